This design comes from an exercise in tuning for small area, a short achievable clock period and few clock cycles on the open sky130 flow, not from production work. Function was checked by simulation only, so behaviour that the tests miss may differ from the original. Order is by start time. A run may have started before the one above it ended, and the first run may already hold edits. Some runs may be left out. An edit can pass the tests and still lose a function that they never use. Power is estimated from default activity; no workload was simulated.

### flow/config.mk
export PLATFORM = sky130hd
export DESIGN_NAME = tfx
export DESIGN_NICKNAME = tfx
export VERILOG_FILES = /design/flow/design.v
export SDC_FILE = /design/flow/constraint.sdc
export NUM_CORES = 4
export LEC_CHECK = 0
export CAP_MARGIN = 20
export CORE_MARGIN = 2
export CORE_UTILIZATION = 30
export PLACE_DENSITY = 0.4
export SETUP_SLACK_MARGIN = 0.5
export SLEW_MARGIN = 20
### flow/constraint.sdc
create_clock -name core_clock -period 20.0 [get_ports {clk}]
set_input_delay 4.0000 -clock core_clock [delete_from_list [all_inputs] [get_ports {clk}]]
set_output_delay 4.0000 -clock core_clock [all_outputs]
set_load 0.01 [all_outputs]
### flow/design.v
module tfx #(
  parameter PREMUL_ROUND = 0           
) (
  input  wire        clk,
  input  wire        rst,              
  input  wire        req,
  input  wire        we,
  input  wire [3:0]  addr,             
  input  wire [31:0] wdata,
  output wire        ready,
  output reg  [31:0] rdata
);
  localparam [31:0] ID_VALUE = 32'h31584654;
  localparam [3:0] A_ID = 4'h0, A_STATUS = 4'h1, A_CMD = 4'h2, A_ORDER = 4'h3,
                   A_NREQ = 4'h4, A_WIDTH = 4'h5, A_HEIGHT = 4'h6, A_DIST = 4'h7,
                   A_COORD = 4'h8, A_FLO = 4'h9, A_FHI = 4'hA, A_QBYTE = 4'hB,
                   A_ABYTE = 4'hC, A_NATIVE = 4'hD;
  localparam [7:0] OP_NOP = 8'h00, OP_CLEAR = 8'h01, OP_SETN = 8'h02, OP_SETDIM = 8'h03,
                   OP_D2XY = 8'h04, OP_XY2D = 8'h05, OP_BOUNDS = 8'h06,
                   OP_QH = 8'h10, OP_QC = 8'h11, OP_QL = 8'h12, OP_QA = 8'h13,
                   OP_DQH = 8'h18, OP_DQC = 8'h19, OP_DQL = 8'h1A,
                   OP_PREMUL = 8'h20, OP_UNPREMUL = 8'h21, OP_NALPHA = 8'h22;
  localparam [3:0] E_NONE = 4'd0, E_ILLEGAL = 4'd1, E_ORDER = 4'd2, E_DIMS = 4'd3,
                   E_DIST = 4'd4, E_COORD = 4'd5;
  localparam [2:0] ST_IDLE = 3'd0, ST_CURVE = 3'd1, ST_DIV = 3'd2, ST_MUL = 3'd3,
                   ST_ADD = 3'd4, ST_FIN = 3'd5;
  localparam [52:0] M_360   = 53'h16800000000000;    
  localparam [52:0] M_255   = 53'h1FE00000000000;    
  localparam [52:0] M_65535 = 53'h1FFFE000000000;    
  reg [16:0] order;
  reg [31:0] nreq, width, height, dist_r, coord, native;
  reg [63:0] f;
  reg [7:0]  qbyte, abyte;
  reg [3:0]  err_last, err_first;
  reg        inb, nan_flag;
  reg [2:0]  state;
  reg [7:0]  cop;                      
  reg [3:0]  ci;
  reg [15:0] cx, cy;
  reg [31:0] ct;                       
  reg               w_zero, w_sign;
  reg signed [12:0] w_exp;
  reg [52:0]        w_mant;
  reg [55:0]        dv_r;
  reg [52:0]        dv_b;
  reg [54:0]        dv_q;
  reg [5:0]         dv_cnt;
  reg signed [12:0] dv_eb;
  assign ready = (state == ST_IDLE);
  wire acc    = req & ready;
  wire wr_acc = acc & we;
  function is_pow2(input [31:0] v);
    is_pow2 = (v != 32'd0) && ((v & (v - 32'd1)) == 32'd0);
  endfunction
  function [16:0] npot(input [15:0] m);
    reg [15:0] v;
    begin
      if (m <= 16'd1) begin
        npot = 17'd1;
      end else begin
        v = m - 16'd1;                        
        v = v | (v >> 1);
        v = v | (v >> 2);
        v = v | (v >> 4);
        v = v | (v >> 8);
        npot = {1'b0, v} + 17'd1;
      end
    end
  endfunction
  function [4:0] log2p(input [16:0] n);
    integer i;
    begin
      log2p = 5'd0;
      for (i = 0; i < 17; i = i + 1)
        if (n[i]) log2p = i[4:0];
    end
  endfunction
  function [5:0] msb64(input [63:0] v);
    reg [63:0] t;
    begin
      t = v;
      msb64[5] = (t[63:32] != 32'd0);
      t = msb64[5] ? (t >> 32) : t;
      msb64[4] = (t[31:16] != 16'd0);
      t = msb64[4] ? (t >> 16) : t;
      msb64[3] = (t[15:8] != 8'd0);
      t = msb64[3] ? (t >> 8) : t;
      msb64[2] = (t[7:4] != 4'd0);
      t = msb64[2] ? (t >> 4) : t;
      msb64[1] = (t[3:2] != 2'd0);
      t = msb64[1] ? (t >> 2) : t;
      msb64[0] = t[1];
    end
  endfunction
  function [65:0] norm_round(input [63:0] val, input stk, input signed [12:0] eb);
    reg [5:0]         l;
    reg [63:0]        v2;
    reg [52:0]        m;
    reg [53:0]        mr;
    reg               g, st;
    reg signed [12:0] e;
    begin
      l  = msb64(val);
      v2 = val << (6'd63 - l);
      m  = v2[63:11];
      g  = v2[10];
      st = (v2[9:0] != 10'd0) | stk;
      mr = {1'b0, m} + {53'd0, g & (st | m[0])};
      e  = eb + $signed({7'd0, l});
      if (mr[53]) begin
        m = mr[53:1];
        e = e + 13'sd1;
      end else begin
        m = mr[52:0];
      end
      norm_round = {e, m};
    end
  endfunction
  function [65:0] int_to_w(input [15:0] k);
    reg [5:0] l;
    begin
      l = msb64({48'd0, k});
      int_to_w = {$signed({7'd0, l}), 53'({37'd0, k} << (6'd52 - l))};
    end
  endfunction
  function [7:0] to_byte(input zero, input sign, input signed [12:0] e,
                         input [52:0] m, input trunc_mode);
    reg [8:0]  r;
    reg [52:0] ip;
    reg        half;
    begin
      if (zero || sign) begin
        to_byte = 8'd0;
      end else if (e >= 13'sd8) begin
        to_byte = 8'd255;
      end else if (e < -13'sd1) begin
        to_byte = 8'd0;
      end else if (e == -13'sd1) begin
        to_byte = trunc_mode ? 8'd0 : 8'd1;
      end else begin
        ip   = m >> (13'sd52 - e);
        half = m[13'sd51 - e];
        r    = ip[8:0] + {8'd0, half & ~trunc_mode};
        to_byte = (r > 9'd255) ? 8'd255 : r[7:0];
      end
    end
  endfunction
  always @(*) begin
    case (addr)
      A_ID:     rdata = ID_VALUE;
      A_STATUS: rdata = {22'd0, nan_flag, inb, err_first, err_last};
      A_ORDER:  rdata = {15'd0, order};
      A_NREQ:   rdata = nreq;
      A_WIDTH:  rdata = width;
      A_HEIGHT: rdata = height;
      A_DIST:   rdata = dist_r;
      A_COORD:  rdata = coord;
      A_FLO:    rdata = f[31:0];
      A_FHI:    rdata = f[63:32];
      A_QBYTE:  rdata = {24'd0, qbyte};
      A_ABYTE:  rdata = {24'd0, abyte};
      A_NATIVE: rdata = native;
      default:  rdata = 32'd0;
    endcase
  end
  wire [7:0]  c_op  = wdata[7:0];
  wire        c_rsv = (wdata[31:8] != 24'd0);
  wire        f_sign = f[63];
  wire [10:0] f_bexp = f[62:52];
  wire [51:0] f_frac = f[51:0];
  wire        f_nan  = (f_bexp == 11'h7FF) && (f_frac != 52'd0);
  wire        f_inf  = (f_bexp == 11'h7FF) && (f_frac == 52'd0);
  wire        f_tiny = (f_bexp == 11'd0);             
  wire signed [12:0] f_exp = $signed({2'b00, f_bexp}) - 13'sd1023;
  wire [52:0] f_mant = {1'b1, f_frac};
  wire        f_gt1  = (f_bexp > 11'd1023) || ((f_bexp == 11'd1023) && (f_frac != 52'd0));
  wire [4:0]  ord_log = log2p(order);
  wire [15:0] nat_nc  = native[15:0];
  wire [15:0] nat_na  = native[31:16];
  wire [15:0] s16 = 16'd1 << ci;
  wire        c_active = ({1'b0, s16} < order);
  wire [15:0] nm1 = order[15:0] - 16'd1;           
  reg  [8:0]  mul_k;
  always @(*) begin
    case (cop)
      OP_PREMUL: mul_k = {1'b0, abyte};
      OP_DQH:    mul_k = 9'd359;
      default:   mul_k = 9'd255;
    endcase
  end
  wire [61:0] mul_p = w_mant * mul_k;
  wire [65:0] mul_n = norm_round({2'b00, mul_p}, 1'b0, w_exp - 13'sd52);
  wire [65:0] div_n = norm_round({9'd0, dv_q}, (dv_r != 56'd0), dv_eb);
  wire        add_neg_c = (cop == OP_DQC) || (cop == OP_DQL);
  reg  [57:0] ad_x;
  reg         ad_stk;
  reg signed [60:0] ad_r;
  reg  [60:0] ad_mag;
  reg         ad_sign;
  reg  signed [12:0] ad_sh;
  reg  [6:0]  ad_rs;
  always @(*) begin
    ad_sh  = w_exp + 13'sd4;
    ad_x   = 58'd0;
    ad_stk = 1'b0;
    ad_rs  = 7'd0;
    if (!w_zero) begin
      if (ad_sh >= 13'sd0) begin
        ad_x = {5'd0, w_mant} << ad_sh[2:0];
      end else if (ad_sh < -13'sd63) begin
        ad_stk = 1'b1;
      end else begin
        ad_rs  = 7'(-ad_sh);
        ad_x   = {5'd0, w_mant >> ad_rs};
        ad_stk = ((w_mant & ((53'd1 << ad_rs) - 53'd1)) != 53'd0);
      end
    end
    ad_r = w_sign ? (-$signed({3'b000, ad_x}) - $signed({60'd0, ad_stk}))
                  :   $signed({3'b000, ad_x});
    ad_r = ad_r + (add_neg_c ? -(61'sd1 <<< 56) : (61'sd1 <<< 56));
    if (ad_r >= 0) begin
      ad_mag  = ad_r;
      ad_sign = 1'b0;
    end else begin
      ad_mag  = -ad_r - {60'd0, ad_stk};
      ad_sign = 1'b1;
    end
  end
  wire        ad_zero = (ad_mag == 61'd0) && !ad_stk;
  wire [65:0] add_n   = norm_round({3'd0, ad_mag}, ad_stk, -13'sd56);
  task automatic fail(input [3:0] e);
    begin
      err_last <= e;
      if (err_first == E_NONE) err_first <= e;
    end
  endtask
  task automatic start_div(input [52:0] am, input signed [12:0] ae,
                           input [52:0] bm, input signed [12:0] be);
    begin
      dv_r   <= {3'd0, am};
      dv_b   <= bm;
      dv_q   <= 55'd0;
      dv_cnt <= 6'd55;
      dv_eb  <= ae - be - 13'sd54;
      state  <= ST_DIV;
    end
  endtask
  reg [65:0] iw;        
  reg [65:0] iw2;
  reg [15:0] nx, ny;
  reg        rx, ry;
  reg [1:0]  dd;
  always @(posedge clk) begin
    if (rst) begin
      order     <= 17'd1;
      nreq      <= 32'd1;
      width     <= 32'd0;
      height    <= 32'd0;
      dist_r      <= 32'd0;
      coord     <= 32'd0;
      f         <= 64'd0;
      qbyte     <= 8'd0;
      abyte     <= 8'd0;
      native    <= 32'd0;
      err_last  <= 4'd0;
      err_first <= 4'd0;
      inb       <= 1'b0;
      nan_flag  <= 1'b0;
      state     <= ST_IDLE;
      cop       <= 8'd0;
    end else begin
      case (state)
        ST_IDLE: if (wr_acc) begin
          case (addr)
            A_NREQ:   nreq   <= wdata;
            A_WIDTH:  width  <= wdata;
            A_HEIGHT: height <= wdata;
            A_DIST:   dist_r   <= wdata;
            A_COORD:  coord  <= wdata;
            A_FLO:    f[31:0]  <= wdata;
            A_FHI:    f[63:32] <= wdata;
            A_QBYTE:  qbyte  <= wdata[7:0];
            A_ABYTE:  abyte  <= wdata[7:0];
            A_NATIVE: native <= wdata;
            A_CMD: begin
              cop <= c_op;
              if (c_rsv) begin
                fail(E_ILLEGAL);
              end else begin
                case (c_op)
                  OP_NOP: err_last <= E_NONE;
                  OP_CLEAR: begin
                    err_last  <= E_NONE;
                    err_first <= E_NONE;
                    nan_flag  <= 1'b0;
                  end
                  OP_SETN:
                    if (!is_pow2(nreq) || (nreq > 32'd65536)) fail(E_ORDER);
                    else begin
                      order    <= nreq[16:0];
                      err_last <= E_NONE;
                    end
                  OP_SETDIM:
                    if ((width > 32'd65535) || (height > 32'd65535)) fail(E_DIMS);
                    else begin
                      order    <= npot((width > height) ? width[15:0] : height[15:0]);
                      err_last <= E_NONE;
                    end
                  OP_BOUNDS: begin
                    inb      <= ({16'd0, coord[15:0]} < width) && ({16'd0, coord[31:16]} < height);
                    err_last <= E_NONE;
                  end
                  OP_D2XY:
                    if ((ord_log < 5'd16) && ((dist_r >> {ord_log, 1'b0}) != 32'd0)) fail(E_DIST);
                    else begin
                      cx    <= 16'd0;
                      cy    <= 16'd0;
                      ct    <= dist_r;
                      ci    <= 4'd0;
                      state <= ST_CURVE;
                    end
                  OP_XY2D:
                    if (({1'b0, coord[15:0]} >= order) || ({1'b0, coord[31:16]} >= order)) fail(E_COORD);
                    else begin
                      cx    <= coord[15:0];
                      cy    <= coord[31:16];
                      ct    <= 32'd0;
                      ci    <= 4'd15;
                      state <= ST_CURVE;
                    end
                  OP_QH, OP_QA, OP_PREMUL:
                    if (f_nan || (c_op == OP_PREMUL && f_inf && abyte == 8'd0)) begin
                      qbyte    <= 8'd0;
                      nan_flag <= 1'b1;
                      err_last <= E_NONE;
                    end else if (f_sign || f_tiny || (c_op == OP_PREMUL && abyte == 8'd0)) begin
                      qbyte    <= 8'd0;
                      err_last <= E_NONE;
                    end else if (f_inf) begin
                      qbyte    <= 8'd255;
                      err_last <= E_NONE;
                    end else begin
                      w_zero <= 1'b0;
                      w_sign <= 1'b0;
                      w_exp  <= f_exp;
                      w_mant <= f_mant;
                      if (c_op == OP_QH) start_div(f_mant, f_exp, M_360, 13'sd8);
                      else               state <= ST_MUL;
                    end
                  OP_QC, OP_QL:
                    if (f_nan) begin
                      qbyte    <= 8'd0;
                      nan_flag <= 1'b1;
                      err_last <= E_NONE;
                    end else begin
                      w_sign <= f_sign;
                      if (f_gt1) begin
                        w_zero <= 1'b0;
                        w_exp  <= 13'sd0;
                        w_mant <= {1'b1, 52'd0};
                      end else begin
                        w_zero <= f_tiny;
                        w_exp  <= f_exp;
                        w_mant <= f_mant;
                      end
                      state <= ST_ADD;
                    end
                  OP_DQH, OP_DQC, OP_DQL:
                    if (qbyte == 8'd0) begin
                      w_zero <= 1'b1;
                      w_sign <= 1'b0;
                      state  <= (c_op == OP_DQH) ? ST_FIN : ST_ADD;
                    end else begin
                      iw = int_to_w({8'd0, qbyte});
                      w_zero <= 1'b0;
                      w_sign <= 1'b0;
                      start_div(iw[52:0], $signed(iw[65:53]), M_255, 13'sd7);
                    end
                  OP_UNPREMUL:
                    if (nat_na == 16'd0 || nat_nc == 16'd0) begin
                      w_zero <= 1'b1;
                      w_sign <= 1'b0;
                      state  <= ST_FIN;
                    end else begin
                      iw  = int_to_w(nat_nc);
                      iw2 = int_to_w(nat_na);
                      w_zero <= 1'b0;
                      w_sign <= 1'b0;
                      start_div(iw[52:0], $signed(iw[65:53]), iw2[52:0], $signed(iw2[65:53]));
                    end
                  OP_NALPHA:
                    if (nat_na == 16'd0) begin
                      w_zero <= 1'b1;
                      w_sign <= 1'b0;
                      state  <= ST_FIN;
                    end else begin
                      iw = int_to_w(nat_na);
                      w_zero <= 1'b0;
                      w_sign <= 1'b0;
                      start_div(iw[52:0], $signed(iw[65:53]), M_65535, 13'sd15);
                    end
                  default: fail(E_ILLEGAL);
                endcase
              end
            end
            default: ;    
          endcase
        end
        ST_CURVE: begin
          nx = cx;
          ny = cy;
          if (cop == OP_D2XY) begin
            if (c_active) begin
              rx = ct[1];
              ry = ct[0] ^ rx;
              if (!ry) begin
                if (rx) begin
                  nx = (s16 - 16'd1) - nx;
                  ny = (s16 - 16'd1) - ny;
                end
                {nx, ny} = {ny, nx};
              end
              if (rx) nx = nx + s16;
              if (ry) ny = ny + s16;
              ct <= ct >> 2;
            end
            cx <= nx;
            cy <= ny;
            ci <= ci + 4'd1;
            if (ci == 4'd15) begin
              coord    <= {ny, nx};
              err_last <= E_NONE;
              state    <= ST_IDLE;
            end
          end else begin
            dd = 2'd0;
            if (c_active) begin
              rx = ((nx & s16) != 16'd0);
              ry = ((ny & s16) != 16'd0);
              dd = {rx, rx} ^ {1'b0, ry};
              if (!ry) begin
                if (rx) begin
                  nx = nm1 - nx;
                  ny = nm1 - ny;
                end
                {nx, ny} = {ny, nx};
              end
            end
            cx <= nx;
            cy <= ny;
            ci <= ci - 4'd1;
            if (ci == 4'd0) begin
              dist_r     <= ct | {30'd0, dd};
              err_last <= E_NONE;
              state    <= ST_IDLE;
            end else begin
              ct <= ct | ({30'd0, dd} << {ci, 1'b0});
            end
          end
        end
        ST_DIV: begin
          if (dv_cnt != 6'd0) begin
            if (dv_r >= {3'd0, dv_b}) begin
              dv_q <= {dv_q[53:0], 1'b1};
              dv_r <= (dv_r - {3'd0, dv_b}) << 1;
            end else begin
              dv_q <= {dv_q[53:0], 1'b0};
              dv_r <= dv_r << 1;
            end
            dv_cnt <= dv_cnt - 6'd1;
          end else begin
            w_exp  <= $signed(div_n[65:53]);
            w_mant <= div_n[52:0];
            case (cop)
              OP_QH, OP_DQH: state <= ST_MUL;
              OP_DQC, OP_DQL: begin
                w_exp <= $signed(div_n[65:53]) + 13'sd1;     
                state <= ST_ADD;
              end
              OP_UNPREMUL: begin
                if ($signed(div_n[65:53]) >= 13'sd1 ||
                    ($signed(div_n[65:53]) == 13'sd0 && div_n[51:0] != 52'd0)) begin
                  w_exp  <= 13'sd0;                           
                  w_mant <= {1'b1, 52'd0};
                end
                state <= ST_FIN;
              end
              default: state <= ST_FIN;
            endcase
          end
        end
        ST_MUL: begin
          if (w_zero || mul_k == 9'd0) begin
            w_zero <= 1'b1;
          end else begin
            w_exp  <= $signed(mul_n[65:53]);
            w_mant <= mul_n[52:0];
          end
          state <= ST_FIN;
        end
        ST_ADD: begin
          w_zero <= ad_zero;
          w_sign <= ad_sign;
          w_mant <= add_n[52:0];
          if (add_neg_c) begin
            w_exp <= $signed(add_n[65:53]);
            state <= ST_FIN;
          end else begin
            w_exp <= $signed(add_n[65:53]) - 13'sd1;            
            state <= ST_MUL;
          end
        end
        ST_FIN: begin
          case (cop)
            OP_QH, OP_QC, OP_QL, OP_QA:
              qbyte <= to_byte(w_zero, w_sign, w_exp, w_mant, 1'b0);
            OP_PREMUL:
              qbyte <= to_byte(w_zero, w_sign, w_exp, w_mant, PREMUL_ROUND != 0);
            default:
              f <= w_zero ? {w_sign, 63'd0}
                          : {w_sign, 11'(w_exp + 13'sd1023), w_mant[51:0]};
          endcase
          err_last <= E_NONE;
          state    <= ST_IDLE;
        end
        default: state <= ST_IDLE;
      endcase
    end
  end
endmodule
### flow/run.sh
#!/bin/bash
# synth_recipe.tcl (not shown) runs the flow's synth.tcl, then flattens the netlist and writes it again
# the make line also repeats each setting of config.mk as NAME=value (left out here)
make -C /OpenROAD-flow-scripts/flow DESIGN_CONFIG=/design/flow/config.mk WORK_HOME=/design/flow/orfs CLKGATE_MAP_FILE= SYNTH_SCRIPT=/design/flow/synth_recipe.tcl finish
==> results of run 1 <==
## final timing paths
check	from	end	slack [ns]	cells after the start
max	w_exp[2]$_DFFE_PP_	w_exp[10]$_DFFE_PP_	1.30	74
min	nreq[17]$_SDFFE_PP0P_	nreq[17]$_SDFFE_PP0P_	0.49	2
max reg2reg	w_exp[2]$_DFFE_PP_	w_exp[10]$_DFFE_PP_	1.30	74
min reg2reg	nreq[17]$_SDFFE_PP0P_	nreq[17]$_SDFFE_PP0P_	0.49	2
## power groups by stage
stage	registers, W	logic (W)	clock network [W]
CTS	0.00129	0.00173	0.00149
detailed placement	0.00132	0.00172	0
finish	0.00129	0.00182	0.00148
global placement	0.00132	0.00173	0
floorplan	0.00131	0.000952	0
global route	0.00129	0.00186	0.00154
## cell usage after synthesis (all sizes together) (113+ instances only)
cell type	instances
nor4	175
a21oi	1152
nand3	314
nand2	1702
nor2b	122
a21o	172
clkbuf	732
xnor2	338
nor3	326
o221ai	130
edfxtp	287
inv	806
mux2	156
xor2	198
nand4	169
nor2	1153
a22oi	246
o211ai	173
a31oi	113
dfxtp	309
a211oi	253
ha	513
fa	369
buf	322
mux2i	513
o21ai	822
a221oi	130
and2	388
o22ai	136
## worst max-delay path: cells and delay by family (launching register included)
family / cells / cell delay [ns]
adder cells (fa/ha/maj): 6 / 1.55
XOR/XNOR: 2 / 0.69
flip-flops: 1 / 0.53
AND/OR/NAND/NOR: 15 / 3.65
multiplexers: 3 / 0.54
buffers and inverters: 13 / 2.08
AO/OA/AOI/OAI: 35 / 9.35
## layout make-up
type                            instances  area, µm²
Inverter                              809       3040
Sequential cell                       596      14800
Clock buffer                          101       2050
Multi-Input combinational cell      11498      82000
Tap cell                             4557       5700
Clock inverter                         31        502
Timing Repair Buffer                  930       7390
Antenna cell                           19       47.5
Fill cell                           36873     228000
## cell families (layout without fill, tap and decap cells)
kind of cell    count (synthesis)  after routing  share of synthesized area, %
simple gates                 4900           4900                          22.7
compound gates               4404           4405                          28.8
buf+inv                      1863           1871                          7.33
fa+ha+maj                     885            885                          13.4
mux                           772            772                          8.91
flops                         596            596                          14.3
xor+xnor                      536            536                          4.60
other cells                     0             19                             0
## per-stage QoR
step	utilization [%]	power, W
6_report	33.7	0.00459
5_1_grt	33.6	0.00469
4_1_cts	33.5	0.00451
3_5_place_dp	32.8	0.00304
3_3_place_gp	32.8	0.00305
2_1_floorplan	-	0.00226
## registers in the layout, summed over array words and instances (netlist names), 13 cells and up
register	flops
dv_r	56
width	32
f	64
native	32
dv_b	21
coord	32
order	17
ct	32
w_exp	13
height	32
cy	16
nreq	32
dist_r	32
dv_eb	13
w_mant	53
dv_q	55
cx	16
## per-layer routing
metal	vias to the layer above	global-route usage [%]
met5	-	0
met4	24	18.6
met3	1519	6.86
met2	6598	55.5
met1	59281	47.5
li1	51219	-
## timing repair
action,CTS,global route
setup buffers,0,13
pin swaps,0,4
cloned,0,1
resized for setup,3,43
setup endpoints to repair,20,66
==> results.txt, run 1 <==
Placed design
The number of cells after detailed placement is between 15000 and 20000. Input and output buffers added on the ports amount to slightly above 70. After legalization and detailed placement, the total HPWL measured roughly 500000 µm.

At the end of routability-driven placement, the weighted congestion stood at between 1 and 1.5. The post-placement setup slack is between 0.2 and 0.3 ns. The cell area reported after detailed placement is around 110000 µm².

STA
Derived from the worst setup path, the maximum achievable clock frequency is about 0.053 GHz. The worst path meets setup with 1.30 ns of slack. In this run the tightest slew margin relative to its limit is 9.26%. The number of hold violations in the final report is 0. On the final layout, the worst hold slack is between 0.4 and 0.5 ns. The time the worst path needs with I/O delays and setup is approximately 19 ns. The share of the cycle needed by the critical path after routing is around 93%. Setup repair after global routing left no endpoint under its margin. Setup violations remaining at the end of the flow were counted as 0. The actual transition at the worst max-transition pin is roughly 1.4 ns.

The clock skew after layout is around 0.10 ns. The number of max-slew violations in the final report was 0. The summed negative setup slack over all endpoints is 0 ns.

Cells and area
Cells with a size suffix above 1 make up between 10% and 20% of the layout. The top cell types in the final layout, fill and taps aside, are sky130_fd_sc_hd__nand2_1, sky130_fd_sc_hd__a21oi_1, sky130_fd_sc_hd__nor2_1, sky130_fd_sc_hd__buf_4, sky130_fd_sc_hd__inv_1. After routing the design area is roughly 120000 µm². Leaving out fill and tap cells, the most frequent cell in the layout is sky130_fd_sc_hd__nand2_1.

The number of nets at the end of the flow is roughly 15000. After the flow finishes, the layout carries non-filler instances totaling about 19000. From synthesis to final layout, the design area changed by 11.6%.

Global route
The global routing usage summed across all routing layers is a little over a third. The leftover overflow at the end of global routing is 0. The pin count of the biggest net entering global routing is 177. The first global-routing pass estimated a little over 900000 µm of wire. The number of global-route vias before repair was ~110k.

The number of antenna violations at the first check in global routing is 54.

Setup path
The type of element launching the critical path is a flop. The cell type of the slowest stage on the worst timing path is sky130_fd_sc_hd__a221oi_2. The largest single stage delay on the critical path is between 0.6 and 0.7 ns. The nature of the critical path endpoint is a flop.

STA puts the critical path data arrival time at around 19 ns. The critical path is of the flop to flop type. The required time at the worst-slack endpoint is approximately 20 ns. The most numerous cell type found on the critical path is sky130_fd_sc_hd__buf_4. The top fanout value on the critical path is 13.

Power and ir drop
The share of total power consumed by net switching is about 44%. The sequential group share of total power is between 20% and 30%. The peak supply drop is 0.0000587 V. The net switching power is between 0.0015 and 0.002 W. The share of total power dissipated in the clock network is roughly a third.

The share of total power dissipated in combinational logic is 39.6%. The internal power of the cells totals approximately 0.0026 W. The power per unit of standard cell area is 39.7 nW/µm². The leakage power summed over all cells is around 45 nW.

Floorplanning
The number of primary I/O pins is 73. The initial core utilization is a little under a third. Measured along the x axis, the die boundary spans slightly below 600 µm. The floorplan has around 220 rows.

The region available for standard cell placement spans 343000 µm². The die covers around 350000 µm². In this run the vertical extent of the chip is 591 µm.

Synthesis
Summed over all instances, the cell type with the most area after synthesis is sky130_fd_sc_hd__edfxtp_1. The average instance in the mapped netlist occupies around 7.4 µm². After synthesis, the cell types taking the most area are sky130_fd_sc_hd__edfxtp_1, sky130_fd_sc_hd__fa_1, sky130_fd_sc_hd__ha_1. Yosys mapped a number of flops with a built-in enable equal to 287.

The synthesized netlist net count is between 10000 and 15000. The count of mapped cells out of synthesis is roughly 14000. After synthesis the netlist holds a flip-flop and latch count of about 600.

The synthesized design devotes to its leading area cell type 8.33% of total area. Sequential cells were found to cover ~14% of the synthesized design area. For this run, the number of Yosys warnings is 1. The leading register cell type out of synthesis is sky130_fd_sc_hd__dfxtp_1.

The synthesized netlist occupies a cell area of 104000 µm². The fraction of registers with async set or reset after synthesis is 0%. Yosys mapped the design onto between 100 and 150 distinct sky130hd cell types.

Route
After detailed routing, the met2 layer carries ~280000 µm of wire. The detailed router put a total of roughly 270000 µm of wire on met1. The number of routed nets with antenna violations is 0. The detailed-routing iteration count for the pre-antenna-repair pass is 9.

Routed signal wires occupy layers up through met5. The per-cell via count in the routed design is ~6.4. The wire length reported by the detailed router is approximately 650000 µm. The detailed-route DRC error count is 0. Summed over all nets, wire length on met3 after detailed routing comes to 56400 µm.

Dividing the detail-routed wire length by the instance count gives roughly 35 µm. The vias after detailed routing is ~120k. The DRC marker count from the first detailed-route iteration is around 15000.

Clock tree
The root cell of the clock tree is sky130_fd_sc_hd__clkbuf_16. After clock tree synthesis, the clock-pin slew on the worst setup and hold paths is around 0.070 ns. In this run, CTS created clock tree buffers numbering 74. For this design, the CTS-stage hold fixing added 0 buffers. The clock insertion delay at the later pin of the skew report is between 0.7 and 0.8 ns. The H-tree generated during clock tree synthesis spans 3 levels. TritonCTS built the clock tree. The maximum buffer depth of the clock tree is 3. The clock sink count is around 600.

Hold path
The type of the worst min-delay path is flop to flop.

Status
The run finished with no timing, DRC or antenna violations.

Flow run
The number of max-capacitance violations reported is 0.
Testbench counts, summed over its fixed seeds: cycles 143,151.
==> run 2: changes to the inputs <==
==> flow/design.v (replaced) <==
module tfx #(
  parameter PREMUL_ROUND = 0           
) (
  input  wire        clk,
  input  wire        rst,              
  input  wire        req,
  input  wire        we,
  input  wire [3:0]  addr,             
  input  wire [31:0] wdata,
  output wire        ready,
  output reg  [31:0] rdata
);
  localparam [31:0] ID_VALUE = 32'h31584654;
  localparam [3:0] A_ID = 4'h0, A_STATUS = 4'h1, A_CMD = 4'h2, A_ORDER = 4'h3,
                   A_NREQ = 4'h4, A_WIDTH = 4'h5, A_HEIGHT = 4'h6, A_DIST = 4'h7,
                   A_COORD = 4'h8, A_FLO = 4'h9, A_FHI = 4'hA, A_QBYTE = 4'hB,
                   A_ABYTE = 4'hC, A_NATIVE = 4'hD;
  localparam [7:0] OP_NOP = 8'h00, OP_CLEAR = 8'h01, OP_SETN = 8'h02, OP_SETDIM = 8'h03,
                   OP_D2XY = 8'h04, OP_XY2D = 8'h05, OP_BOUNDS = 8'h06,
                   OP_QH = 8'h10, OP_QC = 8'h11, OP_QL = 8'h12, OP_QA = 8'h13,
                   OP_DQH = 8'h18, OP_DQC = 8'h19, OP_DQL = 8'h1A,
                   OP_PREMUL = 8'h20, OP_UNPREMUL = 8'h21, OP_NALPHA = 8'h22;
  localparam [3:0] E_NONE = 4'd0, E_ILLEGAL = 4'd1, E_ORDER = 4'd2, E_DIMS = 4'd3,
                   E_DIST = 4'd4, E_COORD = 4'd5;
  localparam [2:0] M_DIV = 3'd0, M_QH = 3'd1, M_SET = 3'd2, M_MOD = 3'd3, M_ZT = 3'd4;
  localparam [1:0] S_QA = 2'd0, S_PM = 2'd1, S_QC = 2'd2, S_QH = 2'd3;
  reg [4:0]  olog;                     
  reg [31:0] nreq, width, height, dist_r, coord, native;
  reg [63:0] f;
  reg [7:0]  qbyte, abyte;
  reg [3:0]  err_last, err_first;
  reg        inb, nan_flag;
  reg        busy;
  reg [2:0]  mode;
  reg [6:0]  cnt;
  assign ready = ~busy;
  wire wr_acc = req & ~busy & we;
  function [4:0] lzc16(input [15:0] v);
    integer i;
    reg found;
    begin
      lzc16 = 5'd16;
      found = 1'b0;
      for (i = 15; i >= 0; i = i - 1)
        if (!found && v[i]) begin
          lzc16 = 5'(15 - i);
          found = 1'b1;
        end
    end
  endfunction
  function [3:0] msb16(input [15:0] v);
    integer i;
    begin
      msb16 = 4'd0;
      for (i = 0; i < 16; i = i + 1)
        if (v[i]) msb16 = i[3:0];
    end
  endfunction
  function [4:0] clog2_16(input [15:0] m);
    reg [15:0] t;
    begin
      if (m <= 16'd1) clog2_16 = 5'd0;
      else begin
        t = m - 16'd1;
        clog2_16 = {1'b0, msb16(t)} + 5'd1;
      end
    end
  endfunction
  function [18:0] ks19(input [18:0] a, input [18:0] b, input ci);
    reg [18:0] g, p, gg, pp, c;
    integer i, d;
    begin
      g = a & b;
      p = a ^ b;
      gg = g;
      pp = p;
      for (d = 1; d < 19; d = d * 2)
        for (i = 18; i >= d; i = i - 1) begin
          gg[i] = gg[i] | (pp[i] & gg[i-d]);
          pp[i] = pp[i] & pp[i-d];
        end
      c[0] = ci;
      for (i = 1; i < 19; i = i + 1)
        c[i] = gg[i-1] | (pp[i-1] & ci);
      ks19 = p ^ c;
    end
  endfunction
  function [25:0] ks26(input [25:0] a, input [25:0] b, input ci);
    reg [25:0] g, p, gg, pp, c;
    integer i, d;
    begin
      g = a & b;
      p = a ^ b;
      gg = g;
      pp = p;
      for (d = 1; d < 26; d = d * 2)
        for (i = 25; i >= d; i = i - 1) begin
          gg[i] = gg[i] | (pp[i] & gg[i-d]);
          pp[i] = pp[i] & pp[i-d];
        end
      c[0] = ci;
      for (i = 1; i < 26; i = i + 1)
        c[i] = gg[i-1] | (pp[i-1] & ci);
      ks26 = p ^ c;
    end
  endfunction
  function [49:0] inc50(input [49:0] v);
    reg [49:0] pp;
    integer i, d;
    begin
      pp = v;
      for (d = 1; d < 50; d = d * 2)
        for (i = 49; i >= d; i = i - 1)
          pp[i] = pp[i] & pp[i-d];
      inc50[0] = ~v[0];
      for (i = 1; i < 50; i = i + 1)
        inc50[i] = v[i] ^ pp[i-1];
    end
  endfunction
  wire [16:0] order = 17'd1 << olog;
  always @(*) begin
    case (addr)
      A_ID:     rdata = ID_VALUE;
      A_STATUS: rdata = {22'd0, nan_flag, inb, err_first, err_last};
      A_ORDER:  rdata = {15'd0, order};
      A_NREQ:   rdata = nreq;
      A_WIDTH:  rdata = width;
      A_HEIGHT: rdata = height;
      A_DIST:   rdata = dist_r;
      A_COORD:  rdata = coord;
      A_FLO:    rdata = f[31:0];
      A_FHI:    rdata = f[63:32];
      A_QBYTE:  rdata = {24'd0, qbyte};
      A_ABYTE:  rdata = {24'd0, abyte};
      A_NATIVE: rdata = native;
      default:  rdata = 32'd0;
    endcase
  end
  wire [7:0] c_op  = wdata[7:0];
  wire       c_rsv = (wdata[31:8] != 24'd0);
  wire [31:0] nreq_m1  = nreq - 32'd1;
  wire        setn_ok  = (nreq != 32'd0) && ((nreq & nreq_m1) == 32'd0) && (nreq[31:17] == 15'd0);
  reg  [4:0]  setn_log;
  integer si;
  always @(*) begin
    setn_log = 5'd0;
    for (si = 0; si < 17; si = si + 1)
      if (nreq[si]) setn_log = si[4:0];
  end
  wire        dim_bad  = (width[31:16] != 16'd0) || (height[31:16] != 16'd0);
  wire [4:0]  cl_w     = clog2_16(width[15:0]);
  wire [4:0]  cl_h     = clog2_16(height[15:0]);
  wire [4:0]  dim_log  = (cl_w > cl_h) ? cl_w : cl_h;
  wire        bounds_v = ((width[31:16] != 16'd0) || (coord[15:0] < width[15:0])) &&
                         ((height[31:16] != 16'd0) || (coord[31:16] < height[15:0]));
  wire [15:0] lvl_act;
  genvar gi;
  generate
    for (gi = 0; gi < 16; gi = gi + 1) begin : g_act
      assign lvl_act[gi] = (olog > gi);
    end
  endgenerate
  wire d2xy_bad = (olog < 5'd16) && ((dist_r >> {olog, 1'b0}) != 32'd0);
  reg [15:0] d_x, d_y;
  reg        d_sw, d_cm, d_rx, d_ry;
  integer di;
  always @(*) begin
    d_sw = 1'b0;
    d_cm = 1'b0;
    d_x  = 16'd0;
    d_y  = 16'd0;
    for (di = 15; di >= 0; di = di - 1) begin
      d_rx = dist_r[2*di+1];
      d_ry = dist_r[2*di] ^ d_rx;
      if (lvl_act[di]) begin
        d_x[di] = (d_sw ? d_ry : d_rx) ^ d_cm;
        d_y[di] = (d_sw ? d_rx : d_ry) ^ d_cm;
        d_sw = d_sw ^ ~d_ry;
        d_cm = d_cm ^ (~d_ry & d_rx);
      end
    end
  end
  wire xy2d_bad = (({1'b0, coord[15:0]} >> olog) != 17'd0) || (({1'b0, coord[31:16]} >> olog) != 17'd0);
  reg [31:0] x_d;
  reg        x_s, x_c, x_rx, x_ry;
  integer xi;
  always @(*) begin
    x_s = 1'b0;
    x_c = 1'b0;
    x_d = 32'd0;
    for (xi = 15; xi >= 0; xi = xi - 1) begin
      if (lvl_act[xi]) begin
        x_rx = (x_s ? coord[16+xi] : coord[xi]) ^ x_c;
        x_ry = (x_s ? coord[xi] : coord[16+xi]) ^ x_c;
        x_d[2*xi+1] = x_rx;
        x_d[2*xi]   = x_rx ^ x_ry;
        x_c = x_c ^ (~x_ry & x_rx);
        x_s = x_s ^ ~x_ry;
      end
    end
  end
  wire        f_sign = f[63];
  wire [10:0] f_bexp = f[62:52];
  wire [51:0] f_frac = f[51:0];
  wire        f_nan  = (f_bexp == 11'h7FF) && (f_frac != 52'd0);
  wire        f_inf  = (f_bexp == 11'h7FF) && (f_frac == 52'd0);
  wire        f_tiny = (f_bexp == 11'd0);
  wire signed [12:0] f_e = $signed({2'b00, f_bexp}) - 13'sd1023;
  wire        f_gt1  = (f_bexp > 11'd1023) || ((f_bexp == 11'd1023) && (f_frac != 52'd0));
  wire [15:0] n_na  = native[31:16];
  wire [15:0] n_nc  = native[15:0];
  wire [4:0]  na_lz = lzc16(n_na);
  wire [31:0] na_rr = {n_na, n_na} << na_lz[3:0];
  wire [15:0] na_r  = na_rr[31:16];                        
  wire [20:0] na_lo = {na_r, na_r[15:11]} + {20'd0, na_r[10]};
  wire [63:0] nalpha_f = (n_na == 16'd0)      ? 64'd0 :
                         (n_na == 16'hFFFF)   ? 64'h3FF0000000000000 :
                         {1'b0, 11'(11'd1022 - {6'd0, na_lz}), na_r[14:0], na_r, na_lo};
  localparam [255:0] dqc_f_0 = 256'h0000000000000000000000000000000000000000000000001818181838383838;
  localparam [255:0] dqc_f_1 = 256'h0ff00ff00ff00ff00000000000000000000000003c3c3c3c07f807f807f807f8;
  localparam [255:0] dqc_f_2 = 256'h0ffff0000ffff0000ff00ff00000000000003c3c03fc03fc0007fff80007fff8;
  localparam [255:0] dqc_f_3 = 256'h0ffffffff00000000ffff0000ff00000003c03fc0003fffc00000007fffffff8;
  localparam [255:0] dqc_f_4 = 256'h0fffffffffffffff0fffffff0fff0f000cfcfffcfffffffcfffffffffffffff8;
  localparam [255:0] dqc_f_5 = 256'h0ffffffffffffffff0000000f000f0f03303000300000003fffffffffffffff8;
  localparam [255:0] dqc_f_6 = 256'h5aaaaaaaaaaaaaaaffffffff0000000000000000ffffffff5555555555555552;
  localparam [255:0] dqc_f_7 = 256'h6cccccccccccccccaaaaaaaaffff00000000ffff555555553333333333333336;
  localparam [255:0] dqc_f_8 = 256'h70f0f0f0f0f0f0f0ccccccccaaaaff0000ff5555333333330f0f0f0f0f0f0f0e;
  localparam [255:0] dqc_f_9 = 256'h7f00ff00ff00ff00f0f0f0f0ccccaaf00f5533330f0f0f0f00ff00ff00ff00fe;
  localparam [255:0] dqc_f_10 = 256'h7fff0000ffff0000ff00ff00f0f0ccac35330f0f00ff00ff0000ffff0000fffe;
  localparam [255:0] dqc_f_11 = 256'h7fffffff00000000ffff0000ff00f0ca530f00ff0000ffff00000000fffffffe;
  localparam [255:0] dqc_f_12 = 256'h7ffffffffffffffffffffffffffffffffffffffffffffffffffffffffffffffe;
  localparam [255:0] dqc_f_13 = 256'h7fffffffffffffff00000000000000000000000000000000fffffffffffffffe;
  localparam [255:0] dqc_f_14 = 256'h2aaaaaaaaaaaaaaaffffffff0000000000000000ffffffff5555555555555554;
  localparam [255:0] dqc_f_15 = 256'h4cccccccccccccccaaaaaaaaffff00000000ffff555555553333333333333332;
  localparam [255:0] dqc_f_16 = 256'h70f0f0f0f0f0f0f0ccccccccaaaaff0000ff5555333333330f0f0f0f0f0f0f0e;
  localparam [255:0] dqc_f_17 = 256'h7f00ff00ff00ff00f0f0f0f0ccccaaf00f5533330f0f0f0f00ff00ff00ff00fe;
  localparam [255:0] dqc_f_18 = 256'h7fff0000ffff0000ff00ff00f0f0ccac35330f0f00ff00ff0000ffff0000fffe;
  localparam [255:0] dqc_f_19 = 256'h7fffffff00000000ffff0000ff00f0ca530f00ff0000ffff00000000fffffffe;
  localparam [255:0] dqc_f_20 = 256'h7ffffffffffffffffffffffffffffffffffffffffffffffffffffffffffffffe;
  localparam [255:0] dqc_f_21 = 256'h7fffffffffffffff00000000000000000000000000000000fffffffffffffffe;
  localparam [255:0] dqc_f_22 = 256'h2aaaaaaaaaaaaaaaffffffff0000000000000000ffffffff5555555555555554;
  localparam [255:0] dqc_f_23 = 256'h4cccccccccccccccaaaaaaaaffff00000000ffff555555553333333333333332;
  localparam [255:0] dqc_f_24 = 256'h70f0f0f0f0f0f0f0ccccccccaaaaff0000ff5555333333330f0f0f0f0f0f0f0e;
  localparam [255:0] dqc_f_25 = 256'h7f00ff00ff00ff00f0f0f0f0ccccaaf00f5533330f0f0f0f00ff00ff00ff00fe;
  localparam [255:0] dqc_f_26 = 256'h7fff0000ffff0000ff00ff00f0f0ccac35330f0f00ff00ff0000ffff0000fffe;
  localparam [255:0] dqc_f_27 = 256'h7fffffff00000000ffff0000ff00f0ca530f00ff0000ffff00000000fffffffe;
  localparam [255:0] dqc_f_28 = 256'h7ffffffffffffffffffffffffffffffffffffffffffffffffffffffffffffffe;
  localparam [255:0] dqc_f_29 = 256'h7fffffffffffffff00000000000000000000000000000000fffffffffffffffe;
  localparam [255:0] dqc_f_30 = 256'h2aaaaaaaaaaaaaaaffffffff0000000000000000ffffffff5555555555555554;
  localparam [255:0] dqc_f_31 = 256'h4cccccccccccccccaaaaaaaaffff00000000ffff555555553333333333333332;
  localparam [255:0] dqc_f_32 = 256'h70f0f0f0f0f0f0f0ccccccccaaaaff0000ff5555333333330f0f0f0f0f0f0f0e;
  localparam [255:0] dqc_f_33 = 256'h7f00ff00ff00ff00f0f0f0f0ccccaaf00f5533330f0f0f0f00ff00ff00ff00fe;
  localparam [255:0] dqc_f_34 = 256'h7fff0000ffff0000ff00ff00f0f0ccac35330f0f00ff00ff0000ffff0000fffe;
  localparam [255:0] dqc_f_35 = 256'h7fffffff00000000ffff0000ff00f0ca530f00ff0000ffff00000000fffffffe;
  localparam [255:0] dqc_f_36 = 256'h7ffffffffffffffffffffffffffffffffffffffffffffffffffffffffffffffe;
  localparam [255:0] dqc_f_37 = 256'h7fffffffffffffff00000000000000000000000000000000fffffffffffffffe;
  localparam [255:0] dqc_f_38 = 256'h2aaaaaaaaaaaaaaaffffffff0000000000000000ffffffff5555555555555554;
  localparam [255:0] dqc_f_39 = 256'h4cccccccccccccccaaaaaaaaffff00000000ffff555555553333333333333332;
  localparam [255:0] dqc_f_40 = 256'h70f0f0f0f0f0f0f0ccccccccaaaaff0000ff5555333333330f0f0f0f0f0f0f0e;
  localparam [255:0] dqc_f_41 = 256'h7f00ff00ff00ff00f0f0f0f0ccccaaf00f5533330f0f0f0f00ff00ff00ff00fe;
  localparam [255:0] dqc_f_42 = 256'h7fff0000ffff0000ff00ff00f0f0ccac35330f0f00ff00ff0000ffff0000fffe;
  localparam [255:0] dqc_f_43 = 256'h7fffffff00000000ffff0000ff00f0ca530f00ff0000ffff00000000fffffffe;
  localparam [255:0] dqc_f_44 = 256'h7ffffffffffffffffffffffffffffffffffffffffffffffffffffffffffffffe;
  localparam [255:0] dqc_f_45 = 256'h7fffffffffffffff00000000000000000000000000000000fffffffffffffffe;
  localparam [255:0] dqc_f_46 = 256'h2aaaaaaaaaaaaaaaffffffff0000000000000000ffffffff5555555555555554;
  localparam [255:0] dqc_f_47 = 256'h4cccccccccccccccaaaaaaaaffff00000000ffff555555553333333333333332;
  localparam [255:0] dqc_f_48 = 256'h70f0f0f0f0f0f0f0ccccccccaaaaff0000ff5555333333330f0f0f0f0f0f0f0e;
  localparam [255:0] dqc_f_49 = 256'h7f00ff00ff00ff00f0f0f0f0ccccaaf00f5533330f0f0f0f00ff00ff00ff00fe;
  localparam [255:0] dqc_f_50 = 256'h7fff0000ffff0000ff00ff00f0f0ccac35330f0f00ff00ff0000ffff0000fffe;
  localparam [255:0] dqc_f_51 = 256'h7fffffff00000000ffff0000ff00f0ca530f00ff0000ffff00000000fffffffe;
  localparam [255:0] dqc_f_52 = 256'h8000000000000000ffffffff0000ff0db0ff0000ffffffff0000000000000001;
  localparam [255:0] dqc_f_53 = 256'hffffffffffffffff000000000000fff18fff000000000000ffffffffffffffff;
  localparam [255:0] dqc_f_54 = 256'hffffffffffffffffffffffffffff00018000ffffffffffffffffffffffffffff;
  localparam [255:0] dqc_f_55 = 256'hfffffffffffffffffffffffffffffffe7fffffffffffffffffffffffffffffff;
  localparam [255:0] dqc_f_56 = 256'hffffffffffffffffffffffffffffffffffffffffffffffffffffffffffffffff;
  localparam [255:0] dqc_f_57 = 256'hffffffffffffffffffffffffffffffffffffffffffffffffffffffffffffffff;
  localparam [255:0] dqc_f_58 = 256'hffffffffffffffffffffffffffffffffffffffffffffffffffffffffffffffff;
  localparam [255:0] dqc_f_59 = 256'hffffffffffffffffffffffffffffffffffffffffffffffffffffffffffffffff;
  localparam [255:0] dqc_f_60 = 256'hffffffffffffffffffffffffffffffffffffffffffffffffffffffffffffffff;
  localparam [255:0] dqc_f_61 = 256'hffffffffffffffffffffffffffffffffffffffffffffffffffffffffffffffff;
  localparam [255:0] dqc_f_62 = 256'h0000000000000000000000000000000000000000000000000000000000000000;
  localparam [255:0] dqc_f_63 = 256'h00000000000000000000000000000000ffffffffffffffffffffffffffffffff;
  wire [63:0] dqc_f;
  assign dqc_f[0] = dqc_f_0[qbyte];
  assign dqc_f[1] = dqc_f_1[qbyte];
  assign dqc_f[2] = dqc_f_2[qbyte];
  assign dqc_f[3] = dqc_f_3[qbyte];
  assign dqc_f[4] = dqc_f_4[qbyte];
  assign dqc_f[5] = dqc_f_5[qbyte];
  assign dqc_f[6] = dqc_f_6[qbyte];
  assign dqc_f[7] = dqc_f_7[qbyte];
  assign dqc_f[8] = dqc_f_8[qbyte];
  assign dqc_f[9] = dqc_f_9[qbyte];
  assign dqc_f[10] = dqc_f_10[qbyte];
  assign dqc_f[11] = dqc_f_11[qbyte];
  assign dqc_f[12] = dqc_f_12[qbyte];
  assign dqc_f[13] = dqc_f_13[qbyte];
  assign dqc_f[14] = dqc_f_14[qbyte];
  assign dqc_f[15] = dqc_f_15[qbyte];
  assign dqc_f[16] = dqc_f_16[qbyte];
  assign dqc_f[17] = dqc_f_17[qbyte];
  assign dqc_f[18] = dqc_f_18[qbyte];
  assign dqc_f[19] = dqc_f_19[qbyte];
  assign dqc_f[20] = dqc_f_20[qbyte];
  assign dqc_f[21] = dqc_f_21[qbyte];
  assign dqc_f[22] = dqc_f_22[qbyte];
  assign dqc_f[23] = dqc_f_23[qbyte];
  assign dqc_f[24] = dqc_f_24[qbyte];
  assign dqc_f[25] = dqc_f_25[qbyte];
  assign dqc_f[26] = dqc_f_26[qbyte];
  assign dqc_f[27] = dqc_f_27[qbyte];
  assign dqc_f[28] = dqc_f_28[qbyte];
  assign dqc_f[29] = dqc_f_29[qbyte];
  assign dqc_f[30] = dqc_f_30[qbyte];
  assign dqc_f[31] = dqc_f_31[qbyte];
  assign dqc_f[32] = dqc_f_32[qbyte];
  assign dqc_f[33] = dqc_f_33[qbyte];
  assign dqc_f[34] = dqc_f_34[qbyte];
  assign dqc_f[35] = dqc_f_35[qbyte];
  assign dqc_f[36] = dqc_f_36[qbyte];
  assign dqc_f[37] = dqc_f_37[qbyte];
  assign dqc_f[38] = dqc_f_38[qbyte];
  assign dqc_f[39] = dqc_f_39[qbyte];
  assign dqc_f[40] = dqc_f_40[qbyte];
  assign dqc_f[41] = dqc_f_41[qbyte];
  assign dqc_f[42] = dqc_f_42[qbyte];
  assign dqc_f[43] = dqc_f_43[qbyte];
  assign dqc_f[44] = dqc_f_44[qbyte];
  assign dqc_f[45] = dqc_f_45[qbyte];
  assign dqc_f[46] = dqc_f_46[qbyte];
  assign dqc_f[47] = dqc_f_47[qbyte];
  assign dqc_f[48] = dqc_f_48[qbyte];
  assign dqc_f[49] = dqc_f_49[qbyte];
  assign dqc_f[50] = dqc_f_50[qbyte];
  assign dqc_f[51] = dqc_f_51[qbyte];
  assign dqc_f[52] = dqc_f_52[qbyte];
  assign dqc_f[53] = dqc_f_53[qbyte];
  assign dqc_f[54] = dqc_f_54[qbyte];
  assign dqc_f[55] = dqc_f_55[qbyte];
  assign dqc_f[56] = dqc_f_56[qbyte];
  assign dqc_f[57] = dqc_f_57[qbyte];
  assign dqc_f[58] = dqc_f_58[qbyte];
  assign dqc_f[59] = dqc_f_59[qbyte];
  assign dqc_f[60] = dqc_f_60[qbyte];
  assign dqc_f[61] = dqc_f_61[qbyte];
  assign dqc_f[62] = dqc_f_62[qbyte];
  assign dqc_f[63] = dqc_f_63[qbyte];
  localparam [255:0] dqh_dl_0 = 256'h500a002005500a0020380f701c00380fc0003c00043c60438060268908210116;
  localparam [255:0] dqh_dl_1 = 256'h000a000005000a0000080f000c00080f00003000003020030040040108210116;
  wire [1:0] dqh_dl;
  assign dqh_dl[0] = dqh_dl_0[qbyte];
  assign dqh_dl[1] = dqh_dl_1[qbyte];
  wire [14:0] dh_p   = {qbyte, 6'd0} + {1'b0, qbyte, 5'd0} + {3'd0, qbyte, 3'd0};   
  wire [8:0]  dh_s   = {2'b00, dh_p[14:8]} + {1'b0, dh_p[7:0]};
  wire        dh_w   = (dh_s >= 9'd255);
  wire [7:0]  dh_m   = dh_w ? 8'(dh_s - 9'd255) : dh_s[7:0];
  wire [8:0]  dh_i   = {1'b0, qbyte} + {2'b00, dh_p[14:8]} + {8'd0, dh_w};
  reg  [3:0]  dh_n;
  integer hi;
  always @(*) begin
    dh_n = 4'd0;
    for (hi = 0; hi < 9; hi = hi + 1)
      if (dh_i[hi]) dh_n = hi[3:0];
  end
  wire [3:0]  dh_sh  = 4'd8 - dh_n;
  wire [16:0] dh_top = {dh_i, dh_m} << dh_sh;
  wire [15:0] dh_mm  = {dh_m, dh_m} << dh_sh[2:0];
  wire [7:0]  dh_blk = dh_mm[15:8];                         
  wire [1:0]  dh_dl  = dqh_dl;
  wire [11:0] dh_lo  = {dh_blk, dh_blk[7:4]} + {{10{dh_dl[1]}}, dh_dl} + {11'd0, dh_blk[3]};
  wire [63:0] dqh_f  = (qbyte == 8'd0)   ? 64'd0 :
                       (qbyte == 8'hFF)  ? 64'h4076700000000000 :
                       {1'b0, 11'(11'd1023 + {7'd0, dh_n}), dh_top[15:8],
                        dh_blk, dh_blk, dh_blk, dh_blk, dh_lo};
  reg  [17:0] dv_r;                    
  reg  [15:0] dv_d;                    
  reg  signed [5:0] dv_e;              
  wire [31:0] nat_nx = (wr_acc && addr == A_NATIVE) ? wdata : native;
  wire [4:0]  px_la  = lzc16(nat_nx[31:16]);
  wire [4:0]  px_lc  = lzc16(nat_nx[15:0]);
  wire [15:0] px_d   = nat_nx[31:16] << px_la[3:0];
  wire [15:0] px_x   = nat_nx[15:0] << px_lc[3:0];
  wire        px_lt  = (px_x < px_d);
  function [17:0] dv_step(input [17:0] r, input [15:0] d);
    reg [18:0] t;
    begin
      t = ks19({r, 1'b0}, r[17] ? {2'b00, d, 1'b0} : ~{2'b00, d, 1'b0}, ~r[17]);
      dv_step = t[17:0];
    end
  endfunction
  wire [17:0] dv_r1 = dv_step(dv_r,  dv_d);
  wire [17:0] dv_r2 = dv_step(dv_r1, dv_d);
  wire [17:0] dv_r3 = dv_step(dv_r2, dv_d);
  wire [17:0] dv_r4 = dv_step(dv_r3, dv_d);
  wire [17:0] dv_r5 = dv_step(dv_r4, dv_d);
  wire [4:0]  dv_q5 = {~dv_r1[17], ~dv_r2[17], ~dv_r3[17], ~dv_r4[17], ~dv_r5[17]};
  wire [17:0] dv_n2d = 18'd0 - {1'b0, dv_d, 1'b0};
  wire        pk_rz  = dv_r[17] ? (dv_r != dv_n2d) : (dv_r != 18'd0);
  wire        pk_rnd = f[1] & (f[0] | pk_rz | f[2]);
  wire [49:0] pk_hi  = (pk_rnd && f[4:2] == 3'b111) ? inc50(f[54:5]) : f[54:5];
  wire [2:0]  pk_lo  = f[4:2] + {2'd0, pk_rnd};
  wire [10:0] pk_ex  = 11'(11'sd1023 + {{5{dv_e[5]}}, dv_e});
  wire [63:0] pk_f   = {1'b0, pk_ex, pk_hi[48:0], pk_lo};
  wire [17:0] m18    = {1'b1, f_frac[51:35]};
  wire        qh_cyc = busy && (mode == M_QH);
  wire [7:0]  mul_c  = qh_cyc ? 8'd17 : abyte;
  reg  [25:0] mul_s, mul_cy;
  reg  [25:0] pp0, pp1, pp2, pp3, pp4, pp5, pp6, pp7;
  reg  [25:0] s1a, c1a, s1b, c1b, s2a, c2a, s2b, c2b, s3, c3;
  always @(*) begin
    pp0 = mul_c[0] ? {8'd0, m18}       : 26'd0;
    pp1 = mul_c[1] ? {7'd0, m18, 1'b0} : 26'd0;
    pp2 = mul_c[2] ? {6'd0, m18, 2'd0} : 26'd0;
    pp3 = mul_c[3] ? {5'd0, m18, 3'd0} : 26'd0;
    pp4 = mul_c[4] ? {4'd0, m18, 4'd0} : 26'd0;
    pp5 = mul_c[5] ? {3'd0, m18, 5'd0} : 26'd0;
    pp6 = mul_c[6] ? {2'd0, m18, 6'd0} : 26'd0;
    pp7 = mul_c[7] ? {1'd0, m18, 7'd0} : 26'd0;
    s1a = pp0 ^ pp1 ^ pp2;  c1a = ((pp0 & pp1) | (pp0 & pp2) | (pp1 & pp2)) << 1;
    s1b = pp3 ^ pp4 ^ pp5;  c1b = ((pp3 & pp4) | (pp3 & pp5) | (pp4 & pp5)) << 1;
    s2a = s1a ^ c1a ^ s1b;  c2a = ((s1a & c1a) | (s1a & s1b) | (c1a & s1b)) << 1;
    s2b = c1b ^ pp6 ^ pp7;  c2b = ((c1b & pp6) | (c1b & pp7) | (pp6 & pp7)) << 1;
    s3  = s2a ^ c2a ^ s2b;  c3  = ((s2a & c2a) | (s2a & s2b) | (c2a & s2b)) << 1;
    mul_s  = s3 ^ c3 ^ c2b;
    mul_cy = ((s3 & c3) | (s3 & c2b) | (c3 & c2b)) << 1;
  end
  wire [25:0] mul_p  = ks26(mul_s, mul_cy, 1'b0);
  wire [12:0] sh_r13 = 13'(13'sd8 - f_e);
  wire [4:0]  sh_r   = (sh_r13 > 13'd18) ? 5'd18 : sh_r13[4:0];
  wire [33:0] sh_q34 = {mul_p, 8'd0} >> sh_r;
  wire [30:0] sh_q   = sh_q34[30:0];
  wire        sh_ovf = (sh_q34[33:31] != 3'd0);
  wire [12:0] fx_r13 = 13'd0 - f_e;
  wire [3:0]  fx_r   = (fx_r13 > 13'd10) ? 4'd10 : fx_r13[3:0];
  wire [17:0] fx     = m18 >> fx_r;
  wire [25:0] q255   = ks26({fx, 8'd0}, ~{8'd0, fx}, 1'b1);
  wire        pm_sat  = sh_ovf || (sh_q[30:25] != 6'd0) || (sh_q[24:17] == 8'hFF) ||
                        (sh_q[24:17] == 8'hFE && sh_q[16]);
  wire [7:0]  pm_b    = pm_sat ? 8'hFF : (sh_q[24:17] + {7'd0, sh_q[16]});
  wire        pm_amb  = !pm_sat && !sh_q[16] && (sh_q[15:9] == 7'h7F);
  wire        qa_sat  = (q255[25] != 1'b0) || (q255[24:17] == 8'hFF) ||
                        (q255[24:17] == 8'hFE && q255[16]);
  wire [7:0]  qa_b    = qa_sat ? 8'hFF : (q255[24:17] + {7'd0, q255[16]});
  wire        qa_amb  = !qa_sat && !q255[16] && (q255[15:10] == 6'h3F);
  wire [24:0] qc_w    = f_sign ? {1'b0, ~q255[24:1]} : {1'b1, q255[24:1]};
  wire [7:0]  qc_b0   = qc_w[24:17];
  wire        qc_top  = (qc_w[16:9] == 8'hFF) && (qc_b0 != 8'hFF);
  wire        qc_bot  = (qc_w[16:9] == 8'h00) && (qc_b0 != 8'h00);
  wire [7:0]  qc_k    = qc_bot ? (qc_b0 - 8'd1) : qc_b0;
  wire [11:0] qh_yh   = sh_q[30:19] + 12'd3;
  wire [27:0] qh_y    = {qh_yh, sh_q[18:3]};
  wire [10:0] qh_i    = qh_y[27:17];
  wire        qh_big  = sh_ovf || (qh_i >= 11'd768);
  wire [9:0]  qh_i10  = qh_i[9:0];
  wire [7:0]  qh_q3   = 8'(qh_i10 / 10'd3);
  wire [1:0]  qh_r3   = 2'(qh_i10 % 10'd3);
  wire        qh_top  = !qh_big && (qh_r3 == 2'd2) && (qh_y[16:10] == 7'h7F) && (qh_q3 != 8'd255);
  wire        qh_bot  = !qh_big && (qh_r3 == 2'd0) && (qh_y[16:10] == 7'h00) && (qh_q3 != 8'd0);
  wire [7:0]  qh_b    = qh_big ? 8'hFF : qh_bot ? (qh_q3 - 8'd1) : qh_q3;
  reg [1:0]  sop;
  reg [6:0]  sl_p1, sl_p2, sl_ep;
  reg [2:0]  sl_off, sl_g;
  reg signed [13:0] zacc;
  reg        sc_car, sc_g, sc_st, sq, rbq, sl_sig;
  wire [6:0]  st_t    = cnt - {4'd0, sl_off};
  wire        st_pre  = (cnt < {4'd0, sl_off});
  wire        st_rot  = !st_pre && (st_t < 7'd64);
  wire        st_m    = st_pre ? 1'b0 : (st_t < 7'd52) ? f[0] : (st_t == 7'd52);
  wire [7:0]  st_c    = (sop == S_PM) ? abyte : (sop == S_QH) ? 8'd17 : 8'd255;
  wire [8:0]  st_k2p1 = {qbyte, 1'b1};
  wire signed [13:0] st_k1 = (sop == S_QH) ? -$signed({3'b000, st_k2p1, 1'b0} + {4'b0000, st_k2p1})
                                           : -$signed({5'b00000, st_k2p1});
  wire signed [13:0] st_k2 = (sop == S_QH) ? 14'sd3 : 14'sd1;
  wire        sc_mm   = sl_sig ? ~st_m : st_m;
  wire        sc_ep   = (cnt == sl_ep);
  wire        sc_bit  = sc_mm ^ sc_ep ^ sc_car;
  wire        sc_carn = (sc_mm & sc_ep) | (sc_mm & sc_car) | (sc_ep & sc_car);
  wire [1:0]  st_b    = (sop == S_QC) ? ({1'b0, sq} + {1'b0, rbq}) : {1'b0, st_m};
  wire signed [13:0] st_s1 = (st_b == 2'd0) ? 14'sd0 :
                             (st_b == 2'd1) ? $signed({6'd0, st_c}) : $signed({5'd0, st_c, 1'b0});
  wire signed [13:0] st_s2 = (cnt == sl_p1) ? st_k1 : (cnt == sl_p2) ? st_k2 : 14'sd0;
  wire signed [13:0] st_sum = zacc + st_s1 + st_s2;
  wire signed [13:0] st_nx  = st_sum >>> 1;
  wire [5:0]  a45     = zacc[5:0];
  wire [5:0]  pw45    = zacc[11:6];
  wire        m45_m   = (cnt < 7'd52) ? f[0] : (cnt == 7'd52);
  wire [6:0]  m45_s   = {1'b0, a45} + (m45_m ? {1'b0, pw45} : 7'd0);
  wire [5:0]  m45_a   = (m45_s >= 7'd45) ? 6'(m45_s - 7'd45) : m45_s[5:0];
  wire [6:0]  m45_p2  = {pw45, 1'b0};
  wire [5:0]  m45_p   = (m45_p2 >= 7'd45) ? 6'(m45_p2 - 7'd45) : m45_p2[5:0];
  wire signed [6:0] m45_rr = (m45_a >= 6'd23) ? ($signed({1'b0, m45_a}) - 7'sd45) : $signed({1'b0, m45_a});
  wire signed [13:0] m45_k0 = -($signed({{7{m45_rr[6]}}, m45_rr}) * 14'sd17);
  reg [6:0] st_j;
  integer ji;
  always @(*) begin
    st_j = 7'h7E;
    for (ji = 0; ji < 8; ji = ji + 1)
      if (qbyte[ji]) st_j = ji[6:0];
  end
  wire [6:0]  e7      = f_e[6:0];
  wire        qh_s5   = (f_frac[51:44] >= 8'h68);         
  wire [6:0]  qh_s    = qh_s5 ? 7'd5 : 7'd6;
  task automatic fail(input [3:0] e);
    begin
      err_last <= e;
      if (err_first == E_NONE) err_first <= e;
    end
  endtask
  task automatic slow_start(input [1:0] so, input [7:0] k);
    begin
      sop   <= so;
      qbyte <= k;
      busy  <= 1'b1;
      mode  <= M_SET;
    end
  endtask
  always @(posedge clk) begin
    if (rst) begin
      olog      <= 5'd0;
      nreq      <= 32'd1;
      width     <= 32'd0;
      height    <= 32'd0;
      dist_r    <= 32'd0;
      coord     <= 32'd0;
      f         <= 64'd0;
      qbyte     <= 8'd0;
      abyte     <= 8'd0;
      native    <= 32'd0;
      err_last  <= 4'd0;
      err_first <= 4'd0;
      inb       <= 1'b0;
      nan_flag  <= 1'b0;
      busy      <= 1'b0;
      mode      <= M_DIV;
      cnt       <= 7'd0;
    end else if (!busy) begin
      dv_r <= {1'b0, px_lt ? {px_x, 1'b0} : {1'b0, px_x}};
      dv_d <= px_d;
      dv_e <= $signed({1'b0, px_la}) - $signed({1'b0, px_lc}) - (px_lt ? 6'sd1 : 6'sd0);
      mode <= M_DIV;
      if (wr_acc) begin
        case (addr)
          A_NREQ:   nreq   <= wdata;
          A_WIDTH:  width  <= wdata;
          A_HEIGHT: height <= wdata;
          A_DIST:   dist_r <= wdata;
          A_COORD:  coord  <= wdata;
          A_FLO:    f[31:0]  <= wdata;
          A_FHI:    f[63:32] <= wdata;
          A_QBYTE:  qbyte  <= wdata[7:0];
          A_ABYTE:  abyte  <= wdata[7:0];
          A_NATIVE: native <= wdata;
          A_CMD: begin
            if (c_rsv) begin
              fail(E_ILLEGAL);
            end else begin
              err_last <= E_NONE;
              case (c_op)
                OP_NOP: ;
                OP_CLEAR: begin
                  err_first <= E_NONE;
                  nan_flag  <= 1'b0;
                end
                OP_SETN:
                  if (setn_ok) olog <= setn_log;
                  else         fail(E_ORDER);
                OP_SETDIM:
                  if (dim_bad) fail(E_DIMS);
                  else         olog <= dim_log;
                OP_BOUNDS: inb <= bounds_v;
                OP_D2XY:
                  if (d2xy_bad) fail(E_DIST);
                  else          coord <= {d_y, d_x};
                OP_XY2D:
                  if (xy2d_bad) fail(E_COORD);
                  else          dist_r <= x_d;
                OP_NALPHA: f <= nalpha_f;
                OP_DQH:    f <= dqh_f;
                OP_DQC, OP_DQL: f <= dqc_f;
                OP_UNPREMUL:
                  if (n_na == 16'd0 || n_nc == 16'd0) f <= 64'd0;
                  else if (n_nc >= n_na)             f <= 64'h3FF0000000000000;
                  else begin
                    dv_r  <= dv_r5;
                    f     <= {f[58:0], dv_q5};
                    busy  <= 1'b1;
                    cnt   <= 7'd0;
                  end
                OP_QA:
                  if (f_nan) begin qbyte <= 8'd0; nan_flag <= 1'b1; end
                  else if (f_sign || f_tiny) qbyte <= 8'd0;
                  else if (f_inf || f_e > 13'sd0) qbyte <= 8'hFF;
                  else if (f_e < -13'sd10) qbyte <= 8'd0;
                  else if (qa_amb) slow_start(S_QA, qa_b);
                  else qbyte <= qa_b;
                OP_PREMUL:
                  if (f_nan || (f_inf && abyte == 8'd0)) begin qbyte <= 8'd0; nan_flag <= 1'b1; end
                  else if (f_sign || f_tiny || abyte == 8'd0) qbyte <= 8'd0;
                  else if (f_inf || f_e > 13'sd7) qbyte <= 8'hFF;
                  else if (f_e < -13'sd10) qbyte <= 8'd0;
                  else if (pm_amb) slow_start(S_PM, pm_b);
                  else qbyte <= pm_b;
                OP_QC, OP_QL:
                  if (f_nan) begin qbyte <= 8'd0; nan_flag <= 1'b1; end
                  else if (f_gt1 || f_bexp == 11'd1023) qbyte <= f_sign ? 8'd0 : 8'hFF;
                  else if (f_tiny) qbyte <= 8'd128;
                  else if (f_e < -13'sd7)
                    qbyte <= (!f_sign || f_e < -13'sd54 || (f_e == -13'sd54 && f_frac == 52'd0)) ? 8'd128 : 8'd127;
                  else if (qc_top || qc_bot) slow_start(S_QC, qc_k);
                  else qbyte <= qc_b0;
                OP_QH:
                  if (f_nan) begin qbyte <= 8'd0; nan_flag <= 1'b1; end
                  else if (f_sign || f_tiny) qbyte <= 8'd0;
                  else if (f_inf || f_e > 13'sd8) qbyte <= 8'hFF;
                  else if (f_e < -13'sd1) qbyte <= 8'd0;
                  else begin
                    busy <= 1'b1;
                    mode <= M_QH;
                  end
                default: fail(E_ILLEGAL);
              endcase
            end
          end
          default: ;
        endcase
      end
    end else begin
      case (mode)
        M_DIV: begin
          dv_r <= dv_r5;
          cnt  <= cnt + 7'd1;
          if (cnt == 7'd10) begin
            f    <= pk_f;
            busy <= 1'b0;
          end else begin
            f <= {f[58:0], dv_q5};
          end
        end
        M_QH: begin
          if (qh_top || qh_bot) slow_start(S_QH, qh_b);
          else begin
            qbyte <= qh_b;
            busy  <= 1'b0;
          end
        end
        M_SET: begin
          cnt    <= 7'd0;
          zacc   <= 14'sd0;
          sc_car <= f_sign;
          sl_sig <= f_sign;
          sc_g   <= 1'b0;
          sc_st  <= 1'b0;
          sq     <= 1'b0;
          rbq    <= 1'b0;
          sl_ep  <= 7'(7'd52 - e7);
          case (sop)
            S_QH: begin
              mode   <= M_MOD;
              zacc   <= {2'b00, qh_s5 ? 6'd32 : 6'd19, 6'd0};
              sl_off <= qh_s[2:0];
              sl_p1  <= 7'(7'd54 + qh_s - e7);
              sl_p2  <= 7'(st_j + 7'd2 + qh_s - e7);
            end
            S_QC: begin
              mode   <= M_ZT;
              sl_off <= 3'd0;
              sl_p1  <= 7'(7'd53 - e7);
              sl_p2  <= 7'(st_j + 7'd1 - e7);
            end
            default: begin
              mode   <= M_ZT;
              sl_off <= 3'd2;
              sl_p1  <= 7'(7'd53 - e7);
              sl_p2  <= 7'(st_j + 7'd1 - e7);
            end
          endcase
          if (!f_sign)              sl_g <= 3'(7'd0 - e7);
          else if (f_e == -13'sd1)  sl_g <= 3'd0;
          else                      sl_g <= 3'(7'h7F - e7);
        end
        M_MOD: begin
          f    <= {f[0], f[63:1]};
          zacc <= {2'b00, m45_p, m45_a};
          cnt  <= cnt + 7'd1;
          if (cnt == 7'd63) begin
            zacc <= m45_k0;
            cnt  <= 7'd0;
            mode <= M_ZT;
          end
        end
        default: begin    
          if (st_rot) f <= {f[0], f[63:1]};
          zacc   <= st_nx;
          sc_car <= sc_carn;
          sq     <= (cnt >= {4'd0, sl_g}) ? sc_bit : 1'b0;
          rbq    <= (cnt == {4'd0, sl_g}) ? (sc_g & (sc_st | sc_bit)) : 1'b0;
          if (cnt + 7'd1 == {4'd0, sl_g}) sc_g <= sc_bit;
          if (cnt + 7'd1 <  {4'd0, sl_g}) sc_st <= sc_st | sc_bit;
          cnt <= cnt + 7'd1;
          if (cnt == 7'd71) begin
            if (!st_nx[13]) qbyte <= qbyte + 8'd1;
            busy <= 1'b0;
          end
        end
      endcase
    end
  end
endmodule
--- a/flow/config.mk
+++ b/flow/config.mk
@@ -9,5 +9,5 @@
 export CORE_MARGIN = 2
-export CORE_UTILIZATION = 30
-export PLACE_DENSITY = 0.4
-export SETUP_SLACK_MARGIN = 0.5
+export CORE_UTILIZATION = 50
+export PLACE_DENSITY = 0.6
+export SETUP_SLACK_MARGIN = 5
 export SLEW_MARGIN = 20
==> run 2 against run 1 <==
Compared with the run above: worst setup slack better by 4.6 ns; final area is 49% lower; die area is 67% lower; clock skew is 0.024 ns lower; sequential share of layout area is 1.7 points higher; hold slack worse by 0.0096 ns; final cell count is 51% lower; via count is 49% lower; routed wire length is 63% lower; synthesized cell count is 44% lower; core utilization is 20 points higher; synthesized area is 46% lower; highest routed layer unchanged.
==> results.txt, run 2 <==
Status
The flow ran to the end and the layout has no timing, DRC or antenna violations.

Floorplanning
The row count is around 120. The die covers 114000 µm². The x dimension of the die is 337 µm. The initial core utilization is between 50% and 60%. The core region is about 110000 µm². The chip height is between 300 and 400 µm. For this design the top-level I/O count stands at 73.

STA
The number of max-slew violations in the final report is 0. For this run, the top clock speed supported by timing is approximately 0.07 GHz. Setup repair after global routing left no endpoint under its margin. The clock skew after layout is approximately 0.079 ns. The actual transition at the worst max-transition pin is approximately 1.2 ns. The share of the cycle needed by the critical path after routing is between 70% and 80%. The summed negative setup slack over all endpoints is 0 ns. Setup violations remaining at the end of the flow were counted as 0.

The headroom to the max-slew limit is 18.4%. After layout, the minimum clock period comes to between 10 and 15 ns. The number of hold violations in the final report is 0.

After layout, the worst setup slack is just under 6 ns.

Route
After detailed routing, the average wire length per cell comes to roughly 27 µm. The detailed-route DRC error count is 0. The routed layout has about 60000 vias.

The detailed router finished its first iteration with approximately 8300 violations. After detailed routing, the number of vias per cell comes to 6.66. The detailed-routing iteration count for the pre-antenna-repair pass is 7. The routed design has between 200000 and 250000 µm of wire. The detail route stage leaves a number of antenna-violating nets equal to 0.

Global route
Global routing used roughly 41% of the available tracks. The first global-routing pass estimated between 300000 and 400000 µm of wire. The number of global-route vias before repair is 55137.

The leftover overflow at the end of global routing is 0. Entering global routing, the biggest net connects 84 pins. The number of antenna violations at the first check in global routing came to 7.

Setup path
The nature of the critical path endpoint is a flop. The critical path endpoint is sop[0]$_SDFFCE_PP1P_. In this run the worst path has a maximum fanout of 18. The depth of the most critical reg-to-reg path is 52.

The most repeated library cell on the critical path is sky130_fd_sc_hd__ha_1. The largest single stage delay on the critical path is roughly 0.64 ns. At the worst endpoint, the required time is approximately 20 ns. The type of element launching the critical path is a flop. The endpoint identified for the worst register-to-register timing path is sop[0]$_SDFFCE_PP1P_. The arrival time at the worst endpoint is 14.44 ns.

The slowest stage of the critical path belongs to the cell sky130_fd_sc_hd__a2111o_2. The launching point of the worst reg2reg path is mode[2]$_SDFFE_PP0P_. The critical path class is flop to flop.

The most critical setup path has its startpoint at mode[2]$_SDFFE_PP0P_. The flop-to-flop setup slack is 5.91 ns.

Placed design
Input and output buffers added on the ports amount to 72. At the end of routability-driven placement, the weighted congestion stood at 1.07. Prior to clock tree synthesis, the placed netlist has a worst setup slack of 4.78 ns. Summing all placed instances gives a cell area of 57700 µm². The detailed placement HPWL is ~180000 µm.

Clock tree
The H-tree was split into 2 levels. The maximum buffer depth of the clock tree is 3. The clock insertion delay at the later pin of the skew report is 0.69 ns. The clock sink count is 386. The number of hold-repair buffers added at the cts stage is 0. TritonCTS built the clock tree. The number of clock buffers added by TritonCTS is 50. Clock-pin slew was measured on the worst setup and hold paths at around 0.060 ns.

The tree is rooted in a sky130_fd_sc_hd__clkbuf_16.

Cells and area
Counting flops per register, the top entry is f. The utilization after layout is 53.8%. The area added between synthesis and finish is 6.98%. Leaving out fill and tap cells, the most frequent cell in the layout is sky130_fd_sc_hd__nand2_1. The number of nets at the end of the flow is approximately 8100.

The library cells used most frequently in the layout, excluding fill and tap cells, are sky130_fd_sc_hd__nand2_1, sky130_fd_sc_hd__nor2_1, sky130_fd_sc_hd__a21oi_1, sky130_fd_sc_hd__ha_1, sky130_fd_sc_hd__o21ai_0. Registers take about 8600 µm². In the final layout, the multi-input gates occupy approximately 44000 µm². After routing the design area is ~59000 µm². The fraction of final layout cells with drive strength greater than 1 is 6.14%. The register with the most flip-flops in the layout has 64 of them.

The layout has roughly 11000 filler cells.

Synthesis
After synthesis, the most frequently instantiated cells are sky130_fd_sc_hd__nand2_1, sky130_fd_sc_hd__nor2_1, sky130_fd_sc_hd__a21oi_1. The number of different library cells in the post-synthesis netlist is around 130. The top cell type by area accounts for between 10% and 20% of the synthesized area. The fraction of the yosys area taken by sequential cells is ~16%. The biggest area contributor in the post-synthesis netlist is sky130_fd_sc_hd__dfxtp_1. For this run, the number of Yosys warnings is 1. After synthesis, the mean cell area works out to between 7 and 8 µm². Yosys attributes the largest share of cell area to sky130_fd_sc_hd__dfxtp_1, sky130_fd_sc_hd__ha_1, sky130_fd_sc_hd__a21oi_1. The count of flip-flops with a built-in enable after synthesis is between 80 and 90. The leading register cell type out of synthesis is sky130_fd_sc_hd__dfxtp_1.

The cell area that synthesis handed to floorplanning was 55600 µm². The most common cell in the synthesized netlist is sky130_fd_sc_hd__nand2_1. Counting flops with an async set or reset pin after synthesis yields a share of 0%.

The count of mapped cells out of synthesis is 7757. The number of nets handed over by synthesis was 8347. Synthesis inferred approximately 390 register bits.

Flow run
The number of max-capacitance violations reported is 0.

Hold path
The type of the worst min-delay path is flop to flop.
==> run 2: changes by cell type in the layout (fill, tap and decap cells not counted), sizes merged, moves of 123 or more <==
cell | before | now
a21oi | 1152 | 717
nor2 | 1153 | 780
edfxtp | 287 | 89
buf | 860 | 192
fa | 369 | 132
mux2 | 156 | 22
a211oi | 253 | 103
and2 | 388 | 143
o21ai | 823 | 431
inv | 811 | 401
a22oi | 246 | 87
mux2i | 513 | 219
nor3 | 326 | 203
nand2 | 1702 | 864
==> run 2: cell families after synthesis <==
logic type | count (synthesis) | synth area share (%)
AOI/OAI and AO/OA | 2261 | 26.6
and+or+nand+nor | 2792 | 23.5
adders and majority gates | 554 | 14.2
xor gates and xnor gates | 567 | 9.02
muxes | 243 | 4.48
buffers and inverters | 954 | 6.57
DFF | 386 | 15.5
==> run 2: cell type report <==
type / instances / share of cell area [%]
well taps: 1488 / 3.13
diodes: 4 / 0.0168
clock buffers: 68 / 2.35
flip-flops and latches: 386 / 14.5
inverters: 403 / 2.54
clock inverters: 23 / 0.429
repair buffers: 263 / 3.63
multi-input cells: 6417 / 73.4
==> run 2: routing by layer <==
layer / track usage, % / vias up / wire length [µm]
met3: 9.53 / 767 / 26800
li1: - / 27442 / -
met4: 23.3 / 8 / 16200
met2: 60.6 / 3476 / 100000
met5: 0 / - / 52
met1: 55.3 / 28593 / 99600
==> run 2: worst max-delay path, delay by kind of cell (launching register included) <==
kind            cells  cell delay, ns
xor+xnor            4            1.07
simple gates       13            3.26
flops               1            0.48
buf+inv             4            0.29
fa+ha+maj           9            3.07
compound gates     22            5.60
==> run 2: worst min-delay path by stage <==
| stage | from | to | slack [ns] | cells past startpoint |
|---|---|---|---|---|
| 2_1_floorplan | err_last[1]$_SDFFE_PP0P_ | err_last[1]$_SDFFE_PP0P_ | 0.43 | 2 |
| 3_3_place_gp | nreq[21]$_SDFFE_PP0P_ | nreq[21]$_SDFFE_PP0P_ | 0.46 | 2 |
| 3_5_place_dp | height[18]$_SDFFE_PP0P_ | height[18]$_SDFFE_PP0P_ | 0.47 | 2 |
| 4_1_cts | err_last[1]$_SDFFE_PP0P_ | err_last[1]$_SDFFE_PP0P_ | 0.47 | 2 |
| 5_1_grt | err_last[0]$_SDFFE_PP0P_ | err_last[0]$_SDFFE_PP0P_ | 0.49 | 2 |
| 6_report | height[23]$_SDFFE_PP0P_ | height[23]$_SDFFE_PP0P_ | 0.48 | 2 |
==> run 2: per-stage QoR <==
stage                     hold slack [ns]  instances
after floorplan                     0.431       7757
after global placement              0.458       8954
after detailed placement            0.466       8954
after CTS                           0.473       9045
after global routing                0.492       9048
final                               0.479       9052
==> run 2: repair_timing <==
item	CTS	global route
gates resized for setup	2	19
setup endpoints to repair	5	13
setup buffers	0	3
pin swaps	0	1
Testbench counts for the RTL of run 2, summed over its fixed seeds: cycles 25,447.
Power of run 2 is left out: the tool's default activity adds up to more than one toggle a clock period on the data nets, which glitch-free logic cannot reach.
==> run 3: changes to the inputs <==
--- a/flow/design.v
+++ b/flow/design.v
@@ -24,3 +24,3 @@
                    E_DIST = 4'd4, E_COORD = 4'd5;
-  localparam [2:0] M_DIV = 3'd0, M_QH = 3'd1, M_SET = 3'd2, M_MOD = 3'd3, M_ZT = 3'd4;
+  localparam [2:0] M_DIV = 3'd0, M_QH = 3'd1, M_SET = 3'd2, M_MOD = 3'd3, M_ZT = 3'd4, M_QH2 = 3'd5;
   localparam [1:0] S_QA = 2'd0, S_PM = 2'd1, S_QC = 2'd2, S_QH = 2'd3;
@@ -383,2 +383,4 @@
   wire        px_lt  = (px_x < px_d);
+  wire [17:0] dv_pr  = {1'b0, px_lt ? {px_x, 1'b0} : {1'b0, px_x}};
+  wire signed [5:0] dv_pe = $signed({1'b0, px_la}) - $signed({1'b0, px_lc}) - (px_lt ? 6'sd1 : 6'sd0);
   function [17:0] dv_step(input [17:0] r, input [15:0] d);
@@ -451,4 +453,6 @@
   wire [27:0] qh_y    = {qh_yh, sh_q[18:3]};
-  wire [10:0] qh_i    = qh_y[27:17];
-  wire        qh_big  = sh_ovf || (qh_i >= 11'd768);
+  wire [10:0] qh_i1   = sh_ovf ? 11'h7FF : qh_y[27:17];
+  wire [10:0] qh_i    = dv_r[17:7];
+  wire [6:0]  qh_fr   = dv_r[6:0];
+  wire        qh_big  = (qh_i >= 11'd768);
   wire [9:0]  qh_i10  = qh_i[9:0];
@@ -456,10 +460,12 @@
   wire [1:0]  qh_r3   = 2'(qh_i10 % 10'd3);
-  wire        qh_top  = !qh_big && (qh_r3 == 2'd2) && (qh_y[16:10] == 7'h7F) && (qh_q3 != 8'd255);
-  wire        qh_bot  = !qh_big && (qh_r3 == 2'd0) && (qh_y[16:10] == 7'h00) && (qh_q3 != 8'd0);
+  wire        qh_top  = !qh_big && (qh_r3 == 2'd2) && (qh_fr == 7'h7F) && (qh_q3 != 8'd255);
+  wire        qh_bot  = !qh_big && (qh_r3 == 2'd0) && (qh_fr == 7'h00) && (qh_q3 != 8'd0);
   wire [7:0]  qh_b    = qh_big ? 8'hFF : qh_bot ? (qh_q3 - 8'd1) : qh_q3;
   reg [1:0]  sop;
-  reg [6:0]  sl_p1, sl_p2, sl_ep;
-  reg [2:0]  sl_off, sl_g;
+  reg [4:0]  sl_e;                     
+  reg        sl_s6;                    
   reg signed [13:0] zacc;
   reg        sc_car, sc_g, sc_st, sq, rbq, sl_sig;
+  wire [2:0]  sl_off  = (sop == S_QH) ? (sl_s6 ? 3'd6 : 3'd5) : (sop == S_QC) ? 3'd0 : 3'd2;
+  wire [7:0]  st_u    = {1'b0, cnt} + {{3{sl_e[4]}}, sl_e};
   wire [6:0]  st_t    = cnt - {4'd0, sl_off};
@@ -474,3 +480,3 @@
   wire        sc_mm   = sl_sig ? ~st_m : st_m;
-  wire        sc_ep   = (cnt == sl_ep);
+  wire        sc_ep   = (st_u == 8'd52);
   wire        sc_bit  = sc_mm ^ sc_ep ^ sc_car;
@@ -480,3 +486,7 @@
                              (st_b == 2'd1) ? $signed({6'd0, st_c}) : $signed({5'd0, st_c, 1'b0});
-  wire signed [13:0] st_s2 = (cnt == sl_p1) ? st_k1 : (cnt == sl_p2) ? st_k2 : 14'sd0;
+  wire [7:0]  st_p1   = (sop == S_QH) ? (sl_s6 ? 8'd60 : 8'd59) : 8'd53;
+  wire [7:0]  st_p2   = (sop == S_QH) ? 8'({st_j[6], st_j} + (sl_s6 ? 8'd8 : 8'd7)) : 8'({st_j[6], st_j} + 8'd1);
+  wire signed [13:0] st_s2 = (st_u == st_p1) ? st_k1 : (st_u == st_p2) ? st_k2 : 14'sd0;
+  wire [7:0]  st_ug   = sl_sig ? 8'hFF : 8'h00;
+  wire signed [7:0] st_ud = $signed(st_u) - $signed(st_ug);      
   wire signed [13:0] st_sum = zacc + st_s1 + st_s2;
@@ -501,3 +511,2 @@
   wire        qh_s5   = (f_frac[51:44] >= 8'h68);         
-  wire [6:0]  qh_s    = qh_s5 ? 7'd5 : 7'd6;
   task automatic fail(input [3:0] e);
@@ -536,5 +545,5 @@
     end else if (!busy) begin
-      dv_r <= {1'b0, px_lt ? {px_x, 1'b0} : {1'b0, px_x}};
+      dv_r <= dv_pr;
       dv_d <= px_d;
-      dv_e <= $signed({1'b0, px_la}) - $signed({1'b0, px_lc}) - (px_lt ? 6'sd1 : 6'sd0);
+      dv_e <= dv_pe;
       mode <= M_DIV;
@@ -627,5 +636,9 @@
     end else begin
+      if (mode != M_DIV || cnt == 7'd10) begin
+        dv_r <= dv_pr;
+        dv_d <= px_d;
+        dv_e <= dv_pe;
+      end
       case (mode)
         M_DIV: begin
-          dv_r <= dv_r5;
           cnt  <= cnt + 7'd1;
@@ -635,3 +648,4 @@
           end else begin
-            f <= {f[58:0], dv_q5};
+            dv_r <= dv_r5;
+            f    <= {f[58:0], dv_q5};
           end
@@ -639,2 +653,6 @@
         M_QH: begin
+          dv_r <= {qh_i1, qh_y[16:10]};
+          mode <= M_QH2;
+        end
+        M_QH2: begin
           if (qh_top || qh_bot) slow_start(S_QH, qh_b);
@@ -654,27 +672,10 @@
           rbq    <= 1'b0;
-          sl_ep  <= 7'(7'd52 - e7);
-          case (sop)
-            S_QH: begin
-              mode   <= M_MOD;
-              zacc   <= {2'b00, qh_s5 ? 6'd32 : 6'd19, 6'd0};
-              sl_off <= qh_s[2:0];
-              sl_p1  <= 7'(7'd54 + qh_s - e7);
-              sl_p2  <= 7'(st_j + 7'd2 + qh_s - e7);
-            end
-            S_QC: begin
-              mode   <= M_ZT;
-              sl_off <= 3'd0;
-              sl_p1  <= 7'(7'd53 - e7);
-              sl_p2  <= 7'(st_j + 7'd1 - e7);
-            end
-            default: begin
-              mode   <= M_ZT;
-              sl_off <= 3'd2;
-              sl_p1  <= 7'(7'd53 - e7);
-              sl_p2  <= 7'(st_j + 7'd1 - e7);
-            end
-          endcase
-          if (!f_sign)              sl_g <= 3'(7'd0 - e7);
-          else if (f_e == -13'sd1)  sl_g <= 3'd0;
-          else                      sl_g <= 3'(7'h7F - e7);
+          sl_e   <= e7[4:0];
+          sl_s6  <= !qh_s5;
+          if (sop == S_QH) begin
+            mode <= M_MOD;
+            zacc <= {2'b00, qh_s5 ? 6'd32 : 6'd19, 6'd0};
+          end else begin
+            mode <= M_ZT;
+          end
         end
@@ -694,6 +695,6 @@
           sc_car <= sc_carn;
-          sq     <= (cnt >= {4'd0, sl_g}) ? sc_bit : 1'b0;
-          rbq    <= (cnt == {4'd0, sl_g}) ? (sc_g & (sc_st | sc_bit)) : 1'b0;
-          if (cnt + 7'd1 == {4'd0, sl_g}) sc_g <= sc_bit;
-          if (cnt + 7'd1 <  {4'd0, sl_g}) sc_st <= sc_st | sc_bit;
+          sq     <= (st_ud >= 8'sd0) ? sc_bit : 1'b0;
+          rbq    <= (st_ud == 8'sd0) ? (sc_g & (sc_st | sc_bit)) : 1'b0;
+          if (st_ud == -8'sd1) sc_g <= sc_bit;
+          if (st_ud <  -8'sd1) sc_st <= sc_st | sc_bit;
           cnt <= cnt + 7'd1;
==> flow/flow/run.sh (new file) <==
#!/bin/bash
set -euo pipefail
bash standard.sh SETUP_SLACK_MARGIN=10 TNS_END_PERCENT=100 finish > orfs_make.log 2>&1
==> flow/standard.sh (new file) <==
#!/bin/bash
# synth_recipe.tcl (not shown) runs the flow's synth.tcl, then flattens the netlist and writes it again
# the make line also repeats each setting of config.mk as NAME=value (left out here)
make -C /OpenROAD-flow-scripts/flow DESIGN_CONFIG=/design/flow/config.mk WORK_HOME=/design/flow/orfs CLKGATE_MAP_FILE= SYNTH_SCRIPT=/design/flow/synth_recipe.tcl "${@:-finish}"
removed: flow/run.sh
==> run 3 against run 2 <==
Compared with the run above: worst setup slack improved by 3.2 ns; fmax increased by 29%; routed wire length increased by 6.0%; sequential share of layout area decreased by 1.6 points; final cell count about the same; synthesized area decreased by 3.3%; global-route usage increased by 2.9 points; count of clock-buffer cells in the layout decreased by 7; via count increased by 2.4%; final area increased by 4.1%; synthesized cell count decreased by 2.2%; highest routed layer unchanged.
==> results.txt, run 3 <==
Synthesis
The fraction of the yosys area taken by sequential cells is 14.9%. The leading cell type by number of instances after synthesis is sky130_fd_sc_hd__nand2_1. The portion of synthesized cell area occupied by the leading cell type is roughly 11%. Sorting the synthesized cells by how often they occur yields sky130_fd_sc_hd__nand2_1, sky130_fd_sc_hd__nor2_1, sky130_fd_sc_hd__a21oi_1.

The synthesized netlist net count is around 8000. For this run, asynchronously set or reset flops after synthesis account for 0%. Counting flops with a built-in enable in the synthesized netlist gives 68.

In this run, distinct cell masters in the synthesized netlist total between 100 and 150. In this run the cell area of the synthesized design comes to between 50000 and 60000 µm². In the synthesized netlist the dominant register cell turns out to be sky130_fd_sc_hd__dfxtp_1.

Of all cell types, the one taking the most synthesized area is sky130_fd_sc_hd__dfxtp_1. In this run, synthesis produced a sequential element count of 365. Synthesis produced a netlist whose cell count is about 7600.

After synthesis, the cell types taking the most area are sky130_fd_sc_hd__dfxtp_1, sky130_fd_sc_hd__ha_1, sky130_fd_sc_hd__a21oi_1. The per-instance average area after synthesis is between 7 and 8 µm². For this run, the number of Yosys warnings is 1.

STA
At the pin with the least slew margin, the transition time is 1.31 ns. The number of hold violations in the final report is 0. The final critical path takes up 54.5% of the cycle.

The total setup violations reported at the end of the flow is 0. The time the worst path needs with I/O delays and setup is 10.90 ns. In this run the tightest slew margin relative to its limit is 11.8%. Setup repair after global routing could not meet its margin everywhere. The number of max-slew violations in the final report is 0. In the post-route analysis, the smallest setup slack over all paths is just over 9 ns. The clock skew after layout is around 0.026 ns. Adding up every negative setup slack in the final design gives 0 ns. Derived from the worst setup path, the maximum achievable clock frequency is 0.0917 GHz.

Cells and area
The most frequent standard cell in the layout excluding fill and tap cells is sky130_fd_sc_hd__nand2_1. The count of filler cells inserted in the layout is around 10000. The number of nets at the end of the flow is between 8000 and 9000.

The fraction of final layout cells with drive strength greater than 1 is about an eighth. The register with the most flip-flops in the layout has 64 of them. In the layout the commonest cells are sky130_fd_sc_hd__nand2_1, sky130_fd_sc_hd__nor2_1, sky130_fd_sc_hd__a21oi_1, sky130_fd_sc_hd__inv_1, sky130_fd_sc_hd__ha_1. The area growth from synthesis to layout is 15.2%. The register with the most flip-flops in the final layout is f.

Route
Summing over every cut layer, the via total after detailed routing is just over 60000. The detailed-route DRC error count is 0. The wire length reported by the detailed router is around 260000 µm.

For this block, the initial DRC count from the detailed router was 8633. The detailed-routing iteration count for the pre-antenna-repair pass is 10. The per-cell via count in the routed design is 6.81. The number of routed nets with antenna violations is 0. The average wire length per cell after detail routing is ~28 µm.

Setup path
The nature of the critical path endpoint is a flop. At the worst endpoint, the required time is 20.37 ns. The worst register-to-register path ends at dv_r[17]$_DFFE_PN_. The startpoint identified for the worst register-to-register timing path is dv_r[17]$_DFFE_PN_. The type of element launching the critical path is a flop. For the worst flop-to-flop path, the logic depth is 63. The critical path's largest stage delay is approximately 0.46 ns. The worst setup path is of the flop to flop kind. The flop-to-flop setup slack is slightly above 9 ns.

In this run the worst path has a maximum fanout of 5. On the critical path, the stage with the largest delay is an instance of sky130_fd_sc_hd__or3b_4. The arrival time at the worst endpoint is 11.27 ns. Counting stages on the worst path, the most repeated cell is sky130_fd_sc_hd__a21o_1.

Clock tree
The clock sink count is around 370. The maximum buffer depth of the clock tree is 3. The tree is rooted in a sky130_fd_sc_hd__clkbuf_16.

The clock transition at the registers of the reported paths is around 0.06 ns. TritonCTS built the clock tree. The later pin in the worst-skew pair is clocked with a latency of 0.66 ns. The number of buffers added by the clock tree synthesis step is 48. In this run the number of H-tree levels came out at 2. The number of hold-repair buffers added at the cts stage is 0.

Placed design
At the placement stage, the worst setup path has a slack of approximately 7.3 ns. The detailed placement HPWL is 188000 µm. The final weighted congestion in routability-driven placement is around 1.1.

The count of buffers added on input and output ports is 72.

Hold path
The startpoint identified for the worst hold timing path is nreq[27]$_SDFFE_PP0P_. The tightest min-delay check is of the flop to flop type. The worst hold endpoint is nreq[27]$_SDFFE_PP0P_. The worst hold path was traced through 2 stages.

Floorplanning
The chip height is 332 µm. The area enclosed by the die boundary is 110000 µm². The initialized floorplan defines 120 standard-cell rows. The initial core utilization is 50.3%.

The die is around 330 µm wide. The core footprint is between 100000 and 150000 µm². Pin placement for this block handled 73 I/O pins.

Global route
The number of global-route vias before repair is approximately 56000. The global routing usage summed across all routing layers is ~44%. The number of antenna violations at the first check in global routing was 14.

The pin count of the biggest net entering global routing is 75. The first global-routing pass estimated roughly 370000 µm of wire. The leftover overflow at the end of global routing is 0.

Status
The flow ran to the end and the layout has no timing, DRC or antenna violations.

Flow run
Max-cap violations in this run came to 0.
[run 3: changes by cell type after synthesis, sizes merged, moves of 17 or more]
cell,change
xnor2,-27
o221ai,+17
clkbuf,-22
and3,+48
nor3,-18
ha,-23
and2,-91
nor2,-32
nand2,+46
edfxtp,-21
mux2i,-21
o21ai,-33
inv,+26
a21o,+34
[run 3: layout make-up]
class	count	area, µm²	share of cell area, %
multi-input cells	6264	44200	71.5
flip-flops and latches	365	8020	13.0
repair buffers	489	4580	7.40
well taps	1403	1760	2.84
inverters	432	1650	2.67
clock buffers	61	1290	2.08
clock inverters	27	295	0.477
diodes	17	42.5	0.0687
repair inverters	1	5.00	0.00809
[run 3: worst max-delay path: cells and delay by family (launching register included)]
kind / cells / cell delay (ns)
adder cells (fa/ha/maj): 5 / 1.53
AO/OA/AOI/OAI: 28 / 4.79
XOR/XNOR: 8 / 1.08
AND/OR/NAND/NOR: 11 / 1.43
flip-flops: 1 / 0.43
buffers and inverters: 11 / 1.35
[run 3: per-layer routing]
layer  track usage (%)  share of wire [%]  vias to the layer above
li1                  -                  -                    27438
met5                 0              0.071                        -
met3              13.7                 13                     1019
met2              63.5                 40                     3974
met1              56.8                 39                    29287
met4              28.5                8.0                       10
[run 3: cell families (layout without fill, tap and decap cells)]
logic type | count (synthesis) | in the layout | share of synthesized area (%)
buf+inv | 965 | 1010 | 6.82
other cells | 0 | 17 | 0
xor+xnor | 527 | 528 | 8.62
compound gates | 2277 | 2280 | 27.7
simple gates | 2695 | 2696 | 23.2
flops | 365 | 365 | 14.9
fa+ha+maj | 526 | 526 | 14.1
mux | 234 | 234 | 4.72
[run 3: how the worst max path moves through the flow]
stage | startpoint | to | cells past startpoint
floorplan | dv_r[17]$_DFFE_PN_ | dv_r[17]$_DFFE_PN_ | 64
global placement | dv_r[17]$_DFFE_PN_ | dv_r[17]$_DFFE_PN_ | 59
detailed placement | dv_r[17]$_DFFE_PN_ | dv_r[17]$_DFFE_PN_ | 57
CTS | mode[0]$_SDFFE_PP0P_ | dv_r[17]$_DFFE_PN_ | 42
global route | dv_r[17]$_DFFE_PN_ | dv_r[17]$_DFFE_PN_ | 63
finish | dv_r[17]$_DFFE_PN_ | dv_r[17]$_DFFE_PN_ | 63
[run 3: what timing repair did]
action                                  4_1_cts  5_1_grt
cloned                                       10       11
setup buffers                               103      116
hold endpoints to repair                      0        0
pin swaps                                    81      104
endpoints found under the setup margin       92       58
gates resized for setup                     301      219
[run 3: metrics by stage]
stage	hold WS, ns	area, µm²	std cells	utilization, %
4_1_cts	0.477	59700	8915	55.9
6_report	0.476	61900	9059	57.9
2_1_floorplan	0.435	54000	7589	-
5_1_grt	0.499	61800	9045	57.9
3_3_place_gp	0.463	55900	8712	52.3
3_5_place_dp	0.468	55900	8714	52.3
Testbench counts for the RTL of run 3, summed over its fixed seeds: cycles 25,622.
Power of run 3 is left out for the same reason.
==> run 4: changes to the inputs <==
--- a/flow/design.v
+++ b/flow/design.v
@@ -396,11 +396,12 @@
   wire [17:0] dv_r4 = dv_step(dv_r3, dv_d);
-  wire [17:0] dv_r5 = dv_step(dv_r4, dv_d);
-  wire [4:0]  dv_q5 = {~dv_r1[17], ~dv_r2[17], ~dv_r3[17], ~dv_r4[17], ~dv_r5[17]};
+  wire [3:0]  dv_q4 = {~dv_r1[17], ~dv_r2[17], ~dv_r3[17], ~dv_r4[17]};
   wire [17:0] dv_n2d = 18'd0 - {1'b0, dv_d, 1'b0};
-  wire        pk_rz  = dv_r[17] ? (dv_r != dv_n2d) : (dv_r != 18'd0);
-  wire        pk_rnd = f[1] & (f[0] | pk_rz | f[2]);
-  wire [49:0] pk_hi  = (pk_rnd && f[4:2] == 3'b111) ? inc50(f[54:5]) : f[54:5];
-  wire [2:0]  pk_lo  = f[4:2] + {2'd0, pk_rnd};
+  wire        pk_rz  = dv_r2[17] ? (dv_r2 != dv_n2d) : (dv_r2 != 18'd0);
+  wire        pk_q52 = ~dv_r1[17];
+  wire        pk_rnd = ~dv_r2[17] & (pk_rz | pk_q52);
+  wire        pk_c   = pk_rnd & pk_q52;
+  wire [49:0] pk_hi  = (pk_c && f[1:0] == 2'b11) ? inc50(f[51:2]) : f[51:2];
+  wire [1:0]  pk_lo  = f[1:0] + {1'b0, pk_c};
   wire [10:0] pk_ex  = 11'(11'sd1023 + {{5{dv_e[5]}}, dv_e});
-  wire [63:0] pk_f   = {1'b0, pk_ex, pk_hi[48:0], pk_lo};
+  wire [63:0] pk_f   = {1'b0, pk_ex, pk_hi[48:0], pk_lo, pk_q52 ^ pk_rnd};
   wire [17:0] m18    = {1'b1, f_frac[51:35]};
@@ -592,4 +593,4 @@
                   else begin
-                    dv_r  <= dv_r5;
-                    f     <= {f[58:0], dv_q5};
+                    dv_r  <= dv_r4;
+                    f     <= {f[59:0], dv_q4};
                     busy  <= 1'b1;
@@ -636,3 +637,3 @@
     end else begin
-      if (mode != M_DIV || cnt == 7'd10) begin
+      if (mode != M_DIV || cnt == 7'd12) begin
         dv_r <= dv_pr;
@@ -644,3 +645,3 @@
           cnt  <= cnt + 7'd1;
-          if (cnt == 7'd10) begin
+          if (cnt == 7'd12) begin
             f    <= pk_f;
@@ -648,4 +649,4 @@
           end else begin
-            dv_r <= dv_r5;
-            f    <= {f[58:0], dv_q5};
+            dv_r <= dv_r4;
+            f    <= {f[59:0], dv_q4};
           end
--- a/flow/config.mk
+++ b/flow/config.mk
@@ -9,4 +9,4 @@
 export CORE_MARGIN = 2
-export CORE_UTILIZATION = 50
-export PLACE_DENSITY = 0.6
+export CORE_UTILIZATION = 40
+export PLACE_DENSITY = 0.5
 export SETUP_SLACK_MARGIN = 5
==> run 4 against run 3 <==
Compared with the run above: still clean; final cell count increased by 2.5%; core utilization decreased by 11 points; sequential share of layout area is essentially flat; first-iteration DRC count down 11%; hold slack lost 0.00053 ns; count of clock-buffer cells in the layout up 16; largest cell class unchanged.
==> results.txt, run 4 <==
Status
The flow ran to the end and the layout has no timing, DRC or antenna violations.

Clock tree
Clock-pin slew was measured on the worst setup and hold paths at 0.06 ns. CTS saw around 370 sinks. TritonCTS built the clock tree. The clock insertion delay at the later pin of the skew report is around 0.71 ns. The tree is rooted in a sky130_fd_sc_hd__clkbuf_16. The maximum buffer depth of the clock tree is 3. The number of buffers added by the clock tree synthesis step is 51. The H-tree was split into 2 levels.

Cells and area
Summing all multi-input logic gate instances after layout gives between 40000 and 50000 µm². Compared with the post-synthesis result, the final layout area differs by 16.8%. The area of all sequential standard cells is approximately 8000 µm². The register bank with the most flops is f. In the layout the commonest cells are sky130_fd_sc_hd__nand2_1, sky130_fd_sc_hd__nor2_1, sky130_fd_sc_hd__a21oi_1, sky130_fd_sc_hd__inv_1, sky130_fd_sc_hd__o21ai_0.

Leaving out fill and tap cells, the most frequent cell in the layout is sky130_fd_sc_hd__nand2_1. The net count of the finished layout is about 8000. The register with the most flip-flops in the layout has 64 of them. The utilization after layout is 47.0%. After routing the design area is just over 60000 µm².

Cells with a size suffix above 1 make up about 14% of the layout. The filler cells instantiated in the layout total 13366.

Synthesis
The fraction of the yosys area taken by sequential cells is between 10% and 20%. The average instance in the mapped netlist occupies slightly above 7 µm². In the synthesized netlist, the cells that appear most often are sky130_fd_sc_hd__nand2_1, sky130_fd_sc_hd__a21oi_1, sky130_fd_sc_hd__nor2_1. After technology mapping, the gate count stands at 7466.

For this run, the leading register cell type out of synthesis is sky130_fd_sc_hd__dfxtp_1. The biggest area contributor in the post-synthesis netlist is sky130_fd_sc_hd__dfxtp_1. The fraction of registers with async set or reset after synthesis is 0%. The post-synthesis sequential element count is ~370. The Yosys warning count is 1. The mapped netlist covers between 50000 and 60000 µm².

The number of different library cells in the post-synthesis netlist is 128. In the post-synthesis netlist, the cell with the most instances is sky130_fd_sc_hd__nand2_1. After synthesis, the cell types taking the most area are sky130_fd_sc_hd__dfxtp_1, sky130_fd_sc_hd__ha_1, sky130_fd_sc_hd__a21oi_1. The count of flip-flops with a built-in enable after synthesis is 68. The portion of synthesized cell area occupied by the leading cell type is 11.2%. The synthesized netlist net count is 8012.

Route
The routed design has roughly 270000 µm of wire. The detailed-routing iteration count for the pre-antenna-repair pass is 6. The DRC marker count from the first detailed-route iteration is approximately 7700. For this run, design rule violations remaining after detail routing come to 0. The number of routed nets with antenna violations is 0.

Using the TritonRoute via totals, the vias-per-cell ratio works out to approximately 6.4. The vias after detailed routing is roughly 59000. The average wire length per cell after detail routing is 29.1 µm.

STA
For the pin with the worst max-slew slack, the measured transition is 1.39 ns. After layout, the minimum clock period comes to between 10 and 15 ns. The total setup violations reported at the end of the flow is 0. The share of the cycle needed by the critical path after routing is between 50% and 60%. The number of hold violations in the final report came to 0. The highest achievable clock rate is 0.0938 GHz. Measured against its own limit, the worst slew margin works out to roughly 6%. Between clock sinks in the finished design, the worst skew comes to slightly below 0.06 ns. Setup total negative slack on the finished layout was measured at 0 ns. Setup repair after global routing could not meet its margin everywhere. The final worst hold slack is roughly 0.48 ns. The number of max-slew violations in the final report is 0.

Floorplanning
Once the floorplan was initialized, standard cells occupied approximately two fifths of the core. The x dimension of the die is around 370 µm. The core footprint is 131000 µm². After floorplanning, the core was divided into between 100 and 150 placement rows. The die covers roughly 140000 µm². The number of primary I/O pins is between 70 and 80.

The chip height is approximately 370 µm.

Setup path
The worst setup path is of the flop to flop kind. The type of element launching the critical path is a flop. Among all stages on the critical path, the largest delay is contributed by sky130_fd_sc_hd__edfxtp_1. The nature of the critical path endpoint is a flop. The most repeated library cell on the critical path is sky130_fd_sc_hd__o21ai_2. The arrival time at the worst endpoint is around 11 ns.

The required time at the worst-slack endpoint is slightly above 20 ns. The critical path's largest stage delay is 0.46 ns. The top fanout value on the critical path is 4.

Global route
The pin count of the biggest net entering global routing is 120. The wire length of the first global-routing pass is 388000 µm. The leftover overflow at the end of global routing is 0. The number of antenna violations at the first check in global routing is 20.

The global routing usage summed across all routing layers is 38.4%. The number of global-route vias before repair was 54823.

Placed design
The wire-length estimate of the detail-placed layout is 200000 µm. Input and output buffers added on the ports amount to 72. The cell area reported after detailed placement is 55500 µm². Routability-driven placement finished with a final weighted congestion of a little over 1.

Flow run
The number of max-capacitance violations reported is 0.

Hold path
The type of the worst min-delay path is flop to flop.
==> run 4: path summary, 6_finish.rpt <==
kind	startpoint	to	slack, ns	depth (start not counted)
hold reg to reg	width[27]$_SDFFE_PP0P_	width[27]$_SDFFE_PP0P_	0.48	2
setup / recovery	dv_d[0]$_DFFE_PP_	f[46]$_SDFFE_PP0P_	9.34	60
setup reg to reg	dv_d[0]$_DFFE_PP_	f[46]$_SDFFE_PP0P_	9.34	60
hold / removal	width[27]$_SDFFE_PP0P_	width[27]$_SDFFE_PP0P_	0.48	2
==> run 4: cell type report <==
class	instances	area share (%)
Clock buffer	77	2.49
Inverter	425	2.62
Tap cell	1755	3.56
Timing Repair Buffer	495	7.24
Sequential cell	365	13.0
Antenna cell	9	0.0365
Clock inverter	17	0.379
Multi-Input combinational cell	6147	70.7
==> run 4: repair_timing <==
item | 4_1_cts | 5_1_grt
pin swaps | 175 | 135
gates resized for setup | 409 | 227
endpoints found under the hold margin | 0 | 0
gates cloned | 4 | 2
setup buffers | 146 | 75
setup endpoints to repair | 121 | 108
hold buffers | 0 | 0
==> run 4: critical path: cells and delay by family, from the launching register on <==
family | cells | cell delay, ns
AO/OA/AOI/OAI | 28 | 4.35
adder cells (fa/ha/maj) | 4 | 1.01
XOR/XNOR | 4 | 0.59
buffers and inverters | 2 | 0.26
flip-flops | 1 | 0.46
AND/OR/NAND/NOR | 22 | 3.91
==> run 4: kinds of logic after synthesis <==
kind of cell             Yosys count  share of synthesized area, %
flip-flops                       365                          15.1
AO/OA/AOI/OAI                   2207                          27.0
adder cells (fa/ha/maj)          511                          13.9
XOR/XNOR                         465                          7.77
buffers and inverters            956                          6.96
AND/OR/NAND/NOR                 2719                          24.1
multiplexers                     243                          5.15
==> run 4: metal layers <==
metal	routed length (µm)	GRT usage, %
met1	111000	49.9
met2	113000	57.4
met3	26400	8.85
met4	20100	23.6
met5	85	0
==> run 4: stage by stage <==
stage               std cells  setup slack (ns)
floorplan                7466              9.74
global placement         8957              7.78
detailed placement       8959              7.73
CTS                      9203              9.57
global route             9281              8.91
finish                   9290              9.34
Testbench counts for the RTL of run 4, summed over its fixed seeds: cycles 26,744.
Power of run 4 is not shown: the default activity estimate is doubtful for this run.
==> run 5: changes to the inputs <==
==> flow/flow/run.sh (replaced) <==
#!/bin/bash
set -euo pipefail
bash standard.sh SETUP_SLACK_MARGIN=11 TNS_END_PERCENT=100 finish > orfs_make.log 2>&1
==> run 5 against run 4 <==
Compared with the run above: fmax is 0.73% lower; still clean on timing, DRC and antenna; routed wire length grew 0.55%; register-to-register slack worse by 0.08 ns; first-iteration DRC count decreased by 2.4%; worst setup slack worse by 0.078 ns; critical path depth rose by 5; sequential cell count did not move; count of clock-buffer cells in the layout decreased by 9; largest cell class unchanged; synthesized cell count is the same; via count is 3.0% higher; critical endpoint is now f[32]$_SDFFE_PP0P_.
==> results.txt, run 5 <==
Status
The flow ran to the end and the layout has no timing, DRC or antenna violations.

Global route
The pin count of the biggest net entering global routing is 79. The number of global-route vias before repair is between 50000 and 60000. The number of antenna violations at the first check in global routing is 13. The first global-routing pass estimated a little under 400000 µm of wire.

The leftover overflow at the end of global routing is 0. In the global route stage, overall resource usage came out at 38.1%.

STA
Setup violations remaining at the end of the flow were counted as 0. The tightest hold path in the finished design has a slack of approximately 0.47 ns. Setup repair after global routing could not meet its margin everywhere. The least setup slack across all paths after layout is 9.26 ns.

The time the worst path needs with I/O delays and setup is 10.74 ns. The clock skew after layout is about 0.063 ns. The actual transition at the worst max-transition pin is ~1.3 ns. The highest achievable clock rate is 0.0931 GHz. The final critical path takes up 53.7% of the cycle. Setup total negative slack on the finished layout was measured at 0 ns. The number of hold violations in the final report came to 0.

The number of max-slew violations in the final report came to 0. Measured against its own limit, the worst slew margin works out to 9.21%.

Synthesis
After synthesis, the cell types taking the most area are sky130_fd_sc_hd__dfxtp_1, sky130_fd_sc_hd__ha_1, sky130_fd_sc_hd__a21oi_1. The fraction of registers with async set or reset after synthesis is 0%. The cell accounting for the most synthesized area is sky130_fd_sc_hd__dfxtp_1. The synthesized netlist net count is between 8000 and 9000. Counting flops with a built-in enable in the synthesized netlist gives between 60 and 70. For this run, the number of Yosys warnings is 1. The synthesized netlist occupies a cell area of between 50000 and 60000 µm². After synthesis, the mean cell area works out to between 7 and 8 µm². For this run, the register share of the synthesized area comes to between 15 and 20%. The portion of synthesized cell area occupied by the leading cell type is approximately 11%.

The number of different library cells used by synthesis comes to 128. Among all cell types in the netlist, the one instantiated most often is sky130_fd_sc_hd__nand2_1. Among all flip-flop cells after synthesis, the most frequent one is sky130_fd_sc_hd__dfxtp_1. The post-synthesis sequential element count is 365. The commonest cells after synthesis are sky130_fd_sc_hd__nand2_1, sky130_fd_sc_hd__a21oi_1, sky130_fd_sc_hd__nor2_1. Synthesis handed over a netlist of 7466 instances.

Flow run
The number of max-capacitance violations reported is 0.

Cells and area
The number of nets at the end of the flow is 8326. The number of cells in the finished layout apart from fillers is 9584. The number of flip-flops in the largest register is 64. In the layout the commonest cells are sky130_fd_sc_hd__nand2_1, sky130_fd_sc_hd__nor2_1, sky130_fd_sc_hd__a21oi_1, sky130_fd_sc_hd__buf_4, sky130_fd_sc_hd__inv_1.

The most frequent standard cell in the layout excluding fill and tap cells is sky130_fd_sc_hd__nand2_1. Cells with a size suffix above 1 make up about a fifth of the layout. The area growth from synthesis to layout is 26.2%. f holds more flip-flops than any other register.

Setup path
The cell type of the slowest stage on the worst timing path is sky130_fd_sc_hd__edfxtp_1. STA classifies the critical path endpoint as a flop. The worst setup path is launched from a flop. The top fanout value on the critical path is 3. At the worst endpoint, the arrival time is between 10 and 15 ns. The required time at the worst-slack endpoint is ~21 ns.

The critical path class is flop to flop. The critical path's largest stage delay is 0.49 ns. The most repeated library cell on the critical path is sky130_fd_sc_hd__buf_4.

Floorplanning
The initial core utilization is around two fifths. The die is about 370 µm tall. The area enclosed by the die boundary is ~140000 µm². The number of primary I/O pins is 73. The floorplan step set the die width to 368 µm. The initialized floorplan defines 133 standard-cell rows. The core footprint is about 130000 µm².

Clock tree
Hold repair after CTS inserted 0 buffers. The root cell of the clock tree is sky130_fd_sc_hd__clkbuf_16. The clock sink count is approximately 370. The clock transition at the registers of the reported paths is about 0.070 ns. TritonCTS built the clock tree. The maximum buffer depth of the clock tree is 3.

The later pin in the worst-skew pair is clocked with a latency of 0.69 ns. The H-tree depth is 2. TritonCTS created approximately 50 clock buffers.

Route
The DRC marker count from the first detailed-route iteration is 7525. The count of nets left with antenna violations once routing finished came out at 0. The per-cell via count in the routed design is around 6.4. The detailed-routing iteration count for the pre-antenna-repair pass is 7. Detailed routing inserted a total of just over 60000 vias. The final layout contains routed wiring with a total length of around 270000 µm.

Dividing the detail-routed wire length by the instance count gives between 20 and 30 µm. The detailed-route DRC error count is 0.

Placed design
The detailed placement HPWL is between 150000 and 200000 µm. The number of cells after detailed placement is 8934. The post-placement setup slack is between 7 and 8 ns. Routability-driven placement finished with a final weighted congestion of between 1 and 1.5. During placement, the flow inserted port buffers numbering 72.

Hold path
The type of the worst min-delay path is flop to flop.
[run 5: cell counts after synthesis]
No cell type changed its count.
[run 5: timing repair]
action	in CTS	in global routing
cloned	23	5
pin swaps	266	303
setup endpoints to repair	129	124
resized for setup	674	460
setup buffers	336	183
[run 5: cell type report]
cell class              count  area, µm²
repair buffers            790       7560
well taps                1755       2200
clock inverters            28        442
multi-input cells        6147      45400
inverters                 425       1650
diodes                      6       15.0
flip-flops and latches    365       8030
clock buffers              68       1440
fillers                 12883      64600
[run 5: path summary, 6_finish.rpt]
kind,from,endpoint,slack [ns],depth (start not counted)
worst max-delay path,dv_d[0]$_DFFE_PP_,f[32]$_SDFFE_PP0P_,9.26,65
worst max register to register,dv_d[0]$_DFFE_PP_,f[32]$_SDFFE_PP0P_,9.26,65
worst min register to register,width[29]$_SDFFE_PP0P_,width[29]$_SDFFE_PP0P_,0.47,2
worst min-delay path,width[29]$_SDFFE_PP0P_,width[29]$_SDFFE_PP0P_,0.47,2
[run 5: kinds of logic after synthesis]
| logic type | after synthesis | share of synthesized area [%] |
|---|---|---|
| compound gates | 2207 | 27.0 |
| mux | 243 | 5.15 |
| simple gates | 2719 | 24.1 |
| buf+inv | 956 | 6.96 |
| xor+xnor | 465 | 7.77 |
| flops | 365 | 15.1 |
| fa+ha+maj | 511 | 13.9 |
[run 5: per-stage QoR]
| stage | area, µm² | utilization, % |
|---|---|---|
| after floorplan | 54000 | - |
| after global placement | 55800 | 42.5 |
| after detailed placement | 55800 | 42.5 |
| after CTS | 63200 | 48.1 |
| after global routing | 66700 | 50.8 |
| final | 66700 | 50.8 |
[run 5: metal layers]
layer | track usage (%) | share of wire, %
met4 | 25.1 | 7.9
met2 | 56.9 | 42
met1 | 49.3 | 40
met5 | 0 | 0.032
met3 | 8.17 | 10
[run 5: critical path: cells and delay by family, from the launching register on]
kind                     cells  cell delay (ns)
adder cells (fa/ha/maj)      4             0.95
XOR/XNOR                     2             0.38
AO/OA/AOI/OAI               19             2.74
buffers and inverters       20             2.43
AND/OR/NAND/NOR             20             3.72
flip-flops                   1             0.49
Power of run 5 is not shown: the default activity estimate is doubtful for this run.
==> run 6: changes to the inputs <==
--- a/flow/design.v
+++ b/flow/design.v
@@ -396,12 +396,11 @@
   wire [17:0] dv_r4 = dv_step(dv_r3, dv_d);
-  wire [3:0]  dv_q4 = {~dv_r1[17], ~dv_r2[17], ~dv_r3[17], ~dv_r4[17]};
+  wire [17:0] dv_r5 = dv_step(dv_r4, dv_d);
+  wire [4:0]  dv_q5 = {~dv_r1[17], ~dv_r2[17], ~dv_r3[17], ~dv_r4[17], ~dv_r5[17]};
   wire [17:0] dv_n2d = 18'd0 - {1'b0, dv_d, 1'b0};
-  wire        pk_rz  = dv_r2[17] ? (dv_r2 != dv_n2d) : (dv_r2 != 18'd0);
-  wire        pk_q52 = ~dv_r1[17];
-  wire        pk_rnd = ~dv_r2[17] & (pk_rz | pk_q52);
-  wire        pk_c   = pk_rnd & pk_q52;
-  wire [49:0] pk_hi  = (pk_c && f[1:0] == 2'b11) ? inc50(f[51:2]) : f[51:2];
-  wire [1:0]  pk_lo  = f[1:0] + {1'b0, pk_c};
+  wire        pk_rz  = dv_r[17] ? (dv_r != dv_n2d) : (dv_r != 18'd0);
+  wire        pk_rnd = f[1] & (f[0] | pk_rz | f[2]);
+  wire [49:0] pk_hi  = (pk_rnd && f[4:2] == 3'b111) ? inc50(f[54:5]) : f[54:5];
+  wire [2:0]  pk_lo  = f[4:2] + {2'd0, pk_rnd};
   wire [10:0] pk_ex  = 11'(11'sd1023 + {{5{dv_e[5]}}, dv_e});
-  wire [63:0] pk_f   = {1'b0, pk_ex, pk_hi[48:0], pk_lo, pk_q52 ^ pk_rnd};
+  wire [63:0] pk_f   = {1'b0, pk_ex, pk_hi[48:0], pk_lo};
   wire [17:0] m18    = {1'b1, f_frac[51:35]};
@@ -593,4 +592,4 @@
                   else begin
-                    dv_r  <= dv_r4;
-                    f     <= {f[59:0], dv_q4};
+                    dv_r  <= dv_r5;
+                    f     <= {f[58:0], dv_q5};
                     busy  <= 1'b1;
@@ -637,3 +636,3 @@
     end else begin
-      if (mode != M_DIV || cnt == 7'd12) begin
+      if (mode != M_DIV || cnt == 7'd10) begin
         dv_r <= dv_pr;
@@ -645,3 +644,3 @@
           cnt  <= cnt + 7'd1;
-          if (cnt == 7'd12) begin
+          if (cnt == 7'd10) begin
             f    <= pk_f;
@@ -649,4 +648,4 @@
           end else begin
-            dv_r <= dv_r4;
-            f    <= {f[59:0], dv_q4};
+            dv_r <= dv_r5;
+            f    <= {f[58:0], dv_q5};
           end
==> run 6 against run 5 <==
Compared with the run above: clock skew decreased by 0.0034 ns; critical path depth decreased by 6; routed wire length increased by 3.4%; non-clock buffer count increased by 27.
==> results.txt, run 6 <==
STA
The number of max-slew violations in the final report is 0. Setup repair after global routing could not meet its margin everywhere. The worst pin sits at a relative slew slack of 17.6%. On the final layout, the worst clock skew is between 0.06 and 0.07 ns. After routing, the total negative slack on setup checks comes to 0 ns. The number of hold violations in the final report is 0. The final worst hold slack is around 0.47 ns. The time the worst path needs with I/O delays and setup is approximately 11 ns. The highest achievable clock rate is approximately 0.093 GHz. In the finished design, the share of the clock period the worst path needs comes to about 54%. Setup violations remaining at the end of the flow were counted as 0. The actual transition at the worst max-transition pin is between 1 and 1.5 ns.

Global route
The first global-routing pass estimated approximately 400000 µm of wire. The number of antenna violations at the first check in global routing came to 24. The leftover overflow at the end of global routing is 0. The number of global-route vias before repair is around 57000. The global routing usage summed across all routing layers is between 30% and 40%. Entering global routing, the biggest net connects between 80 and 90 pins. Global routing consumed, on the met1 layer, around half of the routing resources.

The layer flagged by global routing as most heavily used is met2. Global routing used a little under three fifths of the available met2 tracks. Global routing used 9.21% of the available met3 tracks.

Clock tree
The maximum buffer depth of the clock tree is 3. For this design, the CTS-stage hold fixing added 0 buffers. The CTS tree is done. For the worst-skew pair, the clock arrives at the later sink with an insertion delay of approximately 0.70 ns. The clock sink count is 365. TritonCTS created between 50 and 60 clock buffers.

The H-tree was split into 2 levels. The clock transition at the registers of the reported paths is about 0.06 ns. The root buffer cell chosen for the clock tree is sky130_fd_sc_hd__clkbuf_16.

Synthesis
Among all cell types in the netlist, the one instantiated most often is sky130_fd_sc_hd__nand2_1. After synthesis, the largest area contributor takes up roughly 11% of total cell area. For this run, the number of Yosys warnings is 1. The area of the mapped netlist is 53700 µm². The number of nets in the synthesized netlist is 8154. The per-instance average area after synthesis is just over 7 µm².

The synthesized design contains between 300 and 400 register bits. The number of different library cells used by synthesis comes to between 100 and 150. After synthesis, the cell types taking the most area are sky130_fd_sc_hd__dfxtp_1, sky130_fd_sc_hd__ha_1, sky130_fd_sc_hd__a21oi_1.

Sequential elements use between 10% and 20% of the synthesized area. The leading register cell type out of synthesis is sky130_fd_sc_hd__dfxtp_1. The fraction of registers with async set or reset after synthesis is 0%. By count the netlist is led by sky130_fd_sc_hd__nand2_1, sky130_fd_sc_hd__nor2_1, sky130_fd_sc_hd__a21oi_1. The count of flip-flops with a built-in enable after synthesis is 68. The count of mapped cells out of synthesis is roughly 7600. The cell accounting for the most synthesized area is sky130_fd_sc_hd__dfxtp_1.

Cells and area
The number of nets at the end of the flow is about 8500. The number of cells in the finished layout apart from fillers is 9758. The count of filler cells inserted in the layout is ~13000. The register bank with the most flops is f. The final non-filler cell area is roughly 70000 µm².

In the layout the commonest cells are sky130_fd_sc_hd__nand2_1, sky130_fd_sc_hd__nor2_1, sky130_fd_sc_hd__a21oi_1, sky130_fd_sc_hd__buf_4, sky130_fd_sc_hd__inv_1. The library cell used most frequently in the layout, excluding fill and tap cells, is sky130_fd_sc_hd__nand2_1. The area added between synthesis and finish is 27.4%. Cells with a size suffix above 1 make up 20.6% of the layout. The multi-input logic area is ~47000 µm². The number of flip-flops in the largest register is 64. The area of all sequential standard cells is 8030 µm².

Setup path
The setup check on the worst reg-to-reg path leaves a slack of roughly 9.3 ns. The largest single stage delay on the critical path is approximately 0.43 ns. By startpoint and endpoint, the worst setup path is classified as flop to flop.

The worst setup path is launched from a flop. The most repeated library cell on the critical path is sky130_fd_sc_hd__a21o_1. The worst setup path is captured at a flop. The arrival time at the worst endpoint is roughly 11 ns. At the worst endpoint, the required time is between 20 and 25 ns. Along the worst path, the maximum fanout reaches 6.

The cell type of the slowest stage on the worst timing path is sky130_fd_sc_hd__edfxtp_1.

Route
After detailed routing, the number of vias per cell comes to approximately 6.4. Summing over every cut layer, the via total after detailed routing is 62867. The wire length reported by the detailed router is around 280000 µm. For this run, design rule violations remaining after detail routing come to 0. The detailed-routing iteration count for the pre-antenna-repair pass is 10. The DRC marker count from the first detailed-route iteration is approximately 8000. The number of routed nets with antenna violations is 0.

The average wire length per cell after detail routing is approximately 29 µm.

Hold path
The tightest min-delay check is of the flop to flop type.

Floorplanning
The number of primary I/O pins is 73. The initial utilization of the core area, before any placement, comes to about 40%. Row generation in the floorplan step produced between 100 and 150 rows. The x dimension of the die is roughly 370 µm.

The core region is approximately 130000 µm². The chip height is roughly 370 µm. The die covers 137000 µm².

Placed design
The number of buffers added on ports is between 70 and 80. The detailed placement HPWL is about 200000 µm. In this run, placement finished with an instance count of approximately 9000.

The congestion estimate from routability-driven global placement came to 1.04. Summing all placed instances gives a cell area of ~57000 µm².

Flow run
The number of max-capacitance violations reported is 0.

Status
The run finished with no timing, DRC or antenna violations.
[run 6: cell count changes after synthesis, moves of 19 or more]
| cell | before | now |
|---|---|---|
| sky130_fd_sc_hd__xor2_1 | 150 | 183 |
| sky130_fd_sc_hd__xnor2_1 | 311 | 343 |
| sky130_fd_sc_hd__nand3_1 | 237 | 207 |
| sky130_fd_sc_hd__nor2_1 | 716 | 746 |
| sky130_fd_sc_hd__nor2b_1 | 104 | 77 |
| sky130_fd_sc_hd__o21ai_0 | 413 | 388 |
| sky130_fd_sc_hd__a21o_1 | 97 | 121 |
| sky130_fd_sc_hd__and3_1 | 127 | 105 |
| sky130_fd_sc_hd__a311oi_1 | 42 | 63 |
| sky130_fd_sc_hd__ha_1 | 376 | 395 |
| sky130_fd_sc_hd__nand2_1 | 891 | 910 |
| sky130_fd_sc_hd__o221ai_1 | 26 | 45 |
[run 6: repair_timing]
item / in CTS / in global routing
cloned: 25 / 14
setup buffers: 321 / 220
endpoints found under the setup margin: 121 / 99
gates resized for setup: 686 / 418
pin swaps: 238 / 286
[run 6: logic make-up (layout without fill, tap and decap cells)]
| group | after synthesis | after routing | share of synthesized area [%] |
|---|---|---|---|
| multiplexers | 234 | 234 | 4.72 |
| AND/OR/NAND/NOR | 2695 | 2702 | 23.2 |
| AO/OA/AOI/OAI | 2277 | 2278 | 27.7 |
| XOR/XNOR | 527 | 529 | 8.62 |
| buffers and inverters | 965 | 1343 | 6.82 |
| other | 0 | 13 | 0 |
| flip-flops | 365 | 365 | 14.9 |
| adder cells (fa/ha/maj) | 526 | 526 | 14.1 |
[run 6: path summary, 6_finish.rpt]
| path | endpoint | cells after the start | from |
|---|---|---|---|
| min | height[21]$_SDFFE_PP0P_ | 2 | height[21]$_SDFFE_PP0P_ |
| min reg2reg | height[21]$_SDFFE_PP0P_ | 2 | height[21]$_SDFFE_PP0P_ |
| max reg2reg | dv_r[14]$_DFFE_PN_ | 59 | dv_r[17]$_DFFE_PN_ |
| max | dv_r[14]$_DFFE_PN_ | 59 | dv_r[17]$_DFFE_PN_ |
[run 6: layout make-up]
cell class / instances / area share (%)
multi-input combinational: 6269 / 68.3
sequential: 365 / 11.7
timing repair buffer: 817 / 11.5
tap: 1768 / 3.23
inverter: 432 / 2.44
clock buffer: 68 / 2.17
clock inverter: 25 / 0.588
antenna: 13 / 0.0475
timing repair inverter: 1 / 0.00731
[run 6: worst max-delay path, delay by kind of cell, from the launching register on]
| family | cells | cell delay [ns] |
|---|---|---|
| buffers and inverters | 9 | 1.36 |
| xor gates and xnor gates | 9 | 1.48 |
| AOI/OAI and AO/OA | 29 | 4.90 |
| DFF | 1 | 0.43 |
| and+or+nand+nor | 7 | 0.86 |
| adders and majority gates | 5 | 1.42 |
[run 6: per-layer routing]
| layer | vias up | routed length (µm) |
|---|---|---|
| li1 | 28143 | - |
| met1 | 30142 | 112000 |
| met2 | 3587 | 118000 |
| met3 | 973 | 29300 |
| met4 | 22 | 22000 |
| met5 | - | 126 |
[run 6: per-stage QoR]
stage,util (%),setup WS [ns]
detailed placement,42.7,7.00
floorplan,-,8.62
global placement,42.7,7.07
global route,51.3,8.84
finish,51.3,9.28
CTS,48.3,9.42
Testbench counts for the RTL of run 6, summed over its fixed seeds: cycles 25,622.
Power of run 6 is not shown: default switching activity piles up to over one toggle a cycle in this logic, so the estimate is an artifact.
==> run 7: changes to the inputs <==
--- a/flow/design.v
+++ b/flow/design.v
@@ -396,11 +396,12 @@
   wire [17:0] dv_r4 = dv_step(dv_r3, dv_d);
-  wire [17:0] dv_r5 = dv_step(dv_r4, dv_d);
-  wire [4:0]  dv_q5 = {~dv_r1[17], ~dv_r2[17], ~dv_r3[17], ~dv_r4[17], ~dv_r5[17]};
+  wire [3:0]  dv_q4 = {~dv_r1[17], ~dv_r2[17], ~dv_r3[17], ~dv_r4[17]};
   wire [17:0] dv_n2d = 18'd0 - {1'b0, dv_d, 1'b0};
-  wire        pk_rz  = dv_r[17] ? (dv_r != dv_n2d) : (dv_r != 18'd0);
-  wire        pk_rnd = f[1] & (f[0] | pk_rz | f[2]);
-  wire [49:0] pk_hi  = (pk_rnd && f[4:2] == 3'b111) ? inc50(f[54:5]) : f[54:5];
-  wire [2:0]  pk_lo  = f[4:2] + {2'd0, pk_rnd};
+  wire        pk_rz  = dv_r2[17] ? (dv_r2 != dv_n2d) : (dv_r2 != 18'd0);
+  wire        pk_q52 = ~dv_r1[17];
+  wire        pk_rnd = ~dv_r2[17] & (pk_rz | pk_q52);
+  wire        pk_c   = pk_rnd & pk_q52;
+  wire [49:0] pk_hi  = (pk_c && f[1:0] == 2'b11) ? inc50(f[51:2]) : f[51:2];
+  wire [1:0]  pk_lo  = f[1:0] + {1'b0, pk_c};
   wire [10:0] pk_ex  = 11'(11'sd1023 + {{5{dv_e[5]}}, dv_e});
-  wire [63:0] pk_f   = {1'b0, pk_ex, pk_hi[48:0], pk_lo};
+  wire [63:0] pk_f   = {1'b0, pk_ex, pk_hi[48:0], pk_lo, pk_q52 ^ pk_rnd};
   wire [17:0] m18    = {1'b1, f_frac[51:35]};
@@ -592,4 +593,4 @@
                   else begin
-                    dv_r  <= dv_r5;
-                    f     <= {f[58:0], dv_q5};
+                    dv_r  <= dv_r4;
+                    f     <= {f[59:0], dv_q4};
                     busy  <= 1'b1;
@@ -636,3 +637,3 @@
     end else begin
-      if (mode != M_DIV || cnt == 7'd10) begin
+      if (mode != M_DIV || cnt == 7'd12) begin
         dv_r <= dv_pr;
@@ -644,3 +645,3 @@
           cnt  <= cnt + 7'd1;
-          if (cnt == 7'd10) begin
+          if (cnt == 7'd12) begin
             f    <= pk_f;
@@ -648,4 +649,4 @@
           end else begin
-            dv_r <= dv_r5;
-            f    <= {f[58:0], dv_q5};
+            dv_r <= dv_r4;
+            f    <= {f[59:0], dv_q4};
           end
--- a/flow/config.mk
+++ b/flow/config.mk
@@ -7,2 +7,3 @@
 export LEC_CHECK = 0
+export ABC_AREA = 1
 export CAP_MARGIN = 20
==> run 7 against run 6 <==
Compared with the run above: die area is 4.2% lower; count of clock-buffer cells in the layout did not move; synthesized cell count rose by 8.6%; highest routed layer unchanged; global-route usage is 4.4 points higher; first-iteration DRC count grew 13%.
==> results.txt, run 7 <==
Global route
The number of global-route vias before repair was just under 60000. The number of antenna violations at the first check in global routing was 16. The pin count of the biggest net entering global routing is roughly 170. The global routing usage summed across all routing layers is 43.1%. The leftover overflow at the end of global routing is 0.

The wire length of the first global-routing pass is ~420000 µm.

Setup path
The cell count along the critical path is 12. The number of buffers and inverters on the critical path is 8. The critical path's largest stage delay is 0.33 ns. The depth of the most critical reg-to-reg path is 72.

The required time at the worst-slack endpoint is 16.00 ns. The nature of the critical path endpoint is an output port. The most numerous cell type found on the critical path is sky130_fd_sc_hd__buf_12.

The top fanout value on the critical path is 4. The type of element launching the critical path is a primary input. The slowest stage of the critical path belongs to the cell sky130_fd_sc_hd__nand4_1.

Walking the worst path, the cells encountered are buf_12, inv_12, nor2_4, inv_4, nor2_4, buf_12, buf_12, buf_12, buf_6, a221oi_4, nand4_1, buf_2. At the worst endpoint, the arrival time is between 5 and 6 ns. Among cell families on the critical path, the largest total delay comes from buffers and inverters. The critical path class is primary input to output port.

Placed design
The cell area reported after detailed placement is roughly 54000 µm². The detailed placement HPWL is ~220000 µm. Port buffering added between 70 and 80 buffers. The final weighted congestion in routability-driven placement is around 1.1.

Clock tree
The maximum buffer depth of the clock tree is 3. For this design, the sink count on the clock tree is 365. The number of hold-repair buffers added at the cts stage is 0. The clock transition at the registers of the reported paths is ~0.06 ns. The H-tree was split into 2 levels.

The clock reaches the later pin of the worst-skew pair after roughly 0.70 ns. Clock tree synthesis inserted a total of 51 buffers. TritonCTS built the clock tree.

The root cell of the clock tree is sky130_fd_sc_hd__clkbuf_16.

STA
After layout, the worst path uses 48.7% of the clock period. The highest achievable clock rate is between 0.1 and 0.15 GHz. The total setup violations reported at the end of the flow is 0. The clock skew after layout is roughly 0.045 ns. The number of max-slew violations in the final report came to 0. The actual transition at the worst max-transition pin is approximately 1.2 ns. For the final routed database, the setup TNS stands at 0 ns. The final worst hold slack is about 0.47 ns. Setup repair after global routing could not meet its margin everywhere. After layout, the minimum clock period comes to ~9.7 ns.

The headroom to the max-slew limit is between 20 and 25%. The number of hold violations in the final report is 0.

Cells and area
The count of filler cells inserted in the layout is 12851. The fraction of final layout cells with drive strength greater than 1 is 20.5%. The register bank with the most flops is f. At the end of the flow, the number of nets in the layout was roughly 9300. Leaving out fill and tap cells, the most frequent cell in the layout is sky130_fd_sc_hd__nand2_1. The number of flip-flops in the largest register is 64.

The utilization after layout is a little over half. The area added between synthesis and finish is 29.6%. After routing the design area is 66700 µm². The library cells used most frequently in the layout, excluding fill and tap cells, are sky130_fd_sc_hd__nand2_1, sky130_fd_sc_hd__inv_1, sky130_fd_sc_hd__nor2_1, sky130_fd_sc_hd__o21ai_0, sky130_fd_sc_hd__a21oi_1.

Route
The number of routed nets with antenna violations is 0. For this run, the detailed router's first-pass iteration total came to 10. The wire length reported by the detailed router is around 300000 µm. After detailed routing, the average wire length per cell comes to 28.5 µm. The DRC marker count from the first detailed-route iteration is 8925. The detailed-route DRC error count is 0. The routed layout has roughly 65000 vias. After detailed routing, the number of vias per cell comes to 6.23.

Floorplanning
The initial utilization of the core area, before any placement, comes to about two fifths. The x dimension of the die is between 300 and 400 µm. The chip height is about 360 µm. The row count is 131. 73 I/O pins were placed. The area enclosed by the die boundary is 132000 µm².

After floorplanning, the core was sized to cover around 130000 µm².

Synthesis
The xor/xnor share of the synthesized area is 6.55%. The count of mapped cells out of synthesis is just over 8000. Counting flops with an async set or reset pin after synthesis yields a share of 0%. Summing every instance area after synthesis gives 51500 µm². Yosys mapped the design onto 76 distinct sky130hd cell types. The fraction of the yosys area taken by sequential cells is 15.5%.

The share of synthesized cell area in full adder, half adder and majority cells is 14.2%. The simple-gate area share of the yosys netlist is 26.6%. The synthesized netlist net count is 8788. A synthesized cell averages about 6.2 µm². Yosys attributes the largest share of cell area to sky130_fd_sc_hd__dfxtp_1, sky130_fd_sc_hd__nand2_1, sky130_fd_sc_hd__ha_1. The Yosys warning count is 1.

The portion of synthesized cell area occupied by the leading cell type is between 10% and 20%. Among all flip-flop cells after synthesis, the most frequent one is sky130_fd_sc_hd__dfxtp_1. The count of flip-flops with a built-in enable after synthesis is 68. Summing the areas of all compound-gate instances in the mapped netlist gives between 20% and 30% of the synthesized area. The share of synthesized area spent on multiplexers is less than 1%. The post-synthesis sequential element count is 365. The cell accounting for the most synthesized area is sky130_fd_sc_hd__dfxtp_1. The leading cell type by number of instances after synthesis is sky130_fd_sc_hd__nand2_1. After synthesis, the most frequently instantiated cells are sky130_fd_sc_hd__nand2_1, sky130_fd_sc_hd__inv_1, sky130_fd_sc_hd__nor2_1. After synthesis, the largest family of logic cells by area is simple AND/OR/NAND/NOR gates.

Hold path
The cell depth of the worst min-delay path is 2. The type of the worst min-delay path is flop to flop.

Flow run
The number of max-capacitance violations reported is 0.

Status
The run finished with no timing, DRC or antenna violations.
run 7: final cells by class:
class / instances / area, µm² / share of cell area, %
repair buffers: 768 / 7000 / 10.5
clock inverters: 22 / 210 / 0.315
inverters: 1267 / 5030 / 7.55
multi-input cells: 6312 / 42700 / 64.0
flip-flops and latches: 365 / 8030 / 12.0
diodes: 8 / 20.0 / 0.0300
well taps: 1662 / 2080 / 3.12
clock buffers: 68 / 1430 / 2.15
repair inverters: 17 / 206 / 0.309
run 7: what timing repair did:
item                       4_1_cts  5_1_grt
setup buffers                  371      188
setup endpoints to repair      133      117
resized for setup              843      675
cloned                          33       12
pin swaps                      237      347
run 7: path summary, 6_finish.rpt:
check	endpoint	start	slack (ns)
setup reg to reg	f[0]$_SDFFE_PP0P_	dv_d[0]$_DFFE_PP_	10.31
hold reg to reg	f[62]$_SDFFE_PP0P_	f[62]$_SDFFE_PP0P_	0.47
setup / recovery	rdata[1]	addr[0]	10.26
hold / removal	f[62]$_SDFFE_PP0P_	f[62]$_SDFFE_PP0P_	0.47
run 7: through the flow:
step	worst slack (ns)	std cells
detailed placement	7.30	9786
floorplan	10.63	8242
finish	10.26	10489
global placement	7.44	9786
global route	9.87	10482
CTS	10.38	10280
run 7: cells by family (layout without fill, tap and decap cells):
| logic type | after synthesis | after routing |
|---|---|---|
| compound gates | 2193 | 2193 |
| xor+xnor | 385 | 385 |
| fa+ha+maj | 506 | 506 |
| buf+inv | 1580 | 2142 |
| flops | 365 | 365 |
| mux | 24 | 24 |
| other cells | 0 | 8 |
| simple gates | 3189 | 3204 |
run 7: metal layers:
metal	vias to the layer above	GRT usage, %	wire length [µm]
met4	18	27.8	24500
met3	1068	12.5	35800
li1	29120	-	-
met1	31096	54.7	116000
met5	-	0	112
met2	4018	63.4	122000
run 7: worst reg2reg max path, delay by kind of cell, from the launching register on:
family          cells  cell delay, ns
simple gates       30            2.77
buf+inv            20            2.23
compound gates     13            1.71
xor+xnor            5            1.24
fa+ha+maj           4            1.13
flops               1            0.55
Testbench counts for the RTL of run 7, summed over its fixed seeds: cycles 26,744.
Power of run 7 is left out for the same reason.
==> run 8: changes to the inputs <==
--- a/flow/design.v
+++ b/flow/design.v
@@ -396,12 +396,11 @@
   wire [17:0] dv_r4 = dv_step(dv_r3, dv_d);
-  wire [3:0]  dv_q4 = {~dv_r1[17], ~dv_r2[17], ~dv_r3[17], ~dv_r4[17]};
+  wire [17:0] dv_r5 = dv_step(dv_r4, dv_d);
+  wire [4:0]  dv_q5 = {~dv_r1[17], ~dv_r2[17], ~dv_r3[17], ~dv_r4[17], ~dv_r5[17]};
   wire [17:0] dv_n2d = 18'd0 - {1'b0, dv_d, 1'b0};
-  wire        pk_rz  = dv_r2[17] ? (dv_r2 != dv_n2d) : (dv_r2 != 18'd0);
-  wire        pk_q52 = ~dv_r1[17];
-  wire        pk_rnd = ~dv_r2[17] & (pk_rz | pk_q52);
-  wire        pk_c   = pk_rnd & pk_q52;
-  wire [49:0] pk_hi  = (pk_c && f[1:0] == 2'b11) ? inc50(f[51:2]) : f[51:2];
-  wire [1:0]  pk_lo  = f[1:0] + {1'b0, pk_c};
+  wire        pk_rz  = dv_r[17] ? (dv_r != dv_n2d) : (dv_r != 18'd0);
+  wire        pk_rnd = f[1] & (f[0] | pk_rz | f[2]);
+  wire [49:0] pk_hi  = (pk_rnd && f[4:2] == 3'b111) ? inc50(f[54:5]) : f[54:5];
+  wire [2:0]  pk_lo  = f[4:2] + {2'd0, pk_rnd};
   wire [10:0] pk_ex  = 11'(11'sd1023 + {{5{dv_e[5]}}, dv_e});
-  wire [63:0] pk_f   = {1'b0, pk_ex, pk_hi[48:0], pk_lo, pk_q52 ^ pk_rnd};
+  wire [63:0] pk_f   = {1'b0, pk_ex, pk_hi[48:0], pk_lo};
   wire [17:0] m18    = {1'b1, f_frac[51:35]};
@@ -593,4 +592,4 @@
                   else begin
-                    dv_r  <= dv_r4;
-                    f     <= {f[59:0], dv_q4};
+                    dv_r  <= dv_r5;
+                    f     <= {f[58:0], dv_q5};
                     busy  <= 1'b1;
@@ -637,3 +636,3 @@
     end else begin
-      if (mode != M_DIV || cnt == 7'd12) begin
+      if (mode != M_DIV || cnt == 7'd10) begin
         dv_r <= dv_pr;
@@ -645,3 +644,3 @@
           cnt  <= cnt + 7'd1;
-          if (cnt == 7'd12) begin
+          if (cnt == 7'd10) begin
             f    <= pk_f;
@@ -649,4 +648,4 @@
           end else begin
-            dv_r <= dv_r4;
-            f    <= {f[59:0], dv_q4};
+            dv_r <= dv_r5;
+            f    <= {f[58:0], dv_q5};
           end
==> flow/flow/run.sh (replaced) <==
#!/bin/bash
set -euo pipefail
bash standard.sh SETUP_SLACK_MARGIN=10 TNS_END_PERCENT=100 finish > orfs_make.log 2>&1
==> run 8 against run 7 <==
Compared with the run above: still clean; core utilization is 4.1 points lower; register-to-register slack worse by 0.75 ns; critical endpoint is now f[0]$_SDFFE_PP0P_; critical path depth rose by 57; highest routed layer unchanged; critical path type is now flop to flop.
==> results.txt, run 8 <==
Synthesis
After technology mapping, the gate count stands at approximately 8400. In this run the biggest area consumer among cell types represents around 12% of the synthesized area. Yosys attributes the largest share of cell area to sky130_fd_sc_hd__nand2_1, sky130_fd_sc_hd__dfxtp_1, sky130_fd_sc_hd__ha_1. The share of the Yosys chip area taken by registers is between 15 and 20%. Each instance of the synthesized netlist takes up on average roughly 6.2 µm². Sorting the synthesized cells by how often they occur yields sky130_fd_sc_hd__nand2_1, sky130_fd_sc_hd__inv_1, sky130_fd_sc_hd__nor2_1. Counting flops with a built-in enable in the synthesized netlist gives a little under 70. In the synthesized netlist the async set-or-reset flop fraction comes to 0%. The leading cell type by number of instances after synthesis is sky130_fd_sc_hd__nand2_1. After synthesis the cells add up to around 52000 µm².

Counting every net in the synthesized netlist gives between 8000 and 9000. In the synthesized netlist the dominant register cell turns out to be sky130_fd_sc_hd__dfxtp_1. For this run, the number of Yosys warnings is 1. After synthesis, the netlist uses 74 different library cells. Of all cell types, the one taking the most synthesized area is sky130_fd_sc_hd__nand2_1. The post-synthesis sequential element count is 365.

Setup path
The critical path is of the flop to flop type. The nature of the critical path endpoint is a flop. The destination of the worst register-to-register timing path is f[0]$_SDFFE_PP0P_. Counting cells, the worst reg-to-reg path comes to 69. For the worst setup path, the data arrival time is roughly 11 ns. The launching point of the worst reg2reg path is dv_r[17]$_DFFE_PN_. Among all stages on the critical path, the largest delay is contributed by sky130_fd_sc_hd__edfxtp_1. The most repeated library cell on the critical path is sky130_fd_sc_hd__buf_4. The type of element launching the critical path is a flop. The setup check on the worst reg-to-reg path leaves a slack of 9.56 ns. At the worst endpoint, the required time is 20.55 ns. For this run, the slowest stage of the critical path takes ~0.47 ns. On the critical path the largest part of the delay comes from buffers and inverters.

Together, buffers and inverters on the worst path number 26. In this run the worst path has a maximum fanout of 10.

Global route
The pin count of the biggest net entering global routing is 92. The number of global-route vias before repair is about 58000. The leftover overflow at the end of global routing is 0. The wire length of the first global-routing pass is between 400000 and 500000 µm. The number of antenna violations at the first check in global routing came to 25. The global routing usage summed across all routing layers is a little over two fifths.

Cells and area
The number of flip-flops in the largest register is 64. The multi-input combinational cells in the finished layout cover a total of slightly above 40000 µm². The fraction of final layout cells with drive strength greater than 1 is a little over an eighth.

The area added between synthesis and finish is 19.3%. The number of nets at the end of the flow is ~9000. The library cells used most frequently in the layout, excluding fill and tap cells, are sky130_fd_sc_hd__nand2_1, sky130_fd_sc_hd__inv_1, sky130_fd_sc_hd__nor2_1, sky130_fd_sc_hd__o21ai_0, sky130_fd_sc_hd__a21oi_1. In the final layout, flip-flops and latches occupy approximately 8000 µm². Counting the fill cells in the layout gives around 14000.

The most frequent standard cell in the layout excluding fill and tap cells is sky130_fd_sc_hd__nand2_1. The register bank with the most flops is f.

Route
For this block, the routed nets add up to 292000 µm of wire. The DRC marker count from the first detailed-route iteration is 7687. For this block, the via count after detailed routing is around 64000. The number of routed nets with antenna violations is 0.

The detailed-route DRC error count is 0. The first detailed-routing pass ran for 7 iterations. In the routed layout, each cell is associated on average with a via count of between 6 and 7. The average wire length per cell after detail routing is roughly 28 µm.

Clock tree
The clock insertion delay at the later pin of the skew report is roughly 0.70 ns. The clock sink count is around 370. After clock tree synthesis, the clock-pin slew on the worst setup and hold paths is 0.06 ns. The root cell of the clock tree is sky130_fd_sc_hd__clkbuf_16. TritonCTS built the clock tree. The clock tree synthesis step divided the H-tree into 2 levels. The number of hold-repair buffers added at the cts stage is 0. In this run the deepest clock path goes through 3 buffers.

The number of buffers added by the clock tree synthesis step is 51.

STA
The number of hold violations in the final report is 0. In the finished design, the share of the clock period the worst path needs comes to 52.2%. The number of max-slew violations in the final report was 0. Clock skew on the completed layout was measured at roughly 0.038 ns.

The actual transition at the worst max-transition pin is 1.30 ns. The highest achievable clock rate is 0.0958 GHz. Setup total negative slack on the finished layout was measured at 0 ns. The total setup violations reported at the end of the flow is 0. Setup repair after global routing could not meet its margin everywhere. The worst path needs between 10 and 15 ns of the cycle, external delays included. The headroom to the max-slew limit is a little over an eighth.

Placed design
Once detailed placement completed, the half-perimeter wirelength came to roughly 230000 µm. The count of buffers added on input and output ports is between 70 and 80. At the end of routability-driven placement, the weighted congestion stood at ~1.1.

Floorplanning
The floorplan step set the die height to approximately 370 µm. In this run the core area contains about 130 standard-cell rows. The number of primary I/O pins is between 70 and 80. In this run the standard cell core region covers about 130000 µm². In this run the horizontal extent of the chip is approximately 370 µm. The area enclosed by the die boundary is 133000 µm². The initial utilization of the core area, before any placement, comes to 40.3%.

Hold path
Counting instances, the worst hold path has a depth of 2. The type of the worst min-delay path is flop to flop. The worst hold endpoint is err_last[2]$_SDFFE_PP0P_. The launch point of the worst hold path is err_last[2]$_SDFFE_PP0P_.

Flow run
The number of max-capacitance violations reported is 0.

Status
The run finished with no timing, DRC or antenna violations.
==> run 8: cell count changes in the layout (fill, tap and decap cells not counted), sizes merged, moves of 19 or more <==
cell   change
a21oi     -90
buf      -275
ha        +19
nand2    +139
nand3     -42
nor2      +55
nor3      -23
o21ai     +38
o22ai     -31
xnor2     +23
==> run 8: timing repair <==
action / 4_1_cts / 5_1_grt
setup endpoints to repair: 105 / 73
setup buffers: 160 / 114
cloned: 19 / 7
pin swaps: 116 / 174
gates resized for setup: 424 / 354
==> run 8: worst min-delay path, cell delays in order (launching register included) <==
cell                      delay, ns
sky130_fd_sc_hd__dfxtp_1       0.32
sky130_fd_sc_hd__nand2_1       0.07
sky130_fd_sc_hd__a21oi_1       0.06
==> run 8: worst max-delay path by stage <==
stage	slack, ns	cells after the start	from	end
floorplan	9.11	88	dv_r[17]$_DFFE_PN_	f[0]$_SDFFE_PP0P_
global placement	7.36	41	addr[0]	dv_e[5]$_DFFE_PP_
detailed placement	7.40	41	addr[0]	dv_e[5]$_DFFE_PP_
CTS	9.72	77	dv_d[1]$_DFFE_PP_	f[0]$_SDFFE_PP0P_
global route	9.07	71	dv_r[17]$_DFFE_PN_	f[0]$_SDFFE_PP0P_
finish	9.56	69	dv_r[17]$_DFFE_PN_	f[0]$_SDFFE_PP0P_
==> run 8: cells by family after synthesis <==
group / Yosys count / synth area share [%]
flip-flops: 365 / 15.3
AND/OR/NAND/NOR: 3293 / 26.7
multiplexers: 16 / 0.307
adder cells (fa/ha/maj): 525 / 14.4
AO/OA/AOI/OAI: 2149 / 24.5
XOR/XNOR: 420 / 7.04
buffers and inverters: 1595 / 11.7
==> run 8: final cells by class <==
class / instances / area share (%)
Antenna cell: 12 / 0.0482
Tap cell: 1742 / 3.50
Clock inverter: 27 / 0.976
Inverter: 1280 / 7.91
Multi-Input combinational cell: 6414 / 65.2
Timing Repair inverter: 2 / 0.0241
Timing Repair Buffer: 514 / 7.24
Clock buffer: 69 / 2.25
Sequential cell: 365 / 12.8
==> run 8: layer usage <==
layer | share of wire, % | wire length (µm) | vias up | GRT usage (%)
met2 | 40 | 117000 | 3854 | 60.7
met4 | 8.7 | 25500 | 22 | 30.1
met3 | 11 | 31800 | 975 | 10.1
met5 | 0.058 | 169 | - | 0
li1 | - | - | 28783 | -
met1 | 40 | 118000 | 29970 | 54.8
==> run 8: stage by stage <==
stage	instances	setup WS [ns]	util [%]	instance area, µm²	hold slack, ns
final	10425	9.56	48.1	62300	0.489
after global routing	10413	9.07	48.1	62300	0.494
after CTS	10291	9.72	46.5	60200	0.486
after detailed placement	10016	7.40	42.6	55100	0.472
after global placement	10016	7.36	42.6	55100	0.473
after floorplan	8363	9.11	-	52400	0.430
Testbench counts for the RTL of run 8, summed over its fixed seeds: cycles 25,622.
Power of run 8 is left out for the same reason.
==> run 9: changes to the inputs <==
--- a/flow/design.v
+++ b/flow/design.v
@@ -396,11 +396,12 @@
   wire [17:0] dv_r4 = dv_step(dv_r3, dv_d);
-  wire [17:0] dv_r5 = dv_step(dv_r4, dv_d);
-  wire [4:0]  dv_q5 = {~dv_r1[17], ~dv_r2[17], ~dv_r3[17], ~dv_r4[17], ~dv_r5[17]};
+  wire [3:0]  dv_q4 = {~dv_r1[17], ~dv_r2[17], ~dv_r3[17], ~dv_r4[17]};
   wire [17:0] dv_n2d = 18'd0 - {1'b0, dv_d, 1'b0};
-  wire        pk_rz  = dv_r[17] ? (dv_r != dv_n2d) : (dv_r != 18'd0);
-  wire        pk_rnd = f[1] & (f[0] | pk_rz | f[2]);
-  wire [49:0] pk_hi  = (pk_rnd && f[4:2] == 3'b111) ? inc50(f[54:5]) : f[54:5];
-  wire [2:0]  pk_lo  = f[4:2] + {2'd0, pk_rnd};
+  wire        pk_rz  = dv_r2[17] ? (dv_r2 != dv_n2d) : (dv_r2 != 18'd0);
+  wire        pk_q52 = ~dv_r1[17];
+  wire        pk_rnd = ~dv_r2[17] & (pk_rz | pk_q52);
+  wire        pk_c   = pk_rnd & pk_q52;
+  wire [49:0] pk_hi  = (pk_c && f[1:0] == 2'b11) ? inc50(f[51:2]) : f[51:2];
+  wire [1:0]  pk_lo  = f[1:0] + {1'b0, pk_c};
   wire [10:0] pk_ex  = 11'(11'sd1023 + {{5{dv_e[5]}}, dv_e});
-  wire [63:0] pk_f   = {1'b0, pk_ex, pk_hi[48:0], pk_lo};
+  wire [63:0] pk_f   = {1'b0, pk_ex, pk_hi[48:0], pk_lo, pk_q52 ^ pk_rnd};
   wire [17:0] m18    = {1'b1, f_frac[51:35]};
@@ -592,4 +593,4 @@
                   else begin
-                    dv_r  <= dv_r5;
-                    f     <= {f[58:0], dv_q5};
+                    dv_r  <= dv_r4;
+                    f     <= {f[59:0], dv_q4};
                     busy  <= 1'b1;
@@ -636,3 +637,3 @@
     end else begin
-      if (mode != M_DIV || cnt == 7'd10) begin
+      if (mode != M_DIV || cnt == 7'd12) begin
         dv_r <= dv_pr;
@@ -644,3 +645,3 @@
           cnt  <= cnt + 7'd1;
-          if (cnt == 7'd10) begin
+          if (cnt == 7'd12) begin
             f    <= pk_f;
@@ -648,4 +649,4 @@
           end else begin
-            dv_r <= dv_r5;
-            f    <= {f[58:0], dv_q5};
+            dv_r <= dv_r4;
+            f    <= {f[59:0], dv_q4};
           end
==> run 9 against run 8 <==
Compared with the run above: core utilization fell by 1.5 points; via count decreased by 1.8%; synthesized area down 1.4%; final cell count decreased by 3.1%; routed wire length fell by 3.6%.
==> results.txt, run 9 <==
Cells and area
The register bank with the most flops is f. Excluding fillers, the count of instances in the completed layout stands at 10101. Cells fill between 40% and 50% of the core in the end. The number of nets at the end of the flow is 8929. The area added between synthesis and finish is 15.5%.

In the final layout, the share of cells above drive strength 1 is 11.0%. Leaving out fill and tap cells, the most frequent cells in the layout are sky130_fd_sc_hd__nand2_1, sky130_fd_sc_hd__inv_1, sky130_fd_sc_hd__nor2_1, sky130_fd_sc_hd__o21ai_0, sky130_fd_sc_hd__a21oi_1. The multi-input logic area is around 39000 µm².

The number of flip-flops in the largest register is 64. Fill cells in the final layout number 13609. The most frequent standard cell in the layout excluding fill and tap cells is sky130_fd_sc_hd__nand2_1.

The area of all sequential standard cells is 8000 µm².

Route
Before antenna repair, the detailed router went through 10 iterations. The number of routed nets with antenna violations is 0. The DRC marker count from the first detailed-route iteration is roughly 7500. After detailed routing, the average wire length per cell comes to 27.9 µm. The wire length reported by the detailed router is approximately 280000 µm.

The detailed-route DRC error count is 0. The vias after detailed routing is around 62000. The per-cell via count in the routed design is 6.18.

Placed design
The number of cells after detailed placement is 9790. Routability-driven placement finished with a final weighted congestion of between 1 and 1.5. The number of buffers added on ports is 72.

The detailed placement HPWL is approximately 220000 µm.

Setup path
The worst register-to-register path begins at dv_r[17]$_DFFE_PN_. The type of element launching the critical path is a primary input. The nature of the critical path endpoint is an output port. Of all nets on the critical path, the largest fanout is 27. The critical path launch point is addr[1]. The arrival time at the worst endpoint is about 6 ns. The critical path class is primary input to output port. For the worst setup path, the data required time is approximately 16 ns.

The flop-to-flop setup slack is approximately 10 ns.

Synthesis
The synthesized netlist net count is just under 9000. The leading cell type by number of instances after synthesis is sky130_fd_sc_hd__nand2_1. The per-instance average area after synthesis is roughly 6.2 µm². For this run, asynchronously set or reset flops after synthesis account for 0%. Counting every instance in the synthesized netlist gives roughly 8200. In the post-synthesis netlist, the biggest area contributors are sky130_fd_sc_hd__dfxtp_1, sky130_fd_sc_hd__nand2_1, sky130_fd_sc_hd__ha_1.

After synthesis, flip-flops and latches occupy 15.5% of the total area. The cell accounting for the most synthesized area is sky130_fd_sc_hd__dfxtp_1. The count of flip-flops with a built-in enable after synthesis is between 60 and 70. The post-synthesis sequential element count is between 300 and 400. For this run, the number of Yosys warnings is 1. The number of different library cells in the post-synthesis netlist is 76. Counting instances in the post-synthesis netlist gives the leading cell types as sky130_fd_sc_hd__nand2_1, sky130_fd_sc_hd__inv_1, sky130_fd_sc_hd__nor2_1.

In the synthesized netlist the dominant register cell turns out to be sky130_fd_sc_hd__dfxtp_1. The portion of synthesized cell area occupied by the leading cell type is 11.5%. Summing every instance area after synthesis gives just over 50000 µm².

STA
The clock skew after layout is approximately 0.056 ns. Setup violations remaining at the end of the flow were counted as 0. Setup total negative slack on the finished layout was measured at 0 ns. The number of max-slew violations in the final report is 0. The highest achievable clock rate is between 0.1 and 0.15 GHz. For the pin with the worst max-slew slack, the measured transition is approximately 1.2 ns. Setup repair after global routing could not meet its margin everywhere. The number of hold violations in the final report is 0.

After layout, the minimum clock period comes to 9.98 ns. The headroom to the max-slew limit is between 10% and 20%. The worst path uses approximately half of the clock period.

Clock tree
The clock transition at the registers of the reported paths is 0.06 ns. The CTS tree is done. Clock tree synthesis selected as its root buffer the cell sky130_fd_sc_hd__clkbuf_16. The clock reaches the later pin of the worst-skew pair after between 0.6 and 0.7 ns.

The clock sink count is around 370. The H-tree generated during clock tree synthesis spans 2 levels. The number of clock buffers added by TritonCTS is 51. The number of hold-repair buffers added at the cts stage is 0. The maximum buffer depth of the clock tree is 3.

Global route
The wire length of the first global-routing pass is ~400000 µm. The total overflow left after global routing is 0. For this run, the total global-route usage over all layers was measured as ~41%. The pin count of the biggest net entering global routing is 90. The number of global-route vias before repair is 57015. The number of antenna violations at the first check in global routing is 24.

Flow run
Max-cap violations in this run came to 0.

Hold path
The worst hold path begins at f[62]$_SDFFE_PP0P_. The min-delay analysis places its worst path in the category flop to flop.

Floorplanning
Once the floorplan was initialized, standard cells occupied roughly 40% of the core. The chip height is about 360 µm. The floorplan has roughly 130 rows.

The die covers 132000 µm². The core footprint is approximately 130000 µm². The number of primary I/O pins is 73. The floorplan step set the die width to approximately 360 µm.

Status
The flow ran to the end and the layout has no timing, DRC or antenna violations.
run 9: per-stage QoR:
stage                     instance area [µm²]  hold slack [ns]  setup slack [ns]
final                                   59500            0.467             10.02
after detailed placement                54100            0.457              6.08
after global routing                    59400            0.493              9.63
after CTS                               57700            0.467              9.96
after floorplan                         51500            0.430             10.02
after global placement                  54100            0.453              6.22
run 9: cells by family after synthesis:
kind of cell	after synthesis	share of synthesized area (%)
and+or+nand+nor	3189	26.6
AOI/OAI and AO/OA	2193	25.0
buffers and inverters	1580	11.6
adders and majority gates	506	14.2
xor gates and xnor gates	385	6.55
DFF	365	15.5
muxes	24	0.467
run 9: metal layers:
metal	track usage, %	wire length, µm	vias to the layer above
met3	10.3	31000	888
met4	26.4	21900	14
li1	-	-	28323
met1	52.2	112000	29630
met2	61.5	117000	3613
met5	0	92	-
run 9: repair_timing:
item,CTS,global route
setup buffers,86,96
gates cloned,9,11
resized for setup,341,277
pin swaps,43,110
endpoints found under the setup margin,123,96
run 9: final cells by class:
| cell class | instances | area share (%) |
|---|---|---|
| multi-input cells | 6306 | 66.3 |
| flip-flops and latches | 365 | 13.5 |
| inverters | 1267 | 8.26 |
| repair buffers | 386 | 5.54 |
| well taps | 1662 | 3.50 |
| clock buffers | 70 | 2.45 |
| clock inverters | 23 | 0.364 |
| repair inverters | 6 | 0.0673 |
| diodes | 16 | 0.0673 |
run 9: worst paths after layout:
check | end | depth (start not counted)
setup / recovery | rdata[3] | 11
hold / removal | f[62]$_SDFFE_PP0P_ | 2
setup reg to reg | f[0]$_SDFFE_PP0P_ | 72
hold reg to reg | f[62]$_SDFFE_PP0P_ | 2
run 9: worst max-delay path: stages:
cell	delay, ns
sky130_fd_sc_hd__clkdlybuf4s15_2	0.26
sky130_fd_sc_hd__nor2_4	0.08
sky130_fd_sc_hd__inv_2	0.09
sky130_fd_sc_hd__nor2_4	0.05
sky130_fd_sc_hd__buf_12	0.15
sky130_fd_sc_hd__buf_4	0.17
sky130_fd_sc_hd__clkinv_16	0.10
sky130_fd_sc_hd__o22ai_1	0.08
sky130_fd_sc_hd__a221oi_1	0.39
sky130_fd_sc_hd__nand3_2	0.28
sky130_fd_sc_hd__clkdlybuf4s15_1	0.31
Testbench counts for the RTL of run 9, summed over its fixed seeds: cycles 26,744.
Power of run 9 is left out for the same reason.
==> run 10: changes to the inputs <==
--- a/flow/design.v
+++ b/flow/design.v
@@ -396,12 +396,11 @@
   wire [17:0] dv_r4 = dv_step(dv_r3, dv_d);
-  wire [3:0]  dv_q4 = {~dv_r1[17], ~dv_r2[17], ~dv_r3[17], ~dv_r4[17]};
+  wire [17:0] dv_r5 = dv_step(dv_r4, dv_d);
+  wire [4:0]  dv_q5 = {~dv_r1[17], ~dv_r2[17], ~dv_r3[17], ~dv_r4[17], ~dv_r5[17]};
   wire [17:0] dv_n2d = 18'd0 - {1'b0, dv_d, 1'b0};
-  wire        pk_rz  = dv_r2[17] ? (dv_r2 != dv_n2d) : (dv_r2 != 18'd0);
-  wire        pk_q52 = ~dv_r1[17];
-  wire        pk_rnd = ~dv_r2[17] & (pk_rz | pk_q52);
-  wire        pk_c   = pk_rnd & pk_q52;
-  wire [49:0] pk_hi  = (pk_c && f[1:0] == 2'b11) ? inc50(f[51:2]) : f[51:2];
-  wire [1:0]  pk_lo  = f[1:0] + {1'b0, pk_c};
+  wire        pk_rz  = dv_r[17] ? (dv_r != dv_n2d) : (dv_r != 18'd0);
+  wire        pk_rnd = f[1] & (f[0] | pk_rz | f[2]);
+  wire [49:0] pk_hi  = (pk_rnd && f[4:2] == 3'b111) ? inc50(f[54:5]) : f[54:5];
+  wire [2:0]  pk_lo  = f[4:2] + {2'd0, pk_rnd};
   wire [10:0] pk_ex  = 11'(11'sd1023 + {{5{dv_e[5]}}, dv_e});
-  wire [63:0] pk_f   = {1'b0, pk_ex, pk_hi[48:0], pk_lo, pk_q52 ^ pk_rnd};
+  wire [63:0] pk_f   = {1'b0, pk_ex, pk_hi[48:0], pk_lo};
   wire [17:0] m18    = {1'b1, f_frac[51:35]};
@@ -454,5 +453,4 @@
   wire [27:0] qh_y    = {qh_yh, sh_q[18:3]};
-  wire [10:0] qh_i1   = sh_ovf ? 11'h7FF : qh_y[27:17];
-  wire [10:0] qh_i    = dv_r[17:7];
-  wire [6:0]  qh_fr   = dv_r[6:0];
+  wire [10:0] qh_i    = sh_ovf ? 11'h7FF : qh_y[27:17];
+  wire [6:0]  qh_fr   = qh_y[16:10];
   wire        qh_big  = (qh_i >= 11'd768);
@@ -593,4 +591,4 @@
                   else begin
-                    dv_r  <= dv_r4;
-                    f     <= {f[59:0], dv_q4};
+                    dv_r  <= dv_r5;
+                    f     <= {f[58:0], dv_q5};
                     busy  <= 1'b1;
@@ -637,3 +635,3 @@
     end else begin
-      if (mode != M_DIV || cnt == 7'd12) begin
+      if (mode != M_DIV || cnt == 7'd10) begin
         dv_r <= dv_pr;
@@ -645,3 +643,3 @@
           cnt  <= cnt + 7'd1;
-          if (cnt == 7'd12) begin
+          if (cnt == 7'd10) begin
             f    <= pk_f;
@@ -649,4 +647,4 @@
           end else begin
-            dv_r <= dv_r4;
-            f    <= {f[59:0], dv_q4};
+            dv_r <= dv_r5;
+            f    <= {f[58:0], dv_q5};
           end
@@ -654,6 +652,2 @@
         M_QH: begin
-          dv_r <= {qh_i1, qh_y[16:10]};
-          mode <= M_QH2;
-        end
-        M_QH2: begin
           if (qh_top || qh_bot) slow_start(S_QH, qh_b);
==> run 10 against run 9 <==
Compared with the run above: sequential share of layout area is 1.1 points lower; register-to-register slack worse by 1.5 ns; non-clock buffer count is 311 higher; critical endpoint is now mode[2]$_SDFFE_PP0P_; synthesized cell count is 1.8% higher; fmax is 12% lower; final cell count is 5.2% higher; largest cell class unchanged; routed wire length is 0.90% higher.
==> results.txt, run 10 <==
STA
Based on the critical path, the design can be clocked at up to ~0.09 GHz. The least setup slack across all paths after layout is a little under 9 ns. The headroom to the max-slew limit is about 7.9%. The clock skew after layout is 0.0839 ns.

The summed negative setup slack over all endpoints is 0 ns. At the pin with the least slew margin, the transition time is 1.37 ns. The final critical path takes up between 50% and 60% of the cycle. The number of hold violations in the final report came to 0.

The number of max-slew violations in the final report is 0. Setup repair after global routing could not meet its margin everywhere. The time the worst path needs with I/O delays and setup is between 10 and 15 ns. Setup violations remaining at the end of the flow were counted as 0.

Clock tree
After clock tree synthesis, the clock-pin slew on the worst setup and hold paths is 0.06 ns. The clock insertion delay at the later pin of the skew report is slightly above 0.7 ns. The CTS tree is done. The maximum buffer depth of the clock tree is 3. The tree is rooted in a sky130_fd_sc_hd__clkbuf_16.

The number of buffers added by the clock tree synthesis step is 48. The H-tree generated during clock tree synthesis spans 2 levels. The clock sink count is around 370.

Setup path
The critical path's largest stage delay is between 0.5 and 0.6 ns. Counting stages on the worst path, the most repeated cell is sky130_fd_sc_hd__nand2_2. The endpoint identified for the worst register-to-register timing path is mode[2]$_SDFFE_PP0P_. Data on the critical path is required at its endpoint by a little over 20 ns. The worst setup path is launched from a flop.

The arrival time at the worst endpoint is roughly 12 ns. The startpoint identified for the worst register-to-register timing path is mode[2]$_SDFFE_PP0P_. The flop-to-flop setup slack is 8.68 ns. The cell type of the slowest stage on the worst timing path is sky130_fd_sc_hd__fa_1. The nature of the critical path endpoint is a flop. The depth of the most critical reg-to-reg path is 87. The worst path buffer plus inverter count is 21. The critical path class is flop to flop. Of all nets on the critical path, the largest fanout is 7. The family with the most delay on the worst path is simple AND/OR/NAND/NOR gates.

Placed design
Input and output buffers added on the ports amount to 72. The congestion estimate from routability-driven global placement came to 1.06. Timing analysis after detailed placement gives a worst setup slack of 7.21 ns. The detailed placement HPWL is around 210000 µm. The number of cells after detailed placement is 10014.

Synthesis
For this run, the number of Yosys warnings is 1. The number of different library cells in the post-synthesis netlist is 90. Yosys instantiated no cell more often than sky130_fd_sc_hd__nand2_1. In this run, synthesis produced a sequential element count of around 370. The cell accounting for the most synthesized area is sky130_fd_sc_hd__dfxtp_1.

The count of flip-flops with a built-in enable after synthesis is just under 70. The leading register cell type out of synthesis is sky130_fd_sc_hd__dfxtp_1. Of all flip-flops after synthesis, the portion carrying an async set or reset was 0%. The fraction of the yosys area taken by sequential cells is 15.2%. Ranked by instance count, the synthesized netlist is headed by sky130_fd_sc_hd__nand2_1, sky130_fd_sc_hd__inv_1, sky130_fd_sc_hd__nor2_1. After synthesis, the mean cell area works out to 6.28 µm². After synthesis, the largest area contributor takes up 11.3% of total cell area.

Sorting the synthesized cells by area gives the leading types as sky130_fd_sc_hd__dfxtp_1, sky130_fd_sc_hd__nand2_1, sky130_fd_sc_hd__ha_1. Synthesis produced 8387 cells. When the netlist entered floorplanning its net count stood at around 8900. After synthesis the cells add up to 52700 µm².

Global route
The number of global-route vias before repair is ~59000. The number of antenna violations at the first check in global routing is 27. The first global-routing pass estimated a little over 400000 µm of wire. Entering global routing, the biggest net connects 103 pins. Global routing used ~40% of the available tracks. The leftover overflow at the end of global routing is 0.

Route
The routed wire length on met3 is around 28000 µm. The wire length on met2 is ~120000 µm. Dividing the detail-routed wire length by the instance count gives 26.8 µm. The number of routed nets with antenna violations is 0. After detailed routing, no signal wire sits above met5. After detailed routing, the number of remaining DRC violations is 0. The wire length reported by the detailed router is roughly 280000 µm.

The detailed router finished its first iteration with ~7500 violations. The detailed router put a total of approximately 120000 µm of wire on met1. The pre-antenna-repair detailed-routing pass consisted of 8 iterations. Using the TritonRoute via totals, the vias-per-cell ratio works out to approximately 6.0. The vias after detailed routing is between 60000 and 70000.

Floorplanning
73 I/O pins were placed. After floorplanning, the core was sized to cover 131000 µm². Row generation in the floorplan step produced between 100 and 150 rows. The chip height is ~370 µm.

The x dimension of the die is roughly 370 µm. The floorplan step defined a die boundary enclosing 135000 µm². For this configuration, the core starts out at a cell density of 40.2%.

Status
The run finished with no timing, DRC or antenna violations.

Hold path
The type of the worst min-delay path is flop to flop. The worst hold path terminates at height[28]$_SDFFE_PP0P_. The worst hold path begins at height[28]$_SDFFE_PP0P_.

Along the worst hold path, the cell count comes to 2.

Cells and area
In the final design database the tool counted about 9400 nets. Leaving out fill and tap cells, the most frequent cell in the layout is sky130_fd_sc_hd__nand2_1. The area growth from synthesis to layout is 23.6%. The register with the most flip-flops in the layout has 64 of them. The fraction of final layout cells with drive strength greater than 1 is a little under a fifth. More flip-flops sit in one register than any other, and that register is f. The top cell types in the final layout, fill and taps aside, are sky130_fd_sc_hd__nand2_1, sky130_fd_sc_hd__inv_1, sky130_fd_sc_hd__nor2_1, sky130_fd_sc_hd__o21ai_0, sky130_fd_sc_hd__a21oi_1.

The number of cells in the finished layout apart from fillers is around 11000.

Flow run
Across the run, the number of max-cap violations was 0.
[run 10: changes by cell type after synthesis, moves of 24 or more]
| cell | delta |
|---|---|
| sky130_fd_sc_hd__a21oi_1 | -43 |
| sky130_fd_sc_hd__inv_1 | -99 |
| sky130_fd_sc_hd__nand2_1 | +73 |
| sky130_fd_sc_hd__nand3_1 | -50 |
| sky130_fd_sc_hd__xnor2_1 | +30 |
| sky130_fd_sc_hd__nand2_2 | +24 |
| sky130_fd_sc_hd__o221ai_1 | -24 |
| sky130_fd_sc_hd__o21ai_1 | +36 |
| sky130_fd_sc_hd__inv_2 | +36 |
| sky130_fd_sc_hd__nor2_1 | +73 |
[run 10: cells by family after synthesis]
| group | count (synthesis) | share of synthesized area [%] |
|---|---|---|
| AO/OA/AOI/OAI | 2203 | 24.7 |
| XOR/XNOR | 437 | 7.28 |
| adder cells (fa/ha/maj) | 521 | 14.2 |
| buffers and inverters | 1528 | 11.0 |
| flip-flops | 365 | 15.2 |
| multiplexers | 11 | 0.209 |
| AND/OR/NAND/NOR | 3322 | 27.4 |
[run 10: worst register-to-register path, delay by kind of cell, from the launching register on]
family                   cells  cell delay (ns)
AND/OR/NAND/NOR             43             4.13
adder cells (fa/ha/maj)      8             2.68
buffers and inverters       21             2.07
AO/OA/AOI/OAI               12             1.66
flip-flops                   1             0.34
XOR/XNOR                     2             0.26
multiplexers                 1             0.17
[run 10: metal layers]
metal,GRT usage [%],vias to the layer above
met5,0,-
met3,8.20,831
met1,52.5,30621
met4,22.3,24
li1,-,29288
met2,61.0,3436
[run 10: worst max-delay path by stage]
| stage | start | to | cells past startpoint | slack (ns) |
|---|---|---|---|---|
| floorplan | dv_r[17]$_DFFE_PN_ | f[0]$_SDFFE_PP0P_ | 88 | 9.01 |
| global placement | dv_r[17]$_DFFE_PN_ | f[0]$_SDFFE_PP0P_ | 79 | 7.26 |
| detailed placement | dv_r[17]$_DFFE_PN_ | f[0]$_SDFFE_PP0P_ | 79 | 7.21 |
| CTS | mode[2]$_SDFFE_PP0P_ | mode[2]$_SDFFE_PP0P_ | 88 | 9.03 |
| global route | mode[2]$_SDFFE_PP0P_ | mode[2]$_SDFFE_PP0P_ | 90 | 8.06 |
| finish | mode[2]$_SDFFE_PP0P_ | mode[2]$_SDFFE_PP0P_ | 87 | 8.68 |
[run 10: area by class of cell]
type / instances / area (µm²)
antenna: 9 / 22.5
clock buffer: 63 / 1380
clock inverter: 27 / 395
fill: 13584 / 66000
inverter: 1204 / 4700
multi-input combinational: 6503 / 42300
sequential: 365 / 8020
tap: 1755 / 2200
timing repair buffer: 697 / 6110
timing repair inverter: 4 / 26.3
[run 10: metrics by stage]
stage	utilization, %	hold slack, ns	cell area (µm²)
floorplan	-	0.437	53100
global placement	42.4	0.456	55600
detailed placement	42.4	0.464	55600
CTS	47.6	0.474	62500
global route	49.6	0.504	65100
finish	49.6	0.474	65100
[run 10: repair_timing]
item	in CTS	in global routing
gates resized for setup	551	421
pin swaps	216	259
endpoints found under the setup margin	93	71
setup buffers	364	126
hold buffers	0	0
gates cloned	18	6
Testbench counts for the RTL of run 10, summed over its fixed seeds: cycles 25,447.
Power of run 10 is left out for the same reason.
==> run 11: changes to the inputs <==
--- a/flow/design.v
+++ b/flow/design.v
@@ -396,11 +396,12 @@
   wire [17:0] dv_r4 = dv_step(dv_r3, dv_d);
-  wire [17:0] dv_r5 = dv_step(dv_r4, dv_d);
-  wire [4:0]  dv_q5 = {~dv_r1[17], ~dv_r2[17], ~dv_r3[17], ~dv_r4[17], ~dv_r5[17]};
+  wire [3:0]  dv_q4 = {~dv_r1[17], ~dv_r2[17], ~dv_r3[17], ~dv_r4[17]};
   wire [17:0] dv_n2d = 18'd0 - {1'b0, dv_d, 1'b0};
-  wire        pk_rz  = dv_r[17] ? (dv_r != dv_n2d) : (dv_r != 18'd0);
-  wire        pk_rnd = f[1] & (f[0] | pk_rz | f[2]);
-  wire [49:0] pk_hi  = (pk_rnd && f[4:2] == 3'b111) ? inc50(f[54:5]) : f[54:5];
-  wire [2:0]  pk_lo  = f[4:2] + {2'd0, pk_rnd};
+  wire        pk_rz  = dv_r2[17] ? (dv_r2 != dv_n2d) : (dv_r2 != 18'd0);
+  wire        pk_q52 = ~dv_r1[17];
+  wire        pk_rnd = ~dv_r2[17] & (pk_rz | pk_q52);
+  wire        pk_c   = pk_rnd & pk_q52;
+  wire [49:0] pk_hi  = (pk_c && f[1:0] == 2'b11) ? inc50(f[51:2]) : f[51:2];
+  wire [1:0]  pk_lo  = f[1:0] + {1'b0, pk_c};
   wire [10:0] pk_ex  = 11'(11'sd1023 + {{5{dv_e[5]}}, dv_e});
-  wire [63:0] pk_f   = {1'b0, pk_ex, pk_hi[48:0], pk_lo};
+  wire [63:0] pk_f   = {1'b0, pk_ex, pk_hi[48:0], pk_lo, pk_q52 ^ pk_rnd};
   wire [17:0] m18    = {1'b1, f_frac[51:35]};
@@ -591,4 +592,4 @@
                   else begin
-                    dv_r  <= dv_r5;
-                    f     <= {f[58:0], dv_q5};
+                    dv_r  <= dv_r4;
+                    f     <= {f[59:0], dv_q4};
                     busy  <= 1'b1;
@@ -635,3 +636,3 @@
     end else begin
-      if (mode != M_DIV || cnt == 7'd10) begin
+      if (mode != M_DIV || cnt == 7'd12) begin
         dv_r <= dv_pr;
@@ -643,3 +644,3 @@
           cnt  <= cnt + 7'd1;
-          if (cnt == 7'd10) begin
+          if (cnt == 7'd12) begin
             f    <= pk_f;
@@ -647,4 +648,4 @@
           end else begin
-            dv_r <= dv_r5;
-            f    <= {f[58:0], dv_q5};
+            dv_r <= dv_r4;
+            f    <= {f[59:0], dv_q4};
           end
==> run 11 against run 10 <==
Compared with the run above: still clean on timing, DRC and antenna; sequential cell count unchanged; die area down 2.8%; critical endpoint is now sop[1]$_SDFFCE_PP1P_; synthesized cell count down 3.0%; clock skew down 0.0086 ns; global-route usage up 0.28 points; final cell count down 4.5%; final area down 5.9%.
==> results.txt, run 11 <==
Route
The vias after detailed routing is between 60000 and 70000. The average wire length per cell after detail routing is roughly 27 µm. After detailed routing, the number of vias per cell comes to between 6 and 7.

In this run the remaining antenna-violating nets after routing total 0. In the routed design, unresolved DRC markers number 0. For this block, the initial DRC count from the detailed router was approximately 7700.

The detailed-routing iteration count for the pre-antenna-repair pass is 8. Summed over all layers, the routed wires come to around 280000 µm.

Synthesis
The area of the mapped netlist is 51200 µm². The portion of synthesized cell area occupied by the leading cell type is a little under an eighth. In the synthesized netlist, the number of instances is between 8000 and 9000. The compound-cell area share of the yosys netlist is 24.7%.

After Yosys synthesis, and, or, nand and nor cells account for between 20 and 30% of the synthesized area. By count the netlist is led by sky130_fd_sc_hd__nand2_1, sky130_fd_sc_hd__inv_1, sky130_fd_sc_hd__nor2_1. sky130_fd_sc_hd__dfxtp_1 takes more of the synthesized area than any other cell.

After synthesis, the share of flip-flops with an asynchronous set or reset is 0%. The number of different library cells in the post-synthesis netlist is 87. After synthesis, the share of cell area in mux cells is less than 1%. The most used flip-flop cell after synthesis is sky130_fd_sc_hd__dfxtp_1. The count of flip-flops with a built-in enable after synthesis is a little under 70. The post-synthesis sequential element count is 365.

In the post-synthesis netlist, the biggest area contributors are sky130_fd_sc_hd__dfxtp_1, sky130_fd_sc_hd__nand2_1, sky130_fd_sc_hd__ha_1. The fraction of the yosys area taken by sequential cells is 15.6%. The share of synthesized cell area in full adder, half adder and majority cells is ~14%.

The Yosys warning count is 1. The synthesized netlist net count is about 8700. The leading cell type by number of instances after synthesis is sky130_fd_sc_hd__nand2_1.

Averaged over all synthesized cells, the footprint is roughly 6.3 µm². After synthesis, the largest family of logic cells by area is simple AND/OR/NAND/NOR gates. Summing the areas of all xor and xnor instances in the mapped netlist gives between 6 and 7% of the synthesized area.

Setup path
Setup slack on the worst reg-to-reg path comes out at 8.34 ns. The depth of the most critical reg-to-reg path is 88. Along the worst path, the maximum fanout reaches 8. The required time at the worst-slack endpoint is 20.35 ns. Data on the critical path arrives at its endpoint at 12.01 ns. The family with the most delay on the worst path is simple AND/OR/NAND/NOR gates. The type of element launching the critical path is a flop. The critical path endpoint is sop[1]$_SDFFCE_PP1P_.

The critical path's largest stage delay is ~0.53 ns. Tracing the worst setup path back leads to its startpoint at mode[1]$_SDFFE_PP0P_. The most numerous cell type found on the critical path is sky130_fd_sc_hd__nand2_2. The worst path buffer plus inverter count is 17. The cell type of the slowest stage on the worst timing path is sky130_fd_sc_hd__fa_1. The critical path crosses just under 90 cells after its start point. The critical path class is flop to flop.

The startpoint identified for the worst register-to-register timing path is mode[1]$_SDFFE_PP0P_. The nature of the critical path endpoint is a flop. The destination of the worst register-to-register timing path is sop[1]$_SDFFCE_PP1P_.

Placed design
Before CTS, the worst setup slack after placement is 7.15 ns. In this run the cell area measured after placement is around 54000 µm². Detailed placement finished with a half-perimeter wire length of 211000 µm. The final weighted congestion in routability-driven placement is about 1.1. The number of buffers added on ports is 72.

Clock tree
TritonCTS built the clock tree. The clock sink count is 365. The later pin in the worst-skew pair is clocked with a latency of roughly 0.7 ns. The clock tree synthesis step divided the H-tree into 2 levels. Clock tree synthesis inserted a total of 50 buffers. The tree is rooted in a sky130_fd_sc_hd__clkbuf_16. The clock transition at the registers of the reported paths is ~0.060 ns.

No sink is reached through more buffers than the 3 on the longest clock path.

STA
The number of max-slew violations in the final report came to 0. The actual transition at the worst max-transition pin is 1.41 ns. Setup violations remaining at the end of the flow were counted as 0.

Setup slack closes at around 8.3 ns. The summed negative setup slack over all endpoints is 0 ns. Across the routed clock network, the largest skew measured is about 0.075 ns.

The highest achievable clock rate is roughly 0.086 GHz. The number of hold violations in the final report is 0. Counting I/O delays and the setup requirement, the final critical path takes about 12 ns. Hold timing on the final database bottoms out at a slack of 0.484 ns. In this run the tightest slew margin relative to its limit is approximately 5.3%. Setup repair after global routing could not meet its margin everywhere.

The final critical path takes up 58.3% of the cycle.

Status
The run finished with no timing, DRC or antenna violations.

Cells and area
The area growth from synthesis to layout is 19.7%. The register bank with the most flops is f. The fraction of final layout cells with drive strength greater than 1 is 15.3%.

The number of nets at the end of the flow is about 9000. The library cell used most frequently in the layout, excluding fill and tap cells, is sky130_fd_sc_hd__nand2_1. The filler cells instantiated in the layout total approximately 13000.

The final non-filler cell area is between 60000 and 70000 µm². The register with the most flip-flops in the layout has 64 of them. The top cell types in the final layout, fill and taps aside, are sky130_fd_sc_hd__nand2_1, sky130_fd_sc_hd__inv_1, sky130_fd_sc_hd__nor2_1, sky130_fd_sc_hd__o21ai_0, sky130_fd_sc_hd__a21oi_1.

Global route
The number of antenna violations at the first check in global routing is 27. The leftover overflow at the end of global routing is 0. The number of global-route vias before repair is approximately 56000. Entering global routing, the biggest net connects around 180 pins. The first global-routing pass estimated 391000 µm of wire. Global routing used between 40 and 50% of the available tracks.

Floorplanning
The x dimension of the die is ~360 µm. Pin placement for this block handled 73 I/O pins. The floorplan has around 130 rows.

The floorplan step set the die height to between 300 and 400 µm. The initial core utilization is a little over 40%. The floorplan step defined a die boundary enclosing about 130000 µm². The core footprint is about 130000 µm².

Flow run
Across the run, the number of max-cap violations was 0.

Hold path
The type of the worst min-delay path is flop to flop.
## run 11: kinds of logic after synthesis
group | count (synthesis)
simple gates | 3212
compound gates | 2138
buf+inv | 1525
fa+ha+maj | 506
xor+xnor | 372
flops | 365
mux | 14
## run 11: stage by stage
| stage | util (%) | instances |
|---|---|---|
| after floorplan | - | 8132 |
| after global placement | 42.5 | 9702 |
| after detailed placement | 42.5 | 9702 |
| after CTS | 46.4 | 10000 |
| after global routing | 48.1 | 10132 |
| final | 48.2 | 10144 |
## run 11: tightest hold or removal path, stage by stage, from the launching register on
cell	delay (ns)
sky130_fd_sc_hd__dfxtp_1	0.32
sky130_fd_sc_hd__inv_1	0.07
sky130_fd_sc_hd__a21oi_1	0.06
## run 11: how the worst min path moves through the flow
stage | depth (start not counted) | endpoint | start | slack (ns)
2_1_floorplan | 2 | err_last[2]$_SDFFE_PP0P_ | err_last[2]$_SDFFE_PP0P_ | 0.44
3_3_place_gp | 2 | width[24]$_SDFFE_PP0P_ | width[24]$_SDFFE_PP0P_ | 0.46
3_5_place_dp | 2 | width[24]$_SDFFE_PP0P_ | width[24]$_SDFFE_PP0P_ | 0.46
4_1_cts | 2 | width[24]$_SDFFE_PP0P_ | width[24]$_SDFFE_PP0P_ | 0.48
5_1_grt | 2 | width[24]$_SDFFE_PP0P_ | width[24]$_SDFFE_PP0P_ | 0.50
6_report | 2 | width[24]$_SDFFE_PP0P_ | width[24]$_SDFFE_PP0P_ | 0.48
## run 11: cell type report
class	count	area, µm²	area share [%]
Multi-Input combinational cell	6246	39900	65.1
Sequential cell	365	8010	13.1
Timing Repair Buffer	538	4810	7.85
Inverter	1227	4720	7.71
Tap cell	1662	2080	3.39
Clock buffer	70	1400	2.28
Clock inverter	20	302	0.492
Antenna cell	12	30.0	0.0490
Timing Repair inverter	4	27.5	0.0449
## run 11: routing by layer
metal	wire length, µm	global-route usage, %	up-vias	share of wire, %
met5	160	0.333	-	0.058
met4	20100	24.0	18	7.3
met3	29600	9.47	894	11
met2	113000	59.1	3338	41
met1	113000	53.5	29328	41
li1	-	-	28145	-
## run 11: repair_timing
action | CTS | global route
hold buffers | 0 | 0
endpoints found under the setup margin | 122 | 115
pin swaps | 121 | 193
gates cloned | 15 | 3
gates resized for setup | 503 | 314
setup buffers | 193 | 129
Testbench counts for the RTL of run 11, summed over its fixed seeds: cycles 26,569.
Power of run 11 is not shown: the default activity estimate is doubtful for this run.
==> run 12: changes to the inputs <==
--- a/flow/design.v
+++ b/flow/design.v
@@ -454,4 +454,5 @@
   wire [27:0] qh_y    = {qh_yh, sh_q[18:3]};
-  wire [10:0] qh_i    = sh_ovf ? 11'h7FF : qh_y[27:17];
-  wire [6:0]  qh_fr   = qh_y[16:10];
+  wire [10:0] qh_i1   = sh_ovf ? 11'h7FF : qh_y[27:17];
+  wire [10:0] qh_i    = dv_r[17:7];
+  wire [6:0]  qh_fr   = dv_r[6:0];
   wire        qh_big  = (qh_i >= 11'd768);
@@ -653,2 +654,6 @@
         M_QH: begin
+          dv_r <= {qh_i1, qh_y[16:10]};
+          mode <= M_QH2;
+        end
+        M_QH2: begin
           if (qh_top || qh_bot) slow_start(S_QH, qh_b);
==> flow/flow/run.sh (replaced) <==
#!/bin/bash
set -euo pipefail
bash standard.sh SETUP_SLACK_MARGIN=9.5 TNS_END_PERCENT=100 finish > orfs_make.log 2>&1
==> run 12 against run 11 <==
Compared with the run above: still clean; hold slack worse by 0.018 ns; worst setup slack improved by 1.1 ns; synthesized cell count is 1.4% higher; sequential cell count did not move; critical path type is now primary input to output port; critical endpoint is now rdata[1].
==> results.txt, run 12 <==
STA
Setup violations remaining at the end of the flow were counted as 0. Setup repair after global routing could not meet its margin everywhere. The number of max-slew violations in the final report is 0. The time the worst path needs with I/O delays and setup is about 11 ns. Derived from the worst setup path, the maximum achievable clock frequency is 0.0948 GHz. In this run the tightest slew margin relative to its limit is between 10% and 20%.

The clock skew after layout is between 0.05 and 0.06 ns. After layout, the worst path uses 52.7% of the clock period. The number of hold violations in the final report is 0. For the pin with the worst max-slew slack, the measured transition is 1.27 ns. For the final routed database, the setup TNS stands at 0 ns.

Synthesis
Averaged over all synthesized cells, the footprint is 6.25 µm². After synthesis the cells add up to ~51000 µm². The number of different library cells in the post-synthesis netlist is 76.

By instance count, the leading cell after synthesis is sky130_fd_sc_hd__nand2_1. Counting flops and latches in the post-synthesis netlist gives approximately 370. Among all flip-flop cells after synthesis, the most frequent one is sky130_fd_sc_hd__dfxtp_1. The portion of synthesized cell area occupied by the leading cell type is 11.5%. Synthesis produced a netlist with a net count of just under 9000. By count the netlist is led by sky130_fd_sc_hd__nand2_1, sky130_fd_sc_hd__inv_1, sky130_fd_sc_hd__nor2_1. Counting every instance in the synthesized netlist gives ~8000. The share of the Yosys chip area taken by registers is between 10% and 20%. In the post-synthesis netlist, the biggest area contributors are sky130_fd_sc_hd__dfxtp_1, sky130_fd_sc_hd__nand2_1, sky130_fd_sc_hd__ha_1. For this run, the number of Yosys warnings is 1. The fraction of registers with async set or reset after synthesis is 0%. The synthesized design contains between 60 and 70 enable-type register cells. Summed over all instances, the cell type with the most area after synthesis is sky130_fd_sc_hd__dfxtp_1.

Global route
The number of antenna violations at the first check in global routing is 22. The leftover overflow at the end of global routing is 0. Global routing consumed, over all layers together, between 40% and 50% of the routing resources. The wire length of the first global-routing pass is just under 400000 µm. For met2 alone, demand over resource in global routing was roughly three fifths. The number of global-route vias before repair is between 50000 and 60000. The pin count of the biggest net entering global routing is 81. met2 is the most crowded layer.

Global routing used a little under 9% of the available met3 tracks. The met1 usage in global routing is between 50% and 60%.

Clock tree
The number of hold-repair buffers added at the cts stage is 0. The H-tree generated during clock tree synthesis spans 2 levels. The root cell of the clock tree is sky130_fd_sc_hd__clkbuf_16. Clock-pin slew was measured on the worst setup and hold paths at approximately 0.060 ns. The number of buffers added by the clock tree synthesis step is 51.

TritonCTS built the clock tree. The clock sink count is about 370. The clock insertion delay at the later pin of the skew report is approximately 0.69 ns.

The maximum buffer depth of the clock tree is 3.

Hold path
The type of the worst min-delay path is flop to flop.

Cells and area
The most frequent standard cell in the layout excluding fill and tap cells is sky130_fd_sc_hd__nand2_1. In the layout the commonest cells are sky130_fd_sc_hd__nand2_1, sky130_fd_sc_hd__inv_1, sky130_fd_sc_hd__nor2_1, sky130_fd_sc_hd__o21ai_0, sky130_fd_sc_hd__a21oi_1. After the last flow step, the layout net total stands at about 8900. The register bank with the most flops is f. Cells with a size suffix above 1 make up under 10% of the layout. Compared with the post-synthesis result, the final layout area differs by 14.1%. The register with the most flip-flops in the layout has 64 of them.

Status
The run finished with no timing, DRC or antenna violations.

Setup path
Along the worst path, the maximum fanout reaches 17. At the worst endpoint, the arrival time is ~6.6 ns. The worst setup path is launched from a primary input. The worst setup path is of the primary input to output port kind. The nature of the critical path endpoint is an output port. Data on the critical path is required at its endpoint by about 16 ns.

Floorplanning
The area enclosed by the die boundary is between 100000 and 150000 µm². The chip height is roughly 360 µm. The number of primary I/O pins is 73. The die is approximately 360 µm wide. The core footprint is between 100000 and 150000 µm². The initialized floorplan defines around 130 standard-cell rows. The initial core utilization is roughly two fifths.

Placed design
The congestion estimate from routability-driven global placement came to ~1.1. The number of buffers added on ports is between 70 and 80. The detailed placement HPWL is around 220000 µm.

Route
The average wire length per cell after detail routing is about 28 µm. The vias after detailed routing is about 62000. The DRC marker count from the first detailed-route iteration is slightly above 8000. The per-cell via count in the routed design is roughly 6. The detailed-route DRC error count is 0. The number of routed nets with antenna violations is 0.

For this run, the detailed router's first-pass iteration total came to 6. The wire length reported by the detailed router is between 200000 and 300000 µm.

Flow run
The number of max-capacitance violations reported is 0.
run 12: cell types whose count changed in the layout (fill, tap and decap cells not counted), sizes merged, moves of 29 or more:
cell / previous run / this run
a21oi: 579 / 639
buf: 481 / 262
inv: 1182 / 1222
nand2: 1555 / 1518
nor2: 855 / 820
nor3: 126 / 156
o21ai: 878 / 832
o22ai: 94 / 123
xor2: 285 / 321
run 12: critical path, cell delays in order:
cell and delay [ns]:
sky130_fd_sc_hd__clkdlybuf4s50_1 0.49, sky130_fd_sc_hd__nor2_1 0.06, sky130_fd_sc_hd__inv_1 0.17, sky130_fd_sc_hd__nor2_2 0.08, sky130_fd_sc_hd__buf_12 0.17, sky130_fd_sc_hd__clkinvlp_4 0.11
sky130_fd_sc_hd__buf_6 0.23, sky130_fd_sc_hd__o22ai_1 0.11, sky130_fd_sc_hd__a221oi_1 0.36, sky130_fd_sc_hd__nand4_1 0.36, sky130_fd_sc_hd__dlygate4sd2_1 0.39
run 12: cell type report:
| type | instances | area [µm²] |
|---|---|---|
| timing repair inverter | 3 | 20.0 |
| sequential | 365 | 8000 |
| inverter | 1267 | 4870 |
| timing repair buffer | 339 | 2980 |
| fill | 13830 | 69000 |
| multi-input combinational | 6304 | 39000 |
| clock inverter | 24 | 290 |
| tap | 1662 | 2080 |
| antenna | 7 | 17.5 |
| clock buffer | 72 | 1460 |
run 12: stage by stage:
stage               util [%]  hold WS, ns  worst slack [ns]  std cells  instance area (µm²)
CTS                     44.5        0.465              9.38       9930                56900
detailed placement      42.4        0.456              6.09       9797                54200
global route            46.0        0.482              9.36      10037                58700
finish                  46.0        0.466              9.45      10043                58700
floorplan                  -        0.430              9.53       8242                51500
global placement        42.4        0.457              6.27       9797                54200
run 12: metal layers:
layer,vias to the layer above,wire length (µm)
li1,28167,-
met1,29374,112000
met2,3475,117000
met3,792,28700
met4,12,21900
met5,-,80
run 12: cell families after synthesis:
kind of cell,Yosys count,synth area share (%)
AND/OR/NAND/NOR,3189,26.6
flip-flops,365,15.5
XOR/XNOR,385,6.55
buffers and inverters,1580,11.6
multiplexers,24,0.467
AO/OA/AOI/OAI,2193,25.0
adder cells (fa/ha/maj),506,14.2
run 12: path summary, 6_finish.rpt:
path                              start                  to  slack [ns]  cells after the start
setup / recovery                addr[0]            rdata[1]        9.45                     11
hold / removal       f[62]$_SDFFE_PP0P_  f[62]$_SDFFE_PP0P_        0.47                      2
hold reg to reg      f[62]$_SDFFE_PP0P_  f[62]$_SDFFE_PP0P_        0.47                      2
setup reg to reg  qbyte[3]$_SDFFE_PP0P_   f[9]$_SDFFE_PP0P_       10.08                     45
run 12: timing repair:
action / in CTS / in global routing
resized for setup: 194 / 253
pin swaps: 18 / 74
endpoints found under the setup margin: 118 / 99
gates cloned: 4 / 11
setup buffers: 33 / 95
Testbench counts for the RTL of run 12, summed over its fixed seeds: cycles 26,744.
Power of run 12 is not shown: default switching activity piles up to over one toggle a cycle in this logic, so the estimate is an artifact.

re-timing with driven ports:
In the flow no input, the clock included, has a driving cell. The finished layouts below were timed again as built, in two steps.
Step 1, drivers: a clkbuf_16 drives clk and a buf_2 each remaining input, both assumed.
Step 2 times the ports against the registers' clock, not the clock port: input delays grow and output delays shrink by t, the midpoint of the rising clock arrivals with the driver on.
Three values: ideal, step 1, step 2; two values: the first two.
run	t, ns	slack for setup (ns)	worst hold slack (ns)	latest minus earliest clock arrival (ns)	worst data-port slew with drivers (ns)
run 1	0.822	1.302 / 1.302 / 1.302	0.489 / 0.489 / 0.489	0.104 / 0.104	0.23
run 2	0.723	5.912 / 5.912 / 5.912	0.479 / 0.479 / 0.479	0.082 / 0.082	0.06
run 3	0.731	9.098 / 9.098 / 9.098	0.476 / 0.476 / 0.476	0.026 / 0.026	0.05
run 4	0.758	9.340 / 9.340 / 9.340	0.476 / 0.476 / 0.476	0.065 / 0.065	0.05
run 5	0.740	9.262 / 9.262 / 9.262	0.470 / 0.470 / 0.470	0.066 / 0.065	0.08
run 6	0.757	9.284 / 9.284 / 9.284	0.473 / 0.473 / 0.473	0.064 / 0.064	0.14
run 7	0.752	10.259 / 10.209 / 9.763	0.471 / 0.471 / 0.471	0.045 / 0.045	0.09
run 8	0.775	9.559 / 9.559 / 9.421	0.489 / 0.489 / 0.489	0.039 / 0.040	0.12
run 9	0.757	10.022 / 9.998 / 9.667	0.467 / 0.467 / 0.467	0.077 / 0.076	0.13
run 10	0.756	8.684 / 8.684 / 8.684	0.474 / 0.474 / 0.474	0.084 / 0.084	0.08
run 11	0.749	8.340 / 8.340 / 8.340	0.484 / 0.484 / 0.484	0.081 / 0.082	0.21
run 12	0.750	9.451 / 9.428 / 9.287	0.466 / 0.466 / 0.466	0.073 / 0.073	0.13
After both steps every run listed still meets setup and hold. For run 7, which loses most, drivers alone change the setup slack by -0.050 ns; drivers and shift together by -0.496 ns.
